What follows belongs to an exercise in optimizing a design on an open flow for small area, a short achievable clock period and few clock cycles per item; a production flow would make more cautious choices.
RTL that was checked went through simulation tests only; none was proved equivalent to the original.
Order is by start time. A run may have started before the one above it ended, and the first run may already hold edits.
Some runs may be left out. An edit can pass the tests and still lose a function that they never use.
For runs 2 to 8, only the layout was checked, not whether the RTL still works.
Power is estimated from default activity; no workload was simulated.

--- design/flow/config.mk ---
export PLATFORM = sky130hd
export DESIGN_NAME = qr_rs_decoder
export DESIGN_NICKNAME = qr_rs_decoder
export VERILOG_FILES = /design/flow/design.v
export SDC_FILE = /design/flow/constraint.sdc
export NUM_CORES = 8
export LEC_CHECK = 0
export CAP_MARGIN = 20
export CORE_MARGIN = 2
export CORE_UTILIZATION = 20
export PLACE_DENSITY = 0.45
export SLEW_MARGIN = 20
--- design/flow/design.v ---
module qr_rs_decoder (
  input  wire         clk,
  input  wire         rst,
  input  wire         cmd_valid,
  output wire         cmd_ready,
  input  wire [7:0]   cmd_n,
  input  wire [4:0]   cmd_k,
  input  wire         in_valid,
  output wire         in_ready,
  input  wire [7:0]   in_data,
  output reg          res_valid,
  output reg  [1:0]   res_err,
  output reg  [2:0]   res_sub,
  output reg  [3:0]   res_nerr,
  output wire [119:0] res_eloc,
  output wire [119:0] res_emag
);
  localparam KMAX = 30;
  localparam [3:0] S_IDLE   = 4'd0,
                   S_INPUT  = 4'd1,
                   S_SYNCHK = 4'd2,
                   S_TEST   = 4'd3,
                   S_RED    = 4'd4,
                   S_END    = 4'd5,
                   S_CHIEN  = 4'd6,
                   S_FINISH = 4'd7;
  localparam [1:0] E_NONE = 2'd0, E_PARAM = 2'd1, E_CHECKSUM = 2'd2;
  function [7:0] gf_mul(input [7:0] a, input [7:0] b);
    integer i;
    reg [7:0] p, x;
    begin
      p = 8'h00;
      x = a;
      for (i = 0; i < 8; i = i + 1) begin
        if (b[i]) p = p ^ x;
        x = {x[6:0], 1'b0} ^ (x[7] ? 8'h1D : 8'h00);
      end
      gf_mul = p;
    end
  endfunction
  function [7:0] alpha_pow(input integer e);
    integer i;
    reg [7:0] x;
    begin
      x = 8'h01;
      for (i = 0; i < e; i = i + 1)
        x = {x[6:0], 1'b0} ^ (x[7] ? 8'h1D : 8'h00);
      alpha_pow = x;
    end
  endfunction
  function [7:0] gf_inv(input [7:0] a);
    begin
      case (a)
      8'h00: gf_inv = 8'h00;
      8'h01: gf_inv = 8'h01;
      8'h02: gf_inv = 8'h8E;
      8'h03: gf_inv = 8'hF4;
      8'h04: gf_inv = 8'h47;
      8'h05: gf_inv = 8'hA7;
      8'h06: gf_inv = 8'h7A;
      8'h07: gf_inv = 8'hBA;
      8'h08: gf_inv = 8'hAD;
      8'h09: gf_inv = 8'h9D;
      8'h0A: gf_inv = 8'hDD;
      8'h0B: gf_inv = 8'h98;
      8'h0C: gf_inv = 8'h3D;
      8'h0D: gf_inv = 8'hAA;
      8'h0E: gf_inv = 8'h5D;
      8'h0F: gf_inv = 8'h96;
      8'h10: gf_inv = 8'hD8;
      8'h11: gf_inv = 8'h72;
      8'h12: gf_inv = 8'hC0;
      8'h13: gf_inv = 8'h58;
      8'h14: gf_inv = 8'hE0;
      8'h15: gf_inv = 8'h3E;
      8'h16: gf_inv = 8'h4C;
      8'h17: gf_inv = 8'h66;
      8'h18: gf_inv = 8'h90;
      8'h19: gf_inv = 8'hDE;
      8'h1A: gf_inv = 8'h55;
      8'h1B: gf_inv = 8'h80;
      8'h1C: gf_inv = 8'hA0;
      8'h1D: gf_inv = 8'h83;
      8'h1E: gf_inv = 8'h4B;
      8'h1F: gf_inv = 8'h2A;
      8'h20: gf_inv = 8'h6C;
      8'h21: gf_inv = 8'hED;
      8'h22: gf_inv = 8'h39;
      8'h23: gf_inv = 8'h51;
      8'h24: gf_inv = 8'h60;
      8'h25: gf_inv = 8'h56;
      8'h26: gf_inv = 8'h2C;
      8'h27: gf_inv = 8'h8A;
      8'h28: gf_inv = 8'h70;
      8'h29: gf_inv = 8'hD0;
      8'h2A: gf_inv = 8'h1F;
      8'h2B: gf_inv = 8'h4A;
      8'h2C: gf_inv = 8'h26;
      8'h2D: gf_inv = 8'h8B;
      8'h2E: gf_inv = 8'h33;
      8'h2F: gf_inv = 8'h6E;
      8'h30: gf_inv = 8'h48;
      8'h31: gf_inv = 8'h89;
      8'h32: gf_inv = 8'h6F;
      8'h33: gf_inv = 8'h2E;
      8'h34: gf_inv = 8'hA4;
      8'h35: gf_inv = 8'hC3;
      8'h36: gf_inv = 8'h40;
      8'h37: gf_inv = 8'h5E;
      8'h38: gf_inv = 8'h50;
      8'h39: gf_inv = 8'h22;
      8'h3A: gf_inv = 8'hCF;
      8'h3B: gf_inv = 8'hA9;
      8'h3C: gf_inv = 8'hAB;
      8'h3D: gf_inv = 8'h0C;
      8'h3E: gf_inv = 8'h15;
      8'h3F: gf_inv = 8'hE1;
      8'h40: gf_inv = 8'h36;
      8'h41: gf_inv = 8'h5F;
      8'h42: gf_inv = 8'hF8;
      8'h43: gf_inv = 8'hD5;
      8'h44: gf_inv = 8'h92;
      8'h45: gf_inv = 8'h4E;
      8'h46: gf_inv = 8'hA6;
      8'h47: gf_inv = 8'h04;
      8'h48: gf_inv = 8'h30;
      8'h49: gf_inv = 8'h88;
      8'h4A: gf_inv = 8'h2B;
      8'h4B: gf_inv = 8'h1E;
      8'h4C: gf_inv = 8'h16;
      8'h4D: gf_inv = 8'h67;
      8'h4E: gf_inv = 8'h45;
      8'h4F: gf_inv = 8'h93;
      8'h50: gf_inv = 8'h38;
      8'h51: gf_inv = 8'h23;
      8'h52: gf_inv = 8'h68;
      8'h53: gf_inv = 8'h8C;
      8'h54: gf_inv = 8'h81;
      8'h55: gf_inv = 8'h1A;
      8'h56: gf_inv = 8'h25;
      8'h57: gf_inv = 8'h61;
      8'h58: gf_inv = 8'h13;
      8'h59: gf_inv = 8'hC1;
      8'h5A: gf_inv = 8'hCB;
      8'h5B: gf_inv = 8'h63;
      8'h5C: gf_inv = 8'h97;
      8'h5D: gf_inv = 8'h0E;
      8'h5E: gf_inv = 8'h37;
      8'h5F: gf_inv = 8'h41;
      8'h60: gf_inv = 8'h24;
      8'h61: gf_inv = 8'h57;
      8'h62: gf_inv = 8'hCA;
      8'h63: gf_inv = 8'h5B;
      8'h64: gf_inv = 8'hB9;
      8'h65: gf_inv = 8'hC4;
      8'h66: gf_inv = 8'h17;
      8'h67: gf_inv = 8'h4D;
      8'h68: gf_inv = 8'h52;
      8'h69: gf_inv = 8'h8D;
      8'h6A: gf_inv = 8'hEF;
      8'h6B: gf_inv = 8'hB3;
      8'h6C: gf_inv = 8'h20;
      8'h6D: gf_inv = 8'hEC;
      8'h6E: gf_inv = 8'h2F;
      8'h6F: gf_inv = 8'h32;
      8'h70: gf_inv = 8'h28;
      8'h71: gf_inv = 8'hD1;
      8'h72: gf_inv = 8'h11;
      8'h73: gf_inv = 8'hD9;
      8'h74: gf_inv = 8'hE9;
      8'h75: gf_inv = 8'hFB;
      8'h76: gf_inv = 8'hDA;
      8'h77: gf_inv = 8'h79;
      8'h78: gf_inv = 8'hDB;
      8'h79: gf_inv = 8'h77;
      8'h7A: gf_inv = 8'h06;
      8'h7B: gf_inv = 8'hBB;
      8'h7C: gf_inv = 8'h84;
      8'h7D: gf_inv = 8'hCD;
      8'h7E: gf_inv = 8'hFE;
      8'h7F: gf_inv = 8'hFC;
      8'h80: gf_inv = 8'h1B;
      8'h81: gf_inv = 8'h54;
      8'h82: gf_inv = 8'hA1;
      8'h83: gf_inv = 8'h1D;
      8'h84: gf_inv = 8'h7C;
      8'h85: gf_inv = 8'hCC;
      8'h86: gf_inv = 8'hE4;
      8'h87: gf_inv = 8'hB0;
      8'h88: gf_inv = 8'h49;
      8'h89: gf_inv = 8'h31;
      8'h8A: gf_inv = 8'h27;
      8'h8B: gf_inv = 8'h2D;
      8'h8C: gf_inv = 8'h53;
      8'h8D: gf_inv = 8'h69;
      8'h8E: gf_inv = 8'h02;
      8'h8F: gf_inv = 8'hF5;
      8'h90: gf_inv = 8'h18;
      8'h91: gf_inv = 8'hDF;
      8'h92: gf_inv = 8'h44;
      8'h93: gf_inv = 8'h4F;
      8'h94: gf_inv = 8'h9B;
      8'h95: gf_inv = 8'hBC;
      8'h96: gf_inv = 8'h0F;
      8'h97: gf_inv = 8'h5C;
      8'h98: gf_inv = 8'h0B;
      8'h99: gf_inv = 8'hDC;
      8'h9A: gf_inv = 8'hBD;
      8'h9B: gf_inv = 8'h94;
      8'h9C: gf_inv = 8'hAC;
      8'h9D: gf_inv = 8'h09;
      8'h9E: gf_inv = 8'hC7;
      8'h9F: gf_inv = 8'hA2;
      8'hA0: gf_inv = 8'h1C;
      8'hA1: gf_inv = 8'h82;
      8'hA2: gf_inv = 8'h9F;
      8'hA3: gf_inv = 8'hC6;
      8'hA4: gf_inv = 8'h34;
      8'hA5: gf_inv = 8'hC2;
      8'hA6: gf_inv = 8'h46;
      8'hA7: gf_inv = 8'h05;
      8'hA8: gf_inv = 8'hCE;
      8'hA9: gf_inv = 8'h3B;
      8'hAA: gf_inv = 8'h0D;
      8'hAB: gf_inv = 8'h3C;
      8'hAC: gf_inv = 8'h9C;
      8'hAD: gf_inv = 8'h08;
      8'hAE: gf_inv = 8'hBE;
      8'hAF: gf_inv = 8'hB7;
      8'hB0: gf_inv = 8'h87;
      8'hB1: gf_inv = 8'hE5;
      8'hB2: gf_inv = 8'hEE;
      8'hB3: gf_inv = 8'h6B;
      8'hB4: gf_inv = 8'hEB;
      8'hB5: gf_inv = 8'hF2;
      8'hB6: gf_inv = 8'hBF;
      8'hB7: gf_inv = 8'hAF;
      8'hB8: gf_inv = 8'hC5;
      8'hB9: gf_inv = 8'h64;
      8'hBA: gf_inv = 8'h07;
      8'hBB: gf_inv = 8'h7B;
      8'hBC: gf_inv = 8'h95;
      8'hBD: gf_inv = 8'h9A;
      8'hBE: gf_inv = 8'hAE;
      8'hBF: gf_inv = 8'hB6;
      8'hC0: gf_inv = 8'h12;
      8'hC1: gf_inv = 8'h59;
      8'hC2: gf_inv = 8'hA5;
      8'hC3: gf_inv = 8'h35;
      8'hC4: gf_inv = 8'h65;
      8'hC5: gf_inv = 8'hB8;
      8'hC6: gf_inv = 8'hA3;
      8'hC7: gf_inv = 8'h9E;
      8'hC8: gf_inv = 8'hD2;
      8'hC9: gf_inv = 8'hF7;
      8'hCA: gf_inv = 8'h62;
      8'hCB: gf_inv = 8'h5A;
      8'hCC: gf_inv = 8'h85;
      8'hCD: gf_inv = 8'h7D;
      8'hCE: gf_inv = 8'hA8;
      8'hCF: gf_inv = 8'h3A;
      8'hD0: gf_inv = 8'h29;
      8'hD1: gf_inv = 8'h71;
      8'hD2: gf_inv = 8'hC8;
      8'hD3: gf_inv = 8'hF6;
      8'hD4: gf_inv = 8'hF9;
      8'hD5: gf_inv = 8'h43;
      8'hD6: gf_inv = 8'hD7;
      8'hD7: gf_inv = 8'hD6;
      8'hD8: gf_inv = 8'h10;
      8'hD9: gf_inv = 8'h73;
      8'hDA: gf_inv = 8'h76;
      8'hDB: gf_inv = 8'h78;
      8'hDC: gf_inv = 8'h99;
      8'hDD: gf_inv = 8'h0A;
      8'hDE: gf_inv = 8'h19;
      8'hDF: gf_inv = 8'h91;
      8'hE0: gf_inv = 8'h14;
      8'hE1: gf_inv = 8'h3F;
      8'hE2: gf_inv = 8'hE6;
      8'hE3: gf_inv = 8'hF0;
      8'hE4: gf_inv = 8'h86;
      8'hE5: gf_inv = 8'hB1;
      8'hE6: gf_inv = 8'hE2;
      8'hE7: gf_inv = 8'hF1;
      8'hE8: gf_inv = 8'hFA;
      8'hE9: gf_inv = 8'h74;
      8'hEA: gf_inv = 8'hF3;
      8'hEB: gf_inv = 8'hB4;
      8'hEC: gf_inv = 8'h6D;
      8'hED: gf_inv = 8'h21;
      8'hEE: gf_inv = 8'hB2;
      8'hEF: gf_inv = 8'h6A;
      8'hF0: gf_inv = 8'hE3;
      8'hF1: gf_inv = 8'hE7;
      8'hF2: gf_inv = 8'hB5;
      8'hF3: gf_inv = 8'hEA;
      8'hF4: gf_inv = 8'h03;
      8'hF5: gf_inv = 8'h8F;
      8'hF6: gf_inv = 8'hD3;
      8'hF7: gf_inv = 8'hC9;
      8'hF8: gf_inv = 8'h42;
      8'hF9: gf_inv = 8'hD4;
      8'hFA: gf_inv = 8'hE8;
      8'hFB: gf_inv = 8'h75;
      8'hFC: gf_inv = 8'h7F;
      8'hFD: gf_inv = 8'hFF;
      8'hFE: gf_inv = 8'h7E;
      8'hFF: gf_inv = 8'hFD;
        default: gf_inv = 8'h00;
      endcase
    end
  endfunction
  reg [3:0] state;
  reg [7:0] n_r;
  reg [4:0] k_r;
  reg [7:0] cnt;
  reg [7:0] syn [0:KMAX-1];
  reg [4:0] sh;
  reg [7:0] r0 [0:KMAX];
  reg [7:0] r1 [0:KMAX];
  reg [7:0] t0 [0:15];
  reg [7:0] t1 [0:15];
  reg [7:0] invb;
  reg [7:0] sig [0:15];
  reg [7:0] omg [0:14];
  reg [3:0] sdeg;
  reg [4:0] rcnt;
  reg       den0;
  reg [7:0] eloc [0:14];
  reg [7:0] emag [0:14];
  assign cmd_ready = (state == S_IDLE);
  assign in_ready  = (state == S_INPUT);
  genvar g;
  generate
    for (g = 0; g < 15; g = g + 1) begin : g_out
      assign res_eloc[8*g +: 8] = eloc[g];
      assign res_emag[8*g +: 8] = emag[g];
    end
  endgenerate
  reg [4:0] deg_r0, deg_r1;
  reg [3:0] deg_t1;
  reg       r1_zero;
  integer di;
  always @* begin
    deg_r0 = 5'd0;
    deg_r1 = 5'd0;
    deg_t1 = 4'd0;
    r1_zero = 1'b1;
    for (di = 0; di <= KMAX; di = di + 1) begin
      if (r0[di] != 8'h00) deg_r0 = di[4:0];
      if (r1[di] != 8'h00) begin deg_r1 = di[4:0]; r1_zero = 1'b0; end
    end
    for (di = 0; di < 16; di = di + 1)
      if (t1[di] != 8'h00) deg_t1 = di[3:0];
  end
  wire [7:0] lead_r1 = r1[deg_r1];
  reg synz;
  integer zi;
  always @* begin
    synz = 1'b1;
    for (zi = 0; zi < KMAX; zi = zi + 1)
      if (zi < k_r && syn[zi] != 8'h00) synz = 1'b0;
  end
  reg [7:0] sig_sum, sig_odd, omg_sum;
  integer ci;
  always @* begin
    sig_sum = 8'h00;
    sig_odd = 8'h00;
    omg_sum = 8'h00;
    for (ci = 0; ci < 16; ci = ci + 1) begin
      sig_sum = sig_sum ^ sig[ci];
      if (ci % 2 == 1) sig_odd = sig_odd ^ sig[ci];
    end
    for (ci = 0; ci < 15; ci = ci + 1)
      omg_sum = omg_sum ^ omg[ci];
  end
  reg [7:0] inv_in;
  always @* begin
    case (state)
      S_TEST:  inv_in = lead_r1;
      S_END:   inv_in = t1[0];
      default: inv_in = sig_odd;
    endcase
  end
  wire [7:0] inv_out = gf_inv(inv_in);
  wire [7:0] red_s = gf_mul(lead_r1, invb);
  wire [7:0] forney_y = gf_mul(omg_sum, inv_out);
  integer i;
  always @(posedge clk) begin
    if (rst) begin
      state     <= S_IDLE;
      res_valid <= 1'b0;
    end else begin
      res_valid <= 1'b0;
      case (state)
        S_IDLE: begin
          if (cmd_valid) begin
            n_r <= cmd_n;
            k_r <= cmd_k;
            cnt <= 8'd0;
            if (cmd_n == 8'd0 || {3'b000, cmd_k} > cmd_n || cmd_k > KMAX) begin
              res_valid <= 1'b1;
              res_err   <= E_PARAM;
              res_sub   <= 3'd1;
              res_nerr  <= 4'd0;
            end else begin
              for (i = 0; i < KMAX; i = i + 1) syn[i] <= 8'h00;
              state <= S_INPUT;
            end
          end
        end
        S_INPUT: begin
          if (in_valid) begin
            for (i = 0; i < KMAX; i = i + 1)
              syn[i] <= gf_mul(syn[i], alpha_pow(i)) ^ in_data;
            cnt <= cnt + 8'd1;
            if (cnt == n_r - 8'd1) state <= S_SYNCHK;
          end
        end
        S_SYNCHK: begin
          if (synz) begin
            res_valid <= 1'b1;
            res_err   <= E_NONE;
            res_sub   <= 3'd0;
            res_nerr  <= 4'd0;
            state     <= S_IDLE;
          end else begin
            for (i = 0; i <= KMAX; i = i + 1) begin
              r0[i] <= (i == k_r) ? 8'h01 : 8'h00;
              r1[i] <= (i < k_r) ? syn[i] : 8'h00;
            end
            for (i = 0; i < 16; i = i + 1) begin
              t0[i] <= 8'h00;
              t1[i] <= (i == 0) ? 8'h01 : 8'h00;
            end
            state <= S_TEST;
          end
        end
        S_TEST: begin
          if ({deg_r1, 1'b0} >= {1'b0, k_r}) begin
            for (i = 0; i <= KMAX; i = i + 1) begin
              r0[i] <= r1[i];
              r1[i] <= r0[i];
            end
            for (i = 0; i < 16; i = i + 1) begin
              t0[i] <= t1[i];
              t1[i] <= t0[i];
            end
            invb  <= inv_out;
            sh    <= 5'd0;
            state <= S_RED;
          end else begin
            state <= S_END;
          end
        end
        S_RED: begin
          if (!r1_zero && deg_r1 >= deg_r0 - sh) begin
            if (deg_r0 < deg_r1) begin
              for (i = 0; i <= KMAX; i = i + 1)
                r0[i] <= (i > 0) ? r0[i - 1] : 8'h00;
              for (i = 0; i < 16; i = i + 1)
                t0[i] <= (i > 0) ? t0[i - 1] : 8'h00;
              sh <= sh + 5'd1;
            end else if (deg_r0 > deg_r1) begin
              for (i = 0; i <= KMAX; i = i + 1)
                r0[i] <= (i < KMAX) ? r0[i + 1] : 8'h00;
              for (i = 0; i < 16; i = i + 1)
                t0[i] <= (i < 15) ? t0[i + 1] : 8'h00;
              sh <= sh - 5'd1;
            end else begin
              for (i = 0; i <= KMAX; i = i + 1)
                r1[i] <= r1[i] ^ gf_mul(red_s, r0[i]);
              for (i = 0; i < 16; i = i + 1)
                t1[i] <= t1[i] ^ gf_mul(red_s, t0[i]);
            end
          end else if (sh != 5'd0) begin
            for (i = 0; i <= KMAX; i = i + 1)
              r0[i] <= (i < KMAX) ? r0[i + 1] : 8'h00;
            for (i = 0; i < 16; i = i + 1)
              t0[i] <= (i < 15) ? t0[i + 1] : 8'h00;
            sh <= sh - 5'd1;
          end else begin
            state <= S_TEST;
          end
        end
        S_END: begin
          if (t1[0] == 8'h00) begin
            res_valid <= 1'b1;
            res_err   <= E_CHECKSUM;
            res_sub   <= 3'd3;
            res_nerr  <= 4'd0;
            state     <= S_IDLE;
          end else if (deg_t1 == 4'd0) begin
            res_valid <= 1'b1;
            res_err   <= E_CHECKSUM;
            res_sub   <= 3'd5;
            res_nerr  <= 4'd0;
            state     <= S_IDLE;
          end else begin
            for (i = 0; i < 16; i = i + 1)
              sig[i] <= gf_mul(inv_out, t1[i]);
            for (i = 0; i < 15; i = i + 1)
              omg[i] <= gf_mul(inv_out, r1[i]);
            sdeg  <= deg_t1;
            rcnt  <= 5'd0;
            den0  <= 1'b0;
            cnt   <= 8'd0;
            state <= S_CHIEN;
          end
        end
        S_CHIEN: begin
          if (sig_sum == 8'h00) begin
            if (sig_odd == 8'h00) den0 <= 1'b1;
            if (rcnt < 5'd15) begin
              eloc[rcnt[3:0]] <= n_r - 8'd1 - cnt;
              emag[rcnt[3:0]] <= forney_y;
            end
            rcnt <= rcnt + 5'd1;
          end
          for (i = 0; i < 16; i = i + 1)
            sig[i] <= gf_mul(sig[i], alpha_pow((255 - i) % 255));
          for (i = 0; i < 15; i = i + 1)
            omg[i] <= gf_mul(omg[i], alpha_pow((255 - i) % 255));
          cnt <= cnt + 8'd1;
          if (cnt == n_r - 8'd1) state <= S_FINISH;
        end
        S_FINISH: begin
          res_valid <= 1'b1;
          res_nerr  <= rcnt[3:0];
          if (rcnt != {1'b0, sdeg}) begin
            res_err <= E_CHECKSUM;
            res_sub <= 3'd4;
          end else if (den0) begin
            res_err <= E_CHECKSUM;
            res_sub <= 3'd6;
          end else begin
            res_err <= E_NONE;
            res_sub <= 3'd0;
          end
          state <= S_IDLE;
        end
        default: state <= S_IDLE;
      endcase
    end
  end
endmodule
--- design/flow/constraint.sdc ---
create_clock -name core_clock -period 12.0 [get_ports {clk}]
set_input_delay 2.4000 -clock core_clock [delete_from_list [all_inputs] [get_ports {clk}]]
set_output_delay 2.4000 -clock core_clock [all_outputs]
set_load 0.01 [all_outputs]
--- design/flow/run.sh ---
#!/bin/bash
# synth_recipe.tcl (not shown) runs the flow's synth.tcl, then flattens the netlist and writes it again
# the make line also repeats each setting of config.mk as NAME=value (left out here)
make -C /OpenROAD-flow-scripts/flow DESIGN_CONFIG=/design/flow/config.mk WORK_HOME=/design/flow/orfs CLKGATE_MAP_FILE= SYNTH_SCRIPT=/design/flow/synth_recipe.tcl finish
==> results of run 1 <==
-- worst paths after layout --
kind / depth (start not counted) / end / start
worst max-delay path: 28 / sig[2][4] / r1[2][6]
worst min register to register: 2 / t0[14][0] / t1[14][0]
worst min-delay path: 2 / t0[14][0] / t1[14][0]
worst max register to register: 28 / sig[2][4] / r1[2][6]
-- cell families after synthesis --
logic type / share of synthesized area [%]
AOI/OAI and AO/OA: 13.0
xor gates and xnor gates: 32.8
adders and majority gates: 0.673
buffers and inverters: 5.20
DFF: 28.9
muxes: 2.92
and+or+nand+nor: 16.6
-- layout make-up --
| cell class | count | area share, % |
|---|---|---|
| timing repair buffer | 926 | 4.66 |
| tap | 10600 | 7.29 |
| clock buffer | 254 | 3.00 |
| inverter | 157 | 0.336 |
| clock inverter | 112 | 0.610 |
| antenna | 30 | 0.0414 |
| multi-input combinational | 15900 | 58.6 |
| sequential | 1537 | 25.5 |
-- flip-flops by register name, summed over array words and instances (netlist names), 120 cells and up --
| signal | count |
|---|---|
| emag | 120 |
| syn | 240 |
| sig | 128 |
| eloc | 120 |
| r0 | 248 |
| omg | 120 |
| t0 | 128 |
| t1 | 128 |
| r1 | 248 |
-- cell usage after synthesis, types with 19 or more instances --
master	instances
o21ai_1	166
o211ai_1	42
a211oi_2	21
a22o_1	75
inv_1	147
a2111oi_0	19
buf_1	186
nor4b_1	52
nand3_1	106
xnor2_1	4126
and4_1	21
mux2i_1	463
o22ai_1	36
ha_1	82
and3_1	40
a21boi_0	19
nor2_1	837
o31ai_1	23
o221ai_1	28
a21o_1	31
a22oi_1	549
a32oi_1	44
xor2_1	1012
o21a_1	21
a21oi_1	575
clkbuf_1	1445
a31oi_1	49
or4_1	63
nor3_1	93
edfxtp_1	1533
nand2b_1	25
nor4_1	158
a211oi_1	65
a221oi_1	66
nand4_1	46
nand2_1	4944
buf_4	37
o21ai_0	1310
xnor3_1	306
and2_1	30
buf_2	242
o2111ai_1	19
-- metrics by stage --
stage	instance area, um^2	setup slack (ps)
detailed placement	175000	558
CTS	181000	384
floorplan	160000	568
finish	181000	273
global route	181000	209
global placement	174000	-99.2
-- routing by layer --
layer	wire length, um	global-route usage, %	up-vias
met5	161	0	-
met3	91100	4.55	2001
met4	48800	9.89	26
li1	-	-	63500
met2	355000	29.7	9439
met1	337000	25.9	73600
-- worst max-delay path, delay by kind of cell (launching register included) --
family          cells  cell delay (ps)
xor+xnor            3              800
simple gates        7             3540
fa+ha+maj           2              920
buf+inv             5             2190
compound gates     11             3000
flops               1              810
-- what timing repair did --
| action | CTS | global route |
|---|---|---|
| resized for setup | 0 | 1 |
| hold endpoints to repair | 0 | 0 |
| endpoints found under the setup margin | 0 | 6 |
==> summary.txt, run 1 <==
GP Congestion 0.962; Yosys reg bits between 1,500 and 2,000; endpoints failing setup 0; commonest non-fill, non-tap cell in the layout nand2_1; worst stage delay on the critical path between 800 and 900 ps; leading area contributor after synthesis edfxtp_1; share of post-route cells with drive strength above 1 6.25%; first-pass GRT wire length ~1,200,000 um; Worst EP arrival ~12,000 ps; maxcap violations 0; Syn Nets around 20,000; YS warnings 8; Final Hold Violating Endpoints 0; setup TNS 0 ps; CP max stage cell edfxtp_1; grt ovf 0; placed cells about 29,000; Top cell by count, worst path buf_4; Max Root-Sink Buffers 4; Avg Cell Area, Syn between 8 and 9 um^2; DRC viols 0; fin crit period 11,730 ps; initial antenna violation count 60; Vert. Die Dim around 900 um; post-synth cell types about 130; crit end category flip-flop; H-tree depth 4; area grow syn2layout 13.4%; number of enable flip-flop cells after synthesis approximately 1,500; worst slew pin tran between 1000 and 1500 ps; worst hold margin approximately 590 ps; DP HPWL about 540,000 um; CTS tree built; Post-Syn Area approximately 160,000 um^2; Post-Syn Instances around 19,000; skew final approximately 140 ps; dominant synthesized flop cell edfxtp_1; CTS root buf clkbuf_16; sequential area share after synthesis 28.9%; vias per std cell approximately 5.0; critical path type flip-flop to flip-flop; hold buffers post-CTS 0; outcome no timing/DRC/antenna violations; most frequent cells in the layout 4,931 x nand2_1, 4,110 x xnor2_1, 1,533 x edfxtp_1; largest net degree at the start of global routing roughly 170; R2R setup slack around 270 ps; routed len/inst roughly 28 um; fillcell total 87,000; TritonCTS Sinks ~1,500; Routed Antenna Nets 0; clock latency on the worst-skew pair between 1000 and 1500 ps; gr usage total roughly a fifth; vias in the first global route 139,000; highest fanout seen on the critical path 65; Initial DRC Count about 21,000; Die Width about 900 um; Final Max Slew Viols 0; First-pass DRT Iterations 8; fin crit share 97.7%; initial core utilization between 20% and 30%; fmax approximately 85 MHz; Worst Path Required around 13,000 ps; row cnt ~330; ys async rst share 0%; Synth area leaders edfxtp_1 29%, xnor2_1 23%, nand2_1 12%; vias around 150k; Yosys top cell area share between 20% and 30%; Routed WL 832,000 um; RSZ-0062 raised after global routing no; Total Die Area between 800,000 and 900,000 um^2; CTS clk-pin slew, worst paths around 70 ps; Setup Buffers After CTS 0; worst min path class flip-flop to flip-flop; CTS Buf Count 209; final design utilization about 23%; port bufs about 280; Reg area approximately 46,000 um^2; Multi-input gate area ~110,000 um^2; Slew headroom between 10% and 20%; CORE AREA between 700,000 and 800,000 um^2; Startpoint Class flip-flop; I/O pin count about 280; non-filler cells, final a little under 30,000; nets@finish 18,800
Testbench counts, summed over its fixed seeds: cycles 48,608, blocks 240.
Power of run 1 is not shown: default switching activity piles up to over one toggle a cycle in this logic, so the estimate is an artifact.
==> run 2, diff against run 1 <==
--- a/design/flow/design.v
+++ b/design/flow/design.v
@@ -16,15 +16,6 @@
   output wire [119:0] res_emag
 );
   localparam KMAX = 30;
-  localparam [3:0] S_IDLE   = 4'd0,
-                   S_INPUT  = 4'd1,
-                   S_SYNCHK = 4'd2,
-                   S_TEST   = 4'd3,
-                   S_RED    = 4'd4,
-                   S_END    = 4'd5,
-                   S_CHIEN  = 4'd6,
-                   S_FINISH = 4'd7;
-  localparam [1:0] E_NONE = 2'd0, E_PARAM = 2'd1, E_CHECKSUM = 2'd2;
   function [7:0] gf_mul(input [7:0] a, input [7:0] b);
     integer i;
     reg [7:0] p, x;
@@ -311,26 +302,56 @@
       endcase
     end
   endfunction
-  reg [3:0] state;
-  reg [7:0] n_r;
-  reg [4:0] k_r;
-  reg [7:0] cnt;
+  integer i, j;
+  reg       cr;
+  reg       pv;
+  reg [7:0] pn;
+  reg [4:0] pk;
+  assign cmd_ready = cr;
+  wire cmd_acc = cmd_valid & cr;
+  wire p_param = (pn == 8'd0) || ({3'b000, pk} > pn) || (pk > KMAX);
+  reg       ir;
+  reg       av, aparam, afirst, alast;
+  reg [7:0] an, arem;
+  reg [4:0] ak;
+  assign in_ready = ir;
+  wire in_acc = in_valid & ir;
+  reg       dv, dfirst, dlast;
+  reg [7:0] dd, dn;
+  reg [4:0] dk;
   reg [7:0] syn [0:KMAX-1];
-  reg [4:0] sh;
-  reg [7:0] r0 [0:KMAX];
-  reg [7:0] r1 [0:KMAX];
-  reg [7:0] t0 [0:15];
-  reg [7:0] t1 [0:15];
-  reg [7:0] invb;
-  reg [7:0] sig [0:15];
-  reg [7:0] omg [0:14];
-  reg [3:0] sdeg;
+  reg       s1_full, s1_param;
+  reg [7:0] s1_n;
+  reg [4:0] s1_k;
+  localparam [1:0] E_IDLE = 2'd0, E_TEST = 2'd1, E_DIV = 2'd2, E_END = 2'd3;
+  localparam [2:0] K_CHIEN = 3'd0, K_PARAM = 3'd1, K_SYNZ = 3'd2, K_SUB3 = 3'd3, K_SUB5 = 3'd4;
+  reg [1:0] es;
+  reg [7:0] R [0:KMAX];
+  reg [7:0] Q [0:KMAX];
+  reg [7:0] U [0:15];
+  reg [7:0] V [0:15];
+  reg [4:0] lb;         
+  reg [4:0] d, z;
+  reg [7:0] invq;
+  reg       first, looped;
+  reg [7:0] n2;
+  reg [4:0] k2;
+  reg [2:0] kind2;
+  localparam [1:0] C_IDLE = 2'd0, C_RUN = 2'd1, C_FL1 = 2'd2, C_FL2 = 2'd3;
+  reg [1:0] cs;
+  reg [7:0] sg [0:15];
+  reg [7:0] om [0:14];
+  reg [7:0] pos;
+  reg [3:0] degs;
   reg [4:0] rcnt;
   reg       den0;
+  reg       a3v, a3root;
+  reg [7:0] a3so, a3wo, a3pos;
+  reg       b3v;
+  reg [3:0] b3idx;
+  reg [7:0] b3inv, b3wo;
   reg [7:0] eloc [0:14];
   reg [7:0] emag [0:14];
-  assign cmd_ready = (state == S_IDLE);
-  assign in_ready  = (state == S_INPUT);
   genvar g;
   generate
     for (g = 0; g < 15; g = g + 1) begin : g_out
@@ -338,210 +359,259 @@
       assign res_emag[8*g +: 8] = emag[g];
     end
   endgenerate
-  reg [4:0] deg_r0, deg_r1;
-  reg [3:0] deg_t1;
-  reg       r1_zero;
-  integer di;
-  always @* begin
-    deg_r0 = 5'd0;
-    deg_r1 = 5'd0;
-    deg_t1 = 4'd0;
-    r1_zero = 1'b1;
-    for (di = 0; di <= KMAX; di = di + 1) begin
-      if (r0[di] != 8'h00) deg_r0 = di[4:0];
-      if (r1[di] != 8'h00) begin deg_r1 = di[4:0]; r1_zero = 1'b0; end
+  wire s3_idle   = (cs == C_IDLE);
+  wire s2_take   = (es == E_IDLE) & s1_full;
+  wire s3_take   = (es == E_END) & s3_idle;
+  wire s2_idle_n = ((es == E_IDLE) & !s1_full) | s3_take;
+  wire a_param_go  = av & aparam & !s1_full & !dv;
+  wire a_byte_done = in_acc & alast;
+  wire a_free      = !av | a_byte_done | a_param_go;
+  wire a_take      = a_free & pv;
+  wire av_n        = a_take | (av & !a_free);
+  wire aparam_n    = a_take ? p_param : aparam;
+  wire afirst_n    = a_take | (afirst & !in_acc);
+  always @(posedge clk) begin
+    if (rst) begin
+      cr <= 1'b1;
+      pv <= 1'b0;
+      av <= 1'b0;
+      ir <= 1'b0;
+      dv <= 1'b0;
+    end else begin
+      if (cmd_acc) begin
+        pn <= cmd_n;
+        pk <= cmd_k;
+      end
+      pv <= cmd_acc | (pv & !a_take);
+      cr <= !(cmd_acc | (pv & !a_take));
+      if (a_take) begin
+        av     <= 1'b1;
+        an     <= pn;
+        ak     <= pk;
+        aparam <= p_param;
+        arem   <= pn;
+        afirst <= 1'b1;
+        alast  <= (pn == 8'd1);
+      end else if (a_free) begin
+        av <= 1'b0;
+      end else if (in_acc) begin
+        arem   <= arem - 8'd1;
+        afirst <= 1'b0;
+        alast  <= (arem == 8'd2);
+      end
+      ir <= av_n & !aparam_n & (!afirst_n | s2_idle_n);
+      dv <= in_acc;
     end
-    for (di = 0; di < 16; di = di + 1)
-      if (t1[di] != 8'h00) deg_t1 = di[3:0];
+    dd     <= in_data;
+    dfirst <= afirst;
+    dlast  <= alast;
+    dn     <= an;
+    dk     <= ak;
   end
-  wire [7:0] lead_r1 = r1[deg_r1];
-  reg synz;
-  integer zi;
-  always @* begin
-    synz = 1'b1;
-    for (zi = 0; zi < KMAX; zi = zi + 1)
-      if (zi < k_r && syn[zi] != 8'h00) synz = 1'b0;
+  always @(posedge clk) begin
+    if (dv)
+      for (i = 0; i < KMAX; i = i + 1)
+        syn[i] <= (gf_mul(syn[i], alpha_pow(i)) & {8{!dfirst}}) ^ dd;
   end
-  reg [7:0] sig_sum, sig_odd, omg_sum;
-  integer ci;
+  always @(posedge clk) begin
+    if (rst) begin
+      s1_full <= 1'b0;
+    end else begin
+      if (s2_take) s1_full <= 1'b0;
+      if (dv && dlast) begin
+        s1_full  <= 1'b1;
+        s1_param <= 1'b0;
+        s1_n     <= dn;
+        s1_k     <= dk;
+      end
+      if (a_param_go) begin
+        s1_full  <= 1'b1;
+        s1_param <= 1'b1;
+      end
+    end
+  end
+  wire [7:0] lead = R[lb];
+  wire [4:0] hk = (k2 + 5'd1) >> 1;       
+  reg        anynz, hi;
   always @* begin
-    sig_sum = 8'h00;
-    sig_odd = 8'h00;
-    omg_sum = 8'h00;
-    for (ci = 0; ci < 16; ci = ci + 1) begin
-      sig_sum = sig_sum ^ sig[ci];
-      if (ci % 2 == 1) sig_odd = sig_odd ^ sig[ci];
+    anynz = 1'b0;
+    hi    = 1'b0;
+    for (j = 0; j <= KMAX; j = j + 1) begin
+      if (R[j] != 8'h00) begin
+        anynz = 1'b1;
+        if (j >= hk) hi = 1'b1;
+      end
     end
-    for (ci = 0; ci < 15; ci = ci + 1)
-      omg_sum = omg_sum ^ omg[ci];
   end
-  reg [7:0] inv_in;
+  wire [7:0] sc = first ? invq : lead;
+  reg  [7:0] mq [0:KMAX];
+  reg  [7:0] mv [0:15];
   always @* begin
-    case (state)
-      S_TEST:  inv_in = lead_r1;
-      S_END:   inv_in = t1[0];
-      default: inv_in = sig_odd;
-    endcase
+    for (j = 0; j <= KMAX; j = j + 1) mq[j] = gf_mul(sc, Q[j]);
+    for (j = 0; j < 16; j = j + 1)    mv[j] = gf_mul(sc, V[j]);
   end
-  wire [7:0] inv_out = gf_inv(inv_in);
-  wire [7:0] red_s = gf_mul(lead_r1, invb);
-  wire [7:0] forney_y = gf_mul(omg_sum, inv_out);
-  integer i;
   always @(posedge clk) begin
     if (rst) begin
-      state     <= S_IDLE;
-      res_valid <= 1'b0;
+      es <= E_IDLE;
     end else begin
-      res_valid <= 1'b0;
-      case (state)
-        S_IDLE: begin
-          if (cmd_valid) begin
-            n_r <= cmd_n;
-            k_r <= cmd_k;
-            cnt <= 8'd0;
-            if (cmd_n == 8'd0 || {3'b000, cmd_k} > cmd_n || cmd_k > KMAX) begin
-              res_valid <= 1'b1;
-              res_err   <= E_PARAM;
-              res_sub   <= 3'd1;
-              res_nerr  <= 4'd0;
+      case (es)
+        E_IDLE: begin
+          if (s1_full) begin
+            n2 <= s1_n;
+            k2 <= s1_k;
+            if (s1_param) begin
+              kind2 <= K_PARAM;
+              es    <= E_END;
             end else begin
-              for (i = 0; i < KMAX; i = i + 1) syn[i] <= 8'h00;
-              state <= S_INPUT;
+              for (j = 0; j <= KMAX; j = j + 1) begin
+                R[j] <= (j < KMAX && j < s1_k) ? syn[j] : 8'h00;
+                Q[j] <= (j == s1_k) ? 8'h01 : 8'h00;
+              end
+              for (j = 0; j < 16; j = j + 1) begin
+                U[j] <= (j == 0) ? 8'h01 : 8'h00;
+                V[j] <= 8'h00;
+              end
+              lb     <= s1_k - 5'd1;
+              z      <= 5'd0;
+              looped <= 1'b0;
+              es     <= E_TEST;
             end
           end
         end
-        S_INPUT: begin
-          if (in_valid) begin
-            for (i = 0; i < KMAX; i = i + 1)
-              syn[i] <= gf_mul(syn[i], alpha_pow(i)) ^ in_data;
-            cnt <= cnt + 8'd1;
-            if (cnt == n_r - 8'd1) state <= S_SYNCHK;
-          end
-        end
-        S_SYNCHK: begin
-          if (synz) begin
-            res_valid <= 1'b1;
-            res_err   <= E_NONE;
-            res_sub   <= 3'd0;
-            res_nerr  <= 4'd0;
-            state     <= S_IDLE;
+        E_TEST: begin
+          if (!looped && !anynz) begin
+            kind2 <= K_SYNZ;
+            es    <= E_END;
+          end else if (!hi) begin
+            kind2 <= !looped ? K_SUB5 : (U[0] == 8'h00) ? K_SUB3 : K_CHIEN;
+            es    <= E_END;
+          end else if (lead == 8'h00) begin
+            for (j = 0; j <= KMAX; j = j + 1) R[j] <= (j > 0) ? R[j-1] : 8'h00;
+            for (j = 0; j < 16; j = j + 1)    U[j] <= (j > 0) ? U[j-1] : 8'h00;
+            z <= z + 5'd1;
           end else begin
-            for (i = 0; i <= KMAX; i = i + 1) begin
-              r0[i] <= (i == k_r) ? 8'h01 : 8'h00;
-              r1[i] <= (i < k_r) ? syn[i] : 8'h00;
+            for (j = 0; j <= KMAX; j = j + 1) begin
+              R[j] <= Q[j];
+              Q[j] <= (j > 0) ? R[j-1] : 8'h00;
             end
-            for (i = 0; i < 16; i = i + 1) begin
-              t0[i] <= 8'h00;
-              t1[i] <= (i == 0) ? 8'h01 : 8'h00;
+            for (j = 0; j < 16; j = j + 1) begin
+              U[j] <= V[j];
+              V[j] <= (j > 0) ? U[j-1] : 8'h00;
             end
-            state <= S_TEST;
+            invq   <= gf_inv(lead);
+            d      <= z + 5'd1;
+            z      <= 5'd0;
+            lb     <= lb + 5'd1;
+            first  <= 1'b1;
+            looped <= 1'b1;
+            es     <= E_DIV;
           end
         end
-        S_TEST: begin
-          if ({deg_r1, 1'b0} >= {1'b0, k_r}) begin
-            for (i = 0; i <= KMAX; i = i + 1) begin
-              r0[i] <= r1[i];
-              r1[i] <= r0[i];
-            end
-            for (i = 0; i < 16; i = i + 1) begin
-              t0[i] <= t1[i];
-              t1[i] <= t0[i];
-            end
-            invb  <= inv_out;
-            sh    <= 5'd0;
-            state <= S_RED;
-          end else begin
-            state <= S_END;
+        E_DIV: begin
+          for (j = 0; j <= KMAX; j = j + 1) R[j] <= R[j] ^ mq[j];
+          for (j = 0; j < 16; j = j + 1)    U[j] <= U[j] ^ mv[j];
+          if (d != 5'd0) begin
+            for (j = 0; j <= KMAX; j = j + 1)
+              Q[j] <= (j < KMAX) ? (first ? mq[j+1] : Q[j+1]) : 8'h00;
+            for (j = 0; j < 16; j = j + 1)
+              V[j] <= (j < 15) ? (first ? mv[j+1] : V[j+1]) : 8'h00;
+          end else if (first) begin
+            for (j = 0; j <= KMAX; j = j + 1) Q[j] <= mq[j];
+            for (j = 0; j < 16; j = j + 1)    V[j] <= mv[j];
           end
+          first <= 1'b0;
+          lb    <= lb - 5'd1;
+          d     <= d - 5'd1;
+          if (d == 5'd0) es <= E_TEST;
+        end
+        E_END: begin
+          if (s3_idle) es <= E_IDLE;
         end
-        S_RED: begin
-          if (!r1_zero && deg_r1 >= deg_r0 - sh) begin
-            if (deg_r0 < deg_r1) begin
-              for (i = 0; i <= KMAX; i = i + 1)
-                r0[i] <= (i > 0) ? r0[i - 1] : 8'h00;
-              for (i = 0; i < 16; i = i + 1)
-                t0[i] <= (i > 0) ? t0[i - 1] : 8'h00;
-              sh <= sh + 5'd1;
-            end else if (deg_r0 > deg_r1) begin
-              for (i = 0; i <= KMAX; i = i + 1)
-                r0[i] <= (i < KMAX) ? r0[i + 1] : 8'h00;
-              for (i = 0; i < 16; i = i + 1)
-                t0[i] <= (i < 15) ? t0[i + 1] : 8'h00;
-              sh <= sh - 5'd1;
+      endcase
+    end
+  end
+  reg [7:0] ssum, sodd, wsum;
+  always @* begin
+    ssum = 8'h00;
+    sodd = 8'h00;
+    wsum = 8'h00;
+    for (j = 0; j < 16; j = j + 1) begin
+      ssum = ssum ^ sg[j];
+      if (j % 2 == 1) sodd = sodd ^ sg[j];
+    end
+    for (j = 0; j < 15; j = j + 1) wsum = wsum ^ om[j];
+  end
+  always @(posedge clk) begin
+    if (rst) begin
+      cs        <= C_IDLE;
+      res_valid <= 1'b0;
+      a3v       <= 1'b0;
+      b3v       <= 1'b0;
+    end else begin
+      res_valid <= 1'b0;
+      a3v       <= 1'b0;
+      b3v       <= 1'b0;
+      case (cs)
+        C_IDLE: begin
+          if (s3_take) begin
+            if (kind2 == K_CHIEN) begin
+              for (j = 0; j < 16; j = j + 1) sg[j] <= U[j];
+              for (j = 0; j < 15; j = j + 1) om[j] <= R[j];
+              pos  <= n2 - 8'd1;
+              degs <= k2[3:0] - lb[3:0] - 4'd1;
+              rcnt <= 5'd0;
+              den0 <= 1'b0;
+              cs   <= C_RUN;
             end else begin
-              for (i = 0; i <= KMAX; i = i + 1)
-                r1[i] <= r1[i] ^ gf_mul(red_s, r0[i]);
-              for (i = 0; i < 16; i = i + 1)
-                t1[i] <= t1[i] ^ gf_mul(red_s, t0[i]);
+              res_valid <= 1'b1;
+              res_nerr  <= 4'd0;
+              case (kind2)
+                K_PARAM: begin res_err <= 2'd1; res_sub <= 3'd1; end
+                K_SUB3:  begin res_err <= 2'd2; res_sub <= 3'd3; end
+                K_SUB5:  begin res_err <= 2'd2; res_sub <= 3'd5; end
+                default: begin res_err <= 2'd0; res_sub <= 3'd0; end
+              endcase
             end
-          end else if (sh != 5'd0) begin
-            for (i = 0; i <= KMAX; i = i + 1)
-              r0[i] <= (i < KMAX) ? r0[i + 1] : 8'h00;
-            for (i = 0; i < 16; i = i + 1)
-              t0[i] <= (i < 15) ? t0[i + 1] : 8'h00;
-            sh <= sh - 5'd1;
-          end else begin
-            state <= S_TEST;
           end
         end
-        S_END: begin
-          if (t1[0] == 8'h00) begin
-            res_valid <= 1'b1;
-            res_err   <= E_CHECKSUM;
-            res_sub   <= 3'd3;
-            res_nerr  <= 4'd0;
-            state     <= S_IDLE;
-          end else if (deg_t1 == 4'd0) begin
-            res_valid <= 1'b1;
-            res_err   <= E_CHECKSUM;
-            res_sub   <= 3'd5;
-            res_nerr  <= 4'd0;
-            state     <= S_IDLE;
-          end else begin
-            for (i = 0; i < 16; i = i + 1)
-              sig[i] <= gf_mul(inv_out, t1[i]);
-            for (i = 0; i < 15; i = i + 1)
-              omg[i] <= gf_mul(inv_out, r1[i]);
-            sdeg  <= deg_t1;
-            rcnt  <= 5'd0;
-            den0  <= 1'b0;
-            cnt   <= 8'd0;
-            state <= S_CHIEN;
-          end
+        C_RUN: begin
+          a3v    <= 1'b1;
+          a3root <= (ssum == 8'h00);
+          a3so   <= sodd;
+          a3wo   <= wsum;
+          a3pos  <= pos;
+          for (j = 0; j < 16; j = j + 1) sg[j] <= gf_mul(sg[j], alpha_pow((255 - j) % 255));
+          for (j = 0; j < 15; j = j + 1) om[j] <= gf_mul(om[j], alpha_pow((255 - j) % 255));
+          pos <= pos - 8'd1;
+          if (pos == 8'd0 || rcnt == {1'b0, degs}) cs <= C_FL1;
         end
-        S_CHIEN: begin
-          if (sig_sum == 8'h00) begin
-            if (sig_odd == 8'h00) den0 <= 1'b1;
-            if (rcnt < 5'd15) begin
-              eloc[rcnt[3:0]] <= n_r - 8'd1 - cnt;
-              emag[rcnt[3:0]] <= forney_y;
-            end
-            rcnt <= rcnt + 5'd1;
-          end
-          for (i = 0; i < 16; i = i + 1)
-            sig[i] <= gf_mul(sig[i], alpha_pow((255 - i) % 255));
-          for (i = 0; i < 15; i = i + 1)
-            omg[i] <= gf_mul(omg[i], alpha_pow((255 - i) % 255));
-          cnt <= cnt + 8'd1;
-          if (cnt == n_r - 8'd1) state <= S_FINISH;
-        end
-        S_FINISH: begin
+        C_FL1: cs <= C_FL2;
+        C_FL2: begin
           res_valid <= 1'b1;
           res_nerr  <= rcnt[3:0];
-          if (rcnt != {1'b0, sdeg}) begin
-            res_err <= E_CHECKSUM;
+          if (rcnt != {1'b0, degs}) begin
+            res_err <= 2'd2;
             res_sub <= 3'd4;
           end else if (den0) begin
-            res_err <= E_CHECKSUM;
+            res_err <= 2'd2;
             res_sub <= 3'd6;
           end else begin
-            res_err <= E_NONE;
+            res_err <= 2'd0;
             res_sub <= 3'd0;
           end
-          state <= S_IDLE;
+          cs <= C_IDLE;
         end
-        default: state <= S_IDLE;
       endcase
+      if (a3v && a3root && rcnt != {1'b0, degs}) begin
+        eloc[rcnt[3:0]] <= a3pos;
+        rcnt  <= rcnt + 5'd1;
+        if (a3so == 8'h00) den0 <= 1'b1;
+        b3v   <= 1'b1;
+        b3idx <= rcnt[3:0];
+        b3inv <= gf_inv(a3so);
+        b3wo  <= a3wo;
+      end
     end
+    if (b3v) emag[b3idx] <= gf_mul(b3wo, b3inv);
   end
 endmodule
==> run 2 against run 1 <==
  * Still clean
  * Area after synthesis fell by 10%
  * Routed wire length fell by 8.1%
  * Register-to-register slack improved by 3100 ps
  * Via count fell by 11%
  * Design area fell by 9.7%
  * Global-route usage rose by 0.43 points
==> summary.txt, run 2 <==
dominant synthesized flop cell edfxtp_1; Post-Syn Instances 16,400 (-16%); GP Congestion 0.995 (+3.5%); H-tree depth 4 (unchanged); fmax 116 MHz (+36%); Worst Path Required 12,710 ps (+90 ps); Setup Buffers After CTS 0 (unchanged); largest net degree at the start of global routing 151 (-11%); Post-synth top cells 3,495 x nand2_1, 2,706 x xnor2_1, 1,644 x edfxtp_1; Die Width 851 um (-5.2%); Avg Cell Area, Syn 8.77 um^2 (+6.9%); worst slew pin tran 1250 ps (-14.0 ps); Vert. Die Dim 851 um (-5.2%); Startpoint Class flip-flop; CTS tree built; Multi-input gate area 87,800 um^2 (-17%); biggest regs Q (248), R (248), syn (240); Compound-Gate Fraction of Synth Area 14.3% (+1.4 points); Final Max Slew Viols 0 (unchanged); critical path type flip-flop to flip-flop; hold buffers post-CTS 0 (unchanged); highest fanout seen on the critical path 75 (+15%); I/O pin count 277 (unchanged); DP HPWL 499,000 um (-7.8%); TritonCTS Sinks 1,680 (+9.3%); sequential area share after synthesis 34.9% (+6.0 points); fin crit period 8600 ps (-3120 ps); most frequent cells in the layout 3,480 x nand2_1, 2,695 x xnor2_1, 1,644 x edfxtp_1; gr usage total 20.0% (+0.43 points); xor and xnor area share after synthesis 27.1% (-5.8 points); post-synth cell types 111 (-14%); vias per std cell 5.18 (+2.6%); Reg area 50,100 um^2 (+8.7%); ys async rst share 0% (unchanged); vias in the first global route 121,000 (-13%); DRC viols 0 (unchanged); Final Hold Violating Endpoints 0 (unchanged); Max Root-Sink Buffers 4 (unchanged); CORE AREA 716,000 um^2 (-10%); First-pass DRT Iterations 7 (-1); Routed WL 765,000 um (-8.1%); crit end category flip-flop; Slew headroom 16.6% (+0.93 points); Syn Nets 16,500 (-16%); outcome no timing/DRC/antenna violations; initial core utilization 20.1% (about the same); row cnt 311 (-5.2%); Adder-Cell Fraction of Synth Area 0.580% (-0.093 points); Yosys top cell area share 34.4% (+5.6 points); share of post-route cells with drive strength above 1 6.99% (+0.74 points); PostCTS Resize Cnt 0 (unchanged); commonest non-fill, non-tap cell in the layout nand2_1; fillcell total 77,600 (-11%); CTS Buf Count 206 (-1.4%); Synth area leaders edfxtp_1 34%, xnor2_1 16%, nand2_1 9.1%; CTS root buf clkbuf_16; grt ovf 0 (unchanged); largest family of logic cells by synthesized area XOR/XNOR gates; skew final 127 ps (-17.2 ps); worst min path class flip-flop to flip-flop; area grow syn2layout 13.8%; Post-Syn Area 144,000 um^2 (-10%); YS warnings 10 (+2); RSZ-0062 raised after global routing no; initial antenna violation count 82 (+37%); post-synthesis mux area share 3.44% (+0.52 points); endpoints failing setup 0 (unchanged); Yosys reg bits 1,680 (+9.3%); top-count cell post-synth nand2_1; simple-gate share of the synthesized area 15.2% (-1.4 points); Routed Antenna Nets 0 (unchanged); Initial DRC Count 21,700 (+2.4%); vias 132,000 (-11%); CTS clk-pin slew, worst paths 60 ps (about the same); leading area contributor after synthesis edfxtp_1; first-pass GRT wire length 1,040,000 um (-9.3%); port bufs 276 (unchanged); fin crit share 71.7% (-26 points); Total Die Area 725,000 um^2 (-10%); clock latency on the worst-skew pair 1040 ps (about the same); nets@finish 15,900 (-16%); number of enable flip-flop cells after synthesis 1,644 (+7.2%); setup TNS 0 ps (unchanged); maxcap violations 0 (unchanged); Worst EP arrival 9310 ps (-3040 ps); routed len/inst 29.9 um (+5.8%)
==> run 2: path summary, 6_finish.rpt <==
kind | startpoint | end | slack [ps] | depth (start not counted)
worst min-delay path | an[2] | dn[2] | 330 | 0
worst max-delay path | lb[2] | V[4][6] | 3400 | 16
worst min register to register | an[2] | dn[2] | 330 | 0
worst max register to register | lb[2] | V[4][6] | 3400 | 16
==> run 2: kinds of logic after synthesis <==
family	after synthesis
AO/OA/AOI/OAI	3295
AND/OR/NAND/NOR	5257
XOR/XNOR	4008
buffers and inverters	1616
flip-flops	1680
multiplexers	458
adder cells (fa/ha/maj)	66
==> run 2: critical path, stage by stage, from the launching register on <==
cell,delay (ps)
edfxtp_1,670
buf_4,820
nor2_1,290
buf_4,260
a22o_1,200
a2111oi_0,540
o2111ai_1,610
o21ai_4,730
nand2_8,490
xnor3_4,1160
buf_4,900
nand2_1,150
xnor2_1,220
xnor2_1,120
xnor2_1,610
o21ai_0,210
o21a_1,230
==> run 2: layout make-up <==
class / instances / share of cell area [%]
Antenna cell: 62 / 0.0949
Clock buffer: 263 / 3.37
Clock inverter: 119 / 0.736
Inverter: 95 / 0.226
Multi-Input combinational cell: 13100 / 53.7
Sequential cell: 1680 / 30.7
Tap cell: 9546 / 7.30
Timing Repair Buffer: 725 / 3.93
==> run 2: metrics by stage <==
step	utilization [%]	area, um^2	cells	worst slack [ps]	hold slack, ps
finish	22.8	164000	25600	3400	333
global route	22.8	163000	25500	3400	339
floorplan	-	144000	16400	546	323
detailed placement	21.9	157000	25100	3800	327
CTS	22.8	163000	25500	3790	332
global placement	21.9	157000	25100	3130	325
==> run 2: metal layers <==
metal  wire length (um)  part of all wire [%]  global-route usage [%]  vias to the layer above
met1             313000                    41                    27.1                    65800
li1                   -                     -                       -                    55200
met4              41100                   5.4                    9.22                       28
met5                239                 0.031                       0                        -
met3              91900                    12                    5.63                     1887
met2             318000                    42                    29.2                     9508
Power of run 2 is left out for the same reason.
==> run 3, diff against run 2 <==
--- a/design/flow/design.v
+++ b/design/flow/design.v
@@ -302,6 +302,25 @@
       endcase
     end
   endfunction
+  function [63:0] gf_expand(input [7:0] a);
+    integer m;
+    reg [7:0] x;
+    begin
+      x = a;
+      for (m = 0; m < 8; m = m + 1) begin
+        gf_expand[8*m +: 8] = x;
+        x = {x[6:0], 1'b0} ^ (x[7] ? 8'h1D : 8'h00);
+      end
+    end
+  endfunction
+  function [7:0] gf_mulx(input [63:0] ae, input [7:0] b);
+    integer m;
+    begin
+      gf_mulx = 8'h00;
+      for (m = 0; m < 8; m = m + 1)
+        if (b[m]) gf_mulx = gf_mulx ^ ae[8*m +: 8];
+    end
+  endfunction
   integer i, j;
   reg       cr;
   reg       pv;
@@ -323,20 +342,23 @@
   reg       s1_full, s1_param;
   reg [7:0] s1_n;
   reg [4:0] s1_k;
-  localparam [1:0] E_IDLE = 2'd0, E_TEST = 2'd1, E_DIV = 2'd2, E_END = 2'd3;
+  localparam [2:0] E_IDLE = 3'd0, E_TA = 3'd1, E_TB = 3'd2, E_DIV = 3'd3, E_END = 3'd4;
   localparam [2:0] K_CHIEN = 3'd0, K_PARAM = 3'd1, K_SYNZ = 3'd2, K_SUB3 = 3'd3, K_SUB5 = 3'd4;
-  reg [1:0] es;
-  reg [7:0] R [0:KMAX];
-  reg [7:0] Q [0:KMAX];
-  reg [7:0] U [0:15];
-  reg [7:0] V [0:15];
-  reg [4:0] lb;         
-  reg [4:0] d, z;
-  reg [7:0] invq;
-  reg       first, looped;
-  reg [7:0] n2;
-  reg [4:0] k2;
-  reg [2:0] kind2;
+  reg [2:0]  es;
+  reg [7:0]  R [0:KMAX];
+  reg [7:0]  Q [0:KMAX];
+  reg [7:0]  U [0:15];
+  reg [7:0]  V [0:15];
+  reg [4:0]  p;          
+  reg [30:0] ph;         
+  reg [4:0]  d, z;
+  reg [63:0] sce;        
+  reg        first, looped;
+  reg        t_hi, t_any, t_lz;
+  reg [7:0]  t_rp, t_r1, rpq, qpq;
+  reg [7:0]  n2;
+  reg [4:0]  k2;
+  reg [2:0]  kind2;
   localparam [1:0] C_IDLE = 2'd0, C_RUN = 2'd1, C_FL1 = 2'd2, C_FL2 = 2'd3;
   reg [1:0] cs;
   reg [7:0] sg [0:15];
@@ -378,30 +400,31 @@
       ir <= 1'b0;
       dv <= 1'b0;
     end else begin
-      if (cmd_acc) begin
-        pn <= cmd_n;
-        pk <= cmd_k;
-      end
       pv <= cmd_acc | (pv & !a_take);
       cr <= !(cmd_acc | (pv & !a_take));
-      if (a_take) begin
-        av     <= 1'b1;
-        an     <= pn;
-        ak     <= pk;
-        aparam <= p_param;
-        arem   <= pn;
-        afirst <= 1'b1;
-        alast  <= (pn == 8'd1);
-      end else if (a_free) begin
-        av <= 1'b0;
-      end else if (in_acc) begin
-        arem   <= arem - 8'd1;
-        afirst <= 1'b0;
-        alast  <= (arem == 8'd2);
-      end
+      if (a_take)      av <= 1'b1;
+      else if (a_free) av <= 1'b0;
       ir <= av_n & !aparam_n & (!afirst_n | s2_idle_n);
       dv <= in_acc;
     end
+  end
+  always @(posedge clk) begin
+    if (cr) begin
+      pn <= cmd_n;
+      pk <= cmd_k;
+    end
+    if (a_take) begin
+      an     <= pn;
+      ak     <= pk;
+      aparam <= p_param;
+      arem   <= pn;
+      afirst <= 1'b1;
+      alast  <= (pn == 8'd1);
+    end else if (in_acc) begin
+      arem   <= arem - 8'd1;
+      afirst <= 1'b0;
+      alast  <= (arem == 8'd2);
+    end
     dd     <= in_data;
     dfirst <= afirst;
     dlast  <= alast;
@@ -418,19 +441,30 @@
       s1_full <= 1'b0;
     end else begin
       if (s2_take) s1_full <= 1'b0;
-      if (dv && dlast) begin
-        s1_full  <= 1'b1;
-        s1_param <= 1'b0;
-        s1_n     <= dn;
-        s1_k     <= dk;
-      end
-      if (a_param_go) begin
-        s1_full  <= 1'b1;
-        s1_param <= 1'b1;
-      end
+      if (dv && dlast) s1_full <= 1'b1;
+      if (a_param_go)  s1_full <= 1'b1;
+    end
+  end
+  always @(posedge clk) begin
+    if (dv && dlast) begin
+      s1_param <= 1'b0;
+      s1_n     <= dn;
+      s1_k     <= dk;
+    end
+    if (a_param_go) s1_param <= 1'b1;
+  end
+  wire [30:0] phm = ph >> 1;
+  reg  [7:0]  ra, rb, qb;
+  always @* begin
+    ra = 8'h00;
+    rb = 8'h00;
+    qb = 8'h00;
+    for (j = 0; j <= KMAX; j = j + 1) begin
+      ra = ra | (R[j] & {8{ph[j]}});
+      rb = rb | (R[j] & {8{phm[j]}});
+      qb = qb | (Q[j] & {8{phm[j]}});
     end
   end
-  wire [7:0] lead = R[lb];
   wire [4:0] hk = (k2 + 5'd1) >> 1;       
   reg        anynz, hi;
   always @* begin
@@ -443,93 +477,100 @@
       end
     end
   end
-  wire [7:0] sc = first ? invq : lead;
   reg  [7:0] mq [0:KMAX];
   reg  [7:0] mv [0:15];
   always @* begin
-    for (j = 0; j <= KMAX; j = j + 1) mq[j] = gf_mul(sc, Q[j]);
-    for (j = 0; j < 16; j = j + 1)    mv[j] = gf_mul(sc, V[j]);
+    for (j = 0; j <= KMAX; j = j + 1) mq[j] = gf_mulx(sce, Q[j]);
+    for (j = 0; j < 16; j = j + 1)    mv[j] = gf_mulx(sce, V[j]);
   end
+  wire [7:0] sc_next  = rpq ^ gf_mulx(sce, qpq);
+  wire [7:0] rpq_next = rb ^ gf_mulx(sce, qb);
+  wire tb_end  = (!looped && !t_any) || !t_hi;
+  wire tb_norm = !tb_end && t_lz;
+  wire tb_swap = !tb_end && !t_lz;
   always @(posedge clk) begin
     if (rst) begin
       es <= E_IDLE;
     end else begin
       case (es)
-        E_IDLE: begin
-          if (s1_full) begin
-            n2 <= s1_n;
-            k2 <= s1_k;
-            if (s1_param) begin
-              kind2 <= K_PARAM;
-              es    <= E_END;
-            end else begin
-              for (j = 0; j <= KMAX; j = j + 1) begin
-                R[j] <= (j < KMAX && j < s1_k) ? syn[j] : 8'h00;
-                Q[j] <= (j == s1_k) ? 8'h01 : 8'h00;
-              end
-              for (j = 0; j < 16; j = j + 1) begin
-                U[j] <= (j == 0) ? 8'h01 : 8'h00;
-                V[j] <= 8'h00;
-              end
-              lb     <= s1_k - 5'd1;
-              z      <= 5'd0;
-              looped <= 1'b0;
-              es     <= E_TEST;
-            end
-          end
-        end
-        E_TEST: begin
-          if (!looped && !anynz) begin
-            kind2 <= K_SYNZ;
-            es    <= E_END;
-          end else if (!hi) begin
-            kind2 <= !looped ? K_SUB5 : (U[0] == 8'h00) ? K_SUB3 : K_CHIEN;
-            es    <= E_END;
-          end else if (lead == 8'h00) begin
-            for (j = 0; j <= KMAX; j = j + 1) R[j] <= (j > 0) ? R[j-1] : 8'h00;
-            for (j = 0; j < 16; j = j + 1)    U[j] <= (j > 0) ? U[j-1] : 8'h00;
-            z <= z + 5'd1;
-          end else begin
-            for (j = 0; j <= KMAX; j = j + 1) begin
-              R[j] <= Q[j];
-              Q[j] <= (j > 0) ? R[j-1] : 8'h00;
-            end
-            for (j = 0; j < 16; j = j + 1) begin
-              U[j] <= V[j];
-              V[j] <= (j > 0) ? U[j-1] : 8'h00;
-            end
-            invq   <= gf_inv(lead);
-            d      <= z + 5'd1;
-            z      <= 5'd0;
-            lb     <= lb + 5'd1;
-            first  <= 1'b1;
-            looped <= 1'b1;
-            es     <= E_DIV;
-          end
-        end
-        E_DIV: begin
-          for (j = 0; j <= KMAX; j = j + 1) R[j] <= R[j] ^ mq[j];
-          for (j = 0; j < 16; j = j + 1)    U[j] <= U[j] ^ mv[j];
-          if (d != 5'd0) begin
-            for (j = 0; j <= KMAX; j = j + 1)
-              Q[j] <= (j < KMAX) ? (first ? mq[j+1] : Q[j+1]) : 8'h00;
-            for (j = 0; j < 16; j = j + 1)
-              V[j] <= (j < 15) ? (first ? mv[j+1] : V[j+1]) : 8'h00;
-          end else if (first) begin
-            for (j = 0; j <= KMAX; j = j + 1) Q[j] <= mq[j];
-            for (j = 0; j < 16; j = j + 1)    V[j] <= mv[j];
-          end
-          first <= 1'b0;
-          lb    <= lb - 5'd1;
-          d     <= d - 5'd1;
-          if (d == 5'd0) es <= E_TEST;
-        end
-        E_END: begin
-          if (s3_idle) es <= E_IDLE;
-        end
+        E_IDLE: if (s1_full) es <= s1_param ? E_END : E_TA;
+        E_TA:   es <= E_TB;
+        E_TB:   es <= tb_end ? E_END : tb_norm ? E_TA : E_DIV;
+        E_DIV:  if (d == 5'd0) es <= E_TA;
+        E_END:  if (s3_idle) es <= E_IDLE;
+        default: es <= E_IDLE;
       endcase
     end
   end
+  always @(posedge clk) begin
+    for (j = 0; j <= KMAX; j = j + 1)
+      R[j] <= (es == E_IDLE) ? ((j < KMAX && j < s1_k) ? syn[j] : 8'h00) :
+              (es == E_TB && tb_swap) ? Q[j] :
+              (es == E_TB && tb_norm) ? ((j > 0) ? R[j-1] : 8'h00) :
+              R[j] ^ mq[j];
+    for (j = 0; j < 16; j = j + 1)
+      U[j] <= (es == E_IDLE) ? ((j == 0) ? 8'h01 : 8'h00) :
+              (es == E_TB && tb_swap) ? V[j] :
+              (es == E_TB && tb_norm) ? ((j > 0) ? U[j-1] : 8'h00) :
+              U[j] ^ mv[j];
+    if (es == E_IDLE) begin
+      for (j = 0; j <= KMAX; j = j + 1) Q[j] <= (j == s1_k) ? 8'h01 : 8'h00;
+      for (j = 0; j < 16; j = j + 1)    V[j] <= 8'h00;
+    end else if (es == E_TB && tb_swap) begin
+      for (j = 0; j <= KMAX; j = j + 1) Q[j] <= (j > 0) ? R[j-1] : 8'h00;
+      for (j = 0; j < 16; j = j + 1)    V[j] <= (j > 0) ? U[j-1] : 8'h00;
+    end else if (es == E_DIV && d != 5'd0) begin
+      for (j = 0; j <= KMAX; j = j + 1)
+        Q[j] <= (j < KMAX) ? (first ? mq[j+1] : Q[j+1]) : 8'h00;
+      for (j = 0; j < 16; j = j + 1)
+        V[j] <= (j < 15) ? (first ? mv[j+1] : V[j+1]) : 8'h00;
+    end
+    case (es)
+      E_IDLE: begin
+        n2     <= s1_n;
+        k2     <= s1_k;
+        kind2  <= K_PARAM;
+        p      <= s1_k - 5'd1;
+        for (j = 0; j <= KMAX; j = j + 1) ph[j] <= (j + 1 == s1_k);
+        z      <= 5'd0;
+        looped <= 1'b0;
+        sce    <= 64'd0;
+        qpq    <= 8'h00;
+      end
+      E_TA: begin
+        t_hi  <= hi;
+        t_any <= anynz;
+        t_lz  <= (ra == 8'h00);
+        t_rp  <= ra;
+        t_r1  <= rb;
+      end
+      E_TB: begin
+        kind2 <= (!looped && !t_any) ? K_SYNZ : !looped ? K_SUB5 : (U[0] == 8'h00) ? K_SUB3 : K_CHIEN;
+        if (tb_norm) z <= z + 5'd1;
+        if (tb_swap) begin
+          sce    <= gf_expand(gf_inv(t_rp));
+          rpq    <= qpq;      
+          qpq    <= t_r1;     
+          d      <= z + 5'd1;
+          z      <= 5'd0;
+          first  <= 1'b1;
+          looped <= 1'b1;
+        end
+      end
+      E_DIV: begin
+        first <= 1'b0;
+        sce   <= (d != 5'd0) ? gf_expand(sc_next) : 64'd0;
+        rpq   <= rpq_next;
+        if (first) qpq <= gf_mulx(sce, qpq);
+        d     <= d - 5'd1;
+        if (d != 5'd0) begin
+          p  <= p - 5'd1;
+          ph <= ph >> 1;
+        end
+      end
+      default: ;
+    endcase
+  end
   reg [7:0] ssum, sodd, wsum;
   always @* begin
     ssum = 8'h00;
@@ -541,6 +582,7 @@
     end
     for (j = 0; j < 15; j = j + 1) wsum = wsum ^ om[j];
   end
+  wire b3_go = a3v && a3root && rcnt != {1'b0, degs};
   always @(posedge clk) begin
     if (rst) begin
       cs        <= C_IDLE;
@@ -548,70 +590,66 @@
       a3v       <= 1'b0;
       b3v       <= 1'b0;
     end else begin
-      res_valid <= 1'b0;
-      a3v       <= 1'b0;
-      b3v       <= 1'b0;
+      res_valid <= (cs == C_IDLE && s3_take && kind2 != K_CHIEN) || cs == C_FL2;
+      a3v       <= (cs == C_RUN);
+      b3v       <= b3_go;
       case (cs)
-        C_IDLE: begin
-          if (s3_take) begin
-            if (kind2 == K_CHIEN) begin
-              for (j = 0; j < 16; j = j + 1) sg[j] <= U[j];
-              for (j = 0; j < 15; j = j + 1) om[j] <= R[j];
-              pos  <= n2 - 8'd1;
-              degs <= k2[3:0] - lb[3:0] - 4'd1;
-              rcnt <= 5'd0;
-              den0 <= 1'b0;
-              cs   <= C_RUN;
-            end else begin
-              res_valid <= 1'b1;
-              res_nerr  <= 4'd0;
-              case (kind2)
-                K_PARAM: begin res_err <= 2'd1; res_sub <= 3'd1; end
-                K_SUB3:  begin res_err <= 2'd2; res_sub <= 3'd3; end
-                K_SUB5:  begin res_err <= 2'd2; res_sub <= 3'd5; end
-                default: begin res_err <= 2'd0; res_sub <= 3'd0; end
-              endcase
-            end
-          end
-        end
-        C_RUN: begin
-          a3v    <= 1'b1;
-          a3root <= (ssum == 8'h00);
-          a3so   <= sodd;
-          a3wo   <= wsum;
-          a3pos  <= pos;
-          for (j = 0; j < 16; j = j + 1) sg[j] <= gf_mul(sg[j], alpha_pow((255 - j) % 255));
-          for (j = 0; j < 15; j = j + 1) om[j] <= gf_mul(om[j], alpha_pow((255 - j) % 255));
-          pos <= pos - 8'd1;
-          if (pos == 8'd0 || rcnt == {1'b0, degs}) cs <= C_FL1;
-        end
-        C_FL1: cs <= C_FL2;
-        C_FL2: begin
-          res_valid <= 1'b1;
-          res_nerr  <= rcnt[3:0];
-          if (rcnt != {1'b0, degs}) begin
-            res_err <= 2'd2;
-            res_sub <= 3'd4;
-          end else if (den0) begin
-            res_err <= 2'd2;
-            res_sub <= 3'd6;
-          end else begin
-            res_err <= 2'd0;
-            res_sub <= 3'd0;
-          end
-          cs <= C_IDLE;
-        end
+        C_IDLE: if (s3_take && kind2 == K_CHIEN) cs <= C_RUN;
+        C_RUN:  if (pos == 8'd0 || rcnt == {1'b0, degs}) cs <= C_FL1;
+        C_FL1:  cs <= C_FL2;
+        C_FL2:  cs <= C_IDLE;
       endcase
-      if (a3v && a3root && rcnt != {1'b0, degs}) begin
-        eloc[rcnt[3:0]] <= a3pos;
-        rcnt  <= rcnt + 5'd1;
-        if (a3so == 8'h00) den0 <= 1'b1;
-        b3v   <= 1'b1;
-        b3idx <= rcnt[3:0];
-        b3inv <= gf_inv(a3so);
-        b3wo  <= a3wo;
+    end
+  end
+  always @(posedge clk) begin
+    case (cs)
+      C_IDLE: begin
+        for (j = 0; j < 16; j = j + 1) sg[j] <= U[j];
+        for (j = 0; j < 15; j = j + 1) om[j] <= R[j];
+        pos      <= n2 - 8'd1;
+        degs     <= k2[3:0] - p[3:0] - 4'd1;
+        rcnt     <= 5'd0;
+        den0     <= 1'b0;
+        res_nerr <= 4'd0;
+        case (kind2)
+          K_PARAM: begin res_err <= 2'd1; res_sub <= 3'd1; end
+          K_SUB3:  begin res_err <= 2'd2; res_sub <= 3'd3; end
+          K_SUB5:  begin res_err <= 2'd2; res_sub <= 3'd5; end
+          default: begin res_err <= 2'd0; res_sub <= 3'd0; end
+        endcase
+      end
+      C_RUN: begin
+        for (j = 0; j < 16; j = j + 1) sg[j] <= gf_mul(sg[j], alpha_pow((255 - j) % 255));
+        for (j = 0; j < 15; j = j + 1) om[j] <= gf_mul(om[j], alpha_pow((255 - j) % 255));
+        pos <= pos - 8'd1;
+      end
+      C_FL2: begin
+        res_nerr <= rcnt[3:0];
+        if (rcnt != {1'b0, degs}) begin
+          res_err <= 2'd2;
+          res_sub <= 3'd4;
+        end else if (den0) begin
+          res_err <= 2'd2;
+          res_sub <= 3'd6;
+        end else begin
+          res_err <= 2'd0;
+          res_sub <= 3'd0;
+        end
       end
+      default: ;
+    endcase
+    a3root <= (ssum == 8'h00);
+    a3so   <= sodd;
+    a3wo   <= wsum;
+    a3pos  <= pos;
+    if (b3_go) begin
+      eloc[rcnt[3:0]] <= a3pos;
+      rcnt  <= rcnt + 5'd1;
+      if (a3so == 8'h00) den0 <= 1'b1;
     end
+    b3idx <= rcnt[3:0];
+    b3inv <= gf_inv(a3so);
+    b3wo  <= a3wo;
     if (b3v) emag[b3idx] <= gf_mul(b3wo, b3inv);
   end
 endmodule
--- a/design/flow/config.mk
+++ b/design/flow/config.mk
@@ -5,8 +5,8 @@
 export SDC_FILE = /design/flow/constraint.sdc
 export NUM_CORES = 8
 export LEC_CHECK = 0
-export CAP_MARGIN = 20
+export CAP_MARGIN = 50
 export CORE_MARGIN = 2
 export CORE_UTILIZATION = 20
 export PLACE_DENSITY = 0.45
-export SLEW_MARGIN = 20
+export SLEW_MARGIN = 70
==> run 3 against run 2 <==
  * Setup slack gained 3500 ps
  * Core utilization grew 1.5 points
  * Still clean on timing, DRC and antenna
  * Design area grew 1.2%
  * Clock skew shrank 72 ps
  * Non-clock buffer count grew 665
==> summary.txt, run 3 <==
outcome no timing/DRC/antenna violations; R2R setup slack 6910 ps (+3510 ps); Initial DRC Count 15,500 (-29%); largest net degree at the start of global routing 67 (-56%); crit end category flip-flop; area grow syn2layout 21.3%; first-pass GRT wire length 940,000 um (-9.9%); Setup Slack @ Placement 7160 ps (+3370 ps); worst setup path startpoint ph[23]; simple-gate share of the synthesized area 16.1% (+0.90 points); CTS Buf Count 215 (+4.4%); Met1 Routed Length 286,000 um (-8.6%); final design utilization 24.3% (+1.5 points); Synth area leaders edfxtp_1 26%, xnor2_1 19%, nand2_1 11%; Startpoint Class flip-flop; Die Width 830 um (-2.5%); worst slew pin tran 553 ps (-697 ps); Post-Syn Instances 16,700 (+2.2%); GP Congestion 1.06 (+6.1%); metal2 WL 280,000 um (-12%); largest family of logic cells by synthesized area XOR/XNOR gates; Post-synth top cells 4,170 x nand2_1, 2,900 x xnor2_1, 1,642 x xor2_1; Largest delay share family, worst path buffers and inverters; port bufs 276 (unchanged); most frequent cells in the layout 4,157 x nand2_1, 2,824 x xnor2_1, 1,627 x xor2_1; Pwr Total ~32,000 uW; Top Metal Used met5; CTS clk-pin slew, worst paths 70 ps (about the same); sequential area share after synthesis 34.7% (-0.20 points); Adder-Cell Fraction of Synth Area 0.574% (-0.0061 points); Crit. path cell count 20 (+4); skew final 55.9 ps (-71.6 ps); vias in the first global route 118,000 (-2.9%); CTS root buf clkbuf_16; xor and xnor area share after synthesis 29.3% (+2.3 points); worst stage delay on the critical path 410 ps (-750 ps); grt ovf 0 (unchanged); TritonCTS Sinks 1,775 (+5.7%); Final Hold Violating Endpoints 0 (unchanged); I/O pin count 277 (unchanged); reg-to-reg critical path startpoint ph[23]; Yosys top cell area share 25.9% (-8.5 points); vias 125,000 (-5.4%); DP HPWL 484,000 um (-3.2%); fin crit share 42.5% (-29 points); Max Root-Sink Buffers 4 (unchanged); row cnt 303 (-2.6%); RSZ-0062 raised after global routing no; CTS tree built; YS warnings 10 (unchanged); initial antenna violation count 51 (-38%); dominant synthesized flop cell edfxtp_1; critical path type flip-flop to flip-flop; CP max stage cell nor4_4; endpoints failing setup 0 (unchanged); Yosys reg bits 1,775 (+5.7%); post-synthesis mux area share 1.63% (-1.8 points); initial core utilization 20.1% (about the same); PostCTS Resize Cnt 0 (unchanged); Slew headroom 63.1% (+46 points); Total Die Area 689,000 um^2 (-5.0%); routed wl met3 65,700 um (-29%); Top cell by count, worst path buf_4; maxcap violations 0 (unchanged); leading area contributor after synthesis edfxtp_1; commonest non-fill, non-tap cell in the layout nand2_1; DRC viols 0 (unchanged); clock latency on the worst-skew pair 990 ps (-50 ps); PwrDens 193 nW/um^2; peak supply drop approximately 0.61 mV; leakage dissipation between 0.05 and 0.06 uW; First-pass DRT Iterations 8 (+1); CORE AREA 681,000 um^2 (-5.0%); biggest regs Q (248), R (248), syn (240); fmax 196 MHz (+69%); vias per std cell 4.83 (-6.7%); Routed WL 670,000 um (-12%); number of enable flip-flop cells after synthesis 1,177 (-28%); setup TNS 0 ps (unchanged); Post-Syn Area 136,000 um^2 (-5.0%); Register-to-Register Path Depth 20 (+4); Setup Buffers After CTS 0 (unchanged); gr usage total 18.5% (-1.4 points); Vert. Die Dim 830 um (-2.5%); Compound-Gate Fraction of Synth Area 13.0% (-1.3 points); fillcell total 73,500 (-5.3%); setup ws final 6910 ps (+3510 ps); Worst Path Required 12,850 ps (+140 ps); Syn Nets 16,800 (+2.2%); Routed Antenna Nets 0 (unchanged); Avg Cell Area, Syn 8.15 um^2 (-7.1%); H-tree depth 4 (unchanged); hold buffers post-CTS 0 (unchanged); top-count cell post-synth nand2_1; routed len/inst 25.8 um (-14%); post-synth cell types 91 (-18%); share of post-route cells with drive strength above 1 12.9% (+5.9 points); Final Max Slew Viols 0 (unchanged); WP buf/inv 10 (+7); fin crit period 5090 ps (-3510 ps); nets@finish 16,800 (+5.9%); Worst EP arrival 5950 ps (-3360 ps); highest fanout seen on the critical path 16 (-79%); worst min path class flip-flop to flip-flop; ys async rst share 0% (unchanged); critical-path cell list buf_4 > buf_4 > a222oi_1 > nand3_1 > nor4_4 > buf_4 > buf_4 > inv_2 > a21boi_4 > buf_4 > buf_4 > inv_4 > ha_1 > buf_4 > inv_1 > a21oi_1 > a221o_1 > o211ai_1 > a31oi_1 > nor4_1
## run 3: changes by cell type after synthesis, moves of 165 or more
cell,before,now
a21oi_1,1004,600
a22oi_1,179,674
clkbuf_1,1122,1363
dfxtp_1,36,598
edfxtp_1,1644,1177
mux2i_1,268,27
nand2_1,3495,4170
nand3_1,267,102
o21ai_0,823,1215
xnor2_1,2706,2900
xnor3_1,248,8
xor2_1,1030,1642
## run 3: final cells by class
class | count | area [um^2] | share of cell area, %
Inverter | 57 | 240 | 0.145
Tap cell | 8997 | 11300 | 6.80
Multi-Input combinational cell | 13300 | 84700 | 51.2
Timing Repair Buffer | 1390 | 14200 | 8.58
Clock inverter | 120 | 1470 | 0.886
Clock buffer | 285 | 5930 | 3.59
Sequential cell | 1775 | 47600 | 28.8
Antenna cell | 24 | 60.1 | 0.0363
## run 3: power by group
part	leakage (uW)	internal [uW]	switching, uW	total, uW
logic	0.0319	5120	9710	14800
registers	0.0173	8580	1330	9910
clock network	0.00363	4080	3090	7170
## run 3: cell families (layout without fill, tap and decap cells)
group / count (synthesis) / in the layout
xor+xnor: 4554 / 4554
buf+inv: 1671 / 1852
fa+ha+maj: 62 / 62
flops: 1775 / 1775
compound gates: 2935 / 2935
simple gates: 5554 / 5554
mux: 191 / 191
other cells: 0 / 24
## run 3: how the worst min path moves through the flow
stage | from | endpoint | slack [ps] | depth (start not counted)
after detailed placement | a3wo[0] | b3wo[0] | 320 | 0
after global routing | a3wo[0] | b3wo[0] | 340 | 0
after global placement | a3wo[0] | b3wo[0] | 310 | 0
final | a3wo[0] | b3wo[0] | 310 | 0
after CTS | a3wo[0] | b3wo[0] | 320 | 0
after floorplan | a3wo[0] | b3wo[0] | 310 | 0
## run 3: stage by stage
stage | instances | hold slack, ps | cell area (um^2)
floorplan | 16700 | 310 | 136000
global placement | 24900 | 314 | 148000
detailed placement | 25500 | 315 | 157000
CTS | 25900 | 318 | 165000
global route | 25900 | 336 | 165000
finish | 25900 | 314 | 165000
## run 3: routing by layer
layer	vias up	global-route usage [%]
met1	61700	25.3
li1	55300	-
met5	-	0
met2	6802	27.5
met4	20	8.65
met3	1484	4.26
==> run 4, diff against run 3 <==
--- a/design/flow/config.mk
+++ b/design/flow/config.mk
@@ -7,6 +7,6 @@
 export LEC_CHECK = 0
 export CAP_MARGIN = 50
 export CORE_MARGIN = 2
-export CORE_UTILIZATION = 20
-export PLACE_DENSITY = 0.45
+export CORE_UTILIZATION = 40
+export PLACE_DENSITY = 0.6
 export SLEW_MARGIN = 70
==> run 4 against run 3 <==
  * Setup slack better by 430 ps
  * Critical path type unchanged
  * Core utilization up 23 points
  * Worst hold slack better by 12 ps
  * Register-to-register slack better by 430 ps
  * Still clean
  * Clock skew up 27 ps
==> summary.txt, run 4 <==
outcome no timing/DRC/antenna violations; highest fanout seen on the critical path 25 (+9); initial antenna violation count 60 (+18%); Top cell by count, worst path buf_4; number of enable flip-flop cells after synthesis 1,177 (unchanged); Worst Hold Launch a3wo[5]; crit end category flip-flop; fin crit share 38.9% (-3.6 points); Setup Slack @ Placement 7530 ps (+371 ps); Compound-Gate Fraction of Synth Area 13.0% (unchanged); dominant synthesized flop cell edfxtp_1; Routed WL 615,000 um (-8.2%); final design utilization 46.9% (+23 points); RSZ-0062 raised after global routing no; Startpoint Class flip-flop; critical-path cell list buf_6 > a22oi_1 > nand4_1 > nor4_4 > clkbuf_2 > buf_4 > inv_2 > a21boi_4 > buf_4 > inv_2 > ha_1 > buf_4 > mux2i_2 > o2111ai_1 > a311oi_1 > o31ai_1 > o31a_1; CTS Buf Count 212 (-1.4%); Final Max Slew Viols 0 (unchanged); H-tree depth 4 (unchanged); setup ws final 7330 ps (+429 ps); clock latency on the worst-skew pair 960 ps (-30 ps); xor and xnor area share after synthesis 29.3% (unchanged); hold path endpoint b3wo[5]; Die Width 588 um (-29%); Comb power frac 46.7% (+0.2 points); Final Hold Violating Endpoints 0 (unchanged); worst min path class flip-flop to flip-flop; worst stage delay on the critical path 480 ps (+70 ps); vias 127,000 (+1.2%); skew final 83.2 ps (+27.3 ps); Setup Buffers After CTS 0 (unchanged); Avg Cell Area, Syn 8.15 um^2 (unchanged); row cnt 214 (-29%); Adder-Cell Fraction of Synth Area 0.574% (unchanged); post-synth cell types 91 (unchanged); reg-to-reg critical path startpoint ph[22]; DP HPWL 439,000 um (-9.3%); port bufs 276 (unchanged); DRC viols 0 (unchanged); leading area contributor after synthesis edfxtp_1; gr usage total 34.2% (+16 points); area grow syn2layout 16.7%; sw power 13,900 uW (-1.9%); worst slew pin tran 557 ps (+3.67 ps); Routed Antenna Nets 0 (unchanged); maxcap violations 0 (unchanged); CTS root buf clkbuf_16; largest family of logic cells by synthesized area XOR/XNOR gates; PwrDens 199 nW/um^2 (+3.3%); clock share of power 22.0% (-0.5 points); Post-synth top cells 4,170 x nand2_1, 2,900 x xnor2_1, 1,642 x xor2_1; Slew headroom 62.8% (-0.30 points); routed len/inst 28.7 um (+11%); initial core utilization 40.2% (+20 points); First-pass DRT Iterations 7 (-1); CTS tree built; YS warnings 10 (unchanged); vias per std cell 5.92 (+22%); post-synthesis mux area share 1.63% (unchanged); TritonCTS Sinks 1,775 (unchanged); Initial DRC Count 17,300 (+12%); CORE AREA 340,000 um^2 (-50%); Register-to-Register Path Depth 17 (-15%); critical path type flip-flop to flip-flop; PostCTS Resize Cnt 0 (unchanged); first-pass GRT wire length 875,000 um (-6.9%); I/O pin count 277 (unchanged); worst hold margin 326 ps (+11.7 ps); most frequent cells in the layout 4,155 x nand2_1, 2,818 x xnor2_1, 1,626 x xor2_1; Worst Hold Depth 0 (unchanged); sequential area share after synthesis 34.7% (unchanged); peak supply drop 0.380 mV (-38%); biggest regs Q (248), R (248), syn (240); largest net degree at the start of global routing 87 (+30%); Pwr Total 31,700 uW (-0.58%); Synth area leaders edfxtp_1 26%, xnor2_1 19%, nand2_1 11%; endpoints failing setup 0 (unchanged); nets@finish 16,800 (-0.40%); fin crit period 4670 ps (-429 ps); CTS clk-pin slew, worst paths 60 ps (about the same); top-count cell post-synth nand2_1; Syn Nets 16,800 (unchanged); Worst EP arrival 5520 ps (-430 ps); R2R setup slack 7330 ps (+430 ps); hold buffers post-CTS 0 (unchanged); Sw Share 43.7% (-0.58 points); Yosys reg bits 1,775 (unchanged); Post-Syn Area 136,000 um^2 (unchanged); setup TNS 0 ps (unchanged); grt ovf 0 (unchanged); internal power component 17,900 uW (+0.45%); GP Congestion 1.09 (+3.4%); Worst Path Required 12,850 ps (about the same); sequential share of power 31.4% (+0.4 points); leakage dissipation 0.0525 uW (-0.74%); Total Die Area 346,000 um^2 (-50%); fmax 214 MHz (+9.2%); Post-Syn Instances 16,700 (unchanged); ys async rst share 0% (unchanged); simple-gate share of the synthesized area 16.1% (unchanged); commonest non-fill, non-tap cell in the layout nand2_1; CP max stage cell a22oi_1; vias in the first global route 117,000 (-0.51%); Vert. Die Dim 588 um (-29%); share of post-route cells with drive strength above 1 12.5% (-0.36 points); Max Root-Sink Buffers 4 (unchanged); Yosys top cell area share 25.9% (unchanged)
run 4: cell counts after synthesis:
No cell type changed its count.
run 4: how the worst max path moves through the flow:
| stage | start | endpoint | slack, ps |
|---|---|---|---|
| floorplan | es[2] | Q[0][0] | 4220 |
| global placement | ph[22] | flip-flop | 6370 |
| detailed placement | ph[12] | flip-flop | 7530 |
| CTS | cr | cmd_ready | 7450 |
| global route | ph[12] | flip-flop | 7280 |
| finish | ph[22] | flip-flop | 7330 |
run 4: layout make-up:
class | instances | area, um^2
clock inverter | 117 | 1430
inverter | 57 | 248
multi-input combinational | 13300 | 84700
fill | 32300 | 181000
tap | 4536 | 5680
clock buffer | 282 | 5890
antenna | 37 | 92.6
sequential | 1775 | 47600
timing repair buffer | 1326 | 13600
run 4: power by group through the flow:
stage | clock, uW | sequential (uW) | combinational (uW)
CTS | 7000 | 9890 | 14200
global route | 7220 | 10000 | 15300
floorplan | 0 | 9250 | 8060
global placement | 0 | 10700 | 11900
detailed placement | 0 | 10000 | 14100
finish | 6960 | 9940 | 14800
run 4: logic make-up (layout without fill, tap and decap cells):
family                     count (synthesis)  after routing
and+or+nand+nor                         5554           5554
xor gates and xnor gates                4554           4554
AOI/OAI and AO/OA                       2935           2935
DFF                                     1775           1775
buffers and inverters                   1671           1782
muxes                                    191            191
adders and majority gates                 62             62
other                                      0             37
run 4: stage by stage:
step,cells,area (um^2)
after floorplan,16700,136000
after global placement,20400,142000
after detailed placement,21000,151000
after CTS,21400,158000
after global routing,21400,159000
final,21400,159000
run 4: worst max-delay path, delay by kind of cell (launching register included):
family,cells,cell delay (ps)
flip-flops,1,380
AO/OA/AOI/OAI,6,1470
multiplexers,1,360
adder cells (fa/ha/maj),1,400
buffers and inverters,7,1360
AND/OR/NAND/NOR,2,510
run 4: layer usage:
layer  track usage, %  routed length (um)
met1             44.7              240000
met4             21.2               44000
met3             8.98               73800
met2             50.2              257000
met5           0.0958                 263
==> run 5, diff against run 4 <==
--- a/design/flow/design.v
+++ b/design/flow/design.v
@@ -342,7 +342,7 @@
   reg       s1_full, s1_param;
   reg [7:0] s1_n;
   reg [4:0] s1_k;
-  localparam [2:0] E_IDLE = 3'd0, E_TA = 3'd1, E_TB = 3'd2, E_DIV = 3'd3, E_END = 3'd4;
+  localparam [2:0] E_IDLE = 3'd0, E_TA = 3'd1, E_TB = 3'd2, E_DIV = 3'd3, E_END = 3'd4, E_T0 = 3'd5;
   localparam [2:0] K_CHIEN = 3'd0, K_PARAM = 3'd1, K_SYNZ = 3'd2, K_SUB3 = 3'd3, K_SUB5 = 3'd4;
   reg [2:0]  es;
   reg [7:0]  R [0:KMAX];
@@ -354,8 +354,9 @@
   reg [4:0]  d, z;
   reg [63:0] sce;        
   reg        first, looped;
-  reg        t_hi, t_any, t_lz;
-  reg [7:0]  t_rp, t_r1, rpq, qpq;
+  reg        c_idle, c_swap, c_norm, c_scale, c_shift;
+  reg [7:0]  linv, rpq, qpq, sct;
+  reg        ph2;        
   reg [7:0]  n2;
   reg [4:0]  k2;
   reg [2:0]  kind2;
@@ -477,53 +478,63 @@
       end
     end
   end
-  reg  [7:0] mq [0:KMAX];
-  reg  [7:0] mv [0:15];
+  reg  [7:0] pm [0:23];
   always @* begin
-    for (j = 0; j <= KMAX; j = j + 1) mq[j] = gf_mulx(sce, Q[j]);
-    for (j = 0; j < 16; j = j + 1)    mv[j] = gf_mulx(sce, V[j]);
+    for (j = 0; j < 24; j = j + 1)
+      pm[j] = gf_mulx(sce, !ph2 ? Q[j] : (j < 7) ? Q[24+j] : (j < 23) ? V[j-7] : 8'h00);
   end
   wire [7:0] sc_next  = rpq ^ gf_mulx(sce, qpq);
   wire [7:0] rpq_next = rb ^ gf_mulx(sce, qb);
-  wire tb_end  = (!looped && !t_any) || !t_hi;
-  wire tb_norm = !tb_end && t_lz;
-  wire tb_swap = !tb_end && !t_lz;
+  wire ta_go = hi && (looped || anynz);
+  always @(posedge clk) ph2 <= (es == E_DIV) & !ph2;
   always @(posedge clk) begin
     if (rst) begin
-      es <= E_IDLE;
+      es     <= E_IDLE;
+      c_idle <= 1'b1;
+      c_swap <= 1'b0;
+      c_norm <= 1'b0;
     end else begin
       case (es)
-        E_IDLE: if (s1_full) es <= s1_param ? E_END : E_TA;
+        E_IDLE: if (s1_full) es <= s1_param ? E_END : E_T0;
+        E_T0:   es <= E_TA;
         E_TA:   es <= E_TB;
-        E_TB:   es <= tb_end ? E_END : tb_norm ? E_TA : E_DIV;
-        E_DIV:  if (d == 5'd0) es <= E_TA;
+        E_TB:   es <= c_swap ? E_DIV : c_norm ? E_T0 : E_END;
+        E_DIV:  if (d == 5'd0 && ph2) es <= E_TA;
         E_END:  if (s3_idle) es <= E_IDLE;
         default: es <= E_IDLE;
       endcase
+      c_idle <= (es == E_IDLE) ? !s1_full : (es == E_END && s3_idle);
+      c_swap <= (es == E_TA) && ta_go && (sct != 8'h00);
+      c_norm <= (es == E_TA) && ta_go && (sct == 8'h00);
     end
   end
   always @(posedge clk) begin
+    c_scale <= c_swap;
+    c_shift <= (es == E_DIV) && !ph2 && (d != 5'd0);
     for (j = 0; j <= KMAX; j = j + 1)
-      R[j] <= (es == E_IDLE) ? ((j < KMAX && j < s1_k) ? syn[j] : 8'h00) :
-              (es == E_TB && tb_swap) ? Q[j] :
-              (es == E_TB && tb_norm) ? ((j > 0) ? R[j-1] : 8'h00) :
-              R[j] ^ mq[j];
+      R[j] <= c_idle ? ((j < KMAX && j < s1_k) ? syn[j] : 8'h00) :
+              c_swap ? Q[j] :
+              c_norm ? ((j > 0) ? R[j-1] : 8'h00) :
+              (j < 24) ? (ph2 ? R[j] : R[j] ^ pm[j]) :
+                         (ph2 ? R[j] ^ pm[j-24] : R[j]);
     for (j = 0; j < 16; j = j + 1)
-      U[j] <= (es == E_IDLE) ? ((j == 0) ? 8'h01 : 8'h00) :
-              (es == E_TB && tb_swap) ? V[j] :
-              (es == E_TB && tb_norm) ? ((j > 0) ? U[j-1] : 8'h00) :
-              U[j] ^ mv[j];
-    if (es == E_IDLE) begin
+      U[j] <= c_idle ? ((j == 0) ? 8'h01 : 8'h00) :
+              c_swap ? V[j] :
+              c_norm ? ((j > 0) ? U[j-1] : 8'h00) :
+              ph2 ? U[j] ^ pm[j+7] : U[j];
+    if (c_idle) begin
       for (j = 0; j <= KMAX; j = j + 1) Q[j] <= (j == s1_k) ? 8'h01 : 8'h00;
       for (j = 0; j < 16; j = j + 1)    V[j] <= 8'h00;
-    end else if (es == E_TB && tb_swap) begin
+    end else if (c_swap) begin
       for (j = 0; j <= KMAX; j = j + 1) Q[j] <= (j > 0) ? R[j-1] : 8'h00;
       for (j = 0; j < 16; j = j + 1)    V[j] <= (j > 0) ? U[j-1] : 8'h00;
-    end else if (es == E_DIV && d != 5'd0) begin
+    end else if (c_scale) begin
+      for (j = 0; j < 24; j = j + 1) Q[j] <= pm[j];
+    end else if (c_shift) begin
       for (j = 0; j <= KMAX; j = j + 1)
-        Q[j] <= (j < KMAX) ? (first ? mq[j+1] : Q[j+1]) : 8'h00;
+        Q[j] <= (j >= KMAX) ? 8'h00 : (j + 1 < 24 || !first) ? Q[j+1] : pm[j+1-24];
       for (j = 0; j < 16; j = j + 1)
-        V[j] <= (j < 15) ? (first ? mv[j+1] : V[j+1]) : 8'h00;
+        V[j] <= (j == 15) ? 8'h00 : first ? pm[j+8] : V[j+1];
     end
     case (es)
       E_IDLE: begin
@@ -537,20 +548,20 @@
         sce    <= 64'd0;
         qpq    <= 8'h00;
       end
+      E_T0: begin
+        sct <= ra;
+        rpq <= rb;
+      end
       E_TA: begin
-        t_hi  <= hi;
-        t_any <= anynz;
-        t_lz  <= (ra == 8'h00);
-        t_rp  <= ra;
-        t_r1  <= rb;
+        kind2 <= (!looped && !anynz) ? K_SYNZ : !looped ? K_SUB5 : (U[0] == 8'h00) ? K_SUB3 : K_CHIEN;
+        linv  <= gf_inv(sct);
       end
       E_TB: begin
-        kind2 <= (!looped && !t_any) ? K_SYNZ : !looped ? K_SUB5 : (U[0] == 8'h00) ? K_SUB3 : K_CHIEN;
-        if (tb_norm) z <= z + 5'd1;
-        if (tb_swap) begin
-          sce    <= gf_expand(gf_inv(t_rp));
+        if (c_norm) z <= z + 5'd1;
+        if (c_swap) begin
+          sce    <= gf_expand(linv);
           rpq    <= qpq;      
-          qpq    <= t_r1;     
+          qpq    <= rpq;      
           d      <= z + 5'd1;
           z      <= 5'd0;
           first  <= 1'b1;
@@ -558,14 +569,18 @@
         end
       end
       E_DIV: begin
-        first <= 1'b0;
-        sce   <= (d != 5'd0) ? gf_expand(sc_next) : 64'd0;
-        rpq   <= rpq_next;
-        if (first) qpq <= gf_mulx(sce, qpq);
-        d     <= d - 5'd1;
-        if (d != 5'd0) begin
-          p  <= p - 5'd1;
-          ph <= ph >> 1;
+        if (!ph2) begin
+          sct <= sc_next;
+          rpq <= rpq_next;
+          if (first) qpq <= gf_mulx(sce, qpq);
+        end else begin
+          first <= 1'b0;
+          sce   <= (d != 5'd0) ? gf_expand(sct) : 64'd0;
+          d     <= d - 5'd1;
+          if (d != 5'd0) begin
+            p  <= p - 5'd1;
+            ph <= ph >> 1;
+          end
         end
       end
       default: ;
--- a/design/flow/config.mk
+++ b/design/flow/config.mk
@@ -7,6 +7,6 @@
 export LEC_CHECK = 0
 export CAP_MARGIN = 50
 export CORE_MARGIN = 2
-export CORE_UTILIZATION = 40
-export PLACE_DENSITY = 0.6
+export CORE_UTILIZATION = 45
+export PLACE_DENSITY = 0.65
 export SLEW_MARGIN = 70
==> run 5 against run 4 <==
  * Cell count is 17% lower
  * Non-clock buffer count decreased by 72
  * Area after synthesis shrank 7.0%
  * Fmax is 4.3% higher
  * First-iteration DRC count is 18% higher
  * Power down 15%
  * Setup slack gained 190 ps
  * Sequential share of layout area rose by 3.0 points
  * Critical path type is now flip-flop to output port
  * Largest power group unchanged
  * Highest routed layer unchanged
==> summary.txt, run 5 <==
clock share of power 24.0% (+2.0 points); initial antenna violation count 85 (+42%); Die Width 535 um (-9.0%); Routed Antenna Nets 0 (unchanged); critical path type flip-flop to output port; gr usage total 43.1% (+8.9 points); Startpoint Class flip-flop; final design utilization 54.1% (+7.2 points); hold buffers post-CTS 0 (unchanged); row cnt 194 (-9.3%); fin crit period 4470 ps (-194 ps); nets@finish 13,900 (-17%); Avg Cell Area, Syn 9.47 um^2 (+16%); Total Die Area 286,000 um^2 (-17%); CORE AREA 280,000 um^2 (-18%); initial core utilization 45.3% (+5.2 points); biggest regs Q (248), R (248), syn (240); GP Congestion 1.10 (+0.92%); CTS clk-pin slew, worst paths 60 ps (about the same); Synth area leaders edfxtp_1 33%, xnor2_1 15%, nand2_1 6.8%; routed len/inst 35.9 um (+25%); WP buf/inv 1 (-6); grt ovf 0 (unchanged); worst hold margin 324 ps (-1.84 ps); area grow syn2layout 19.3%; CTS root buf clkbuf_16; CTS tree built; outcome no timing/DRC/antenna violations; top-count cell post-synth nand2_1; YS warnings 9 (-1); I/O pin count 277 (unchanged); ys async rst share 0% (unchanged); Initial DRC Count 20,400 (+18%); leakage dissipation 0.0530 uW (+0.88%); TritonCTS Sinks 1,770 (-0.28%); sw power 10,600 uW (-23%); RSZ-0062 raised after global routing no; Final Max Slew Viols 0 (unchanged); fin crit share 37.3% (-1.6 points); Max Root-Sink Buffers 4 (unchanged); leading area contributor after synthesis edfxtp_1; setup TNS 0 ps (unchanged); Final Hold Violating Endpoints 0 (unchanged); most frequent cells in the layout 2,294 x nand2_1, 1,899 x xnor2_1, 1,414 x edfxtp_1; Vert. Die Dim 535 um (-9.0%); Post-Syn Area 127,000 um^2 (-7.0%); Slew headroom 63.5% (+0.63 points); maxcap violations 0 (unchanged); Yosys top cell area share 33.5% (+7.6 points); clock latency on the worst-skew pair 960 ps (about the same); worst min path class flip-flop to flip-flop; number of enable flip-flop cells after synthesis 1,414 (+20%); Largest delay share family, worst path buffers and inverters; fmax 224 MHz (+4.3%); Yosys reg bits 1,770 (-0.28%); Syn Nets 13,500 (-20%); PwrDens 177 nW/um^2 (-11%); Sw Share 39.6% (-4.1 points); peak supply drop 0.580 mV (+53%); commonest non-fill, non-tap cell in the layout nand2_1; design area 151,000 um^2 (-5.0%); worst stage delay on the critical path 610 ps (+130 ps); First-pass DRT Iterations 11 (+4); Worst EP arrival 2070 ps (-3450 ps); Post-Syn Instances 13,400 (-20%); vias 117,000 (-7.7%); DRC viols 0 (unchanged); Worst Path Required 9600 ps (-3250 ps); CTS Buf Count 204 (-3.8%); PostCTS Resize Cnt 0 (unchanged); skew final 92.5 ps (+9.30 ps); DP Area 143,000 um^2 (-5.3%); post-synth cell types 82 (-9.9%); internal power component 16,200 uW (-9.2%); first-pass GRT wire length 871,000 um (-0.48%); port bufs 276 (unchanged); worst slew pin tran 548 ps (-8.73 ps); DP HPWL 469,000 um (+6.9%); CP max stage cell clkdlybuf4s50_1; dominant synthesized flop cell edfxtp_1; critical-path cell list clkdlybuf4s50_1; vias per std cell 6.59 (+11%); largest net degree at the start of global routing 75 (-14%); endpoints failing setup 0 (unchanged); share of post-route cells with drive strength above 1 16.6% (+4.1 points); Post-synth top cells 2,306 x nand2_1, 2,198 x xnor2_1, 1,414 x edfxtp_1; Setup Buffers After CTS 0 (unchanged); crit end category output port; vias in the first global route 106,000 (-9.5%); sequential area share after synthesis 39.1% (+4.4 points); Comb power frac 40.8% (-5.9 points); sequential share of power 35.2% (+3.8 points); H-tree depth 4 (unchanged); highest fanout seen on the critical path 15 (-40%); Routed WL 638,000 um (+3.7%)
-- run 5: cell types whose count changed after synthesis, moves of 240 or more --
cell,delta
dfxtp_1,-242
a211oi_1,+262
xor2_1,-822
inv_1,+240
clkbuf_1,-525
a22oi_1,-415
xnor2_1,-702
o21ai_0,-682
nand2_1,-1864
-- run 5: area by class of cell --
class | count | area (um^2)
Antenna cell | 50 | 125
Clock buffer | 273 | 5690
Clock inverter | 105 | 1010
Tap cell | 3724 | 4660
Fill cell | 24600 | 128000
Multi-Input combinational cell | 10300 | 76200
Inverter | 292 | 1110
Sequential cell | 1770 | 49700
Timing Repair Buffer | 1254 | 12800
-- run 5: routing by layer --
metal	wire, um	GRT usage (%)
met1	224000	52.7
met2	261000	61.3
met3	90300	15.6
met4	62200	33.6
met5	406	0
-- run 5: worst paths after layout --
| kind | startpoint | end | slack [ps] | depth (start not counted) |
|---|---|---|---|---|
| max | cr | cmd_ready | 7530 | 1 |
| min | a3wo[7] | b3wo[7] | 320 | 0 |
| max reg2reg | ph[15] | rpq[7] | 8110 | 9 |
| min reg2reg | a3wo[7] | b3wo[7] | 320 | 0 |
-- run 5: cell families (layout without fill, tap and decap cells) --
logic type / after synthesis / count (layout) / share of synthesized area [%]
flops: 1770 / 1770 / 39.1
fa+ha+maj: 56 / 56 / 0.558
buf+inv: 1338 / 1924 / 4.06
other cells: 0 / 50 / 0
xor+xnor: 3256 / 3256 / 25.0
mux: 521 / 521 / 4.63
simple gates: 3727 / 3727 / 12.0
compound gates: 2739 / 2739 / 14.6
-- run 5: power by group through the flow --
stage	clock [uW]	sequential (uW)	combinational (uW)
finish	6450	9450	11000
global route	6670	9510	11400
CTS	6440	9420	10600
detailed placement	0	9540	10500
global placement	0	9720	9430
floorplan	0	8990	6220
-- run 5: through the flow --
stage / setup slack [ps] / cells / power (uW)
5_1_grt: 7490 / 17700 / 27600
6_report: 7530 / 17800 / 26800
3_3_place_gp: 7550 / 16700 / 19200
4_1_cts: 7510 / 17700 / 26400
2_1_floorplan: 4150 / 13400 / 15200
3_5_place_dp: 7550 / 17300 / 20100
==> run 6, diff against run 5 <==
--- a/design/flow/config.mk
+++ b/design/flow/config.mk
@@ -7,6 +7,6 @@
 export LEC_CHECK = 0
 export CAP_MARGIN = 50
 export CORE_MARGIN = 2
-export CORE_UTILIZATION = 45
-export PLACE_DENSITY = 0.65
+export CORE_UTILIZATION = 55
+export PLACE_DENSITY = 0.72
 export SLEW_MARGIN = 70
==> run 6 against run 5 <==
  * Clock skew shrank 1.7 ps
  * Core utilization rose by 12 points
  * Register-to-register slack worse by 140 ps
  * Design area about the same
  * First-iteration DRC count grew 17%
  * Combinational power up 6%
  * Routed wire length is 1.4% higher
  * Die area fell by 18%
  * Largest cell class unchanged
==> summary.txt, run 6 <==
outcome no timing/DRC/antenna violations; clock latency on the worst-skew pair 960 ps (about the same); TritonCTS Sinks 1,770 (unchanged); design area 151,000 um^2 (about the same); share of post-route cells with drive strength above 1 16.6% (+0.018 points); Die Width 484 um (-9.5%); maxcap violations 0 (unchanged); Synth area leaders edfxtp_1 33%, xnor2_1 15%, nand2_1 6.8%; initial core utilization 55.3% (+9.9 points); GP Congestion 1.12 (+1.7%); highest fanout seen on the critical path 15 (unchanged); First-pass DRT Iterations 14 (+3); setup ws final 7570 ps (+42.9 ps); worst slew pin tran 534 ps (-14.3 ps); DP HPWL 469,000 um (about the same); top-count cell post-synth nand2_1; Initial DRC Count 23,900 (+17%); Yosys top cell area share 33.5% (unchanged); Total Die Area 235,000 um^2 (-18%); ys async rst share 0% (unchanged); hold buffers post-CTS 0 (unchanged); largest net degree at the start of global routing 81 (+8.0%); Routed WL 646,000 um (+1.4%); Yosys reg bits 1,770 (unchanged); Startpoint Class flip-flop; CTS tree built; area grow syn2layout 19.2% (about the same); sequential share of power 34.1% (-1.1 points); routed len/inst 37.8 um (+5.4%); crit end category output port; CTS root buf clkbuf_16; fmax 226 MHz (+0.97%); gr usage total 53.1% (+10 points); dominant synthesized flop cell edfxtp_1; CORE AREA 230,000 um^2 (-18%); clock share of power 23.7% (-0.3 points); CP max stage cell clkdlybuf4s50_1; most frequent cells in the layout 2,296 x nand2_1, 1,845 x xnor2_1, 1,414 x edfxtp_1; leading area contributor after synthesis edfxtp_1; DP Area 142,000 um^2 (-0.48%); initial antenna violation count 82 (-3.5%); RSZ-0062 raised after global routing no; worst min path class flip-flop to flip-flop; post-synth cell types 82 (unchanged); PostCTS Resize Cnt 0 (unchanged); CTS clk-pin slew, worst paths 60 ps (about the same); I/O pin count 277 (unchanged); leakage dissipation 0.0534 uW (+0.73%); placed cells 16,600 (-4.1%); DRC viols 0 (unchanged); vias per std cell 7.13 (+8.3%); Register-to-Register Path Depth 13 (+4); row cnt 176 (-9.3%); biggest regs Q (248), R (248), syn (240); CTS Buf Count 194 (-4.9%); fin crit share 36.9% (-0.36 points); critical path type flip-flop to output port; Worst Path Required 9600 ps (about the same); Avg Cell Area, Syn 9.47 um^2 (unchanged); setup TNS 0 ps (unchanged); skew final 90.7 ps (-1.74 ps); Vert. Die Dim 484 um (-9.5%); Routed Antenna Nets 0 (unchanged); Max Root-Sink Buffers 3 (-1); nets@finish 13,900 (-0.058%); YS warnings 9 (unchanged); PwrDens 183 nW/um^2 (+3.0%); vias in the first global route 112,000 (+5.5%); internal power component 16,600 uW (+2.6%); Crit. path cell count 1 (unchanged); non-filler cells, final 17,100 (-3.9%); critical-path cell list clkdlybuf4s50_1; Post-synth top cells 2,306 x nand2_1, 2,198 x xnor2_1, 1,414 x edfxtp_1; Syn Nets 13,500 (unchanged); Setup Buffers After CTS 0 (unchanged); vias 122,000 (+4.1%); reg-to-reg critical path startpoint ph2; Largest delay share family, worst path buffers and inverters; peak supply drop 0.328 mV (-43%); number of enable flip-flop cells after synthesis 1,414 (unchanged); commonest non-fill, non-tap cell in the layout nand2_1; R2R setup slack 7970 ps (-140 ps); Post-Syn Instances 13,400 (unchanged); Worst EP arrival 2030 ps (-40 ps); Setup Slack @ Placement 7640 ps (+97.0 ps); Post-Syn Area 127,000 um^2 (unchanged); Reg2Reg Capture Point R[15][3]; sw power 11,000 uW (+3.5%); port bufs 276 (unchanged); Sw Share 39.8% (+0.20 points); Slew headroom 64.4% (+0.92 points); worst stage delay on the critical path 610 ps (about the same); endpoints failing setup 0 (unchanged); Final Max Slew Viols 0 (unchanged); sequential area share after synthesis 39.1% (unchanged); CP endpoint cmd_ready; Comb power frac 42.3% (+1.5 points); first-pass GRT wire length 882,000 um (+1.3%); grt ovf 0 (unchanged); worst setup path startpoint cr; fin crit period 4430 ps (-42.9 ps); WP buf/inv 1 (unchanged); Final Hold Violating Endpoints 0 (unchanged); H-tree depth 4 (unchanged)
[run 6: how the worst min path moves through the flow]
stage,slack (ps),endpoint,from,cells past startpoint
finish,320,b3wo[5],a3wo[5],0
global placement,310,b3wo[4],a3wo[4],0
global route,330,b3wo[5],a3wo[5],0
CTS,330,b3wo[5],a3wo[5],0
detailed placement,310,b3wo[2],a3wo[2],0
floorplan,310,b3wo[0],a3wo[0],0
[run 6: layer usage]
| metal | vias up | GRT usage (%) | routed length, um |
|---|---|---|---|
| met5 | - | 0.612 | 432 |
| met3 | 3499 | 24.1 | 107000 |
| li1 | 48100 | - | - |
| met2 | 11800 | 72.9 | 255000 |
| met1 | 58400 | 63.4 | 216000 |
| met4 | 50 | 43.3 | 67700 |
[run 6: power by group through the flow]
| stage | combinational (uW) | clock [uW] | sequential, uW |
|---|---|---|---|
| finish | 11700 | 6550 | 9420 |
| global route | 12100 | 6730 | 9460 |
| CTS | 11100 | 6500 | 9360 |
| detailed placement | 11000 | 0 | 9480 |
| global placement | 9160 | 0 | 9680 |
| floorplan | 6220 | 0 | 8990 |
[run 6: cell type report]
class                      count  area [um^2]
antenna                       72          180
timing repair buffer        1256        13100
clock buffer                 244         5390
fill                       17500        78400
multi-input combinational  10300        76500
tap                         3026         3790
sequential                  1770        49700
inverter                     292         1100
clock inverter               123         1530
[run 6: per-stage QoR]
stage | utilization [%] | power, uW | hold slack [ps]
floorplan | - | 15200 | 310
global placement | 57.7 | 18800 | 310
detailed placement | 61.9 | 20500 | 312
CTS | 64.9 | 27000 | 327
global route | 65.8 | 28200 | 329
finish | 65.9 | 27600 | 325
[run 6: logic make-up (layout without fill, tap and decap cells)]
kind of cell | after synthesis | in the layout | share of synthesized area, %
flops | 1770 | 1770 | 39.1
other cells | 0 | 72 | 0
buf+inv | 1338 | 1915 | 4.06
mux | 521 | 521 | 4.63
xor+xnor | 3256 | 3256 | 25.0
compound gates | 2739 | 2739 | 14.6
fa+ha+maj | 56 | 56 | 0.558
simple gates | 3727 | 3727 | 12.0
==> run 7, diff against run 6 <==
==> design/flow/design.v (replaced) <==
module qr_rs_decoder (
  input  wire         clk,
  input  wire         rst,
  input  wire         cmd_valid,
  output wire         cmd_ready,
  input  wire [7:0]   cmd_n,
  input  wire [4:0]   cmd_k,
  input  wire         in_valid,
  output wire         in_ready,
  input  wire [7:0]   in_data,
  output reg          res_valid,
  output reg  [1:0]   res_err,
  output reg  [2:0]   res_sub,
  output reg  [3:0]   res_nerr,
  output wire [119:0] res_eloc,
  output wire [119:0] res_emag
);
  localparam KMAX = 30;
  function [7:0] gf_mul(input [7:0] a, input [7:0] b);
    integer i;
    reg [7:0] p, x;
    begin
      p = 8'h00;
      x = a;
      for (i = 0; i < 8; i = i + 1) begin
        if (b[i]) p = p ^ x;
        x = {x[6:0], 1'b0} ^ (x[7] ? 8'h1D : 8'h00);
      end
      gf_mul = p;
    end
  endfunction
  function [7:0] alpha_pow(input integer e);
    integer i;
    reg [7:0] x;
    begin
      x = 8'h01;
      for (i = 0; i < e; i = i + 1)
        x = {x[6:0], 1'b0} ^ (x[7] ? 8'h1D : 8'h00);
      alpha_pow = x;
    end
  endfunction
  function [3:0] g16_mul(input [3:0] a, input [3:0] b);
    integer m;
    reg [3:0] x;
    begin
      g16_mul = 4'h0;
      x = a;
      for (m = 0; m < 4; m = m + 1) begin
        if (b[m]) g16_mul = g16_mul ^ x;
        x = {x[2:0], 1'b0} ^ (x[3] ? 4'h3 : 4'h0);
      end
    end
  endfunction
  function [3:0] g16_inv(input [3:0] a);
    begin
      case (a)
        4'h0: g16_inv = 4'h0;
        4'h1: g16_inv = 4'h1;
        4'h2: g16_inv = 4'h9;
        4'h3: g16_inv = 4'hE;
        4'h4: g16_inv = 4'hD;
        4'h5: g16_inv = 4'hB;
        4'h6: g16_inv = 4'h7;
        4'h7: g16_inv = 4'h6;
        4'h8: g16_inv = 4'hF;
        4'h9: g16_inv = 4'h2;
        4'hA: g16_inv = 4'hC;
        4'hB: g16_inv = 4'h5;
        4'hC: g16_inv = 4'hA;
        4'hD: g16_inv = 4'h4;
        4'hE: g16_inv = 4'h3;
        4'hF: g16_inv = 4'h8;
        default: g16_inv = 4'h0;
      endcase
    end
  endfunction
  function [7:0] gf_lin(input [63:0] cols, input [7:0] a);
    integer m;
    begin
      gf_lin = 8'h00;
      for (m = 0; m < 8; m = m + 1)
        if (a[m]) gf_lin = gf_lin ^ cols[8*m +: 8];
    end
  endfunction
  function [11:0] gf_inv_a(input [7:0] a);
    reg [7:0] t;
    reg [3:0] d;
    begin
      t = gf_lin(64'h134FC83D2B472101, a);
      d = g16_mul(g16_mul(t[7:4], t[7:4]), 4'h8) ^ g16_mul(t[7:4], t[3:0]) ^ g16_mul(t[3:0], t[3:0]);
      gf_inv_a = {t, g16_inv(d)};
    end
  endfunction
  function [7:0] gf_inv_b(input [11:0] h);
    begin
      gf_inv_b = gf_lin(64'hB6D203CF44994E01,
                        {g16_mul(h[11:8], h[3:0]), g16_mul(h[11:8] ^ h[7:4], h[3:0])});
    end
  endfunction
  function [63:0] gf_expand(input [7:0] a);
    integer m;
    reg [7:0] x;
    begin
      x = a;
      for (m = 0; m < 8; m = m + 1) begin
        gf_expand[8*m +: 8] = x;
        x = {x[6:0], 1'b0} ^ (x[7] ? 8'h1D : 8'h00);
      end
    end
  endfunction
  function [7:0] gf_mulx(input [63:0] ae, input [7:0] b);
    integer m;
    begin
      gf_mulx = 8'h00;
      for (m = 0; m < 8; m = m + 1)
        if (b[m]) gf_mulx = gf_mulx ^ ae[8*m +: 8];
    end
  endfunction
  integer i, j;
  reg       cr;
  reg       pv;
  reg [7:0] pn;
  reg [4:0] pk;
  assign cmd_ready = cr;
  wire cmd_acc = cmd_valid & cr;
  wire p_param = (pn == 8'd0) || ({3'b000, pk} > pn) || (pk > KMAX);
  reg       ir;
  reg       av, aparam, afirst, alast;
  reg [7:0] an, arem;
  reg [4:0] ak;
  assign in_ready = ir;
  wire in_acc = in_valid & ir;
  reg       dv, dfirst, dlast;
  reg [7:0] dd, dn;
  reg [4:0] dk;
  reg [7:0] syn [0:KMAX-1];
  reg       s1_full, s1_param;
  reg [7:0] s1_n;
  reg [4:0] s1_k;
  localparam [2:0] E_IDLE = 3'd0, E_TA = 3'd1, E_TB = 3'd2, E_DIV = 3'd3, E_END = 3'd4, E_T0 = 3'd5, E_T1 = 3'd6;
  localparam [2:0] K_CHIEN = 3'd0, K_PARAM = 3'd1, K_SYNZ = 3'd2, K_SUB3 = 3'd3, K_SUB5 = 3'd4;
  reg [2:0]  es;
  reg [7:0]  R [0:KMAX];
  reg [7:0]  Q [0:KMAX];
  reg [7:0]  U [0:15];
  reg [7:0]  V [0:15];
  reg [4:0]  p;          
  reg [30:0] ph;         
  reg [4:0]  d, z;
  reg [63:0] sce;        
  reg        first, looped;
  reg        c_idle, c_swap, c_norm, c_scale, c_shift;
  reg [11:0] lih;        
  reg [7:0]  linv;       
  reg [7:0]  rpq, qpq, sct;
  reg        ph2;        
  reg        ph2m, ph2r;  
  reg [7:0]  n2;
  reg [4:0]  k2;
  reg [2:0]  kind2;
  localparam [1:0] C_IDLE = 2'd0, C_RUN = 2'd1, C_FL1 = 2'd2;
  reg [1:0] cs;
  reg [7:0] sg [0:15];
  reg [7:0] om [1:15];
  reg [7:0] pos;
  reg [3:0] degs;
  reg [4:0] rcnt;
  reg       den0;
  reg       emit;        
  reg       a3v, a3root;
  reg [7:0] a3so, a3wo, a3pos;
  reg       b3v;
  reg [3:0] b3idx;
  reg [11:0] b3inv;
  reg [63:0] b3woe;
  reg [7:0] eloc [0:14];
  reg [7:0] emag [0:14];
  genvar g;
  generate
    for (g = 0; g < 15; g = g + 1) begin : g_out
      assign res_eloc[8*g +: 8] = eloc[g];
      assign res_emag[8*g +: 8] = emag[g];
    end
  endgenerate
  wire s3_ready  = (cs == C_IDLE && (kind2 == K_CHIEN || !emit)) || (cs == C_FL1 && kind2 == K_CHIEN);
  wire s3_take   = (es == E_END) & s3_ready;
  wire s2_free   = (es == E_IDLE) | s3_take;
  wire s2_take   = s2_free & s1_full;
  wire s2_idle_n = s2_free & !s1_full;
  wire a_param_go  = av & aparam & !s1_full & !dv;
  wire a_byte_done = in_acc & alast;
  wire a_free      = !av | a_byte_done | a_param_go;
  wire a_take      = a_free & pv;
  wire av_n        = a_take | (av & !a_free);
  wire aparam_n    = a_take ? p_param : aparam;
  wire afirst_n    = a_take | (afirst & !in_acc);
  wire s1_full_n   = (s1_full & !s2_take) | (dv & dlast) | a_param_go;
  always @(posedge clk) begin
    if (rst) begin
      cr <= 1'b1;
      pv <= 1'b0;
      av <= 1'b0;
      ir <= 1'b0;
      dv <= 1'b0;
    end else begin
      pv <= cmd_acc | (pv & !a_take);
      cr <= !(cmd_acc | (pv & !a_take));
      if (a_take)      av <= 1'b1;
      else if (a_free) av <= 1'b0;
      ir <= av_n & !aparam_n & (!afirst_n | s2_idle_n | (!s1_full_n & !a_byte_done));
      dv <= in_acc;
    end
  end
  always @(posedge clk) begin
    if (cr) begin
      pn <= cmd_n;
      pk <= cmd_k;
    end
    if (a_take) begin
      an     <= pn;
      ak     <= pk;
      aparam <= p_param;
      arem   <= pn;
      afirst <= 1'b1;
      alast  <= (pn == 8'd1);
    end else if (in_acc) begin
      arem   <= arem - 8'd1;
      afirst <= 1'b0;
      alast  <= (arem == 8'd2);
    end
    dd     <= in_data;
    dfirst <= afirst;
    dlast  <= alast;
    dn     <= an;
    dk     <= ak;
  end
  always @(posedge clk) begin
    if (dv)
      for (i = 0; i < KMAX; i = i + 1)
        syn[i] <= (gf_mul(syn[i], alpha_pow(i)) & {8{!dfirst}}) ^ dd;
  end
  always @(posedge clk) begin
    if (rst) begin
      s1_full <= 1'b0;
    end else begin
      if (s2_take) s1_full <= 1'b0;
      if (dv && dlast) s1_full <= 1'b1;
      if (a_param_go)  s1_full <= 1'b1;
    end
  end
  always @(posedge clk) begin
    if (dv && dlast) begin
      s1_param <= 1'b0;
      s1_n     <= dn;
      s1_k     <= dk;
    end
    if (a_param_go) s1_param <= 1'b1;
  end
  wire [30:0] phm = ph >> 1;
  reg  [7:0]  ra, rb, qb;
  always @* begin
    ra = 8'h00;
    rb = 8'h00;
    qb = 8'h00;
    for (j = 0; j <= KMAX; j = j + 1) begin
      ra = ra | (R[j] & {8{ph[j]}});
      rb = rb | (R[j] & {8{phm[j]}});
      qb = qb | (Q[j] & {8{phm[j]}});
    end
  end
  wire [4:0] hk = (k2 + 5'd1) >> 1;       
  reg        anynz, hi;
  always @* begin
    anynz = 1'b0;
    hi    = 1'b0;
    for (j = 0; j <= KMAX; j = j + 1) begin
      if (R[j] != 8'h00) begin
        anynz = 1'b1;
        if (j >= hk) hi = 1'b1;
      end
    end
  end
  reg  [7:0] pm [0:23];
  always @* begin
    for (j = 0; j < 24; j = j + 1)
      pm[j] = gf_mulx(sce, !ph2m ? Q[j] : (j < 7) ? Q[24+j] : (j < 23) ? V[j-7] : 8'h00);
  end
  wire [7:0] sc_next  = rpq ^ gf_mulx(sce, qpq);
  wire [7:0] rpq_next = rb ^ gf_mulx(sce, qb);
  wire ta_go = hi && (looped || anynz);
  wire ld = c_idle | s3_take;
  always @(posedge clk) begin
    ph2  <= (es == E_DIV) & !ph2;
    ph2m <= (es == E_DIV) & !ph2m;
    ph2r <= (es == E_DIV) & !ph2r;
  end
  always @(posedge clk) begin
    if (rst) begin
      es     <= E_IDLE;
      c_idle <= 1'b1;
      c_swap <= 1'b0;
      c_norm <= 1'b0;
    end else begin
      case (es)
        E_IDLE: if (s1_full) es <= s1_param ? E_END : E_T0;
        E_T0:   es <= E_T1;
        E_T1:   es <= E_TA;
        E_TA:   es <= E_TB;
        E_TB:   es <= c_swap ? E_DIV : c_norm ? E_T0 : E_END;
        E_DIV:  if (d == 5'd0 && ph2) es <= E_TA;
        E_END:  if (s3_take) es <= !s1_full ? E_IDLE : s1_param ? E_END : E_T0;
        default: es <= E_IDLE;
      endcase
      c_idle <= s2_idle_n;
      c_swap <= (es == E_TA) && ta_go && (sct != 8'h00);
      c_norm <= (es == E_TA) && ta_go && (sct == 8'h00);
    end
  end
  always @(posedge clk) begin
    c_scale <= c_swap;
    c_shift <= (es == E_DIV) && !ph2 && (d != 5'd0);
    for (j = 0; j <= KMAX; j = j + 1)
      R[j] <= ld ? ((j < KMAX && j < s1_k) ? syn[j] : 8'h00) :
              c_swap ? Q[j] :
              c_norm ? ((j > 0) ? R[j-1] : 8'h00) :
              (j < 24) ? (ph2r ? R[j] : R[j] ^ pm[j]) :
                         (ph2r ? R[j] ^ pm[j-24] : R[j]);
    for (j = 0; j < 16; j = j + 1)
      U[j] <= ld ? ((j == 0) ? 8'h01 : 8'h00) :
              c_swap ? V[j] :
              c_norm ? ((j > 0) ? U[j-1] : 8'h00) :
              ph2r ? U[j] ^ pm[j+7] : U[j];
    if (ld) begin
      for (j = 0; j <= KMAX; j = j + 1) Q[j] <= (j == s1_k) ? 8'h01 : 8'h00;
      for (j = 0; j < 16; j = j + 1)    V[j] <= 8'h00;
    end else if (c_swap) begin
      for (j = 0; j <= KMAX; j = j + 1) Q[j] <= (j > 0) ? R[j-1] : 8'h00;
      for (j = 0; j < 16; j = j + 1)    V[j] <= (j > 0) ? U[j-1] : 8'h00;
    end else if (c_scale) begin
      for (j = 0; j < 24; j = j + 1) Q[j] <= pm[j];
    end else if (c_shift) begin
      for (j = 0; j <= KMAX; j = j + 1)
        Q[j] <= (j >= KMAX) ? 8'h00 : (j + 1 < 24 || !first) ? Q[j+1] : pm[j+1-24];
      for (j = 0; j < 16; j = j + 1)
        V[j] <= (j == 15) ? 8'h00 : first ? pm[j+8] : V[j+1];
    end
    lih  <= gf_inv_a(sct);
    linv <= gf_inv_b(lih);
    if (ld) begin
      n2     <= s1_n;
      k2     <= s1_k;
      kind2  <= K_PARAM;
      p      <= s1_k - 5'd1;
      for (j = 0; j <= KMAX; j = j + 1) ph[j] <= (j + 1 == s1_k);
      z      <= 5'd0;
      looped <= 1'b0;
      sce    <= 64'd0;
      qpq    <= 8'h00;
    end
    case (es)
      E_T0: begin
        sct <= ra;
        rpq <= rb;
      end
      E_TA: begin
        kind2 <= (!looped && !anynz) ? K_SYNZ : !looped ? K_SUB5 : (U[0] == 8'h00) ? K_SUB3 : K_CHIEN;
      end
      E_TB: begin
        if (c_norm) z <= z + 5'd1;
        if (c_swap) begin
          sce    <= gf_expand(linv);
          rpq    <= qpq;      
          qpq    <= rpq;      
          d      <= z + 5'd1;
          z      <= 5'd0;
          first  <= 1'b1;
          looped <= 1'b1;
        end
      end
      E_DIV: begin
        if (!ph2) begin
          sct <= sc_next;
          rpq <= rpq_next;
          if (first) qpq <= gf_mulx(sce, qpq);
        end else begin
          first <= 1'b0;
          sce   <= (d != 5'd0) ? gf_expand(sct) : 64'd0;
          d     <= d - 5'd1;
          if (d != 5'd0) begin
            p  <= p - 5'd1;
            ph <= ph >> 1;
          end
        end
      end
      default: ;
    endcase
  end
  reg [7:0] ssum, sodd, wsum;
  always @* begin
    ssum = 8'h00;
    sodd = 8'h00;
    wsum = 8'h00;
    for (j = 0; j < 16; j = j + 1) begin
      ssum = ssum ^ sg[j];
      if (j % 2 == 0) sodd = sodd ^ sg[j];
    end
    for (j = 1; j < 16; j = j + 1) wsum = wsum ^ om[j];
  end
  wire       b3_go  = a3v && a3root && rcnt != {1'b0, degs};
  wire [4:0] rcnt_f = rcnt + {4'd0, b3_go};
  wire       den_f  = den0 | (b3_go && a3so == 8'h00);
  wire       s3_load = s3_take && kind2 == K_CHIEN;
  always @(posedge clk) begin
    if (rst) begin
      cs        <= C_IDLE;
      res_valid <= 1'b0;
      emit      <= 1'b0;
      a3v       <= 1'b0;
      b3v       <= 1'b0;
    end else begin
      res_valid <= (s3_take && kind2 != K_CHIEN) || emit;
      emit      <= (cs == C_FL1);
      a3v       <= (cs == C_RUN);
      b3v       <= b3_go;
      case (cs)
        C_IDLE: if (s3_load) cs <= C_RUN;
        C_RUN:  if (pos == 8'd0 || rcnt == {1'b0, degs}) cs <= C_FL1;
        C_FL1:  cs <= s3_load ? C_RUN : C_IDLE;
        default: cs <= C_IDLE;
      endcase
    end
  end
  always @(posedge clk) begin
    if (s3_take) begin
      for (j = 0; j < 16; j = j + 1) sg[j] <= U[15-j];
      for (j = 1; j < 16; j = j + 1) om[j] <= R[15-j];
      pos  <= n2 - 8'd1;
      degs <= k2[3:0] - p[3:0] - 4'd1;
    end else if (cs == C_RUN) begin
      for (j = 0; j < 16; j = j + 1) sg[j] <= gf_mul(sg[j], alpha_pow(j));
      for (j = 1; j < 16; j = j + 1) om[j] <= gf_mul(om[j], alpha_pow(j));
      pos <= pos - 8'd1;
    end
    if (s3_take && kind2 != K_CHIEN) begin
      res_nerr <= 4'd0;
      case (kind2)
        K_PARAM: begin res_err <= 2'd1; res_sub <= 3'd1; end
        K_SUB3:  begin res_err <= 2'd2; res_sub <= 3'd3; end
        K_SUB5:  begin res_err <= 2'd2; res_sub <= 3'd5; end
        default: begin res_err <= 2'd0; res_sub <= 3'd0; end
      endcase
    end else if (cs == C_FL1) begin
      res_nerr <= rcnt_f[3:0];
      if (rcnt_f != {1'b0, degs}) begin
        res_err <= 2'd2;
        res_sub <= 3'd4;
      end else if (den_f) begin
        res_err <= 2'd2;
        res_sub <= 3'd6;
      end else begin
        res_err <= 2'd0;
        res_sub <= 3'd0;
      end
    end
    a3root <= (ssum == 8'h00);
    a3so   <= sodd;
    a3wo   <= wsum;
    a3pos  <= pos;
    if (s3_load) begin
      rcnt <= 5'd0;
      den0 <= 1'b0;
    end else begin
      rcnt <= rcnt_f;
      den0 <= den_f;
    end
    if (b3_go) eloc[rcnt[3:0]] <= a3pos;
    b3idx <= rcnt[3:0];
    b3inv <= gf_inv_a(a3so);
    b3woe <= gf_expand(a3wo);
    if (b3v) emag[b3idx] <= gf_mulx(b3woe, gf_inv_b(b3inv));
  end
endmodule
==> design/flow/flow/run.sh (new file) <==
#!/bin/bash
# The standard layout (standard.sh: the ORFS flow, synthesis unchanged), with
#  - port buffers of buf_4 rather than the resizer's weakest buffer, and
#  - timing repair (after CTS and after global routing) aiming for 8.3 ns of
#    setup slack, i.e. a 3.7 ns register-to-register delay.
# Each tool writes its full log under orfs/logs; the make output goes to standard.log.
set -euo pipefail
export BUFFER_PORTS_ARGS="-buffer_cell sky130_fd_sc_hd__buf_4"
export SETUP_SLACK_MARGIN=8.3
bash standard.sh > standard.log 2>&1
==> design/flow/standard.sh (new file) <==
#!/bin/bash
# synth_recipe.tcl (not shown) runs the flow's synth.tcl, then flattens the netlist and writes it again
# the make line also repeats each setting of config.mk as NAME=value (left out here)
make -C /OpenROAD-flow-scripts/flow DESIGN_CONFIG=/design/flow/config.mk WORK_HOME=/design/flow/orfs CLKGATE_MAP_FILE= SYNTH_SCRIPT=/design/flow/synth_recipe.tcl "${@:-finish}"
--- a/design/flow/config.mk
+++ b/design/flow/config.mk
@@ -7,6 +7,6 @@
 export LEC_CHECK = 0
 export CAP_MARGIN = 50
 export CORE_MARGIN = 2
-export CORE_UTILIZATION = 55
-export PLACE_DENSITY = 0.72
+export CORE_UTILIZATION = 40
+export PLACE_DENSITY = 0.6
 export SLEW_MARGIN = 70
removed: design/flow/run.sh
==> run 7 against run 6 <==
  * Critical path type unchanged
  * Cell count increased by 11%
  * Synthesized cell count increased by 4.8%
  * Area after synthesis decreased by 2.3%
  * Still clean
  * Clock-buffer cell count increased by 35
==> summary.txt, run 7 <==
CORE AREA 309,000 um^2 (+34%); Worst Hold Launch an[5]; sequential area share after synthesis 40.5% (+1.4 points); RSZ-0062 raised after global routing yes; number of enable flip-flop cells after synthesis 1,319 (-6.7%); fin crit share 33.1% (-3.8 points); Initial DRC Count 21,400 (-10%); crit end category output port; maxcap violations 0 (unchanged); setup ws final 8020 ps (+454 ps); Yosys reg bits 1,845 (+4.2%); reg-to-reg critical path startpoint ph[13]; DP HPWL 481,000 um (+2.6%); vias per std cell 6.23 (-13%); initial antenna violation count 55 (-33%); critical-path cell list buf_6; clock latency on the worst-skew pair 1060 ps (+100 ps); CP max stage cell edfxtp_1; most frequent cells in the layout 2,596 x nand2_1, 1,735 x xnor2_1, 1,354 x xor2_1; CTS root buf clkbuf_16; Worst Path Required 9600 ps (about the same); setup TNS 0 ps (unchanged); Syn Nets 14,100 (+4.7%); simple-gate share of the synthesized area 14.1% (+2.1 points); fin crit period 3980 ps (-454 ps); Synth area leaders edfxtp_1 32%, xnor2_1 14%, xor2_1 9.7%; grt ovf 0 (unchanged); Final Hold Violating Endpoints 0 (unchanged); CTS Buf Count 215 (+11%); routed len/inst 34.6 um (-8.6%); vias in the first global route 105,000 (-5.8%); largest family of logic cells by synthesized area XOR/XNOR gates; worst min path class flip-flop to flip-flop; xor and xnor area share after synthesis 24.2% (-0.85 points); first-pass GRT wire length 884,000 um (+0.23%); commonest non-fill, non-tap cell in the layout nand2_1; Register-to-Register Path Depth 12 (-1); hold path endpoint dn[5]; Routed Antenna Nets 0 (unchanged); Compound-Gate Fraction of Synth Area 14.5% (-0.13 points); initial core utilization 40.2% (-15 points); leakage dissipation 0.0510 uW (-4.5%); placed cells 18,400 (+11%); vias 118,000 (-3.0%); Die Width 561 um (+16%); endpoints failing setup 0 (unchanged); leading area contributor after synthesis edfxtp_1; dominant synthesized flop cell edfxtp_1; DRC viols 0 (unchanged); I/O pin count 277 (unchanged); area grow syn2layout 21.6%; peak supply drop 1.89 mV (+480%); GP Congestion 1.12 (about the same); Vert. Die Dim 561 um (+16%); H-tree depth 4 (unchanged); Setup Slack @ Placement 6880 ps (-766 ps); Largest delay share family, worst path flip-flops; R2R setup slack 8320 ps (+350 ps); biggest regs Q (248), R (248), syn (240); Post-Syn Instances 14,000 (+4.8%); worst slew pin tran 549 ps (+15.5 ps); port bufs 276 (unchanged); largest net degree at the start of global routing 79 (-2.5%); WP buf/inv 1 (unchanged); non-filler cells, final 19,000 (+11%); YS warnings 9 (unchanged); Startpoint Class flip-flop; CTS tree built; Slew headroom 63.4% (-1.0 points); gr usage total 39.9% (-13 points); Avg Cell Area, Syn 8.82 um^2 (-6.8%); hold buffers post-CTS 0 (unchanged); Worst EP arrival 1580 ps (-450 ps); highest fanout seen on the critical path 1 (-14); First-pass DRT Iterations 14 (unchanged); share of post-route cells with drive strength above 1 17.6% (+0.98 points); top-count cell post-synth nand2_1; fmax 252 MHz (+11%); worst stage delay on the critical path 410 ps (-200 ps); CTS clk-pin slew, worst paths 60 ps (about the same); Max Root-Sink Buffers 4 (+1); critical path type flip-flop to output port; Total Die Area 314,000 um^2 (+34%); Yosys top cell area share 32.0% (-1.5 points); ys async rst share 0% (unchanged); Final Max Slew Viols 0 (unchanged); PwrDens 265 nW/um^2 (+45%); Routed WL 656,000 um (+1.5%); Post-synth top cells 2,609 x nand2_1, 1,978 x xnor2_1, 1,378 x xor2_1; skew final 151 ps (+60.2 ps); row cnt 204 (+16%); nets@finish 14,700 (+5.7%); fillcell total 28,700 (+64%); outcome no timing/DRC/antenna violations; post-synthesis mux area share 2.10% (-2.5 points); TritonCTS Sinks 1,845 (+4.2%); post-synth cell types 73 (-11%); Post-Syn Area 124,000 um^2 (-2.3%); Worst Hold Depth 0 (unchanged); Reg2Reg Capture Point rpq[6]; Adder-Cell Fraction of Synth Area 0.521% (-0.037 points)
==> run 7: where the power goes <==
group          switching, uW  internal (uW)  total (uW)  leakage (uW)
Sequential               964          11500       12500        0.0176
Combinational          12700           7790       20500        0.0298
Clock                   2990           4000        6990       0.00353
Total                  16600          23300       39900        0.0510
==> run 7: how the worst max path moves through the flow <==
| stage | from | to | slack (ps) | cells after the start |
|---|---|---|---|---|
| after floorplan | kind2[1] | R[0][0] | 8300 | 9 |
| after global placement | kind2[1] | R[29][4] | 6680 | 11 |
| after detailed placement | kind2[1] | R[27][6] | 6880 | 17 |
| after CTS | res_sub[1] | res_sub[1] | 8030 | 1 |
| after global routing | res_sub[1] | res_sub[1] | 8010 | 1 |
| final | res_err[1] | res_err[1] | 8020 | 1 |
==> run 7: layout make-up <==
class	instances	area, um^2	share of cell area (%)
sequential	1845	50400	33.4
multi-input combinational	10900	72100	47.9
inverter	225	887	0.589
clock buffer	279	5900	3.91
clock inverter	124	1410	0.935
tap	4120	5150	3.42
timing repair inverter	5	43.8	0.0291
antenna	43	108	0.0714
timing repair buffer	1465	14700	9.76
==> run 7: cell families (layout without fill, tap and decap cells) <==
family,Yosys count,in the layout
simple gates,4399,4399
xor+xnor,3384,3384
fa+ha+maj,51,51
flops,1845,1845
compound gates,2791,2791
mux,233,233
other cells,0,43
buf+inv,1343,2098
==> run 7: repair_timing <==
action / CTS / global route
setup endpoints to repair: 932 / 523
pin swaps: 11 / 19
gates resized for setup: 129 / 154
cloned: 12 / 9
setup buffers: 25 / 39
==> run 7: per-layer routing <==
layer | vias up | routed length, um | track usage (%)
li1 | 49200 | - | -
met1 | 56400 | 234000 | 49.3
met2 | 9795 | 265000 | 56.7
met3 | 2729 | 90100 | 13.2
met4 | 30 | 66900 | 32.0
met5 | - | 763 | 0.678
==> run 7: stage by stage <==
| step | area (um^2) | total power [uW] | utilization [%] | hold slack (ps) |
|---|---|---|---|---|
| floorplan | 124000 | 21100 | - | 323 |
| global placement | 130000 | 28100 | 42.2 | 325 |
| detailed placement | 140000 | 32100 | 45.3 | 327 |
| CTS | 148000 | 39200 | 48.0 | 338 |
| global route | 151000 | 41600 | 48.8 | 346 |
| finish | 151000 | 39900 | 48.8 | 336 |
==> run 8, diff against run 7 <==
==> design/flow/run.sh (new file) <==
#!/bin/bash
# synth_recipe.tcl (not shown) runs the flow's synth.tcl, then flattens the netlist and writes it again
# the make line also repeats each setting of config.mk as NAME=value (left out here)
make -C /OpenROAD-flow-scripts/flow DESIGN_CONFIG=/design/flow/config.mk WORK_HOME=/design/flow/orfs CLKGATE_MAP_FILE= SYNTH_SCRIPT=/design/flow/synth_recipe.tcl finish
removed: design/flow/flow/run.sh
removed: design/flow/standard.sh
==> run 8 against run 7 <==
  * Clock skew increased by 3.5 ps
  * Clock-buffer cell count up 4
  * Clock power is 3.0% lower
  * Die area unchanged
  * Design area decreased by 1.1%
  * Synthesized cell count unchanged
  * Sequential cell count unchanged
  * Largest power group unchanged
  * Sequential share of layout area grew 0.34 points
  * Cell count shrank 0.62%
  * Via count is 0.73% lower
==> summary.txt, run 8 <==
outcome no timing/DRC/antenna violations; skew final 155 ps (+3.54 ps); crit end category flip-flop; Reg2Reg Capture Point R[25][5]; GP Congestion 1.13 (+0.45%); Post-Syn Instances 14,000 (unchanged); Die Width 561 um (unchanged); worst slew pin tran 543 ps (-5.90 ps); critical-path cell list or3_1 > a21oi_1 > nand3_4 > buf_8 > buf_12 > clkinv_8 > nor2_4 > buf_4 > inv_12 > buf_8 > nor2_4 > buf_6 > buf_12 > buf_16 > buf_16 > a222oi_1 > inv_1; initial antenna violation count 68 (+24%); CTS tree built; R2R setup slack 7210 ps (-1110 ps); hold buffers post-CTS 0 (unchanged); Max Root-Sink Buffers 4 (unchanged); I/O pin count 277 (unchanged); sw power 15,900 uW (-4.4%); leakage dissipation 0.0497 uW (-2.6%); Syn Nets 14,100 (unchanged); Slew headroom 63.8% (+0.39 points); setup ws final 7210 ps (-813 ps); critical path type flip-flop to flip-flop; Avg Cell Area, Syn 8.82 um^2 (unchanged); sequential area share after synthesis 40.5% (unchanged); fin crit period 4790 ps (+813 ps); Yosys top cell area share 32.0% (unchanged); Pwr Total 37,700 uW (-5.5%); DP HPWL 466,000 um (-2.9%); first-pass GRT wire length 872,000 um (-1.3%); share of post-route cells with drive strength above 1 14.8% (-2.8 points); Worst EP arrival 5500 ps (+3920 ps); CTS Buf Count 213 (-0.93%); top-count cell post-synth nand2_1; peak supply drop 1.90 mV (+0.46%); CP max stage cell edfxtp_1; Setup Buffers After CTS 0 (-100%); TritonCTS Sinks 1,845 (unchanged); clock latency on the worst-skew pair 1070 ps (about the same); CTS root buf clkbuf_16; vias per std cell 6.22 (-0.11%); Post-Syn Area 124,000 um^2 (unchanged); Worst Path Required 12,710 ps (+3110 ps); RSZ-0062 raised after global routing no; nets@finish 14,600 (-0.78%); dominant synthesized flop cell edfxtp_1; row cnt 204 (unchanged); sequential share of power 32.8% (+1.6 points); Initial DRC Count 20,200 (-5.3%); PostCTS Resize Cnt 0 (-100%); worst hold margin 340 ps (+4.66 ps); maxcap violations 0 (unchanged); worst stage delay on the critical path 460 ps (+50 ps); Total Die Area 314,000 um^2 (unchanged); Sw Share 42.1% (+0.48 points); Setup Slack @ Placement 7520 ps (+646 ps); Synth area leaders edfxtp_1 32%, xnor2_1 14%, xor2_1 9.7%; Worst Hold Launch ak[3]; Final Hold Violating Endpoints 0 (unchanged); setup TNS 0 ps (unchanged); leading area contributor after synthesis edfxtp_1; CORE AREA 309,000 um^2 (unchanged); ys async rst share 0% (unchanged); Comb power frac 49.2% (-2.1 points); number of enable flip-flop cells after synthesis 1,319 (unchanged); fmax 209 MHz (-17%); vias 117,000 (-0.73%); port bufs 276 (unchanged); Worst Hold Depth 0 (unchanged); area grow syn2layout 20.3%; Startpoint Class flip-flop; placed cells 18,400 (-0.16%); reg-to-reg critical path startpoint kind2[1]; largest net degree at the start of global routing 73 (-7.6%); CTS clk-pin slew, worst paths 60 ps (about the same); gr usage total 39.2% (-0.76 points); Final Max Slew Viols 0 (unchanged); endpoints failing setup 0 (unchanged); fin crit share 39.9% (+6.8 points); initial core utilization 40.2% (unchanged); Routed WL 640,000 um (-2.5%); internal power component 21,800 uW (-6.3%); non-filler cells, final 18,800 (-0.62%); CP endpoint R[25][5]; highest fanout seen on the critical path 69 (+68); worst min path class flip-flop to flip-flop; First-pass DRT Iterations 13 (-1); H-tree depth 4 (unchanged); routed len/inst 33.9 um (-1.9%); Vert. Die Dim 561 um (unchanged); Yosys reg bits 1,845 (unchanged); biggest regs Q (248), R (248), syn (240); commonest non-fill, non-tap cell in the layout nand2_1; PwrDens 253 nW/um^2 (-4.4%); YS warnings 9 (unchanged); clock share of power 18.0% (+0.5 points); worst setup path startpoint kind2[1]; grt ovf 0 (unchanged); most frequent cells in the layout 2,595 x nand2_1, 1,727 x xnor2_1, 1,359 x xor2_1; Routed Antenna Nets 0 (unchanged); Post-synth top cells 2,609 x nand2_1, 1,978 x xnor2_1, 1,378 x xor2_1; vias in the first global route 106,000 (+0.78%); Register-to-Register Path Depth 17 (+5); DRC viols 0 (unchanged); post-synth cell types 73 (unchanged)
[run 8: cell counts after synthesis]
Identical to the previous run, type by type.
[run 8: cell type report]
class | count | area, um^2
antenna | 42 | 105
timing repair buffer | 1358 | 13500
fill | 28800 | 160000
multi-input combinational | 10900 | 72100
sequential | 1845 | 50300
clock buffer | 283 | 5790
inverter | 225 | 888
clock inverter | 115 | 1180
tap | 4120 | 5150
[run 8: how the worst min path moves through the flow]
stage,endpoint,slack (ps)
after CTS,dk[3],340
final,dk[3],340
after floorplan,dk[0],320
after global placement,dk[3],330
after detailed placement,dn[0],330
after global routing,dk[3],350
[run 8: power by group through the flow]
| stage | registers (uW) | logic (uW) | clock network, uW |
|---|---|---|---|
| after floorplan | 11300 | 9860 | 0 |
| after global placement | 12700 | 16600 | 0 |
| after detailed placement | 12500 | 18400 | 0 |
| after CTS | 12300 | 18400 | 6770 |
| after global routing | 12300 | 19900 | 7000 |
| final | 12400 | 18600 | 6780 |
[run 8: kinds of logic (layout without fill, tap and decap cells)]
logic type | count (synthesis) | after routing | synth area share, %
XOR/XNOR | 3384 | 3384 | 24.2
buffers and inverters | 1343 | 1981 | 4.11
flip-flops | 1845 | 1845 | 40.5
other | 0 | 42 | 0
AND/OR/NAND/NOR | 4399 | 4399 | 14.1
multiplexers | 233 | 233 | 2.10
AO/OA/AOI/OAI | 2791 | 2791 | 14.5
adder cells (fa/ha/maj) | 51 | 51 | 0.521
[run 8: routing by layer]
metal	vias up	GRT usage (%)	wire, um
li1	49000	-	-
met1	56000	47.3	226000
met2	9598	55.1	257000
met3	2705	16.0	94500
met4	60	30.5	61600
met5	-	0.271	507
[run 8: critical path, delay by kind of cell, from the launching register on]
kind / cells / cell delay, ps
compound gates: 2 / 710
flops: 1 / 460
buf+inv: 11 / 2310
simple gates: 4 / 680
[run 8: stage by stage]
stage	utilization [%]	area, um^2
after floorplan	-	124000
final	48.3	149000
after global routing	48.3	149000
after detailed placement	45.5	141000
after CTS	47.8	147000
after global placement	42.4	131000
==> run 9, diff against run 8 <==
--- a/design/flow/design.v
+++ b/design/flow/design.v
@@ -158,7 +158,7 @@
   reg [7:0]  n2;
   reg [4:0]  k2;
   reg [2:0]  kind2;
-  localparam [1:0] C_IDLE = 2'd0, C_RUN = 2'd1, C_FL1 = 2'd2;
+  localparam [1:0] C_IDLE = 2'd0, C_RUN = 2'd1, C_FL1 = 2'd2, C_FL2 = 2'd3;
   reg [1:0] cs;
   reg [7:0] sg [0:15];
   reg [7:0] om [1:15];
@@ -167,8 +167,9 @@
   reg [4:0] rcnt;
   reg       den0;
   reg       emit;        
-  reg       a3v, a3root;
-  reg [7:0] a3so, a3wo, a3pos;
+  reg       a3v;
+  reg [3:0] a3idx;
+  reg [7:0] a3so, a3wo;
   reg       b3v;
   reg [3:0] b3idx;
   reg [11:0] b3inv;
@@ -182,11 +183,10 @@
       assign res_emag[8*g +: 8] = emag[g];
     end
   endgenerate
-  wire s3_ready  = (cs == C_IDLE && (kind2 == K_CHIEN || !emit)) || (cs == C_FL1 && kind2 == K_CHIEN);
+  wire s3_ready  = (cs == C_IDLE) || (cs == C_FL2 && kind2 == K_CHIEN);
   wire s3_take   = (es == E_END) & s3_ready;
-  wire s2_free   = (es == E_IDLE) | s3_take;
-  wire s2_take   = s2_free & s1_full;
-  wire s2_idle_n = s2_free & !s1_full;
+  wire s2_take   = (es == E_IDLE) & s1_full;
+  wire s2_idle_n = ((es == E_IDLE) & !s1_full) | s3_take;
   wire a_param_go  = av & aparam & !s1_full & !dv;
   wire a_byte_done = in_acc & alast;
   wire a_free      = !av | a_byte_done | a_param_go;
@@ -288,7 +288,7 @@
   wire [7:0] sc_next  = rpq ^ gf_mulx(sce, qpq);
   wire [7:0] rpq_next = rb ^ gf_mulx(sce, qb);
   wire ta_go = hi && (looped || anynz);
-  wire ld = c_idle | s3_take;
+  wire ld = c_idle;
   always @(posedge clk) begin
     ph2  <= (es == E_DIV) & !ph2;
     ph2m <= (es == E_DIV) & !ph2m;
@@ -308,7 +308,7 @@
         E_TA:   es <= E_TB;
         E_TB:   es <= c_swap ? E_DIV : c_norm ? E_T0 : E_END;
         E_DIV:  if (d == 5'd0 && ph2) es <= E_TA;
-        E_END:  if (s3_take) es <= !s1_full ? E_IDLE : s1_param ? E_END : E_T0;
+        E_END:  if (s3_take) es <= E_IDLE;
         default: es <= E_IDLE;
       endcase
       c_idle <= s2_idle_n;
@@ -406,9 +406,8 @@
     end
     for (j = 1; j < 16; j = j + 1) wsum = wsum ^ om[j];
   end
-  wire       b3_go  = a3v && a3root && rcnt != {1'b0, degs};
-  wire [4:0] rcnt_f = rcnt + {4'd0, b3_go};
-  wire       den_f  = den0 | (b3_go && a3so == 8'h00);
+  wire       c3_go   = (cs == C_RUN) && ssum == 8'h00 && rcnt != {1'b0, degs};
+  wire [4:0] rcnt_n  = rcnt + {4'd0, c3_go};
   wire       s3_load = s3_take && kind2 == K_CHIEN;
   always @(posedge clk) begin
     if (rst) begin
@@ -420,13 +419,13 @@
     end else begin
       res_valid <= (s3_take && kind2 != K_CHIEN) || emit;
       emit      <= (cs == C_FL1);
-      a3v       <= (cs == C_RUN);
-      b3v       <= b3_go;
+      a3v       <= c3_go;
+      b3v       <= a3v;
       case (cs)
         C_IDLE: if (s3_load) cs <= C_RUN;
-        C_RUN:  if (pos == 8'd0 || rcnt == {1'b0, degs}) cs <= C_FL1;
-        C_FL1:  cs <= s3_load ? C_RUN : C_IDLE;
-        default: cs <= C_IDLE;
+        C_RUN:  if (pos == 8'd0 || rcnt_n == {1'b0, degs}) cs <= C_FL1;
+        C_FL1:  cs <= C_FL2;
+        C_FL2:  cs <= s3_load ? C_RUN : C_IDLE;
       endcase
     end
   end
@@ -436,7 +435,7 @@
       for (j = 1; j < 16; j = j + 1) om[j] <= R[15-j];
       pos  <= n2 - 8'd1;
       degs <= k2[3:0] - p[3:0] - 4'd1;
-    end else if (cs == C_RUN) begin
+    end else begin
       for (j = 0; j < 16; j = j + 1) sg[j] <= gf_mul(sg[j], alpha_pow(j));
       for (j = 1; j < 16; j = j + 1) om[j] <= gf_mul(om[j], alpha_pow(j));
       pos <= pos - 8'd1;
@@ -450,11 +449,11 @@
         default: begin res_err <= 2'd0; res_sub <= 3'd0; end
       endcase
     end else if (cs == C_FL1) begin
-      res_nerr <= rcnt_f[3:0];
-      if (rcnt_f != {1'b0, degs}) begin
+      res_nerr <= rcnt[3:0];
+      if (rcnt != {1'b0, degs}) begin
         res_err <= 2'd2;
         res_sub <= 3'd4;
-      end else if (den_f) begin
+      end else if (den0) begin
         res_err <= 2'd2;
         res_sub <= 3'd6;
       end else begin
@@ -462,19 +461,18 @@
         res_sub <= 3'd0;
       end
     end
-    a3root <= (ssum == 8'h00);
-    a3so   <= sodd;
-    a3wo   <= wsum;
-    a3pos  <= pos;
     if (s3_load) begin
       rcnt <= 5'd0;
       den0 <= 1'b0;
-    end else begin
-      rcnt <= rcnt_f;
-      den0 <= den_f;
-    end
-    if (b3_go) eloc[rcnt[3:0]] <= a3pos;
-    b3idx <= rcnt[3:0];
+    end else if (c3_go) begin
+      rcnt <= rcnt_n;
+      if (sodd == 8'h00) den0 <= 1'b1;
+    end
+    if (c3_go) eloc[rcnt[3:0]] <= pos;
+    a3idx <= rcnt[3:0];
+    a3so  <= sodd;
+    a3wo  <= wsum;
+    b3idx <= a3idx;
     b3inv <= gf_inv_a(a3so);
     b3woe <= gf_expand(a3wo);
     if (b3v) emag[b3idx] <= gf_mulx(b3woe, gf_inv_b(b3inv));
==> design/flow/flow/run.sh (new file) <==
#!/bin/bash
# The standard layout (standard.sh: the ORFS flow, synthesis unchanged), with
#  - port buffers of buf_4 rather than the resizer's weakest buffer, and
#  - timing repair (after CTS and after global routing) aiming for 8.5 ns of
#    setup slack, i.e. a 3.5 ns register-to-register delay.
# Each tool writes its full log under orfs/logs; the make output goes to standard.log.
set -euo pipefail
export BUFFER_PORTS_ARGS="-buffer_cell sky130_fd_sc_hd__buf_4"
export SETUP_SLACK_MARGIN=8.5
bash standard.sh > standard.log 2>&1
==> design/flow/standard.sh (new file) <==
#!/bin/bash
# synth_recipe.tcl (not shown) runs the flow's synth.tcl, then flattens the netlist and writes it again
# the make line also repeats each setting of config.mk as NAME=value (left out here)
make -C /OpenROAD-flow-scripts/flow DESIGN_CONFIG=/design/flow/config.mk WORK_HOME=/design/flow/orfs CLKGATE_MAP_FILE= SYNTH_SCRIPT=/design/flow/synth_recipe.tcl "${@:-finish}"
--- a/design/flow/config.mk
+++ b/design/flow/config.mk
@@ -7,6 +7,6 @@
 export LEC_CHECK = 0
 export CAP_MARGIN = 50
 export CORE_MARGIN = 2
-export CORE_UTILIZATION = 40
-export PLACE_DENSITY = 0.6
+export CORE_UTILIZATION = 45
+export PLACE_DENSITY = 0.65
 export SLEW_MARGIN = 70
removed: design/flow/run.sh
==> run 9 against run 8 <==
  * Still clean
  * Cell count fell by 3.6%
  * Design area fell by 1.8%
  * First-iteration DRC count rose by 1.6%
  * Combinational power rose by 43%
  * Die area fell by 14%
  * Sequential power barely moved
  * Critical path depth fell by 16
  * Setup slack improved by 840 ps
  * Critical endpoint is now res_sub[2]
  * Largest cell class unchanged
  * Largest power group unchanged
==> summary.txt, run 9 <==
H-tree depth 4 (unchanged); crit end category output port; GP Congestion 1.12 (-0.97%); DRC viols 0 (unchanged); fin crit share 32.9% (-7.0 points); post-synth cell types 72 (-1.4%); skew final 113 ps (-41.7 ps); largest net degree at the start of global routing 83 (+14%); Largest delay share family, worst path flip-flops; CTS Buf Count 213 (unchanged); grt ovf 0 (unchanged); top-count cell post-synth nand2_1; share of post-route cells with drive strength above 1 18.6% (+3.8 points); PwrDens 312 nW/um^2 (+23%); worst stage delay on the critical path 430 ps (-30 ps); number of enable flip-flop cells after synthesis 1,071 (-19%); most frequent cells in the layout 2,947 x nand2_1, 1,694 x xnor2_1, 1,346 x xor2_1; Post-Syn Instances 13,800 (-1.9%); CTS clk-pin slew, worst paths 60 ps (about the same); Avg Cell Area, Syn 8.69 um^2 (-1.5%); YS warnings 9 (unchanged); Post-Syn Area 120,000 um^2 (-3.4%); Yosys reg bits 1,840 (-0.27%); Reg area 47,900 um^2 (-4.9%); Pwr Total 45,700 uW (+21%); Routed WL 650,000 um (+1.5%); vias 117,000 (+0.0043%); I/O pin count 277 (unchanged); fmax 253 MHz (+21%); worst setup path startpoint res_sub[2]; row cnt 189 (-7.4%); reg-to-reg critical path startpoint b3inv[6]; initial core utilization 45.2% (+5.1 points); non-filler cells, final 18,200 (-3.6%); Initial DRC Count 20,500 (+1.6%); Die Width 520 um (-7.3%); first-pass GRT wire length 871,000 um (about the same); Total Die Area 270,000 um^2 (-14%); peak supply drop 2.97 mV (+57%); Worst Hold Launch a3idx[0]; TritonCTS Sinks 1,840 (-0.27%); RSZ-0062 raised after global routing yes; dominant synthesized flop cell edfxtp_1; setup ws final 8050 ps (+844 ps); fillcell total 23,400 (-19%); biggest regs Q (248), R (248), syn (240); commonest non-fill, non-tap cell in the layout nand2_1; area grow syn2layout 22.3%; Max Root-Sink Buffers 4 (unchanged); CP max stage cell edfxtp_1; endpoints failing setup 0 (unchanged); Synth area leaders edfxtp_1 27%, xnor2_1 15%, dfxtp_1 13%; critical-path cell list buf_6; maxcap violations 0 (unchanged); setup TNS 0 ps (unchanged); CTS root buf clkbuf_16; clock latency on the worst-skew pair 960 ps (-110 ps); Syn Nets 13,900 (-1.8%); initial antenna violation count 82 (+21%); Setup Slack @ Placement 7670 ps (+149 ps); Worst Path Required 9600 ps (-3110 ps); worst hold margin 332 ps (-8.60 ps); hold buffers post-CTS 0 (unchanged); WP buf/inv 1 (-10); vias per std cell 6.46 (+3.7%); worst slew pin tran 577 ps (+33.5 ps); CORE AREA 265,000 um^2 (-14%); vias in the first global route 106,000 (-0.37%); Final Hold Violating Endpoints 0 (unchanged); leakage dissipation 0.0503 uW (+1.3%); worst min path class flip-flop to flip-flop; gr usage total 45.9% (+6.7 points); outcome no timing/DRC/antenna violations; First-pass DRT Iterations 13 (unchanged); Post-synth top cells 2,966 x nand2_1, 1,988 x xnor2_1, 1,370 x xor2_1; highest fanout seen on the critical path 1 (-99%); Startpoint Class flip-flop; fin crit period 3950 ps (-844 ps); Slew headroom 61.6% (-2.2 points); routed len/inst 35.8 um (+5.3%); Worst EP arrival 1550 ps (-3950 ps); DP HPWL 472,000 um (+1.2%); ys async rst share 0% (unchanged); port bufs 276 (unchanged); placed cells 17,500 (-4.6%); CTS tree built; critical path type flip-flop to output port; sequential area share after synthesis 39.7% (-0.74 points); Final Max Slew Viols 0 (unchanged); Multi-input gate area 71,800 um^2 (-0.32%); Vert. Die Dim 520 um (-7.3%); Yosys top cell area share 26.9% (-5.1 points); nets@finish 14,500 (-0.62%); leading area contributor after synthesis edfxtp_1; Routed Antenna Nets 0 (unchanged)
run 9: changes by cell type after synthesis, sizes merged, moves of 152 or more:
cell,delta
o21ai,+511
dfxtp,+243
edfxtp,-248
a21oi,-228
a22oi,+152
nor2,-515
nand2,+357
a211oi,-303
run 9: power by group:
group	internal, uW	switching [uW]	leakage (uW)
Clock	3720	2890	0.00330
Combinational	12000	14600	0.0295
Sequential	11200	1270	0.0175
run 9: kinds of logic (layout without fill, tap and decap cells):
| kind of cell | Yosys count | after routing | synth area share, % |
|---|---|---|---|
| multiplexers | 223 | 223 | 2.08 |
| other | 0 | 58 | 0 |
| adder cells (fa/ha/maj) | 54 | 54 | 0.568 |
| AO/OA/AOI/OAI | 2854 | 2854 | 14.8 |
| flip-flops | 1840 | 1840 | 39.7 |
| XOR/XNOR | 3378 | 3380 | 24.9 |
| buffers and inverters | 1230 | 2019 | 3.89 |
| AND/OR/NAND/NOR | 4205 | 4205 | 14.0 |
run 9: timing repair:
item                                    4_1_cts  5_1_grt
endpoints found under the setup margin      497      386
endpoints found under the hold margin         0        0
setup buffers                                65       90
resized for setup                           255      280
gates cloned                                  5        4
pin swaps                                    58      108
run 9: routing by layer:
metal / part of all wire (%) / global-route usage (%) / vias up
met2: 39 / 63.1 / 10300
met1: 35 / 56.1 / 55900
li1: - / - / 48100
met5: 0.10 / 0.527 / -
met4: 11 / 37.6 / 57
met3: 15 / 18.4 / 2914
run 9: area by class of cell:
| class | instances | area share [%] |
|---|---|---|
| antenna | 58 | 0.0991 |
| clock buffer | 281 | 3.95 |
| clock inverter | 101 | 0.657 |
| inverter | 167 | 0.466 |
| multi-input combinational | 10700 | 49.1 |
| sequential | 1840 | 32.7 |
| tap | 3533 | 3.02 |
| timing repair buffer | 1469 | 10.0 |
| timing repair inverter | 1 | 0.00769 |
run 9: metrics by stage:
stage / instance area (um^2) / utilization [%]
2_1_floorplan: 120000 / -
3_3_place_gp: 126000 / 47.5
3_5_place_dp: 135000 / 50.8
4_1_cts: 143000 / 54.1
5_1_grt: 146000 / 55.2
6_report: 146000 / 55.3
run 9: path summary, 6_finish.rpt:
check	cells after the start	end	slack [ps]
setup reg to reg	15	emag[8][7]	8390
hold / removal	0	b3idx[0]	330
setup / recovery	1	res_sub[2]	8050
hold reg to reg	0	b3idx[0]	330
Testbench counts for the RTL of run 9, summed over its fixed seeds: cycles 23,168, blocks 240.
==> run 10, diff against run 9 <==
--- a/design/flow/config.mk
+++ b/design/flow/config.mk
@@ -8,5 +8,7 @@
 export CAP_MARGIN = 50
 export CORE_MARGIN = 2
 export CORE_UTILIZATION = 45
+export CTS_CLUSTER_DIAMETER = 80
+export CTS_CLUSTER_SIZE = 20
 export PLACE_DENSITY = 0.65
 export SLEW_MARGIN = 70
==> run 10 against run 9 <==
  * Die area unchanged
  * Clock-buffer cell count down 99
  * Largest power group unchanged
  * Cell count down 0.73%
  * Highest routed layer unchanged
  * Clock skew down 8.4 ps
  * Still clean on timing, DRC and antenna
  * Synthesized cell count unchanged
  * First-iteration DRC count up 1.0%
  * Critical endpoint is now res_err[1]
  * Area after synthesis unchanged
  * Global-route usage down 0.21 points
  * Largest cell class unchanged
  * Setup slack better by 83 ps
  * Combinational power down 2%
  * Sequential power about the same
  * Critical path depth unchanged
==> summary.txt, run 10 <==
Die Width 520 um (unchanged); Synth area leaders edfxtp_1 27%, xnor2_1 15%, dfxtp_1 13%; sw power 18,200 uW (-3.0%); commonest non-fill, non-tap cell in the layout nand2_1; vias in the first global route 105,000 (-0.98%); Total Die Area 270,000 um^2 (unchanged); H-tree depth 4 (unchanged); Comb power frac 59.8% (+1.6 points); Post-Syn Area 120,000 um^2 (unchanged); DP HPWL 472,000 um (unchanged); Reg area 47,900 um^2 (about the same); ys async rst share 0% (unchanged); Yosys reg bits 1,840 (unchanged); port bufs 276 (unchanged); setup TNS 0 ps (unchanged); area grow syn2layout 20.4%; Multi-input gate area 71,900 um^2 (about the same); initial core utilization 45.2% (unchanged); Slew headroom 62.1% (+0.53 points); clock latency on the worst-skew pair 900 ps (-60 ps); dominant synthesized flop cell edfxtp_1; Post-synth top cells 2,966 x nand2_1, 1,988 x xnor2_1, 1,370 x xor2_1; TritonCTS Sinks 1,840 (unchanged); number of enable flip-flop cells after synthesis 1,071 (unchanged); DP Area 135,000 um^2 (unchanged); routed len/inst 35.7 um (about the same); Routed Antenna Nets 0 (unchanged); largest net degree at the start of global routing 83 (unchanged); Pwr Total 43,500 uW (-4.9%); final design utilization 54.4% (-0.86 points); fin crit period 3860 ps (-82.6 ps); top-count cell post-synth nand2_1; critical-path cell list buf_6; vias 116,000 (-0.80%); sequential share of power 28.6% (+1.3 points); First-pass DRT Iterations 11 (-2); worst slew pin tran 569 ps (-7.99 ps); most frequent cells in the layout 2,948 x nand2_1, 1,700 x xnor2_1, 1,347 x xor2_1; worst stage delay on the critical path 430 ps (about the same); share of post-route cells with drive strength above 1 17.9% (-0.66 points); crit end category output port; initial antenna violation count 93 (+13%); Sw Share 41.8% (+0.80 points); row cnt 189 (unchanged); critical path type flip-flop to output port; Final Hold Violating Endpoints 0 (unchanged); Vert. Die Dim 520 um (unchanged); DRC viols 0 (unchanged); CTS tree built; CTS Buf Count 136 (-36%); Largest delay share family, worst path flip-flops; CTS clk-pin slew, worst paths 80 ps (+20 ps); peak supply drop 3.08 mV (+3.7%); Yosys top cell area share 26.9% (unchanged); YS warnings 9 (unchanged); Reg2Reg Capture Point c_norm; fmax 259 MHz (+2.1%); highest fanout seen on the critical path 1 (unchanged); vias per std cell 6.45 (about the same); CORE AREA 265,000 um^2 (unchanged); design area 144,000 um^2 (-1.6%); R2R setup slack 8360 ps (-30 ps); Startpoint Class flip-flop; Worst Path Required 9600 ps (about the same); endpoints failing setup 0 (unchanged); Worst EP arrival 1460 ps (-90 ps); reg-to-reg critical path startpoint R[2][6]; I/O pin count 277 (unchanged); gr usage total 45.7% (-0.21 points); fin crit share 32.2% (-0.69 points); grt ovf 0 (unchanged); Worst Hold Depth 0 (unchanged); fillcell total 23,700 (+1.2%); RSZ-0062 raised after global routing yes; nets@finish 14,400 (-0.61%); CTS root buf clkbuf_16; clock share of power 11.6% (-2.9 points); Max Root-Sink Buffers 3 (-1); GP Congestion 1.12 (unchanged); maxcap violations 0 (unchanged); leading area contributor after synthesis edfxtp_1; internal power component 25,300 uW (-6.1%); Routed WL 644,000 um (-0.82%); leakage dissipation 0.0492 uW (-2.3%); Register-to-Register Path Depth 13 (-2); biggest regs Q (248), R (248), syn (240); skew final 104 ps (-8.38 ps); outcome no timing/DRC/antenna violations; CP max stage cell edfxtp_1; first-pass GRT wire length 867,000 um (-0.54%); Post-Syn Instances 13,800 (unchanged); hold path endpoint b3idx[0]; post-synth cell types 72 (unchanged); Initial DRC Count 20,800 (+1.0%); Syn Nets 13,900 (unchanged); Avg Cell Area, Syn 8.69 um^2 (unchanged); worst min path class flip-flop to flip-flop; WP buf/inv 1 (unchanged); Worst Hold Launch a3idx[0]; sequential area share after synthesis 39.7% (unchanged); PwrDens 302 nW/um^2 (-3.4%); Final Max Slew Viols 0 (unchanged)
## run 10: cell count changes in the layout (fill, tap and decap cells not counted), moves of 10 or more
cell and change:
clkbuf_16 -73, clkinv_2 -28, clkinv_1 -26, buf_4 -17, mux2_2 -16, mux2_4 +16, bufinv_16 -14, clkbuf_1 -13
clkbuf_8 -12, clkinv_8 +11, diode_2 +10, inv_6 +10, inv_8 +10
## run 10: worst max path at each step
stage                    start          end  slack (ps)  cells after the start
finish              res_err[1]   res_err[1]        8140                      1
global route        res_err[1]   res_err[1]        8110                      1
CTS                 eloc[0][3]  res_eloc[3]        8120                      1
detailed placement    sg[4][4]        cs[0]        7670                     17
global placement       R[3][3]       c_norm        6880                      8
floorplan              a3so[4]     b3inv[3]        8500                     16
## run 10: cell families (layout without fill, tap and decap cells)
kind of cell,Yosys count,count (layout),share of synthesized area (%)
other cells,0,68,0
flops,1840,1840,39.7
buf+inv,1230,1877,3.89
fa+ha+maj,54,54,0.568
simple gates,4205,4205,14.0
xor+xnor,3378,3380,24.9
compound gates,2854,2854,14.8
mux,223,223,2.08
## run 10: area by class of cell
type,count,share of cell area (%)
sequential,1840,33.2
timing repair inverter,1,0.00781
tap,3533,3.07
multi-input combinational,10700,49.8
antenna,68,0.118
timing repair buffer,1457,10.1
inverter,167,0.471
clock buffer,182,2.58
clock inverter,70,0.577
## run 10: power by group through the flow
stage	sequential, uW	combinational (uW)	clock (uW)
after floorplan	11900	12000	0
after global placement	11400	15400	0
after detailed placement	12200	18900	0
after CTS	12400	22000	5020
after global routing	12500	27300	5240
final	12400	26000	5040
## run 10: stage by stage
stage | worst slack [ps] | hold slack (ps) | std cells
after floorplan | 8500 | 310 | 13800
after global placement | 6880 | 310 | 17000
after detailed placement | 7670 | 319 | 17500
after CTS | 8120 | 339 | 17800
after global routing | 8110 | 349 | 18000
final | 8140 | 338 | 18000
## run 10: layer usage
metal  track usage, %  wire length (um)  share of wire [%]  up-vias
met2             62.9            253000                 39    10300
met1             55.7            225000                 35    55300
met5            0.509               586              0.091        -
li1                 -                 -                  -    47900
met4             37.4             67200                 10       64
met3             18.5             98100                 15     2864
## run 10: timing repair
| item | CTS | global route |
|---|---|---|
| gates cloned | 5 | 4 |
| gates resized for setup | 251 | 288 |
| setup buffers | 61 | 87 |
| hold buffers | 0 | 0 |
| setup endpoints to repair | 510 | 410 |
| pin swaps | 49 | 96 |
==> run 11, diff against run 10 <==
--- a/design/flow/config.mk
+++ b/design/flow/config.mk
@@ -7,8 +7,8 @@
 export LEC_CHECK = 0
 export CAP_MARGIN = 50
 export CORE_MARGIN = 2
-export CORE_UTILIZATION = 45
-export CTS_CLUSTER_DIAMETER = 80
+export CORE_UTILIZATION = 50
+export CTS_CLUSTER_DIAMETER = 60
 export CTS_CLUSTER_SIZE = 20
-export PLACE_DENSITY = 0.65
+export PLACE_DENSITY = 0.7
 export SLEW_MARGIN = 70
==> run 11 against run 10 <==
  * Die area shrank 9.9%
  * Largest power group unchanged
  * Fmax shrank 0.32%
  * Routed wire length grew 0.24%
  * Clock power grew 17%
  * Still clean on timing, DRC and antenna
  * Non-clock buffer count shrank 5
  * Sequential share of layout area is essentially flat
  * Global-route usage grew 5.4 points
  * Via count grew 0.97%
  * Critical path depth is the same
==> summary.txt, run 11 <==
outcome no timing/DRC/antenna violations; CTS root buf clkbuf_16; met2 GRT Util 71.2% (+8.4 points); Max Root-Sink Buffers 3 (unchanged); Slew headroom 59.9% (-2.2 points); maxcap violations 0 (unchanged); GP Congestion 1.10 (-1.0%); Worst Path Required 9600 ps (about the same); endpoints failing setup 0 (unchanged); WP buf/inv 1 (unchanged); GR peak layer met2; final design utilization 60.5% (+6.1 points); vias in the first global route 106,000 (+1.1%); top-count cell post-synth nand2_1; fin crit period 3880 ps (+12.3 ps); setup TNS 0 ps (unchanged); sequential area share after synthesis 39.7% (unchanged); routed len/inst 36.4 um (+2.0%); crit end category output port; CORE AREA 238,000 um^2 (-10%); initial core utilization 50.3% (+5.1 points); hold buffers post-CTS 0 (unchanged); Avg Cell Area, Syn 8.69 um^2 (unchanged); post-synth cell types 72 (unchanged); Routed Antenna Nets 0 (unchanged); Worst Hold Launch a3idx[3]; DRC viols 0 (unchanged); peak supply drop 1.81 mV (-41%); Routed WL 646,000 um (+0.24%); ys async rst share 0% (unchanged); Post-Syn Area 120,000 um^2 (unchanged); grt ovf 0 (unchanged); grt met1 use 60.6% (+4.9 points); Worst EP arrival 1480 ps (+20 ps); vias per std cell 6.63 (+2.7%); dominant synthesized flop cell edfxtp_1; nets@finish 14,400 (+0.18%); port bufs 276 (unchanged); CTS tree built; fmax 258 MHz (-0.32%); worst hold margin 331 ps (-7.08 ps); Post-Syn Instances 13,800 (unchanged); I/O pin count 277 (unchanged); Vert. Die Dim 493 um (-5.1%); Post-synth top cells 2,966 x nand2_1, 1,988 x xnor2_1, 1,370 x xor2_1; initial antenna violation count 70 (-25%); grt met3 use 20.3% (+1.8 points); Largest delay share family, worst path flip-flops; CTS clk-pin slew, worst paths 90 ps (about the same); Final Hold Violating Endpoints 0 (unchanged); Initial DRC Count 20,900 (+0.69%); number of enable flip-flop cells after synthesis 1,071 (unchanged); biggest regs Q (248), R (248), syn (240); RSZ-0062 raised after global routing yes; YS warnings 9 (unchanged); row cnt 179 (-5.3%); Syn Nets 13,900 (unchanged); fillcell total 20,200 (-15%); Yosys top cell area share 26.9% (unchanged); area grow syn2layout 20.4% (about the same); clock latency on the worst-skew pair 920 ps (+20 ps); DP HPWL 470,000 um (-0.46%); Total Die Area 243,000 um^2 (-9.9%); H-tree depth 4 (unchanged); worst stage delay on the critical path 420 ps (about the same); critical-path cell list buf_6; Die Width 493 um (-5.1%); leakage dissipation 0.0494 uW (+0.47%); highest fanout seen on the critical path 1 (unchanged); TritonCTS Sinks 1,840 (unchanged); fin crit share 32.3% (+0.10 points); skew final 116 ps (+11.9 ps); Final Max Slew Viols 0 (unchanged); critical path type flip-flop to output port; share of post-route cells with drive strength above 1 17.9% (about the same); First-pass DRT Iterations 12 (+1); first-pass GRT wire length 871,000 um (+0.45%); reg-to-reg critical path startpoint ph2m; CP max stage cell edfxtp_1; non-filler cells, final 17,700 (-1.7%); placed cells 17,200 (-1.9%); worst min path class flip-flop to flip-flop; vias 118,000 (+0.97%); Synth area leaders edfxtp_1 27%, xnor2_1 15%, dfxtp_1 13%; commonest non-fill, non-tap cell in the layout nand2_1; largest net degree at the start of global routing 80 (-3.6%); PwrDens 300 nW/um^2 (-0.60%); Yosys reg bits 1,840 (unchanged); leading area contributor after synthesis edfxtp_1; worst slew pin tran 602 ps (+33.0 ps); worst setup path startpoint eloc[10][7]; gr usage total 51.1% (+5.4 points); CTS Buf Count 168 (+24%); most frequent cells in the layout 2,950 x nand2_1, 1,730 x xnor2_1, 1,345 x xor2_1; Startpoint Class flip-flop
run 11: worst reg2reg max path, cell delays in order (launching register included):
cell	delay, ps
dfxtp_4	410
buf_16	210
buf_12	240
mux2_2	460
nand2_1	110
xor2_1	180
xnor2_1	130
xnor2_2	350
clkdlybuf4s15_2	320
xor2_1	160
nor2_1	110
a21oi_1	370
o21ai_0	170
run 11: stage by stage:
step                total power (uW)  worst slack [ps]  cell area, um^2
finish                         43200              8120           144000
global route                   44800              8080           144000
CTS                            39600              8060           141000
detailed placement             31900              7910           134000
global placement               27200              7290           125000
floorplan                      24000              8500           120000
run 11: cells by family after synthesis:
logic type               count (synthesis)  synth area share (%)
flip-flops                            1840                  39.7
AND/OR/NAND/NOR                       4205                  14.0
multiplexers                           223                  2.08
XOR/XNOR                              3378                  24.9
AO/OA/AOI/OAI                         2854                  14.8
buffers and inverters                 1230                  3.89
adder cells (fa/ha/maj)                 54                 0.568
run 11: routing by layer:
layer  share of wire [%]  up-vias  wire length, um
li1                    -    48000                -
met5               0.088        -              570
met3                  15     3267            95900
met1                  34    55600           219000
met2                  40    10600           257000
met4                  11       46            73900
run 11: worst paths after layout:
check | end | slack [ps] | depth (start not counted)
max | res_eloc[87] | 8120 | 1
min | b3idx[3] | 330 | 0
max reg2reg | R[17][3] | 8500 | 12
min reg2reg | b3idx[3] | 330 | 0
run 11: cell type report:
cell class | instances | area, um^2 | area share, %
clock buffer | 202 | 4380 | 3.04
timing repair buffer | 1452 | 14200 | 9.83
clock inverter | 116 | 1520 | 1.05
antenna | 65 | 163 | 0.113
sequential | 1840 | 47800 | 33.2
multi-input combinational | 10700 | 71500 | 49.6
tap | 3167 | 3960 | 2.75
inverter | 167 | 661 | 0.458
run 11: repair_timing:
| item | CTS | global route |
|---|---|---|
| pin swaps | 25 | 76 |
| setup buffers | 36 | 61 |
| gates resized for setup | 179 | 233 |
| endpoints found under the setup margin | 396 | 411 |
| gates cloned | 2 | 5 |
run 11: report_power, final:
part	switching (uW)	internal, uW
combinational	13900	10900
sequential	1240	11200
clock	3060	2860
total	18200	25000
==> run 12, diff against run 11 <==
==> design/flow/config.mk (replaced) <==
export PLATFORM = sky130hd
export DESIGN_NAME = qr_rs_decoder
export DESIGN_NICKNAME = qr_rs_decoder
export VERILOG_FILES = /design/flow/design.v
export SDC_FILE = /design/flow/constraint.sdc
export NUM_CORES = 8
export LEC_CHECK = 0
export CAP_MARGIN = 20
export CORE_MARGIN = 2
export CORE_UTILIZATION = 45
export CTS_CLUSTER_DIAMETER = 80
export CTS_CLUSTER_SIZE = 20
export PLACE_DENSITY = 0.65
export SLEW_MARGIN = 20
==> run 12 against run 11 <==
  * Largest cell class unchanged
  * First-iteration DRC count up 3.5%
  * Routed wire length shrank 1.1%
  * Largest power group unchanged
  * Combinational power is 8.4% lower
  * Sequential cell count unchanged
  * Critical path type unchanged
==> summary.txt, run 12 <==
outcome no timing/DRC/antenna violations; vias in the first global route 101,000 (-4.6%); ys async rst share 0% (unchanged); post-synth cell types 72 (unchanged); fin crit share 32.0% (-0.25 points); CORE AREA 265,000 um^2 (+11%); clock latency on the worst-skew pair 880 ps (-40 ps); placed cells 17,000 (-1.1%); final design utilization 51.0% (-9.6 points); worst stage delay on the critical path 430 ps (about the same); CP max stage cell edfxtp_1; top-count cell post-synth nand2_1; nets@finish 13,800 (-4.3%); Post-synth top cells 2,966 x nand2_1, 1,988 x xnor2_1, 1,370 x xor2_1; WP buf/inv 1 (unchanged); Die Width 520 um (+5.4%); leakage dissipation 0.0449 uW (-9.0%); critical path type flip-flop to output port; commonest non-fill, non-tap cell in the layout nand2_1; area grow syn2layout 12.7%; Yosys reg bits 1,840 (unchanged); number of enable flip-flop cells after synthesis 1,071 (unchanged); GP Congestion 1.12 (+1.0%); Routed WL 639,000 um (-1.1%); Worst Hold Launch a3idx[0]; Final Max Slew Viols 0 (unchanged); I/O pin count 277 (unchanged); CTS tree built; Post-Syn Instances 13,800 (unchanged); Vert. Die Dim 520 um (+5.4%); crit end category output port; hold path endpoint b3idx[0]; fmax 260 MHz (+0.79%); Max Root-Sink Buffers 3 (unchanged); Crit. path cell count 1 (unchanged); Synth area leaders edfxtp_1 27%, xnor2_1 15%, dfxtp_1 13%; non-filler cells, final 17,400 (-1.6%); DP Area 126,000 um^2 (-6.0%); Post-Syn Area 120,000 um^2 (unchanged); YS warnings 9 (unchanged); CTS clk-pin slew, worst paths 80 ps (about the same); Slew headroom 6.52% (-53 points); vias 114,000 (-3.1%); fin crit period 3840 ps (-30.3 ps); sequential area share after synthesis 39.7% (unchanged); reg-to-reg critical path startpoint c_idle; peak supply drop 3.18 mV (+76%); RSZ-0062 raised after global routing yes; Register-to-Register Path Depth 8 (-4); biggest regs Q (248), R (248), syn (240); initial antenna violation count 97 (+39%); Syn Nets 13,900 (unchanged); CTS root buf clkbuf_16; worst slew pin tran 1400 ps (+800 ps); H-tree depth 4 (unchanged); highest fanout seen on the critical path 1 (unchanged); Avg Cell Area, Syn 8.69 um^2 (unchanged); hold buffers post-CTS 0 (unchanged); skew final 74.2 ps (-42.2 ps); dominant synthesized flop cell edfxtp_1; Yosys top cell area share 26.9% (unchanged); Largest delay share family, worst path flip-flops; setup TNS 0 ps (unchanged); share of post-route cells with drive strength above 1 11.9% (-6.1 points); initial core utilization 45.2% (-5.1 points); CTS Buf Count 138 (-18%); worst min path class flip-flop to flip-flop; row cnt 189 (+5.6%); grt ovf 0 (unchanged); maxcap violations 0 (unchanged); PwrDens 300 nW/um^2 (+0.16%); Total Die Area 270,000 um^2 (+11%); endpoints failing setup 0 (unchanged); DRC viols 0 (unchanged); First-pass DRT Iterations 12 (unchanged); TritonCTS Sinks 1,840 (unchanged); most frequent cells in the layout 2,956 x nand2_1, 1,854 x xnor2_1, 1,364 x xor2_1; gr usage total 45.4% (-5.8 points); Startpoint Class flip-flop; Routed Antenna Nets 0 (unchanged); Worst Hold Depth 0 (unchanged); leading area contributor after synthesis edfxtp_1; design area 135,000 um^2 (-6.4%); DP HPWL 440,000 um (-6.5%); critical-path cell list buf_6; largest net degree at the start of global routing 164 (+110%); Worst EP arrival 1440 ps (-40 ps); Pwr Total 40,500 uW (-6.2%); Reg2Reg Capture Point R[6][3]; port bufs 276 (unchanged); Initial DRC Count 21,600 (+3.5%); vias per std cell 6.52 (-1.6%); first-pass GRT wire length 856,000 um (-1.7%); Worst Path Required 9600 ps (about the same); R2R setup slack 8290 ps (-210 ps); Final Hold Violating Endpoints 0 (unchanged); routed len/inst 36.6 um (+0.49%)
## run 12: cell counts after synthesis
Identical to the previous run, type by type.
## run 12: cell families after synthesis
family / after synthesis / share of synthesized area, %
and+or+nand+nor: 4205 / 14.0
DFF: 1840 / 39.7
muxes: 223 / 2.08
adders and majority gates: 54 / 0.568
xor gates and xnor gates: 3378 / 24.9
AOI/OAI and AO/OA: 2854 / 14.8
buffers and inverters: 1230 / 3.89
## run 12: per-stage QoR
stage	hold WS [ps]	setup WS (ps)
6_report	336	8160
5_1_grt	347	8130
4_1_cts	341	8120
3_5_place_dp	317	7010
3_3_place_gp	310	6880
2_1_floorplan	310	8500
## run 12: layer usage
layer | track usage, % | vias up | share of wire [%]
li1 | - | 46700 | -
met2 | 62.2 | 9889 | 39
met4 | 36.1 | 68 | 10
met3 | 17.7 | 2624 | 15
met1 | 56.4 | 54600 | 35
met5 | 0 | - | 0.072
## run 12: how the worst max path moves through the flow
stage	start	endpoint	slack [ps]
floorplan	a3so[4]	b3inv[3]	8500
global placement	R[3][3]	c_norm	6880
detailed placement	R[2][6]	c_norm	7010
global route	res_err[1]	res_err[1]	8130
CTS	eloc[0][3]	res_eloc[3]	8120
finish	res_err[1]	res_err[1]	8160
## run 12: worst reg2reg max path: stages (launching register included)
cell      delay (ps)
dfxtp_4          700
buf_4            580
inv_2            270
buf_12           260
a21oi_2          910
a21boi_1         290
buf_4            260
a22oi_1           90
o21ai_0          150
## run 12: timing repair
| item | in CTS | in global routing |
|---|---|---|
| gates cloned | 6 | 3 |
| gates resized for setup | 330 | 251 |
| setup buffers | 70 | 71 |
| hold endpoints to repair | 0 | 0 |
| pin swaps | 43 | 62 |
| endpoints found under the setup margin | 1560 | 753 |
## run 12: power breakdown
part / switching, uW / internal, uW / total [uW]
Combinational: 12800 / 10000 / 22800
Sequential: 1450 / 11200 / 12600
Clock: 2760 / 2390 / 5140
## run 12: layout make-up
cell class                      count  area [um^2]
Antenna cell                       64          160
Clock buffer                      183         3750
Clock inverter                     73          973
Fill cell                       24900       130000
Inverter                          167          662
Multi-Input combinational cell  10700        69500
Sequential cell                  1840        47700
Tap cell                         3533         4420
Timing Repair Buffer              865         7740
==> run 13, diff against run 12 <==
--- a/design/flow/config.mk
+++ b/design/flow/config.mk
@@ -5,10 +5,10 @@
 export SDC_FILE = /design/flow/constraint.sdc
 export NUM_CORES = 8
 export LEC_CHECK = 0
-export CAP_MARGIN = 20
+export CAP_MARGIN = 30
 export CORE_MARGIN = 2
 export CORE_UTILIZATION = 45
 export CTS_CLUSTER_DIAMETER = 80
 export CTS_CLUSTER_SIZE = 20
 export PLACE_DENSITY = 0.65
-export SLEW_MARGIN = 20
+export SLEW_MARGIN = 40
==> run 13 against run 12 <==
  * Cell count is essentially flat
  * First-iteration DRC count is 0.15% lower
  * Die area stayed put
  * Sequential power hardly changed
  * Critical path depth unchanged
  * Highest routed layer unchanged
  * Routed wire length decreased by 0.50%
  * Sequential share of layout area decreased by 0.13 points
  * Still clean
  * Design area up 0.42%
  * Combinational power shrank 2%
  * Critical endpoint unchanged
  * Via count down 0.34%
==> summary.txt, run 13 <==
CP max stage cell edfxtp_1; Worst Path Required 9600 ps (about the same); Routed Antenna Nets 0 (unchanged); initial core utilization 45.2% (unchanged); routed len/inst 36.4 um (-0.55%); sequential area share after synthesis 39.7% (unchanged); Routed WL 635,000 um (-0.50%); Worst Hold Depth 0 (unchanged); Sw Share 41.3% (-0.55 points); Yosys top cell area share 26.9% (unchanged); most frequent cells in the layout 2,959 x nand2_1, 1,819 x xnor2_1, 1,362 x xor2_1; vias 113,000 (-0.34%); post-synth cell types 72 (unchanged); Initial DRC Count 21,600 (-0.15%); RSZ-0062 raised after global routing yes; top-count cell post-synth nand2_1; Crit. path cell count 1 (unchanged); Final Max Slew Viols 0 (unchanged); First-pass DRT Iterations 10 (-2); crit end category output port; Post-Syn Area 120,000 um^2 (unchanged); GP Congestion 1.12 (unchanged); YS warnings 9 (unchanged); fillcell total 24,800 (-0.59%); DP Area 127,000 um^2 (+0.45%); vias per std cell 6.50 (-0.38%); sequential share of power 31.3% (+0.2 points); vias in the first global route 101,000 (+0.27%); Total Die Area 270,000 um^2 (unchanged); Synth area leaders edfxtp_1 27%, xnor2_1 15%, dfxtp_1 13%; fin crit share 32.0% (about the same); area grow syn2layout 13.2%; first-pass GRT wire length 854,000 um (-0.16%); DP HPWL 440,000 um (+0.19%); CTS clk-pin slew, worst paths 80 ps (about the same); fin crit period 3840 ps (-3.53 ps); Yosys reg bits 1,840 (unchanged); critical path type flip-flop to output port; leakage dissipation 0.0451 uW (+0.31%); nets@finish 13,800 (+0.029%); CTS Buf Count 136 (-1.4%); endpoints failing setup 0 (unchanged); CTS root buf clkbuf_16; clock share of power 12.8% (about the same); Avg Cell Area, Syn 8.69 um^2 (unchanged); ys async rst share 0% (unchanged); largest net degree at the start of global routing 164 (unchanged); Slew headroom 23.9% (+17 points); critical-path cell list buf_6; row cnt 189 (unchanged); worst min path class flip-flop to flip-flop; Largest delay share family, worst path flip-flops; I/O pin count 277 (unchanged); number of enable flip-flop cells after synthesis 1,071 (unchanged); maxcap violations 0 (unchanged); CTS tree built; Worst EP arrival 1440 ps (about the same); skew final 115 ps (+40.4 ps); design area 136,000 um^2 (+0.42%); worst slew pin tran 1140 ps (-260 ps); CORE AREA 265,000 um^2 (unchanged); dominant synthesized flop cell edfxtp_1; Post-Syn Instances 13,800 (unchanged); worst stage delay on the critical path 420 ps (about the same); TritonCTS Sinks 1,840 (unchanged); setup TNS 0 ps (unchanged); sw power 16,500 uW (-2.7%); DRC viols 0 (unchanged); leading area contributor after synthesis edfxtp_1; Startpoint Class flip-flop; grt ovf 0 (unchanged); initial antenna violation count 101 (+4.1%); Post-synth top cells 2,966 x nand2_1, 1,988 x xnor2_1, 1,370 x xor2_1; fmax 260 MHz (about the same); Die Width 520 um (unchanged); Max Root-Sink Buffers 3 (unchanged); highest fanout seen on the critical path 1 (unchanged); Multi-input gate area 69,900 um^2 (+0.46%); PwrDens 295 nW/um^2 (-1.9%); H-tree depth 4 (unchanged); biggest regs Q (248), R (248), syn (240); Syn Nets 13,900 (unchanged); Comb power frac 56.0% (-0.2 points); gr usage total 45.2% (-0.12 points); share of post-route cells with drive strength above 1 12.2% (+0.35 points); internal power component 23,400 uW (-0.50%); clock latency on the worst-skew pair 900 ps (+20 ps); Register-to-Register Path Depth 9 (+1); Final Hold Violating Endpoints 0 (unchanged); outcome no timing/DRC/antenna violations; WP buf/inv 1 (unchanged); commonest non-fill, non-tap cell in the layout nand2_1; Vert. Die Dim 520 um (unchanged); port bufs 276 (unchanged); Reg area 47,700 um^2 (about the same); peak supply drop 3.15 mV (-0.82%)
[run 13: layer usage]
| metal | track usage [%] | vias to the layer above | wire length [um] |
|---|---|---|---|
| li1 | - | 46700 | - |
| met3 | 17.8 | 2649 | 95500 |
| met2 | 62.1 | 9948 | 249000 |
| met4 | 37.0 | 68 | 65100 |
| met1 | 55.6 | 54100 | 225000 |
| met5 | 0.158 | - | 603 |
[run 13: area by class of cell]
type,instances,share of cell area [%]
tap,3533,3.26
sequential,1840,35.2
clock buffer,181,2.75
antenna,70,0.129
inverter,167,0.489
multi-input combinational,10700,51.5
timing repair buffer,874,5.93
clock inverter,71,0.684
[run 13: what timing repair did]
item                                     CTS  global route
setup buffers                             59            72
gates cloned                               5             3
pin swaps                                 37            67
hold buffers                               0             0
endpoints found under the setup margin  1359           647
hold endpoints to repair                   0             0
gates resized for setup                  293           261
[run 13: worst paths after layout]
check | endpoint | slack (ps) | startpoint
min reg2reg | b3idx[0] | 340 | a3idx[0]
max | res_err[1] | 8160 | res_err[1]
max reg2reg | c_norm | 8370 | R[6][3]
min | b3idx[0] | 340 | a3idx[0]
[run 13: power by group through the flow]
| stage | registers, uW | clock network [uW] | logic (uW) |
|---|---|---|---|
| floorplan | 11900 | 0 | 12000 |
| global placement | 11400 | 0 | 15400 |
| detailed placement | 11800 | 0 | 16500 |
| CTS | 12400 | 5070 | 20000 |
| global route | 12500 | 5290 | 23900 |
| finish | 12500 | 5100 | 22400 |
[run 13: logic make-up (layout without fill, tap and decap cells)]
family                     count (synthesis)  after routing  share of synthesized area [%]
and+or+nand+nor                         4205           4208                           14.0
xor gates and xnor gates                3378           3378                           24.9
AOI/OAI and AO/OA                       2854           2854                           14.8
DFF                                     1840           1840                           39.7
buffers and inverters                   1230           1293                           3.89
muxes                                    223            223                           2.08
adders and majority gates                 54             54                          0.568
other                                      0             70                              0
[run 13: per-stage QoR]
| step | total power, uW | std cells | hold WS, ps | utilization, % | worst slack [ps] |
|---|---|---|---|---|---|
| 4_1_cts | 37400 | 17300 | 340 | 50.3 | 8120 |
| 2_1_floorplan | 24000 | 13800 | 310 | - | 8500 |
| 3_5_place_dp | 28300 | 17000 | 316 | 47.8 | 7160 |
| 5_1_grt | 41700 | 17400 | 346 | 51.1 | 8140 |
| 3_3_place_gp | 26900 | 17000 | 310 | 47.5 | 6880 |
| 6_report | 39900 | 17500 | 340 | 51.2 | 8160 |
==> run 14, diff against run 13 <==
--- a/design/flow/design.v
+++ b/design/flow/design.v
@@ -423,7 +423,8 @@
       b3v       <= a3v;
       case (cs)
         C_IDLE: if (s3_load) cs <= C_RUN;
-        C_RUN:  if (pos == 8'd0 || rcnt_n == {1'b0, degs}) cs <= C_FL1;
+        C_RUN:  if (pos == 8'd0 || rcnt_n == {1'b0, degs} ||
+                    (pos < 8'd16 && {1'b0, rcnt_n} + {2'b00, pos[3:0]} < {2'b00, degs})) cs <= C_FL1;
         C_FL1:  cs <= C_FL2;
         C_FL2:  cs <= s3_load ? C_RUN : C_IDLE;
       endcase
--- a/design/flow/config.mk
+++ b/design/flow/config.mk
@@ -5,10 +5,10 @@
 export SDC_FILE = /design/flow/constraint.sdc
 export NUM_CORES = 8
 export LEC_CHECK = 0
-export CAP_MARGIN = 30
+export CAP_MARGIN = 20
 export CORE_MARGIN = 2
 export CORE_UTILIZATION = 45
 export CTS_CLUSTER_DIAMETER = 80
 export CTS_CLUSTER_SIZE = 20
 export PLACE_DENSITY = 0.65
-export SLEW_MARGIN = 40
+export SLEW_MARGIN = 20
==> run 14 against run 13 <==
  * Sequential cell count unchanged
  * Die area rose by 0.29%
  * Worst hold slack worse by 8.4 ps
  * First-iteration DRC count fell by 7.5%
  * Power shrank 0.56%
  * Critical path type is now flip-flop to flip-flop
  * Largest cell class unchanged
  * Highest routed layer unchanged
==> summary.txt, run 14 <==
port bufs 276 (unchanged); GP Congestion 1.12 (+0.32%); ys async rst share 0% (unchanged); Largest delay share family, worst path adder cells; post-synth cell types 75 (+4.2%); Reg2Reg Capture Point cs[1]; top-count cell post-synth nand2_1; Register-to-Register Path Depth 21 (+12); worst stage delay on the critical path 540 ps (+120 ps); share of post-route cells with drive strength above 1 11.7% (-0.57 points); critical path type flip-flop to flip-flop; dominant synthesized flop cell edfxtp_1; WP buf/inv 3 (+2); clock latency on the worst-skew pair 890 ps (about the same); Syn Nets 13,900 (+0.25%); leakage dissipation 0.0447 uW (-0.94%); CTS tree built; design area 135,000 um^2 (-0.44%); Synth area leaders edfxtp_1 27%, xnor2_1 14%, dfxtp_1 13%; fillcell total 24,900 (+0.55%); commonest non-fill, non-tap cell in the layout nand2_1; hold buffers post-CTS 0 (unchanged); biggest regs Q (248), R (248), syn (240); DP HPWL 431,000 um (-2.1%); endpoints failing setup 0 (unchanged); Initial DRC Count 20,000 (-7.5%); Total Die Area 271,000 um^2 (+0.29%); routed len/inst 35.8 um (-1.6%); vias per std cell 6.59 (+1.4%); sequential area share after synthesis 39.6% (-0.12 points); initial core utilization 45.3% (+0.052 points); YS warnings 9 (unchanged); hold path endpoint b3idx[3]; DP Area 126,000 um^2 (-0.69%); TritonCTS Sinks 1,840 (unchanged); RSZ-0062 raised after global routing yes; Sw Share 41.6% (+0.25 points); worst min path class flip-flop to flip-flop; highest fanout seen on the critical path 4 (+3); peak supply drop 1.70 mV (-46%); Max Root-Sink Buffers 3 (unchanged); leading area contributor after synthesis edfxtp_1; crit end category flip-flop; first-pass GRT wire length 836,000 um (-2.1%); skew final 58.5 ps (-56.1 ps); Worst EP arrival 4800 ps (+3360 ps); vias 115,000 (+1.2%); initial antenna violation count 107 (+5.9%); nets@finish 13,800 (-0.37%); Comb power frac 56.3% (+0.3 points); CTS root buf clkbuf_16; Final Hold Violating Endpoints 0 (unchanged); worst slew pin tran 1370 ps (+226 ps); gr usage total 44.0% (-1.3 points); most frequent cells in the layout 2,845 x nand2_1, 1,835 x xnor2_1, 1,357 x xor2_1; Worst Hold Launch a3idx[3]; Die Width 521 um (+0.15%); CTS Buf Count 132 (-2.9%); H-tree depth 4 (unchanged); Vert. Die Dim 521 um (+0.15%); CORE AREA 265,000 um^2 (+0.18%); Post-synth top cells 2,854 x nand2_1, 1,970 x xnor2_1, 1,370 x xor2_1; largest net degree at the start of global routing 173 (+5.5%); R2R setup slack 7960 ps (-410 ps); vias in the first global route 101,000 (+0.095%); Yosys reg bits 1,840 (unchanged); clock share of power 12.7% (about the same); number of enable flip-flop cells after synthesis 1,071 (unchanged); I/O pin count 277 (unchanged); First-pass DRT Iterations 9 (-1); critical-path cell list xnor2_1 > xnor2_1 > xnor2_1 > xnor2_1 > nor3_2 > nand3_2 > inv_4 > ha_4 > ha_4 > inv_4 > fa_2 > inv_2 > ha_4 > a21oi_4 > nor2b_4 > o21ai_2 > a21oi_2 > o221ai_2 > a21boi_2 > mux2i_1 > nor2_1; PwrDens 294 nW/um^2 (-0.12%); reg-to-reg critical path startpoint sg[6][4]; fin crit share 33.7% (+1.7 points); area grow syn2layout 12.4%; sequential share of power 31.0% (-0.3 points); Yosys top cell area share 26.8% (-0.079 points); DRC viols 0 (unchanged); grt ovf 0 (unchanged); Startpoint Class flip-flop; sw power 16,500 uW (about the same); Post-Syn Area 120,000 um^2 (+0.29%); Worst Path Required 12,760 ps (+3160 ps); row cnt 189 (unchanged); outcome no timing/DRC/antenna violations; Routed WL 624,000 um (-1.8%); Post-Syn Instances 13,800 (+0.20%); internal power component 23,200 uW (-0.99%); Avg Cell Area, Syn 8.70 um^2 (about the same); fin crit period 4040 ps (+200 ps); Slew headroom 8.27% (-16 points); Final Max Slew Viols 0 (unchanged); maxcap violations 0 (unchanged); fmax 247 MHz (-4.9%); Worst Hold Depth 0 (unchanged); CTS clk-pin slew, worst paths 90 ps (about the same); CP max stage cell fa_2; setup TNS 0 ps (unchanged); Top cell by count, worst path xnor2_1; Routed Antenna Nets 0 (unchanged)
==> run 14: layout make-up <==
cell class	count	area, um^2	share of cell area [%]
timing repair buffer	788	7380	5.47
clock inverter	65	997	0.739
multi-input combinational	10800	70300	52.1
tap	3533	4420	3.28
sequential	1840	47700	35.4
antenna	94	235	0.174
clock buffer	176	3530	2.62
inverter	97	393	0.291
==> run 14: worst reg2reg max path, stage by stage (launching register included) <==
cell and delay, ps:
dfxtp_1 460, xnor2_1 110, xnor2_1 380, xnor2_1 180, xnor2_1 230, nor3_2 70, nand3_2 130, inv_4 60
ha_4 160, ha_4 300, inv_4 40, fa_2 540, inv_2 50, ha_4 220, a21oi_4 130, nor2b_4 50
o21ai_2 130, a21oi_2 90, o221ai_2 170, a21boi_2 230, mux2i_1 190, nor2_1 50
==> run 14: metrics by stage <==
step	worst slack [ps]	util (%)	total power (uW)	hold slack [ps]	std cells
after detailed placement	6970	47.4	28000	312	16900
after CTS	7950	50.1	37000	332	17300
after global routing	7860	50.8	41300	345	17300
after floorplan	8250	-	23700	310	13800
after global placement	7050	47.4	27800	312	16900
final	7960	50.9	39700	332	17400
==> run 14: repair_timing <==
item | CTS | global route
setup buffers | 91 | 61
cloned | 3 | 4
endpoints found under the setup margin | 1373 | 967
pin swaps | 46 | 69
gates resized for setup | 372 | 255
==> run 14: metal layers <==
metal,vias to the layer above,track usage (%),routed length [um]
li1,46700,-,-
met1,55100,54.0,223000
met2,9982,60.3,246000
met3,2906,18.5,93400
met4,62,34.5,61600
met5,-,0.246,393
==> run 14: power by group through the flow <==
| stage | logic, uW | registers [uW] | clock network, uW |
|---|---|---|---|
| 2_1_floorplan | 12100 | 11600 | 0 |
| 3_3_place_gp | 15900 | 11900 | 0 |
| 3_5_place_dp | 16100 | 11900 | 0 |
| 4_1_cts | 19800 | 12200 | 5010 |
| 5_1_grt | 23700 | 12300 | 5220 |
| 6_report | 22400 | 12300 | 5040 |
==> run 14: kinds of logic after synthesis <==
kind of cell,synth area share [%]
buffers and inverters,3.65
and+or+nand+nor,14.0
xor gates and xnor gates,25.0
adders and majority gates,0.656
DFF,39.6
muxes,2.09
AOI/OAI and AO/OA,15.0
==> run 14: how the worst max path moves through the flow <==
stage | from | end | slack (ps) | depth (start not counted)
finish | sg[6][4] | cs[1] | 7960 | 21
global route | sg[0][1] | cs[1] | 7860 | 20
CTS | sg[0][0] | cs[1] | 7950 | 20
detailed placement | b3inv[3] | emag[6][7] | 6970 | 9
global placement | b3inv[3] | emag[10][7] | 7050 | 9
floorplan | rcnt[0] | cs[1] | 8250 | 20
Testbench counts for the RTL of run 14, summed over its fixed seeds: cycles 23,061, blocks 240.
==> run 15, diff against run 14 <==
--- a/design/flow/design.v
+++ b/design/flow/design.v
@@ -148,6 +148,7 @@
   reg [30:0] ph;         
   reg [4:0]  d, z;
   reg [63:0] sce;        
+  reg [7:0]  scn;        
   reg        first, looped;
   reg        c_idle, c_swap, c_norm, c_scale, c_shift;
   reg [11:0] lih;        
@@ -286,6 +287,9 @@
       pm[j] = gf_mulx(sce, !ph2m ? Q[j] : (j < 7) ? Q[24+j] : (j < 23) ? V[j-7] : 8'h00);
   end
   wire [7:0] sc_next  = rpq ^ gf_mulx(sce, qpq);
+  wire [7:0] sc_sel   = (es == E_TB && c_swap)            ? linv :
+                        (es == E_DIV && !ph2)             ? scn  :
+                        (es == E_DIV && ph2 && d != 5'd0) ? sct  : 8'h00;
   wire [7:0] rpq_next = rb ^ gf_mulx(sce, qb);
   wire ta_go = hi && (looped || anynz);
   wire ld = c_idle;
@@ -346,6 +350,8 @@
     end
     lih  <= gf_inv_a(sct);
     linv <= gf_inv_b(lih);
+    scn <= sc_sel;
+    sce <= gf_expand(sc_sel);
     if (ld) begin
       n2     <= s1_n;
       k2     <= s1_k;
@@ -354,7 +360,6 @@
       for (j = 0; j <= KMAX; j = j + 1) ph[j] <= (j + 1 == s1_k);
       z      <= 5'd0;
       looped <= 1'b0;
-      sce    <= 64'd0;
       qpq    <= 8'h00;
     end
     case (es)
@@ -368,7 +373,6 @@
       E_TB: begin
         if (c_norm) z <= z + 5'd1;
         if (c_swap) begin
-          sce    <= gf_expand(linv);
           rpq    <= qpq;      
           qpq    <= rpq;      
           d      <= z + 5'd1;
@@ -384,7 +388,6 @@
           if (first) qpq <= gf_mulx(sce, qpq);
         end else begin
           first <= 1'b0;
-          sce   <= (d != 5'd0) ? gf_expand(sct) : 64'd0;
           d     <= d - 5'd1;
           if (d != 5'd0) begin
             p  <= p - 5'd1;
@@ -424,7 +427,7 @@
       case (cs)
         C_IDLE: if (s3_load) cs <= C_RUN;
         C_RUN:  if (pos == 8'd0 || rcnt_n == {1'b0, degs} ||
-                    (pos < 8'd16 && {1'b0, rcnt_n} + {2'b00, pos[3:0]} < {2'b00, degs})) cs <= C_FL1;
+                    (pos < 8'd16 && {1'b0, rcnt} + {2'b00, pos[3:0]} + 6'd1 < {2'b00, degs})) cs <= C_FL1;
         C_FL1:  cs <= C_FL2;
         C_FL2:  cs <= s3_load ? C_RUN : C_IDLE;
       endcase
==> run 15 against run 14 <==
  * Fmax increased by 3.1%
  * Largest cell class unchanged
  * Routed wire length decreased by 6.5%
  * Synthesized cell count decreased by 1.5%
  * Area after synthesis decreased by 1.4%
  * Highest routed layer unchanged
  * Clock-buffer cell count decreased by 8
  * Power increased by 12%
  * Still clean
  * Global-route usage decreased by 2.3 points
  * Sequential power about the same
  * Critical path depth decreased by 20
  * Largest power group unchanged
==> summary.txt, run 15 <==
outcome no timing/DRC/antenna violations; Post-synth top cells 2,853 x nand2_1, 1,894 x xnor2_1, 1,405 x xor2_1; Avg Cell Area, Syn 8.70 um^2 (about the same); CP max stage cell edfxtp_1; Startpoint Class flip-flop; top-count cell post-synth nand2_1; number of enable flip-flop cells after synthesis 1,071 (unchanged); leading area contributor after synthesis edfxtp_1; share of post-route cells with drive strength above 1 12.1% (+0.45 points); Synth area leaders edfxtp_1 27%, xnor2_1 14%, dfxtp_1 12%; sequential area share after synthesis 39.6% (about the same); CORE AREA 262,000 um^2 (-1.2%); gr usage total 41.7% (-2.3 points); YS warnings 9 (unchanged); Initial DRC Count 17,900 (-11%); post-synthesis mux area share 2.14% (+0.052 points); initial antenna violation count 76 (-29%); grt ovf 0 (unchanged); I/O pin count 277 (unchanged); largest family of logic cells by synthesized area XOR/XNOR gates; worst slew pin tran 1370 ps (+5.92 ps); port bufs 276 (unchanged); vias 110,000 (-4.5%); endpoints failing setup 0 (unchanged); CTS Buf Count 130 (-1.5%); Total Die Area 267,000 um^2 (-1.4%); Syn Nets 13,700 (-1.5%); commonest non-fill, non-tap cell in the layout nand2_1; nets@finish 13,500 (-1.6%); non-filler cells, final 17,100 (-1.5%); critical-path cell list buf_6; worst min path class flip-flop to flip-flop; Die Width 517 um (-0.72%); fin crit period 3920 ps (-121 ps); maxcap violations 0 (unchanged); Slew headroom 8.38% (+0.10 points); Final Hold Violating Endpoints 0 (unchanged); fmax 255 MHz (+3.1%); routed len/inst 34.0 um (-5.0%); leakage dissipation 0.0440 uW (-1.5%); first-pass GRT wire length 787,000 um (-5.9%); dominant synthesized flop cell edfxtp_1; ys async rst share 0% (unchanged); peak supply drop 1.99 mV (+17%); TritonCTS Sinks 1,805 (-1.9%); CTS tree built; fin crit share 32.7% (-1.0 points); worst stage delay on the critical path 460 ps (-80 ps); DP HPWL 398,000 um (-7.7%); Vert. Die Dim 517 um (-0.72%); Crit. path cell count 1 (-95%); Post-Syn Instances 13,600 (-1.5%); clock latency on the worst-skew pair 900 ps (about the same); Routed WL 584,000 um (-6.5%); placed cells 16,600 (-1.6%); simple-gate share of the synthesized area 14.1% (+0.14 points); critical path type flip-flop to output port; First-pass DRT Iterations 10 (+1); Worst Hold Depth 0 (unchanged); crit end category output port; Max Root-Sink Buffers 3 (unchanged); PwrDens 334 nW/um^2 (+13%); WP buf/inv 1 (-2); RSZ-0062 raised after global routing yes; initial core utilization 45.2% (-0.096 points); post-synth cell types 80 (+6.7%); DRC viols 0 (unchanged); CTS root buf clkbuf_16; Compound-Gate Fraction of Synth Area 14.7% (-0.31 points); Worst Path Required 9600 ps (-3160 ps); Largest delay share family, worst path flip-flops; Register-to-Register Path Depth 20 (-4.8%); Yosys reg bits 1,805 (-1.9%); skew final 78.2 ps (+19.6 ps); vias in the first global route 98,100 (-3.2%); area grow syn2layout 12.8%; biggest regs Q (248), R (248), syn (240); Routed Antenna Nets 0 (unchanged); most frequent cells in the layout 2,841 x nand2_1, 1,736 x xnor2_1, 1,391 x xor2_1; largest net degree at the start of global routing 209 (+21%); Yosys top cell area share 27.2% (+0.39 points); Worst EP arrival 1520 ps (-3280 ps); Final Max Slew Viols 0 (unchanged); highest fanout seen on the critical path 1 (-3); hold buffers post-CTS 0 (unchanged); CTS clk-pin slew, worst paths 80 ps (about the same); xor and xnor area share after synthesis 25.1% (+0.14 points); row cnt 188 (-0.53%); Adder-Cell Fraction of Synth Area 0.647% (-0.0094 points); setup TNS 0 ps (unchanged); H-tree depth 4 (unchanged); GP Congestion 1.10 (-1.3%); vias per std cell 6.39 (-3.0%); Post-Syn Area 118,000 um^2 (-1.4%)
[run 15: cell count changes after synthesis, moves of 18 or more]
cell,delta
buf_1,-18
dfxtp_1,-35
o21ai_0,-53
xnor2_1,-76
a22oi_1,-19
xor2_1,+35
[run 15: final cells by class]
| type | instances | area [um^2] |
|---|---|---|
| fillers | 24300 | 128000 |
| multi-input cells | 10700 | 69500 |
| flip-flops and latches | 1805 | 47100 |
| repair buffers | 769 | 7560 |
| well taps | 3515 | 4400 |
| clock buffers | 168 | 3470 |
| clock inverters | 73 | 1060 |
| inverters | 83 | 337 |
| diodes | 57 | 143 |
[run 15: worst paths after layout]
check / start / to / slack (ps)
min reg2reg: a3idx[2] / b3idx[2] / 340
max reg2reg: sg[4][6] / cs[1] / 8300
max: eloc[5][0] / res_eloc[40] / 8080
min: a3idx[2] / b3idx[2] / 340
[run 15: cell families after synthesis]
family	count (synthesis)
AO/OA/AOI/OAI	2846
XOR/XNOR	3338
adder cells (fa/ha/maj)	60
buffers and inverters	1132
flip-flops	1805
multiplexers	228
AND/OR/NAND/NOR	4197
[run 15: timing repair]
action	CTS	global route
cloned	2	13
pin swaps	49	82
resized for setup	387	370
setup buffers	93	94
setup endpoints to repair	1219	948
[run 15: metrics by stage]
stage	setup slack [ps]	hold WS, ps	cell area, um^2	utilization (%)	power, uW
2_1_floorplan	8500	310	118000	-	23000
3_3_place_gp	7090	317	123000	47.1	28000
3_5_place_dp	7190	314	124000	47.1	28200
4_1_cts	8030	339	131000	49.9	37300
5_1_grt	8030	352	133000	50.9	46000
6_report	8080	337	134000	51.0	44600
[run 15: power by group]
| part | switching, uW | internal [uW] | total, uW | leakage [uW] |
|---|---|---|---|---|
| Combinational | 14400 | 12900 | 27400 | 0.0246 |
| Sequential | 1100 | 11100 | 12200 | 0.0172 |
| Clock | 2680 | 2260 | 4940 | 0.00215 |
| Total | 18200 | 26300 | 44600 | 0.0440 |
[run 15: layer usage]
layer | up-vias | routed length, um | track usage (%)
met3 | 2285 | 81400 | 13.8
met2 | 8849 | 236000 | 58.9
met1 | 52500 | 209000 | 52.0
met4 | 46 | 56400 | 32.5
li1 | 45900 | - | -
met5 | - | 522 | 0.216
Testbench counts for the RTL of run 15, summed over its fixed seeds: cycles 23,072, blocks 240.
==> run 16, diff against run 15 <==
==> design/flow/flow/run.sh (replaced) <==
#!/bin/bash
# The standard layout (standard.sh: the ORFS flow, synthesis unchanged), with
#  - port buffers of buf_4 rather than the resizer's weakest buffer, and
#  - timing repair (after CTS and after global routing) aiming for 8.2 ns of
#    setup slack, i.e. a 3.8 ns register-to-register delay.
# Each tool writes its full log under orfs/logs; the make output goes to standard.log.
set -euo pipefail
export BUFFER_PORTS_ARGS="-buffer_cell sky130_fd_sc_hd__buf_4"
export SETUP_SLACK_MARGIN=8.2
bash standard.sh > standard.log 2>&1
==> run 16 against run 15 <==
  * Still clean
  * Clock-buffer cell count is 8 higher
  * Sequential share of layout area is 0.61 points higher
  * Critical path depth is 7 higher
  * Die area stayed put
  * Design area is 1.9% lower
  * Worst hold slack worse by 5.2 ps
  * Non-clock buffer count is 98 lower
  * Global-route usage hardly changed
  * Critical endpoint is now rpq[2]
==> summary.txt, run 16 <==
outcome no timing/DRC/antenna violations; ys async rst share 0% (unchanged); Final Hold Violating Endpoints 0 (unchanged); row cnt 188 (unchanged); fin crit share 32.9% (+0.21 points); post-synth cell types 80 (unchanged); first-pass GRT wire length 788,000 um (+0.13%); Initial DRC Count 18,300 (+2.3%); Synth area leaders edfxtp_1 27%, xnor2_1 14%, dfxtp_1 12%; CORE AREA 262,000 um^2 (unchanged); Syn Nets 13,700 (unchanged); Avg Cell Area, Syn 8.70 um^2 (unchanged); leakage dissipation 0.0431 uW (-2.0%); endpoints failing setup 0 (unchanged); initial antenna violation count 73 (-3.9%); GP Congestion 1.11 (+0.16%); Routed Antenna Nets 0 (unchanged); fin crit period 3950 ps (+25.6 ps); sequential area share after synthesis 39.6% (unchanged); Startpoint Class flip-flop; initial core utilization 45.2% (unchanged); YS warnings 9 (unchanged); final design utilization 50.0% (-0.95 points); CTS tree built; worst min path class flip-flop to flip-flop; CTS Buf Count 131 (+0.77%); Max Root-Sink Buffers 3 (unchanged); Worst Hold Depth 0 (unchanged); nets@finish 13,400 (-0.72%); setup TNS 0 ps (unchanged); Final Max Slew Viols 0 (unchanged); hold path endpoint b3idx[0]; First-pass DRT Iterations 8 (-2); port bufs 276 (unchanged); DP HPWL 402,000 um (+1.2%); Slew headroom 11.7% (+3.3 points); R2R setup slack 8050 ps (-250 ps); commonest non-fill, non-tap cell in the layout nand2_1; PwrDens 287 nW/um^2 (-14%); share of post-route cells with drive strength above 1 10.2% (-2.0 points); Worst Path Required 12,610 ps (+3010 ps); worst slew pin tran 1330 ps (-49.1 ps); clock latency on the worst-skew pair 900 ps (about the same); Worst EP arrival 4560 ps (+3040 ps); Yosys top cell area share 27.2% (unchanged); CTS clk-pin slew, worst paths 100 ps (+20 ps); Reg2Reg Capture Point rpq[2]; I/O pin count 277 (unchanged); maxcap violations 0 (unchanged); worst hold margin 331 ps (-5.18 ps); number of enable flip-flop cells after synthesis 1,071 (unchanged); Yosys reg bits 1,805 (unchanged); DRC viols 0 (unchanged); Post-Syn Instances 13,600 (unchanged); fmax 253 MHz (-0.65%); reg-to-reg critical path startpoint R[17][2]; Total Die Area 267,000 um^2 (unchanged); top-count cell post-synth nand2_1; leading area contributor after synthesis edfxtp_1; Pwr Total 37,600 uW (-16%); gr usage total 41.7% (+0.048 points); Register-to-Register Path Depth 8 (-60%); non-filler cells, final 17,000 (-0.55%); critical path type flip-flop to flip-flop; Routed WL 577,000 um (-1.1%); vias in the first global route 97,600 (-0.56%); Post-Syn Area 118,000 um^2 (unchanged); Post-synth top cells 2,853 x nand2_1, 1,894 x xnor2_1, 1,405 x xor2_1; vias per std cell 6.40 (about the same); peak supply drop 4.02 mV (+100%); CTS root buf clkbuf_16; most frequent cells in the layout 2,848 x nand2_1, 1,807 x xnor2_1, 1,399 x xor2_1; area grow syn2layout 10.7%; crit end category flip-flop; TritonCTS Sinks 1,805 (unchanged); placed cells 16,700 (+0.26%); vias 109,000 (-0.46%); skew final 45.7 ps (-32.5 ps); dominant synthesized flop cell edfxtp_1; routed len/inst 33.9 um (-0.56%); hold buffers post-CTS 0 (unchanged); H-tree depth 4 (unchanged); highest fanout seen on the critical path 6 (+5); largest net degree at the start of global routing 189 (-9.6%); Vert. Die Dim 517 um (unchanged); grt ovf 0 (unchanged); Die Width 517 um (unchanged); Worst Hold Launch a3idx[0]; biggest regs Q (248), R (248), syn (240); RSZ-0062 raised after global routing yes
[run 16: critical path: stages (launching register included)]
cell and delay [ps]:
edfxtp_1 780, a22oi_1 300, nand2_1 70, a221oi_1 560, nand4_1 730, xnor2_1 390, xnor3_1 520, mux2i_1 170
o21ai_1 140
[run 16: area by class of cell]
type	instances	area [um^2]
timing repair buffer	671	6210
sequential	1805	47000
multi-input combinational	10700	68400
antenna	60	150
fill	24400	131000
clock buffer	176	3560
tap	3515	4400
inverter	83	342
clock inverter	67	951
[run 16: how the worst max path moves through the flow]
stage	endpoint	startpoint
4_1_cts	res_eloc[101]	eloc[12][5]
2_1_floorplan	alast	in_valid
3_3_place_gp	R[18][6]	ph2m
5_1_grt	res_eloc[107]	eloc[13][3]
6_report	rpq[2]	R[17][2]
3_5_place_dp	cs[0]	sg[0][3]
[run 16: per-layer routing]
metal	vias to the layer above	track usage (%)	part of all wire, %
met5	-	0	0.056
met4	44	32.3	9.4
met3	2156	13.0	14
met2	8895	58.8	40
met1	52300	52.8	36
li1	45700	-	-
[run 16: kinds of logic after synthesis]
family / share of synthesized area, %
adders and majority gates: 0.647
buffers and inverters: 3.64
xor gates and xnor gates: 25.1
AOI/OAI and AO/OA: 14.7
and+or+nand+nor: 14.1
DFF: 39.6
muxes: 2.14
[run 16: timing repair]
action / 4_1_cts / 5_1_grt
gates resized for setup: 238 / 209
endpoints found under the setup margin: 968 / 756
pin swaps: 25 / 16
hold endpoints to repair: 0 / 0
setup buffers: 23 / 33
cloned: 1 / 1
[run 16: report_power, final]
part           internal, uW  switching, uW  total, uW
registers             11100           1110      12200
logic                  8880          11500      20400
clock network          2290           2670       4960
total                 22300          15300      37600
[run 16: through the flow]
stage / worst slack (ps) / area, um^2
final: 8050 / 131000
after CTS: 8010 / 130000
after global placement: 7350 / 124000
after global routing: 8030 / 131000
after floorplan: 8290 / 118000
after detailed placement: 7260 / 124000
==> run 17, diff against run 16 <==
==> design/flow/flow/run.sh (replaced) <==
#!/bin/bash
# The standard layout (standard.sh: the ORFS flow, synthesis unchanged), with
#  - port buffers of buf_4 rather than the resizer's weakest buffer, and
#  - timing repair (after CTS and after global routing) aiming for 8.8 ns of
#    setup slack, i.e. a 3.2 ns register-to-register delay.
# Each tool writes its full log under orfs/logs; the make output goes to standard.log.
set -euo pipefail
export BUFFER_PORTS_ARGS="-buffer_cell sky130_fd_sc_hd__buf_4"
export SETUP_SLACK_MARGIN=8.8
bash standard.sh > standard.log 2>&1
==> run 17 against run 16 <==
  * Still clean on timing, DRC and antenna
  * Non-clock buffer count is 356 higher
  * Synthesized cell count unchanged
  * Sequential cell count unchanged
  * Clock skew up 26 ps
  * Clock-buffer cell count decreased by 5
  * Critical path depth shrank 6
  * Sequential share of layout area decreased by 1.8 points
  * Core utilization is 2.7 points higher
  * Worst hold slack better by 14 ps
  * Clock power down 0.8%
  * Critical path type is now flip-flop to output port
  * Largest power group unchanged
==> summary.txt, run 17 <==
vias per std cell 6.41 (+0.26%); Pwr Total 51,600 uW (+37%); TritonCTS Sinks 1,805 (unchanged); Synth area leaders edfxtp_1 27%, xnor2_1 14%, dfxtp_1 12%; Worst EP arrival 1470 ps (-3090 ps); GP Congestion 1.10 (-0.15%); dominant synthesized flop cell edfxtp_1; CTS Buf Count 130 (-0.76%); Top Metal Used met5; Compound-Gate Fraction of Synth Area 14.7% (unchanged); Adder-Cell Fraction of Synth Area 0.647% (unchanged); H-tree depth 4 (unchanged); share of post-route cells with drive strength above 1 15.4% (+5.2 points); most frequent cells in the layout 2,812 x nand2_1, 1,648 x xnor2_1, 1,380 x xor2_1; DP HPWL 404,000 um (+0.35%); YS warnings 9 (unchanged); Syn Nets 13,700 (unchanged); area grow syn2layout 16.8%; Post-synth top cells 2,853 x nand2_1, 1,894 x xnor2_1, 1,405 x xor2_1; Yosys reg bits 1,805 (unchanged); Routed Antenna Nets 0 (unchanged); Post-Syn Instances 13,600 (unchanged); Max Root-Sink Buffers 3 (unchanged); Avg Cell Area, Syn 8.70 um^2 (unchanged); hold buffers post-CTS 0 (unchanged); grt ovf 0 (unchanged); leakage dissipation 0.0462 uW (+7.1%); Slew headroom 13.9% (+2.3 points); simple-gate share of the synthesized area 14.1% (unchanged); top-count cell post-synth nand2_1; Total Die Area 267,000 um^2 (unchanged); Met1 Routed Length 213,000 um (+1.5%); I/O pin count 277 (unchanged); commonest non-fill, non-tap cell in the layout nand2_1; row cnt 188 (unchanged); RSZ-0062 raised after global routing yes; fillcell total 23,700 (-2.8%); Post-Syn Area 118,000 um^2 (unchanged); endpoints failing setup 0 (unchanged); CTS tree built; Initial DRC Count 18,200 (-0.38%); PwrDens 373 nW/um^2 (+30%); gr usage total 42.8% (+1.1 points); peak supply drop 2.62 mV (-35%); ys async rst share 0% (unchanged); critical-path cell list buf_12 > buf_6; CORE AREA 262,000 um^2 (unchanged); CTS root buf clkbuf_16; Final Hold Violating Endpoints 0 (unchanged); critical path type flip-flop to output port; Routed WL 598,000 um (+3.6%); Vert. Die Dim 517 um (unchanged); clock latency on the worst-skew pair 900 ps (about the same); metal2 WL 241,000 um (+3.3%); first-pass GRT wire length 807,000 um (+2.4%); post-synth cell types 80 (unchanged); worst stage delay on the critical path 330 ps (-450 ps); setup TNS 0 ps (unchanged); initial antenna violation count 76 (+4.1%); Final Max Slew Viols 0 (unchanged); worst min path class flip-flop to flip-flop; CP max stage cell dfxtp_2; routed len/inst 34.4 um (+1.5%); First-pass DRT Iterations 12 (+4); worst hold margin 346 ps (+14.4 ps); fin crit share 32.2% (-0.65 points); outcome no timing/DRC/antenna violations; fmax 259 MHz (+2.0%); leading area contributor after synthesis edfxtp_1; post-synthesis mux area share 2.14% (unchanged); largest family of logic cells by synthesized area XOR/XNOR gates; Die Width 517 um (unchanged); initial core utilization 45.2% (unchanged); crit end category output port; routed wl met3 87,100 um (+9.9%); skew final 71.8 ps (+26.1 ps); DRC viols 0 (unchanged); xor and xnor area share after synthesis 25.1% (unchanged); vias 112,000 (+2.3%); largest net degree at the start of global routing 162 (-14%); Yosys top cell area share 27.2% (unchanged); biggest regs Q (248), R (248), syn (240); sequential area share after synthesis 39.6% (unchanged); fin crit period 3870 ps (-78.2 ps); Startpoint Class flip-flop; CTS clk-pin slew, worst paths 90 ps (about the same); number of enable flip-flop cells after synthesis 1,071 (unchanged); Worst Path Required 9600 ps (-3010 ps); port bufs 276 (unchanged); vias in the first global route 99,200 (+1.7%); maxcap violations 0 (unchanged); nets@finish 13,800 (+2.7%); highest fanout seen on the critical path 3 (-3); worst slew pin tran 1280 ps (-40.9 ps)
-- run 17: cell count changes in the layout (fill, tap and decap cells not counted), moves of 29 or more --
cell,change
buf_4,+179
xnor2_1,-159
xnor2_2,+137
buf_6,+80
buf_12,+47
dfxtp_1,-42
a22oi_1,-40
a22oi_2,+40
nand2_1,-36
o21ai_0,-29
-- run 17: area by class of cell --
class / instances / area [um^2] / share of cell area (%)
repair inverters: 3 / 26.3 / 0.0190
flip-flops and latches: 1805 / 47100 / 34.1
multi-input cells: 10700 / 71200 / 51.5
inverters: 83 / 373 / 0.270
clock inverters: 68 / 971 / 0.702
well taps: 3515 / 4400 / 3.18
diodes: 59 / 148 / 0.107
clock buffers: 171 / 3500 / 2.53
repair buffers: 1027 / 10500 / 7.56
-- run 17: path summary, 6_finish.rpt --
kind,from,to,slack [ps],cells after the start
worst min register to register,an[6],dn[6],350,0
worst max-delay path,cr,cmd_ready,8130,2
worst max register to register,sg[8][1],cs[0],8210,20
worst min-delay path,an[6],dn[6],350,0
-- run 17: worst max-delay path: cells and delay by family (launching register included) --
family                 cells  cell delay (ps)
buffers and inverters      2              240
flip-flops                 1              330
-- run 17: power breakdown --
group	internal [uW]	switching [uW]	total, uW
clock network	2270	2650	4920
registers	11100	1190	12300
logic	17600	16700	34300
total	31000	20600	51600
-- run 17: cells by family (layout without fill, tap and decap cells) --
kind of cell | Yosys count | after routing
muxes | 228 | 228
xor gates and xnor gates | 3338 | 3339
DFF | 1805 | 1805
buffers and inverters | 1132 | 1352
other | 0 | 59
adders and majority gates | 60 | 60
and+or+nand+nor | 4197 | 4199
AOI/OAI and AO/OA | 2846 | 2846
-- run 17: per-layer routing --
metal / vias up / GRT usage, %
li1: 46500 / -
met1: 53500 / 52.9
met2: 9311 / 60.1
met3: 2321 / 15.8
met4: 42 / 33.2
met5: - / 0
-- run 17: what timing repair did --
action / in CTS / in global routing
pin swaps: 142 / 198
endpoints found under the setup margin: 1748 / 1012
setup buffers: 243 / 152
gates resized for setup: 629 / 550
gates cloned: 17 / 7
-- run 17: through the flow --
step                      area (um^2)  std cells  util, %  worst slack (ps)
after global routing           138000      17400     52.7              8050
after floorplan                119000      13600        -              8690
after CTS                      134000      17200     51.2              8100
after global placement         124000      16700     47.3              7300
after detailed placement       124000      16700     47.3              7370
final                          138000      17400     52.8              8130
==> run 18, diff against run 17 <==
==> design/flow/flow/run.sh (replaced) <==
#!/bin/bash
# The standard layout (standard.sh: the ORFS flow, synthesis unchanged), with
#  - port buffers of buf_4 rather than the resizer's weakest buffer, and
#  - timing repair (after CTS and after global routing) aiming for 8.5 ns of
#    setup slack, i.e. a 3.5 ns register-to-register delay.
# Each tool writes its full log under orfs/logs; the make output goes to standard.log.
set -euo pipefail
export BUFFER_PORTS_ARGS="-buffer_cell sky130_fd_sc_hd__buf_4"
export SETUP_SLACK_MARGIN=8.5
bash standard.sh > standard.log 2>&1
--- a/design/flow/config.mk
+++ b/design/flow/config.mk
@@ -10,5 +10,6 @@
 export CORE_UTILIZATION = 45
 export CTS_CLUSTER_DIAMETER = 80
 export CTS_CLUSTER_SIZE = 20
+export GPL_TIMING_DRIVEN = 1
 export PLACE_DENSITY = 0.65
 export SLEW_MARGIN = 20
==> run 18 against run 17 <==
  * Still clean on timing, DRC and antenna
  * Register-to-register slack improved by 90 ps
  * Worst hold slack worse by 9.3 ps
  * Fmax down 1.3%
  * Via count down 1.8%
  * Routed wire length fell by 2.4%
  * Cell count is 1.5% lower
  * Power is 14% lower
  * Largest power group unchanged
  * Highest routed layer unchanged
==> summary.txt, run 18 <==
fillcell total 24,300 (+2.2%); First-pass DRT Iterations 10 (-2); endpoints failing setup 0 (unchanged); Routed Antenna Nets 0 (unchanged); RSZ-0062 raised after global routing yes; routed len/inst 34.0 um (-0.95%); leakage dissipation 0.0440 uW (-4.7%); CTS Buf Count 130 (unchanged); Worst Path Required 9600 ps (about the same); Startpoint Class flip-flop; Worst EP arrival 1520 ps (+50 ps); highest fanout seen on the critical path 1 (-2); Pwr Total 44,600 uW (-14%); Final Max Slew Viols 0 (unchanged); largest net degree at the start of global routing 209 (+29%); Worst Hold Depth 0 (unchanged); largest family of logic cells by synthesized area XOR/XNOR gates; Crit. path cell count 1 (-1); sequential area share after synthesis 39.6% (unchanged); top-count cell post-synth nand2_1; Synth area leaders edfxtp_1 27%, xnor2_1 14%, dfxtp_1 12%; Adder-Cell Fraction of Synth Area 0.647% (unchanged); nets@finish 13,500 (-1.9%); row cnt 188 (unchanged); gr usage total 41.7% (-1.2 points); hold buffers post-CTS 0 (unchanged); Compound-Gate Fraction of Synth Area 14.7% (unchanged); first-pass GRT wire length 787,000 um (-2.4%); CTS clk-pin slew, worst paths 80 ps (about the same); worst min path class flip-flop to flip-flop; Routed WL 584,000 um (-2.4%); clock latency on the worst-skew pair 900 ps (about the same); Max Root-Sink Buffers 3 (unchanged); H-tree depth 4 (unchanged); port bufs 276 (unchanged); Syn Nets 13,700 (unchanged); crit end category output port; I/O pin count 277 (unchanged); simple-gate share of the synthesized area 14.1% (unchanged); Register-to-Register Path Depth 20 (unchanged); Post-Syn Area 118,000 um^2 (unchanged); post-synthesis mux area share 2.14% (unchanged); biggest regs Q (248), R (248), syn (240); Post-Syn Instances 13,600 (unchanged); share of post-route cells with drive strength above 1 12.1% (-3.3 points); Final Hold Violating Endpoints 0 (unchanged); area grow syn2layout 12.8%; dominant synthesized flop cell edfxtp_1; ys async rst share 0% (unchanged); Die Width 517 um (unchanged); WP buf/inv 1 (-1); initial core utilization 45.2% (unchanged); worst slew pin tran 1370 ps (+90.1 ps); Largest delay share family, worst path flip-flops; Post-synth top cells 2,853 x nand2_1, 1,894 x xnor2_1, 1,405 x xor2_1; Total Die Area 267,000 um^2 (unchanged); CORE AREA 262,000 um^2 (unchanged); grt ovf 0 (unchanged); fin crit share 32.7% (+0.44 points); GP Congestion 1.10 (about the same); fin crit period 3920 ps (+52.5 ps); post-synth cell types 80 (unchanged); TritonCTS Sinks 1,805 (unchanged); outcome no timing/DRC/antenna violations; PwrDens 334 nW/um^2 (-11%); Yosys top cell area share 27.2% (unchanged); Vert. Die Dim 517 um (unchanged); xor and xnor area share after synthesis 25.1% (unchanged); most frequent cells in the layout 2,841 x nand2_1, 1,736 x xnor2_1, 1,391 x xor2_1; critical-path cell list buf_6; Yosys reg bits 1,805 (unchanged); DRC viols 0 (unchanged); vias 110,000 (-1.8%); number of enable flip-flop cells after synthesis 1,071 (unchanged); initial antenna violation count 76 (unchanged); skew final 78.2 ps (+6.38 ps); CP max stage cell edfxtp_1; commonest non-fill, non-tap cell in the layout nand2_1; fmax 255 MHz (-1.3%); vias per std cell 6.39 (-0.35%); Avg Cell Area, Syn 8.70 um^2 (unchanged); worst stage delay on the critical path 460 ps (+130 ps); DP HPWL 398,000 um (-1.5%); Initial DRC Count 17,900 (-1.8%); YS warnings 9 (unchanged); critical path type flip-flop to output port; Slew headroom 8.38% (-5.5 points); CTS tree built; peak supply drop 1.99 mV (-24%); maxcap violations 0 (unchanged); CTS root buf clkbuf_16; setup TNS 0 ps (unchanged); leading area contributor after synthesis edfxtp_1; vias in the first global route 98,100 (-1.1%)
run 18: logic make-up (layout without fill, tap and decap cells):
family | count (synthesis) | count (layout)
other cells | 0 | 57
compound gates | 2846 | 2846
xor+xnor | 3338 | 3338
buf+inv | 1132 | 1093
fa+ha+maj | 60 | 60
mux | 228 | 228
simple gates | 4197 | 4200
flops | 1805 | 1805
run 18: metal layers:
layer  vias up  wire [um]  global-route usage [%]
met5         -        522                   0.216
met4        46      56400                    32.5
met3      2285      81400                    13.8
met2      8849     236000                    58.9
met1     52500     209000                    52.0
li1      45900          -                       -
run 18: power breakdown:
| group | switching, uW | internal (uW) | leakage [uW] |
|---|---|---|---|
| Clock | 2680 | 2260 | 0.00215 |
| Sequential | 1100 | 11100 | 0.0172 |
| Combinational | 14400 | 12900 | 0.0246 |
run 18: cell type report:
type                    instances  area [um^2]  share of cell area [%]
multi-input cells           10700        69500                    52.0
flip-flops and latches       1805        47100                    35.3
repair buffers                769         7560                    5.66
well taps                    3515         4400                    3.29
clock buffers                 168         3470                    2.60
clock inverters                73         1060                   0.796
inverters                      83          337                   0.252
diodes                         57          143                   0.107
run 18: per-stage QoR:
step	setup WS, ps	util [%]	hold WS, ps	area (um^2)	cells
after floorplan	8500	-	310	118000	13600
after global placement	7090	47.1	317	123000	16600
after detailed placement	7190	47.1	314	124000	16600
after CTS	8030	49.9	339	131000	17000
after global routing	8030	50.9	352	133000	17100
final	8080	51.0	337	134000	17100
run 18: worst paths after layout:
kind | from | end | slack [ps]
worst max-delay path | eloc[5][0] | res_eloc[40] | 8080
worst min-delay path | a3idx[2] | b3idx[2] | 340
worst max register to register | sg[4][6] | cs[1] | 8300
worst min register to register | a3idx[2] | b3idx[2] | 340
run 18: timing repair:
action                     4_1_cts  5_1_grt
gates resized for setup        387      370
setup buffers                   93       94
gates cloned                     2       13
setup endpoints to repair     1219      948
pin swaps                       49       82
==> run 19, diff against run 18 <==
--- a/design/flow/design.v
+++ b/design/flow/design.v
@@ -140,8 +140,8 @@
   localparam [2:0] E_IDLE = 3'd0, E_TA = 3'd1, E_TB = 3'd2, E_DIV = 3'd3, E_END = 3'd4, E_T0 = 3'd5, E_T1 = 3'd6;
   localparam [2:0] K_CHIEN = 3'd0, K_PARAM = 3'd1, K_SYNZ = 3'd2, K_SUB3 = 3'd3, K_SUB5 = 3'd4;
   reg [2:0]  es;
-  reg [7:0]  R [0:KMAX];
-  reg [7:0]  Q [0:KMAX];
+  reg [7:0]  R [0:KMAX-1];
+  reg [7:0]  Q [0:KMAX-1];
   reg [7:0]  U [0:15];
   reg [7:0]  V [0:15];
   reg [4:0]  p;          
@@ -155,7 +155,6 @@
   reg [7:0]  linv;       
   reg [7:0]  rpq, qpq, sct;
   reg        ph2;        
-  reg        ph2m, ph2r;  
   reg [7:0]  n2;
   reg [4:0]  k2;
   reg [2:0]  kind2;
@@ -174,7 +173,7 @@
   reg       b3v;
   reg [3:0] b3idx;
   reg [11:0] b3inv;
-  reg [63:0] b3woe;
+  reg [7:0] b3wo;
   reg [7:0] eloc [0:14];
   reg [7:0] emag [0:14];
   genvar g;
@@ -263,7 +262,7 @@
     ra = 8'h00;
     rb = 8'h00;
     qb = 8'h00;
-    for (j = 0; j <= KMAX; j = j + 1) begin
+    for (j = 0; j < KMAX; j = j + 1) begin
       ra = ra | (R[j] & {8{ph[j]}});
       rb = rb | (R[j] & {8{phm[j]}});
       qb = qb | (Q[j] & {8{phm[j]}});
@@ -274,7 +273,7 @@
   always @* begin
     anynz = 1'b0;
     hi    = 1'b0;
-    for (j = 0; j <= KMAX; j = j + 1) begin
+    for (j = 0; j < KMAX; j = j + 1) begin
       if (R[j] != 8'h00) begin
         anynz = 1'b1;
         if (j >= hk) hi = 1'b1;
@@ -284,7 +283,7 @@
   reg  [7:0] pm [0:23];
   always @* begin
     for (j = 0; j < 24; j = j + 1)
-      pm[j] = gf_mulx(sce, !ph2m ? Q[j] : (j < 7) ? Q[24+j] : (j < 23) ? V[j-7] : 8'h00);
+      pm[j] = gf_mulx(sce, !ph2 ? Q[j] : (j < 6) ? Q[24+j] : (j == 6) ? 8'h00 : (j < 23) ? V[j-7] : 8'h00);
   end
   wire [7:0] sc_next  = rpq ^ gf_mulx(sce, qpq);
   wire [7:0] sc_sel   = (es == E_TB && c_swap)            ? linv :
@@ -295,8 +294,6 @@
   wire ld = c_idle;
   always @(posedge clk) begin
     ph2  <= (es == E_DIV) & !ph2;
-    ph2m <= (es == E_DIV) & !ph2m;
-    ph2r <= (es == E_DIV) & !ph2r;
   end
   always @(posedge clk) begin
     if (rst) begin
@@ -323,28 +320,29 @@
   always @(posedge clk) begin
     c_scale <= c_swap;
     c_shift <= (es == E_DIV) && !ph2 && (d != 5'd0);
-    for (j = 0; j <= KMAX; j = j + 1)
-      R[j] <= ld ? ((j < KMAX && j < s1_k) ? syn[j] : 8'h00) :
+    for (j = 0; j < KMAX; j = j + 1)
+      R[j] <= ld ? ((j < s1_k) ? syn[j] : 8'h00) :
               c_swap ? Q[j] :
               c_norm ? ((j > 0) ? R[j-1] : 8'h00) :
-              (j < 24) ? (ph2r ? R[j] : R[j] ^ pm[j]) :
-                         (ph2r ? R[j] ^ pm[j-24] : R[j]);
+              (j < 24) ? (ph2 ? R[j] : R[j] ^ pm[j]) :
+                         (ph2 ? R[j] ^ pm[j-24] : R[j]);
     for (j = 0; j < 16; j = j + 1)
       U[j] <= ld ? ((j == 0) ? 8'h01 : 8'h00) :
               c_swap ? V[j] :
               c_norm ? ((j > 0) ? U[j-1] : 8'h00) :
-              ph2r ? U[j] ^ pm[j+7] : U[j];
+              ph2 ? U[j] ^ pm[j+7] : U[j];
     if (ld) begin
-      for (j = 0; j <= KMAX; j = j + 1) Q[j] <= (j == s1_k) ? 8'h01 : 8'h00;
+      for (j = 0; j < KMAX; j = j + 1) Q[j] <= (j == s1_k) ? 8'h01 : 8'h00;
       for (j = 0; j < 16; j = j + 1)    V[j] <= 8'h00;
     end else if (c_swap) begin
-      for (j = 0; j <= KMAX; j = j + 1) Q[j] <= (j > 0) ? R[j-1] : 8'h00;
+      for (j = 0; j < KMAX; j = j + 1) Q[j] <= (j > 0) ? R[j-1] : 8'h00;
       for (j = 0; j < 16; j = j + 1)    V[j] <= (j > 0) ? U[j-1] : 8'h00;
     end else if (c_scale) begin
       for (j = 0; j < 24; j = j + 1) Q[j] <= pm[j];
     end else if (c_shift) begin
-      for (j = 0; j <= KMAX; j = j + 1)
-        Q[j] <= (j >= KMAX) ? 8'h00 : (j + 1 < 24 || !first) ? Q[j+1] : pm[j+1-24];
+      for (j = 0; j < KMAX; j = j + 1)
+        Q[j] <= (j == KMAX - 1) ? {7'd0, first & ph[KMAX-1]} :
+                (j + 1 < 24 || !first) ? Q[j+1] : pm[j+1-24];
       for (j = 0; j < 16; j = j + 1)
         V[j] <= (j == 15) ? 8'h00 : first ? pm[j+8] : V[j+1];
     end
@@ -478,7 +476,7 @@
     a3wo  <= wsum;
     b3idx <= a3idx;
     b3inv <= gf_inv_a(a3so);
-    b3woe <= gf_expand(a3wo);
-    if (b3v) emag[b3idx] <= gf_mulx(b3woe, gf_inv_b(b3inv));
+    b3wo  <= a3wo;
+    if (b3v) emag[b3idx] <= gf_mul(b3wo, gf_inv_b(b3inv));
   end
 endmodule
--- a/design/flow/config.mk
+++ b/design/flow/config.mk
@@ -10,6 +10,5 @@
 export CORE_UTILIZATION = 45
 export CTS_CLUSTER_DIAMETER = 80
 export CTS_CLUSTER_SIZE = 20
-export GPL_TIMING_DRIVEN = 1
 export PLACE_DENSITY = 0.65
 export SLEW_MARGIN = 20
==> run 19 against run 18 <==
  * Worst hold slack worse by 8.6 ps
  * Synthesized cell count is 0.92% lower
  * Routed wire length fell by 4.5%
  * Cell count down 1.7%
  * Still clean
  * Critical endpoint is now res_sub[1]
  * Clock-buffer cell count is 4 lower
  * Fmax is 1.7% lower
  * Highest routed layer unchanged
==> summary.txt, run 19 <==
TritonCTS Sinks 1,766 (-2.2%); Synth area leaders edfxtp_1 27%, xnor2_1 14%, dfxtp_1 12%; grt ovf 0 (unchanged); Yosys top cell area share 27.3% (+0.11 points); biggest regs Q (240), R (240), syn (240); Adder-Cell Fraction of Synth Area 0.665% (+0.018 points); Post-Syn Area 117,000 um^2 (-1.2%); endpoints failing setup 0 (unchanged); worst min path class flip-flop to flip-flop; Largest delay share family, worst path flip-flops; Startpoint Class flip-flop; RSZ-0062 raised after global routing yes; share of post-route cells with drive strength above 1 11.5% (-0.67 points); YS warnings 9 (unchanged); largest net degree at the start of global routing 123 (-41%); Final Max Slew Viols 0 (unchanged); sequential area share after synthesis 39.3% (-0.27 points); I/O pin count 277 (unchanged); Yosys reg bits 1,766 (-2.2%); Post-Syn Instances 13,500 (-0.92%); Routed Antenna Nets 0 (unchanged); Routed WL 557,000 um (-4.5%); Slew headroom 12.4% (+4.0 points); critical path type flip-flop to output port; GP Congestion 1.13 (+2.6%); Avg Cell Area, Syn 8.68 um^2 (-0.23%); worst stage delay on the critical path 510 ps (+50 ps); maxcap violations 0 (unchanged); crit end category output port; first-pass GRT wire length 764,000 um (-3.0%); Total Die Area 264,000 um^2 (-1.1%); nets@finish 13,400 (-1.2%); Die Width 514 um (-0.57%); commonest non-fill, non-tap cell in the layout nand2_1; port bufs 276 (unchanged); most frequent cells in the layout 2,837 x nand2_1, 1,805 x xnor2_1, 1,355 x xor2_1; leading area contributor after synthesis edfxtp_1; skew final 116 ps (+37.4 ps); xor and xnor area share after synthesis 25.5% (+0.36 points); H-tree depth 3 (-1); Final Hold Violating Endpoints 0 (unchanged); post-synthesis mux area share 2.13% (-0.011 points); critical-path cell list buf_6; Post-synth top cells 2,848 x nand2_1, 1,933 x xnor2_1, 1,371 x xor2_1; clock latency on the worst-skew pair 940 ps (+40 ps); Max Root-Sink Buffers 3 (unchanged); WP buf/inv 1 (unchanged); CTS clk-pin slew, worst paths 80 ps (about the same); initial antenna violation count 56 (-26%); dominant synthesized flop cell edfxtp_1; ys async rst share 0% (unchanged); fin crit period 3990 ps (+69.1 ps); Initial DRC Count 18,000 (+0.67%); DRC viols 0 (unchanged); vias per std cell 6.37 (-0.34%); top-count cell post-synth nand2_1; row cnt 187 (-0.53%); CTS tree built; First-pass DRT Iterations 10 (unchanged); outcome no timing/DRC/antenna violations; CTS root buf clkbuf_16; Compound-Gate Fraction of Synth Area 14.5% (-0.20 points); area grow syn2layout 11.9%; setup TNS 0 ps (unchanged); gr usage total 40.4% (-1.2 points); CP max stage cell edfxtp_1; Worst EP arrival 1590 ps (+70 ps); Worst Path Required 9600 ps (about the same); Syn Nets 13,600 (-0.91%); Vert. Die Dim 514 um (-0.57%); number of enable flip-flop cells after synthesis 1,063 (-0.75%); vias in the first global route 96,500 (-1.7%); routed len/inst 33.1 um (-2.9%); highest fanout seen on the critical path 1 (unchanged); simple-gate share of the synthesized area 14.3% (+0.12 points); worst slew pin tran 1300 ps (-70.6 ps); final design utilization 50.5% (-0.42 points); fin crit share 33.2% (+0.58 points); fmax 251 MHz (-1.7%); DP HPWL 383,000 um (-3.8%); vias 107,000 (-2.1%); CORE AREA 259,000 um^2 (-1.2%); CTS Buf Count 119 (-8.5%); initial core utilization 45.2% (about the same); largest family of logic cells by synthesized area XOR/XNOR gates; post-synth cell types 79 (-1.3%); hold buffers post-CTS 0 (unchanged)
-- run 19: changes by cell type after synthesis, moves of 14 or more --
cell and change:
a22oi_1 +35, xnor2_1 +39, buf_1 +58, xor2_1 -34
a21oi_1 -39, nor2_1 -33, dfxtp_1 -31, clkbuf_1 -53
a222oi_1 -29, o211ai_1 -23, nand3_1 +14
-- run 19: layer usage --
layer / part of all wire [%] / global-route usage (%) / vias up / routed length [um]
li1: - / - / 45300 / -
met1: 36 / 50.8 / 51400 / 201000
met2: 41 / 57.4 / 8537 / 226000
met3: 14 / 14.0 / 2038 / 79900
met4: 9.0 / 29.0 / 28 / 49900
met5: 0.038 / 0 / - / 209
-- run 19: metrics by stage --
stage          worst slack (ps)  area, um^2  cells  hold WS [ps]
2_1_floorplan              8510      117000  13500           310
3_3_place_gp               7570      122000  16400           311
3_5_place_dp               7500      122000  16400           313
4_1_cts                    7960      129000  16700           332
5_1_grt                    7980      131000  16800           334
6_report                   8010      131000  16800           328
-- run 19: final cells by class --
type                            count  area (um^2)
Fill cell                       24000       128000
Clock buffer                      164         3290
Sequential cell                  1766        46200
Tap cell                         3402         4260
Inverter                           88          357
Timing Repair Buffer              733         7030
Antenna cell                       38         95.1
Multi-Input combinational cell  10600        68800
Clock inverter                     63          836
-- run 19: logic make-up after synthesis --
family / count (synthesis)
muxes: 224
adders and majority gates: 61
xor gates and xnor gates: 3344
and+or+nand+nor: 4176
AOI/OAI and AO/OA: 2782
DFF: 1766
buffers and inverters: 1128
-- run 19: worst paths after layout --
kind                            startpoint         end  slack (ps)  cells after the start
worst max register to register     R[9][4]      sct[4]        8210                      4
worst max-delay path            res_sub[1]  res_sub[1]        8010                      1
worst min register to register     a3wo[6]     b3wo[6]         330                      0
worst min-delay path               a3wo[6]     b3wo[6]         330                      0
-- run 19: repair_timing --
item                                    CTS  global route
gates resized for setup                 352           300
setup endpoints to repair              1465          1031
cloned                                    5             4
pin swaps                                43            70
setup buffers                            77            80
endpoints found under the hold margin     0             0
Testbench counts for the RTL of run 19, summed over its fixed seeds: cycles 23,072, blocks 240.
Power of run 19 is not shown: the default activity estimate is doubtful for this run.
==> run 20, diff against run 19 <==
--- a/design/flow/config.mk
+++ b/design/flow/config.mk
@@ -7,8 +7,8 @@
 export LEC_CHECK = 0
 export CAP_MARGIN = 20
 export CORE_MARGIN = 2
-export CORE_UTILIZATION = 45
+export CORE_UTILIZATION = 42
 export CTS_CLUSTER_DIAMETER = 80
 export CTS_CLUSTER_SIZE = 20
-export PLACE_DENSITY = 0.65
+export PLACE_DENSITY = 0.6
 export SLEW_MARGIN = 20
==> run 20 against run 19 <==
  * Still clean on timing, DRC and antenna
  * Area after synthesis unchanged
  * Worst hold slack got worse by 7.7 ps
  * Critical path depth unchanged
  * Sequential share of layout area decreased by 0.14 points
  * Clock skew decreased by 19 ps
  * Setup slack improved by 28 ps
  * Global-route usage decreased by 2.0 points
  * Synthesized cell count unchanged
==> summary.txt, run 20 <==
Post-Syn Instances 13,500 (unchanged); setup ws final 8040 ps (+27.6 ps); Setup Slack @ Placement 7510 ps (+3.49 ps); critical-path cell list buf_6; crit end category output port; Final Max Slew Viols 0 (unchanged); Final Hold Violating Endpoints 0 (unchanged); vias per std cell 6.25 (-1.9%); most frequent cells in the layout 2,837 x nand2_1, 1,757 x xnor2_1, 1,358 x xor2_1; top-count cell post-synth nand2_1; initial core utilization 42.3% (-2.9 points); DP Area 123,000 um^2 (+0.42%); YS warnings 9 (unchanged); Die Width 532 um (+3.5%); non-filler cells, final 17,200 (+1.8%); largest net degree at the start of global routing 198 (+61%); worst setup path startpoint res_sub[1]; port bufs 276 (unchanged); worst slew pin tran 1280 ps (-22.7 ps); Post-Syn Area 117,000 um^2 (unchanged); Worst EP arrival 1560 ps (-30 ps); vias in the first global route 95,900 (-0.64%); Syn Nets 13,600 (unchanged); fmax 252 MHz (+0.70%); CTS root buf clkbuf_16; design area 132,000 um^2 (+0.48%); endpoints failing setup 0 (unchanged); commonest non-fill, non-tap cell in the layout nand2_1; hold buffers post-CTS 0 (unchanged); Synth area leaders edfxtp_1 27%, xnor2_1 14%, dfxtp_1 12%; share of post-route cells with drive strength above 1 11.7% (+0.21 points); placed cells 16,700 (+1.9%); grt ovf 0 (unchanged); setup TNS 0 ps (unchanged); Vert. Die Dim 532 um (+3.5%); Avg Cell Area, Syn 8.68 um^2 (unchanged); worst min path class flip-flop to flip-flop; Yosys reg bits 1,766 (unchanged); dominant synthesized flop cell edfxtp_1; critical path type flip-flop to output port; Slew headroom 14.6% (+2.2 points); DRC viols 0 (unchanged); GP Congestion 1.14 (+0.33%); DP HPWL 393,000 um (+2.6%); Worst Hold Launch a3wo[6]; Max Root-Sink Buffers 3 (unchanged); H-tree depth 3 (unchanged); CTS Buf Count 121 (+1.7%); Post-synth top cells 2,848 x nand2_1, 1,933 x xnor2_1, 1,371 x xor2_1; CTS clk-pin slew, worst paths 90 ps (about the same); TritonCTS Sinks 1,766 (unchanged); I/O pin count 277 (unchanged); fin crit share 33.0% (-0.23 points); row cnt 193 (+3.2%); WP buf/inv 1 (unchanged); CTS tree built; Routed Antenna Nets 0 (unchanged); Yosys top cell area share 27.3% (unchanged); First-pass DRT Iterations 10 (unchanged); Routed WL 571,000 um (+2.6%); routed len/inst 33.3 um (+0.70%); Initial DRC Count 17,800 (-1.2%); RSZ-0062 raised after global routing yes; leading area contributor after synthesis edfxtp_1; vias 107,000 (-0.11%); biggest regs Q (240), R (240), syn (240); area grow syn2layout 12.4%; outcome no timing/DRC/antenna violations; number of enable flip-flop cells after synthesis 1,063 (unchanged); CORE AREA 277,000 um^2 (+6.8%); initial antenna violation count 67 (+20%); Largest delay share family, worst path flip-flops; gr usage total 38.4% (-2.0 points); Worst Path Required 9600 ps (about the same); nets@finish 13,400 (-0.0075%); post-synth cell types 79 (unchanged); Startpoint Class flip-flop; sequential area share after synthesis 39.3% (unchanged); skew final 97.1 ps (-18.5 ps); fin crit period 3960 ps (-27.6 ps); clock latency on the worst-skew pair 910 ps (-30 ps); highest fanout seen on the critical path 1 (unchanged); ys async rst share 0% (unchanged); reg-to-reg critical path startpoint b3inv[10]; Total Die Area 283,000 um^2 (+7.1%); first-pass GRT wire length 780,000 um (+2.1%); CP max stage cell edfxtp_1; worst stage delay on the critical path 510 ps (about the same); maxcap violations 0 (unchanged)
-- run 20: cell counts after synthesis --
Identical to the previous run, type by type.
-- run 20: timing repair --
item | 4_1_cts | 5_1_grt
setup buffers | 59 | 87
cloned | 6 | 6
pin swaps | 34 | 103
resized for setup | 327 | 327
setup endpoints to repair | 1436 | 891
-- run 20: layout make-up --
cell class	instances	area, um^2
Multi-Input combinational cell	10600	69100
Clock inverter	57	732
Fill cell	26400	145000
Tap cell	3705	4640
Sequential cell	1766	46200
Antenna cell	48	120
Clock buffer	171	3390
Inverter	88	355
Timing Repair Buffer	727	6910
-- run 20: logic make-up after synthesis --
| kind of cell | share of synthesized area [%] |
|---|---|
| compound gates | 14.5 |
| xor+xnor | 25.5 |
| fa+ha+maj | 0.665 |
| buf+inv | 3.64 |
| flops | 39.3 |
| mux | 2.13 |
| simple gates | 14.3 |
-- run 20: through the flow --
step / hold slack (ps) / util, %
floorplan: 310 / -
CTS: 320 / 46.6
detailed placement: 312 / 44.3
global placement: 310 / 44.3
global route: 330 / 47.5
finish: 320 / 47.5
-- run 20: worst paths after layout --
| check | to | slack, ps | cells past startpoint |
|---|---|---|---|
| worst min register to register | b3wo[6] | 320 | 0 |
| worst min-delay path | b3wo[6] | 320 | 0 |
| worst max register to register | emag[13][4] | 8320 | 9 |
| worst max-delay path | res_sub[1] | 8040 | 1 |
-- run 20: per-layer routing --
metal	vias to the layer above	routed length [um]	global-route usage, %	part of all wire [%]
met5	-	331	0.152	0.058
met4	42	50600	28.0	8.9
met3	2029	77300	11.8	14
met2	8184	233000	54.6	41
met1	51600	210000	49.2	37
li1	45300	-	-	-
Power of run 20 is not shown: the default activity estimate is doubtful for this run.

[afterwards: timing with drivers on the ports]
The results above use ideal ports. As a check the final layouts listed here were re-extracted and re-timed, cells and wires unchanged.
Step 1, drivers: a clkbuf_16 drives clk and a buf_2 each remaining input, both assumed.
Step 2 times the ports against the registers' clock, not the clock port: input delays grow and output delays shrink by t, the midpoint of the rising clock arrivals with the driver on.
a / b / c = ideal ports / drivers / drivers and shift; a / b = the first two.
| run | t, ns | setup slack, ns | worst register clock-pin slew, ns |
|---|---|---|---|
| run 1 | 1.102 | 0.273 / 0.273 / 0.273 | 0.07 / 0.07 |
| run 2 | 1.081 | 3.398 / 3.398 / 3.398 | 0.08 / 0.08 |
| run 3 | 1.091 | 6.905 / 6.905 / 6.905 | 0.08 / 0.08 |
| run 4 | 1.032 | 7.334 / 7.334 / 7.334 | 0.07 / 0.07 |
| run 5 | 1.028 | 7.527 / 7.419 / 7.544 | 0.08 / 0.08 |
| run 6 | 1.019 | 7.570 / 7.460 / 7.645 | 0.08 / 0.08 |
| run 7 | 1.075 | 8.024 / 7.928 / 8.196 | 0.07 / 0.07 |
| run 8 | 1.089 | 7.211 / 7.211 / 7.211 | 0.07 / 0.07 |
| run 9 | 1.014 | 8.055 / 7.952 / 8.222 | 0.08 / 0.08 |
| run 10 | 0.963 | 8.137 / 8.027 / 8.240 | 0.10 / 0.10 |
| run 11 | 0.975 | 8.125 / 8.019 / 8.133 | 0.10 / 0.10 |
| run 12 | 0.960 | 8.155 / 8.042 / 8.228 | 0.10 / 0.10 |
| run 13 | 0.948 | 8.159 / 8.052 / 8.227 | 0.10 / 0.10 |
| run 14 | 0.956 | 7.959 / 7.959 / 7.959 | 0.10 / 0.10 |
| run 15 | 0.962 | 8.080 / 7.978 / 7.727 | 0.10 / 0.10 |
| run 16 | 0.975 | 8.054 / 7.967 / 7.645 | 0.10 / 0.10 |
| run 17 | 0.955 | 8.132 / 8.041 / 8.037 | 0.10 / 0.10 |
| run 18 | 0.962 | 8.080 / 7.978 / 7.727 | 0.10 / 0.10 |
| run 19 | 0.995 | 8.010 / 7.903 / 7.925 | 0.10 / 0.10 |
| run 20 | 0.959 | 8.038 / 7.938 / 7.880 | 0.10 / 0.10 |
After both steps setup and hold are still met in every run listed. For run 16, which loses most, drivers alone change the setup slack by -0.087 ns; drivers and shift together by -0.409 ns.
